This design comes from an exercise in tuning for small area on the open sky130 flow, not from production work. At most, simulation tests tie the RTL to the original design; equivalence was not proved. The runs stand in the order in which they began. Some may have run side by side, so a run need not build on the results above it, and the first need not be the original design. The series may have gaps, and a smaller design here may also do less where the tests do not look. For run 18, only the layout was checked, not whether the RTL still works. In runs 20 to 22 the design's own scripts or RTL, not TritonCTS, make the clock network. No driver is modelled on the clock port, so clock power and skew are understated where the tree is cut down; a real chip needs a root buffer or a tree. Power figures rest on the tool's default switching activity, not on a simulated workload.

File: config.mk
export PLATFORM = sky130hd
export DESIGN_NAME = px4led
export DESIGN_NICKNAME = px4led
export VERILOG_FILES = /design/flow/design.v
export SDC_FILE = /design/flow/constraint.sdc
export NUM_CORES = 4
export LEC_CHECK = 0
export CAP_MARGIN = 20
export CORE_MARGIN = 2
export CORE_UTILIZATION = 40
export SLEW_MARGIN = 20
File: constraint.sdc
create_clock -name core_clock -period 10.0 [get_ports {clk}]
set_input_delay 2.0000 -clock core_clock [delete_from_list [all_inputs] [get_ports {clk}]]
set_output_delay 2.0000 -clock core_clock [all_outputs]
set_load 0.01 [all_outputs]
File: design.v
module px4led_bit_engine (
    input  wire       clk,
    input  wire       rst_n,
    input  wire       scl_i,
    input  wire       sda_i,
    output reg        sda_oe,
    output reg        ev_valid,
    output reg  [7:0] ev_code,
    output wire [7:0] ev_data,
    input  wire [7:0] tx_byte
);
    localparam [6:0] SLAVE_ADDR7 = 7'h55;
    localparam [2:0] BE_IDLE     = 3'd0,
                     BE_ADDR     = 3'd1,
                     BE_ADDR_ACK = 3'd2,
                     BE_RX       = 3'd3,
                     BE_RX_ACK   = 3'd4,
                     BE_TX       = 3'd5,
                     BE_TX_ACK   = 3'd6;
    localparam [7:0] EV_SLA_W     = 8'h60,
                     EV_RX_DATA   = 8'h80,
                     EV_RX_STOP   = 8'hA0,
                     EV_SLA_R     = 8'hA8,
                     EV_TX_DATA   = 8'hB8,
                     EV_TX_NACK   = 8'hC0,
                     EV_BUS_ERROR = 8'h00;
    reg [1:0] scl_sync, sda_sync;
    wire scl = scl_sync[1];
    wire sda = sda_sync[1];
    reg       scl_q, sda_q;
    reg [2:0] be_state;
    reg [3:0] bitcnt;
    reg [7:0] shreg;
    reg       dir;
    reg       ack_s;
    assign ev_data = shreg;
    wire c_start = scl_q &  sda_q & scl & ~sda;
    wire c_stop  = scl_q & ~sda_q & scl &  sda;
    wire c_rise  = ~scl_q & scl;
    wire c_fall  = scl_q & ~scl;
    always @(*) begin
        ev_valid = 1'b0;
        ev_code  = EV_BUS_ERROR;
        if (c_start || c_stop) begin
            if (be_state == BE_RX && bitcnt <= 4'd1) begin
                ev_valid = 1'b1;
                ev_code  = EV_RX_STOP;
            end else if (be_state != BE_IDLE && be_state != BE_ADDR) begin
                ev_valid = 1'b1;
                ev_code  = EV_BUS_ERROR;
            end
        end else if (c_fall) begin
            case (be_state)
                BE_ADDR_ACK: begin
                    ev_valid = 1'b1;
                    ev_code  = dir ? EV_SLA_R : EV_SLA_W;
                end
                BE_RX_ACK: begin
                    ev_valid = 1'b1;
                    ev_code  = EV_RX_DATA;
                end
                BE_TX_ACK: begin
                    ev_valid = 1'b1;
                    ev_code  = ack_s ? EV_TX_NACK : EV_TX_DATA;
                end
                default: ;
            endcase
        end
    end
    always @(posedge clk) begin
        if (!rst_n) begin
            scl_sync <= 2'b11;
            sda_sync <= 2'b11;
            scl_q    <= 1'b1;
            sda_q    <= 1'b1;
            be_state <= BE_IDLE;
            bitcnt   <= 4'd0;
            shreg    <= 8'h00;
            dir      <= 1'b0;
            ack_s    <= 1'b0;
            sda_oe   <= 1'b0;
        end else begin
            scl_sync <= {scl_sync[0], scl_i};
            sda_sync <= {sda_sync[0], sda_i};
            scl_q    <= scl;
            sda_q    <= sda;
            if (c_start || c_stop) begin
                sda_oe <= 1'b0;
                bitcnt <= 4'd0;
                if (c_start && !(ev_valid && ev_code == EV_BUS_ERROR))
                    be_state <= BE_ADDR;
                else
                    be_state <= BE_IDLE;
            end else if (c_rise) begin
                case (be_state)
                    BE_ADDR, BE_RX: begin
                        shreg  <= {shreg[6:0], sda};
                        bitcnt <= bitcnt + 4'd1;
                    end
                    BE_TX_ACK: ack_s <= sda;
                    default: ;
                endcase
            end else if (c_fall) begin
                case (be_state)
                    BE_ADDR: begin
                        if (bitcnt == 4'd8) begin
                            if (shreg[7:1] == SLAVE_ADDR7) begin
                                dir      <= shreg[0];
                                sda_oe   <= 1'b1;
                                be_state <= BE_ADDR_ACK;
                            end else begin
                                be_state <= BE_IDLE;
                            end
                        end
                    end
                    BE_ADDR_ACK: begin
                        bitcnt <= 4'd0;
                        if (!dir) begin
                            sda_oe   <= 1'b0;
                            be_state <= BE_RX;
                        end else begin
                            shreg    <= tx_byte;
                            sda_oe   <= ~tx_byte[7];
                            be_state <= BE_TX;
                        end
                    end
                    BE_RX: begin
                        if (bitcnt == 4'd8) begin
                            sda_oe   <= 1'b1;
                            be_state <= BE_RX_ACK;
                        end
                    end
                    BE_RX_ACK: begin
                        sda_oe   <= 1'b0;
                        bitcnt   <= 4'd0;
                        be_state <= BE_RX;
                    end
                    BE_TX: begin
                        bitcnt <= bitcnt + 4'd1;
                        if (bitcnt + 4'd1 < 4'd8) begin
                            sda_oe <= ~shreg[3'd7 - bitcnt[2:0] - 3'd1];
                        end else begin
                            sda_oe   <= 1'b0;
                            be_state <= BE_TX_ACK;
                        end
                    end
                    BE_TX_ACK: begin
                        bitcnt <= 4'd0;
                        if (!ack_s) begin
                            shreg    <= tx_byte;
                            sda_oe   <= ~tx_byte[7];
                            be_state <= BE_TX;
                        end else begin
                            sda_oe   <= 1'b0;
                            be_state <= BE_IDLE;
                        end
                    end
                    default: ;  
                endcase
            end
        end
    end
endmodule
module px4led_protocol_engine (
    input  wire         clk,
    input  wire         rst_n,
    input  wire         ev_valid,
    input  wire [7:0]   ev_code,
    input  wire [7:0]   ev_data,
    output reg  [7:0]   tx_byte,
    output wire         txn_ready,
    output reg  [3:0]   rx_len,
    output reg  [119:0] rx_buf,
    input  wire         fg_dispatch,
    input  wire         load_reply,
    input  wire [7:0]   reply0,
    input  wire [7:0]   reply1
);
    localparam [1:0] PE_IDLE = 2'd0,
                     PE_RECV = 2'd1,
                     PE_READY = 2'd2;
    localparam [7:0] EV_SLA_W   = 8'h60,
                     EV_RX_DATA = 8'h80,
                     EV_RX_STOP = 8'hA0,
                     EV_SLA_R   = 8'hA8,
                     EV_TX_DATA = 8'hB8;
    localparam [3:0] RX_CAP = 4'd15;
    reg [1:0]   pe_state;
    reg [119:0] tx_buf;
    reg [3:0]   tx_len;
    reg [3:0]   tx_cur;
    reg [3:0]   tx_cur_next;
    assign txn_ready = (pe_state == PE_READY);
    wire [3:0] cur = (ev_code == EV_SLA_R) ? 4'd0 : tx_cur;
    always @(*) begin
        if (cur < tx_len) begin
            tx_byte     = tx_buf[cur*8 +: 8];
            tx_cur_next = cur + 4'd1;
        end else begin
            tx_byte     = 8'h00;
            tx_cur_next = cur;
        end
    end
    integer i;
    always @(posedge clk) begin
        if (!rst_n) begin
            pe_state <= PE_IDLE;
            rx_len   <= 4'd0;
            rx_buf   <= 120'd0;
            tx_buf   <= 120'd0;
            tx_len   <= 4'd0;
            tx_cur   <= 4'd0;
        end else begin
            if (ev_valid) begin
                case (ev_code)
                    EV_SLA_W: begin
                        if (pe_state == PE_IDLE)
                            pe_state <= PE_RECV;
                    end
                    EV_RX_DATA: begin
                        if (pe_state != PE_READY && rx_len < RX_CAP) begin
                            for (i = 0; i < 15; i = i + 1)
                                if (rx_len == i)
                                    rx_buf[i*8 +: 8] <= ev_data;
                            rx_len <= rx_len + 4'd1;
                        end
                    end
                    EV_RX_STOP: pe_state <= PE_READY;
                    EV_SLA_R, EV_TX_DATA: tx_cur <= tx_cur_next;
                    default: begin
                        if (pe_state != PE_READY) begin
                            pe_state <= PE_IDLE;
                            rx_len   <= 4'd0;
                        end
                    end
                endcase
            end
            if (fg_dispatch) begin
                pe_state <= PE_IDLE;
                rx_len   <= 4'd0;
            end
            if (load_reply) begin
                tx_buf[7:0]  <= reply0;
                tx_buf[15:8] <= reply1;
                tx_len       <= 4'd2;
            end
        end
    end
endmodule
module px4led_foreground (
    input  wire         clk,
    input  wire         rst_n,
    input  wire         tick_i,
    input  wire         txn_ready,
    input  wire [3:0]   rx_len,
    input  wire [119:0] rx_buf,
    output wire         fg_dispatch,
    output wire         load_reply,
    output wire [7:0]   reply0,
    output wire [7:0]   reply1,
    output reg  [7:0]   red,
    output reg  [7:0]   green,
    output reg  [7:0]   blue,
    output reg          hb
);
    localparam [15:0] REFRESH_TICKS = 16'd10,
                      HEART_TICKS   = 16'd500;
    localparam [7:0] CMD_AUTOINC  = 8'h01,
                     CMD_BLUE     = 8'h81,
                     CMD_GREEN    = 8'h82,
                     CMD_RED      = 8'h83,
                     CMD_SETTINGS = 8'h84,
                     CMD_SCRIPT   = 8'hAA;
    reg        powersave;
    reg        enable;
    reg [7:0]  pattern_id;
    reg [15:0] tick;
    reg [15:0] dl_refresh;
    reg [15:0] dl_heart;
    wire [15:0] refresh_diff = dl_refresh - tick;
    wire [15:0] heart_diff   = dl_heart - tick;
    wire        refresh_due  = refresh_diff[15];    
    wire        heart_due    = heart_diff[15];      
    assign reply0 = ({2'b00, enable, powersave, 4'b0000} & 8'hF0) | {4'b0000, blue[7:4]};
    assign reply1 = {green[7:4], red[7:4]};
    assign fg_dispatch = txn_ready;
    assign load_reply  = refresh_due || (fg_dispatch && rx_len == 4'd0);
    wire [7:0] rx_byte [0:14];
    genvar g;
    generate
        for (g = 0; g < 15; g = g + 1) begin : g_rx_byte
            assign rx_byte[g] = rx_buf[g*8 +: 8];
        end
    endgenerate
    integer i;
    always @(posedge clk) begin
        if (!rst_n) begin
            tick       <= 16'd0;
            dl_refresh <= REFRESH_TICKS - 16'd1;
            dl_heart   <= HEART_TICKS - 16'd1;
            hb         <= 1'b0;
            red        <= 8'h00;
            green      <= 8'h00;
            blue       <= 8'h00;
            powersave  <= 1'b0;
            enable     <= 1'b0;
            pattern_id <= 8'h00;
        end else begin
            if (tick_i)
                tick <= tick + 16'd1;
            if (refresh_due)
                dl_refresh <= tick + REFRESH_TICKS - 16'd1;
            if (heart_due) begin
                hb       <= ~hb;
                dl_heart <= tick + HEART_TICKS - 16'd1;
            end
            if (fg_dispatch && rx_len != 4'd0) begin
                case (rx_byte[0])
                    CMD_BLUE, CMD_GREEN, CMD_RED: begin
                        for (i = 0; i < 7; i = i + 1) begin
                            if (2*i + 1 < rx_len) begin
                                case (rx_byte[2*i])
                                    CMD_BLUE:  blue  <= {rx_byte[2*i + 1][3:0], 4'h0};
                                    CMD_GREEN: green <= {rx_byte[2*i + 1][3:0], 4'h0};
                                    CMD_RED:   red   <= {rx_byte[2*i + 1][3:0], 4'h0};
                                    default: ;
                                endcase
                            end
                        end
                    end
                    CMD_AUTOINC: begin
                        if (rx_len == 4'd4) begin
                            blue  <= {rx_byte[1][3:0], 4'h0};
                            green <= {rx_byte[2][3:0], 4'h0};
                            red   <= {rx_byte[3][3:0], 4'h0};
                        end
                    end
                    CMD_SCRIPT: begin
                        if (rx_len >= 4'd2) begin
                            red        <= 8'h00;
                            green      <= 8'h00;
                            blue       <= 8'h00;
                            pattern_id <= rx_byte[1];
                        end
                    end
                    CMD_SETTINGS: begin
                        if (rx_len >= 4'd2) begin
                            powersave <= rx_byte[1][0];
                            enable    <= rx_byte[1][1];
                        end
                    end
                    default: ;  
                endcase
            end
        end
    end
endmodule
module px4led_pwm (
    input  wire       clk,
    input  wire       rst_n,
    input  wire       pwm_tick_i,
    input  wire [7:0] red,
    input  wire [7:0] green,
    input  wire [7:0] blue,
    output reg        pwm_r,
    output reg        pwm_g,
    output reg        pwm_b
);
    reg [7:0] phase;
    always @(posedge clk) begin
        if (!rst_n) begin
            phase <= 8'd0;
            pwm_r <= 1'b0;
            pwm_g <= 1'b0;
            pwm_b <= 1'b0;
        end else if (pwm_tick_i) begin
            if (phase == 8'd0 && red != 8'd0)        pwm_r <= 1'b1;
            if (phase == red && red != 8'd255)       pwm_r <= 1'b0;
            if (phase == 8'd0 && green != 8'd0)      pwm_g <= 1'b1;
            if (phase == green && green != 8'd255)   pwm_g <= 1'b0;
            if (phase == 8'd0 && blue != 8'd0)       pwm_b <= 1'b1;
            if (phase == blue && blue != 8'd255)     pwm_b <= 1'b0;
            phase <= phase + 8'd1;
        end
    end
endmodule
module px4led (
    input  wire clk,
    input  wire rst_n,
    input  wire scl_i,
    input  wire sda_i,
    output wire sda_oe_o,
    input  wire tick_i,
    input  wire pwm_tick_i,
    output wire pwm_r_o,
    output wire pwm_g_o,
    output wire pwm_b_o,
    output wire hb_o
);
    wire         ev_valid;
    wire [7:0]   ev_code;
    wire [7:0]   ev_data;
    wire [7:0]   tx_byte;
    wire         txn_ready;
    wire [3:0]   rx_len;
    wire [119:0] rx_buf;
    wire         fg_dispatch;
    wire         load_reply;
    wire [7:0]   reply0, reply1;
    wire [7:0]   red, green, blue;
    px4led_bit_engine u_bit (
        .clk      (clk),
        .rst_n    (rst_n),
        .scl_i    (scl_i),
        .sda_i    (sda_i),
        .sda_oe   (sda_oe_o),
        .ev_valid (ev_valid),
        .ev_code  (ev_code),
        .ev_data  (ev_data),
        .tx_byte  (tx_byte)
    );
    px4led_protocol_engine u_pe (
        .clk         (clk),
        .rst_n       (rst_n),
        .ev_valid    (ev_valid),
        .ev_code     (ev_code),
        .ev_data     (ev_data),
        .tx_byte     (tx_byte),
        .txn_ready   (txn_ready),
        .rx_len      (rx_len),
        .rx_buf      (rx_buf),
        .fg_dispatch (fg_dispatch),
        .load_reply  (load_reply),
        .reply0      (reply0),
        .reply1      (reply1)
    );
    px4led_foreground u_fg (
        .clk         (clk),
        .rst_n       (rst_n),
        .tick_i      (tick_i),
        .txn_ready   (txn_ready),
        .rx_len      (rx_len),
        .rx_buf      (rx_buf),
        .fg_dispatch (fg_dispatch),
        .load_reply  (load_reply),
        .reply0      (reply0),
        .reply1      (reply1),
        .red         (red),
        .green       (green),
        .blue        (blue),
        .hb          (hb_o)
    );
    px4led_pwm u_pwm (
        .clk        (clk),
        .rst_n      (rst_n),
        .pwm_tick_i (pwm_tick_i),
        .red        (red),
        .green      (green),
        .blue       (blue),
        .pwm_r      (pwm_r_o),
        .pwm_g      (pwm_g_o),
        .pwm_b      (pwm_b_o)
    );
endmodule
File: run.sh
#!/bin/bash
# synth_recipe.tcl (not shown) runs the flow's synth.tcl, then flattens the netlist and writes it again
# the make line also repeats each setting of config.mk as NAME=value (left out here)
make -C /OpenROAD-flow-scripts/flow DESIGN_CONFIG=/design/flow/config.mk WORK_HOME=/design/flow/orfs CLKGATE_MAP_FILE= SYNTH_SCRIPT=/design/flow/synth_recipe.tcl finish
==> run summary, run 1 <==
Distinct cells, synth 91; CP arrival roughly 4500 ps; max incr delay on CP approximately 800 ps; Die W 176 um; slowest CP cell buf_4; net count after synthesis 1491; Mean Syn Cell Area 8.19 um^2; clock skew 26.8 ps; hold depth 1; crit end category register; die height 176 um; vias in the first global route ~9600; core box area 28900 um^2; RSZ-0062 raised after global routing no; Hold Path End u_bit.sda_sync[1]; status finished clean; first-pass GRT wire length about 51000 um; nets@finish between 1000 and 1500; Max Freq 243 MHz; worst reg-to-reg path cell count 9; post-synth top area share 0.371; synthesized flop and latch total between 200 and 250; grt total ovfl 0; critical-path cell list buf_2 > buf_4 > inv_4 > buf_4 > nor2_1 > nand4_1 > o21ai_0; number of synthesized flops with an enable pin 0; CP Max Fanout a little over 80; I/O pin cnt 11; Post-Syn Area between 10000 and 15000 um^2; Seq. cell area 4380 um^2; Antenna Violating Nets Remaining 0; top cell type by total area after synthesis dfxtp_1; Initial Util 0.409; Worst VDD drop around 130 uV; clock sinks approximately 220; worst r2r dst u_fg.dl_refresh[3]; Crit path top cell by count buf_4; post-cts sizing count 0; clk slew on worst S/H paths around 70 ps; clock root cell clkbuf_16; # hold bufs at CTS 0; port buffer count 10; Total GRT Usage 0.205; full die area 30900 um^2; Final HPWL DP between 20000 and 25000 um; # DRC 0; Setup CP Type in2reg; drt via density ~5.7; crit-path leading delay family buffers and inverters; Final min period ~4100 ps; Layout area overhead 10.2%; share of cells above drive strength 1 0.0739; ys flop type dfxtp_1; Filler Cell Count between 2000 and 3000; WP data required around 10000 ps; Setup TNS 0 ps; GR Util met3 0.0299; Row Count 62; Synth Instances 1443; r2r startpoint u_fg.tick[5]; multi-input logic area ~7000 um^2; Final Hold Fails 0; met2 Use GR 0.330; H-tree depth 1; asr flop ratio synth 0; initial antenna violation count 0; commonest non-fill, non-tap cell in the layout dfxtp_1; CP Buf/Inv Count 4; R2R Setup Slk roughly 6700 ps; CTS max path bufs 3; DRT Pass-1 Iters 5; largest net degree at the start of global routing 83; PwrDens around 180 nW/um^2; 1st-iter DRT viols 782; Static Leak ~4.7 nW; TritonCTS clock tree built; CTS Buf Count 26; routed via count about 10000; GR Layer Usage met1 0.280; diode count 0; Final Setup Violations 0; final WL between 30000 and 40000 um; Rel. slew slack 0.283; Startpoint Class primary input; RePlAce Congestion around 0.95; measured slew at the worst slew-check pin about 1100 ps; Synth area leaders dfxtp_1 (37%), nand2_1 (5.3%), a21oi_1 (5.1%), mux2i_1 (5.1%), nor2_1 (4.8%); routed len/inst 17.5 um; clock latency on the worst-skew pair about 550 ps; most frequent cells in the layout dfxtp_1 (219), nand2_1 (168), nor2_1 (151); layer with the highest usage met2; sequential share of the synthesized area 0.371; yosys warns 4; Hold Slack 406 ps; HP Class reg2reg; Setup Fix Bufs, Post-CTS 0; HP Start u_bit.sda_sync[0]; part of the cycle the worst path needs 0.412; Max Slew Vio Count 0; max-capacitance violation count 0
-- cell families (layout without fill, tap and decap cells) --
group,after synthesis,in the layout,synth area share
AND/OR/NAND/NOR,593,593,0.256
AO/OA/AOI/OAI,324,324,0.172
flip-flops,219,219,0.371
buffers and inverters,128,106,0.0449
XOR/XNOR,71,71,0.0539
multiplexers,64,64,0.0565
adder cells (fa/ha/maj),44,44,0.0462
-- layout make-up --
type                            instances  area share
Inverter                               40      0.0117
Multi-Input combinational cell       1096       0.531
Timing Repair Buffer                   18      0.0119
Clock inverter                         13      0.0157
Clock buffer                           35      0.0564
Sequential cell                       219       0.337
Tap cell                              384      0.0369
-- worst max-delay path by stage --
| stage | to | from | cells after the start |
|---|---|---|---|
| after CTS | u_pe.rx_len[2] | rst_n | 7 |
| after detailed placement | u_pe.rx_len[1] | rst_n | 7 |
| after global placement | u_pe.rx_len[1] | rst_n | 7 |
| after floorplan | u_fg.tick[13] | tick_i | 6 |
| after global routing | u_pe.rx_len[2] | rst_n | 7 |
| final | u_pe.rx_len[1] | rst_n | 7 |
-- synth_stat cells (14+ instances only) --
| cell type | number |
|---|---|
| nand3_1 | 72 |
| xor2_1 | 28 |
| dfxtp_1 | 219 |
| clkbuf_1 | 60 |
| or3_1 | 14 |
| nand4_1 | 31 |
| a21oi_1 | 120 |
| and3_1 | 17 |
| nand2_1 | 168 |
| buf_2 | 18 |
| mux2i_1 | 60 |
| nor2_1 | 151 |
| xnor2_1 | 41 |
| ha_1 | 42 |
| a31oi_1 | 16 |
| nor3_1 | 23 |
| nor4_1 | 19 |
| inv_1 | 37 |
| o21ai_0 | 85 |
| a211oi_1 | 21 |
-- power breakdown --
part | internal (mW) | switching, mW | leakage (nW) | total, mW
Sequential | 0.908 | 0.0236 | 1.77 | 0.932
Combinational | 0.152 | 0.264 | 2.50 | 0.417
Clock | 0.644 | 0.390 | 0.462 | 1.03
-- sequential cells by signal (all words and copies together), names as in the netlist, 8 cells and up --
name and count:
u_fg.dl_refresh 16, u_pe.tx_buf 14, u_pwm.phase 8, u_fg.blue 8
u_pe.rx_buf 84, u_fg.green 8, u_fg.tick 16, u_fg.dl_heart 16
u_bit.shreg 8, u_fg.red 8
-- layer usage --
metal	share of wire	wire length, um
met1	0.47	14900
met2	0.45	14100
met3	0.053	1690
met4	0.031	971
met5	0	0
-- per-stage QoR --
stage	cell area (um^2)	power [mW]	setup WS, ps	utilization	instances
detailed placement	12100	1.37	5350	0.418	1757
finish	13000	2.38	5880	0.450	1805
global placement	12100	1.36	5380	0.418	1757
floorplan	11800	1.28	6750	-	1443
global route	13000	2.50	5680	0.450	1805
CTS	13000	2.41	5920	0.450	1805
==> run 2, diff against run 1 <==
==> design.v (replaced) <==
module px4led (
    input  wire clk,
    input  wire rst_n,
    input  wire scl_i,
    input  wire sda_i,
    output wire sda_oe_o,
    input  wire tick_i,
    input  wire pwm_tick_i,
    output reg  pwm_r_o,
    output reg  pwm_g_o,
    output reg  pwm_b_o,
    output reg  hb_o
);
    localparam [2:0] S_IDLE = 3'd0,
                     S_ADDR = 3'd1,
                     S_AAW  = 3'd2,    
                     S_AAR  = 3'd3,    
                     S_RX   = 3'd4,
                     S_RXA  = 3'd5,
                     S_TX   = 3'd6,
                     S_TXA  = 3'd7;
    reg [1:0] scl_sync, sda_sync;
    reg       scl_q, sda_q;
    wire      scl = scl_sync[1];
    wire      sda = sda_sync[1];
    reg [2:0] st;
    reg [8:0] sr;       
    wire c_ss   = scl_q & scl & (sda_q ^ sda);    
    wire c_rise = ~scl_q & scl;
    wire c_fall = scl_q & ~scl;
    wire st_idle = (st == S_IDLE);
    wire st_addr = (st == S_ADDR);
    wire st_aaw  = (st == S_AAW);
    wire st_aar  = (st == S_AAR);
    wire st_rx   = (st == S_RX);
    wire st_rxa  = (st == S_RXA);
    wire st_tx   = (st == S_TX);
    wire st_txa  = (st == S_TXA);
    wire rx_bound   = ~|sr[8:2];                  
    wire ev_rx_stop = c_ss & st_rx & rx_bound;
    wire ev_err     = c_ss & ~st_idle & ~st_addr & ~(st_rx & rx_bound);
    wire ev_rx_data = c_fall & st_rxa;
    wire ev_sla_r   = c_fall & st_aar;
    wire ev_tx_data = c_fall & st_txa & ~sr[0];
    assign sda_oe_o = st_aaw | st_aar | st_rxa | (st_tx & ~sr[8]);
    wire [7:0] tx_byte;
    always @(posedge clk) begin
        if (!rst_n) begin
            scl_sync <= 2'b11;
            sda_sync <= 2'b11;
            scl_q    <= 1'b1;
            sda_q    <= 1'b1;
            st       <= S_IDLE;
        end else begin
            scl_sync <= {scl_sync[0], scl_i};
            sda_sync <= {sda_sync[0], sda_i};
            scl_q    <= scl;
            sda_q    <= sda;
            if (c_ss) begin
                st <= (~sda & ~ev_err) ? S_ADDR : S_IDLE;
            end else if (c_fall) begin
                case (st)
                    S_ADDR: if (sr[8]) st <= (sr[7:1] == 7'h55) ? (sr[0] ? S_AAR : S_AAW) : S_IDLE;
                    S_AAW:  st <= S_RX;
                    S_AAR:  st <= S_TX;
                    S_RX:   if (sr[8]) st <= S_RXA;
                    S_RXA:  st <= S_RX;
                    S_TX:   if (~|sr[6:0]) st <= S_TXA;
                    S_TXA:  st <= sr[0] ? S_IDLE : S_TX;
                    default: ;
                endcase
            end
        end
    end
    always @(posedge clk) begin
        if (c_ss | (c_fall & (st_aaw | st_rxa)))
            sr <= 9'd1;
        else if (c_fall & (st_aar | (st_txa & ~sr[0])))
            sr <= {tx_byte, 1'b1};
        else if ((c_rise & (st_addr | st_rx | st_txa)) | (c_fall & st_tx))
            sr <= {sr[7:0], c_rise & sda};
    end
    reg        ready;       
    reg [3:0]  rx_len;
    reg        pm;          
    reg [1:0]  sel;         
    reg [3:0]  pb, pg, pr;  
    reg        vb, vg, vr;
    localparam [1:0] K_OTHER = 2'd0, K_AUTO = 2'd1, K_SCRIPT = 2'd2, K_SETTINGS = 2'd3;
    wire [7:0] rb    = sr[7:0];
    wire       take  = ev_rx_data & ~&rx_len;
    wire       first = (rx_len == 4'd0);
    wire [1:0] pcls  = (rb[7:2] == 6'b100000) ? rb[1:0] : 2'd0;
    wire [1:0] tgt   = (pm & ~first) ? (rx_len[0] ? sel : 2'd0)
                                     : ((rx_len[3:2] == 2'd0) ? rx_len[1:0] : 2'd0);
    always @(posedge clk) begin
        if (!rst_n) begin
            ready  <= 1'b0;
            rx_len <= 4'd0;
        end else begin
            ready <= ev_rx_stop;
            if (ready | ev_err)
                rx_len <= 4'd0;
            else if (take)
                rx_len <= rx_len + 4'd1;
        end
    end
    always @(posedge clk) begin
        if (take) begin
            if (first) begin
                pm  <= (pcls != 2'd0);
                sel <= (pcls != 2'd0)   ? pcls :
                       (rb == 8'h01)    ? K_AUTO :
                       (rb == 8'hAA)    ? K_SCRIPT :
                       (rb == 8'h84)    ? K_SETTINGS : K_OTHER;
                vb  <= 1'b0;
                vg  <= 1'b0;
                vr  <= 1'b0;
            end else if (pm & ~rx_len[0]) begin
                sel <= pcls;
            end
            if (tgt == 2'd1) begin pb <= rb[3:0]; vb <= 1'b1; end
            if (tgt == 2'd2) begin pg <= rb[3:0]; vg <= 1'b1; end
            if (tgt == 2'd3) begin pr <= rb[3:0]; vr <= 1'b1; end
        end
    end
    reg [3:0] red, green, blue;    
    reg       powersave, enable;
    reg [3:0] rcnt;                
    reg [5:0] hcnt;                
    wire refresh_due = (rcnt == 4'd0);
    wire heart_due   = refresh_due & (hcnt == 6'd49);
    wire n_zero      = (rx_len == 4'd0);
    wire n_ge2       = |rx_len[3:1];
    wire do_cmd      = ready & ~n_zero;
    wire do_colour   = do_cmd & (pm | ((sel == K_AUTO) & (rx_len == 4'd4)));
    wire do_script   = do_cmd & ~pm & (sel == K_SCRIPT) & n_ge2;
    wire do_settings = do_cmd & ~pm & (sel == K_SETTINGS) & n_ge2;
    wire load_reply  = refresh_due | (ready & n_zero);
    always @(posedge clk) begin
        if (!rst_n) begin
            red       <= 4'd0;
            green     <= 4'd0;
            blue      <= 4'd0;
            powersave <= 1'b0;
            enable    <= 1'b0;
            hb_o      <= 1'b0;
            rcnt      <= 4'd10;
            hcnt      <= 6'd0;
        end else begin
            rcnt <= (refresh_due ? 4'd10 : rcnt) - {3'd0, tick_i};
            if (refresh_due)
                hcnt <= (hcnt == 6'd49) ? 6'd0 : hcnt + 6'd1;
            if (heart_due)
                hb_o <= ~hb_o;
            if (do_script) begin
                red   <= 4'd0;
                green <= 4'd0;
                blue  <= 4'd0;
            end
            if (do_colour & vb) blue  <= pb;
            if (do_colour & vg) green <= pg;
            if (do_colour & vr) red   <= pr;
            if (do_settings) begin
                powersave <= pb[0];
                enable    <= pb[1];
            end
        end
    end
    reg       tv;           
    reg [5:0] s0;           
    reg [7:0] s1;           
    reg [1:0] cur;          
    wire [1:0] cur_e = ev_sla_r ? 2'd0 : cur;
    assign tx_byte = ~tv          ? 8'h00 :
                     (cur_e == 2'd0) ? {2'b00, s0} :
                     (cur_e == 2'd1) ? s1 : 8'h00;
    always @(posedge clk) begin
        if (!rst_n)
            tv <= 1'b0;
        else if (load_reply)
            tv <= 1'b1;
    end
    always @(posedge clk) begin
        if (load_reply) begin
            s0 <= {enable, powersave, blue};
            s1 <= {green, red};
        end
        if (ev_sla_r | ev_tx_data)
            cur <= (tv & ~cur_e[1]) ? cur_e + 2'd1 : cur_e;
    end
    reg [7:0] phase;
    wire      lowz = (phase[3:0] == 4'd0);
    wire      hz   = (phase[7:4] == 4'd0);
    always @(posedge clk) begin
        if (!rst_n) begin
            phase   <= 8'd0;
            pwm_r_o <= 1'b0;
            pwm_g_o <= 1'b0;
            pwm_b_o <= 1'b0;
        end else if (pwm_tick_i) begin
            phase <= phase + 8'd1;
            if (lowz) begin
                if (hz)                        pwm_r_o <= |red;
                else if (phase[7:4] == red)    pwm_r_o <= 1'b0;
                if (hz)                        pwm_g_o <= |green;
                else if (phase[7:4] == green)  pwm_g_o <= 1'b0;
                if (hz)                        pwm_b_o <= |blue;
                else if (phase[7:4] == blue)   pwm_b_o <= 1'b0;
            end
        end
    end
endmodule
==> run 2 against run 1 <==
Net effect: non-clock buffer count down 8; sequential share of layout area up 13 points; worst hold slack better by 18 ps; largest power group is now registers; critical endpoint is now sda_oe_o.
==> run summary, run 2 <==
Total GRT Usage 0.155 (was 0.205); Crit path top cell by count nand2_1 (was buf_4); measured slew at the worst slew-check pin 946 ps (was 1070 ps); HP Class reg2reg (unchanged); routed via count 3061 (was 10208); Startpoint Class register (was primary input); clock skew 14.5 ps (was 26.8 ps); Distinct cells, synth 60 (was 91); max incr delay on CP 630 ps (was 800 ps); clock sinks 94 (was 219); CTS max path bufs 2 (was 3); # DRC 0 (unchanged); # hold bufs at CTS 0 (unchanged); Rel. slew slack 0.369 (was 0.283); crit end category output pin (was register); most frequent cells in the layout dfxtp_1 (60), nor2_1 (38), nand2_1 (34), edfxtp_1 (34), a21oi_1 (32) (was dfxtp_1 (219), nand2_1 (168), nor2_1 (151)); R2R Setup Slk 7250 ps (was 6680 ps); Worst VDD drop 67.3 uV (was 132 uV); Mean Syn Cell Area 10.1 um^2 (was 8.19 um^2); RSZ-0062 raised after global routing no (unchanged); CP arrival 1830 ps (was 4540 ps); final instance area 4710 um^2 (was 13000 um^2); Top Registers sr (9), phase (8), s1 (8); CP Max Fanout 14 (was 82); max-capacitance violation count 0 (unchanged); CTS Buf Count 9 (was 26); crit-path leading delay family flip-flops (was buffers and inverters); Hold Slack 423 ps (was 406 ps); RePlAce Congestion 0.820 (was 0.949); routed len/inst 14.8 um (was 17.5 um); Final Setup Violations 0 (unchanged); Post-Syn Area 4320 um^2 (was 11800 um^2); sequential share of the synthesized area 0.514 (was 0.371); post-synth top area share 0.278 (was 0.371); Top reg by flops sr (was u_pe.rx_buf); clk slew on worst S/H paths 80 ps (was 70 ps); H-tree depth 3 (was 1); full die area 11700 um^2 (was 30900 um^2); Synth area leaders dfxtp_1 (28%), edfxtp_1 (24%), a21oi_1 (3.7%), xnor2_1 (3.4%), nor2_1 (3.3%) (was dfxtp_1 (37%), nand2_1 (5.3%), a21oi_1 (5.1%), mux2i_1 (5.1%), nor2_1 (4.8%)); core box area 10400 um^2 (was 28900 um^2); post-placement cell count 553 (was 1757); dpl cell area 4500 um^2 (was 12100 um^2); Die W 108 um (was 176 um); WP data required 8000 ps (was 10420 ps); ys flop type dfxtp_1 (unchanged); Antenna Violating Nets Remaining 0 (unchanged); largest net degree at the start of global routing 31 (was 83); slowest CP cell dfxtp_1 (was buf_4); yosys warns 1 (was 4); top cell type by total area after synthesis dfxtp_1 (unchanged); Final min period 3830 ps (was 4120 ps); net count after synthesis 443 (was 1491); Final Hold Fails 0 (unchanged); Initial Util 0.415 (was 0.409); top-count cell post-synth dfxtp_1 (unchanged); clock root cell clkbuf_8 (was clkbuf_16); commonest non-fill, non-tap cell in the layout dfxtp_1 (unchanged); grt total ovfl 0 (unchanged); Static Leak 1.67 nW (was 4.73 nW); share of cells above drive strength 1 0.0439 (was 0.0739); drt via density 5.38 (was 5.66); Setup CP Type reg2out (was in2reg); top post-synthesis cells by count dfxtp_1 (60), nor2_1 (38), edfxtp_1 (34), nand2_1 (34), a21oi_1 (32) (was dfxtp_1 (219), nand2_1 (168), nor2_1 (151)); final WL 8430 um (was 31600 um); number of synthesized flops with an enable pin 34 (was 0); max reg flops 9 (was 84); port buffer count 10 (unchanged); Max Slew Vio Count 0 (unchanged); DRT Pass-1 Iters 5 (unchanged); Setup TNS 0 ps (unchanged); Non-Filler Instances 569 (was 1805); synthesized flop and latch total 94 (was 219); nets@finish 444 (was 1449); asr flop ratio synth 0 (unchanged); die height 108 um (was 176 um); TritonCTS clock tree built (unchanged); diode count 0 (unchanged); critical-path cell list o21ai_0 > nand2_1 > nand2_1 > clkdlybuf4s50_1 (was buf_2 > buf_4 > inv_4 > buf_4 > nor2_1 > nand4_1 > o21ai_0); Final HPWL DP 5940 um (was 21700 um); Row Count 37 (was 62); Layout area overhead 9.03% (was 10.2%); 1st-iter DRT viols 204 (was 782); post-cts sizing count 0 (unchanged); Synth Instances 427 (was 1443); Setup Fix Bufs, Post-CTS 0 (unchanged); clock latency on the worst-skew pair 350 ps (was 550 ps); Max Freq 261 MHz (was 243 MHz); PwrDens 148 nW/um^2 (was 183 nW/um^2); part of the cycle the worst path needs 0.383 (was 0.412); first-pass GRT wire length 14200 um (was 51500 um); initial antenna violation count 0 (unchanged); status finished clean (unchanged); I/O pin cnt 11 (unchanged); vias in the first global route 2862 (was 9643); CP Buf/Inv Count 1 (was 4); overall power 695 uW (was 2.38 mW)
## run 2: per-stage QoR
stage / setup WS (ps) / util
after floorplan: 7010 / -
after global placement: 6210 / 0.432
after CTS: 6170 / 0.452
final: 6170 / 0.452
after global routing: 6030 / 0.452
after detailed placement: 6060 / 0.432
## run 2: layer usage
| metal | vias to the layer above | share of wire | wire, um | GRT usage |
|---|---|---|---|---|
| met5 | - | 0 | 0 | 0 |
| met2 | 52 | 0.46 | 3860 | 0.242 |
| met4 | 0 | 0.011 | 89 | 0.0559 |
| met1 | 1472 | 0.50 | 4230 | 0.218 |
| li1 | 1531 | - | - | - |
| met3 | 6 | 0.029 | 246 | 0.0241 |
## run 2: cell families after synthesis
group / share of synthesized area
flops: 0.514
buf+inv: 0.0353
compound gates: 0.142
mux: 0.0208
fa+ha+maj: 0.0313
simple gates: 0.198
xor+xnor: 0.0588
## run 2: final timing paths
kind	start	endpoint	cells past startpoint
setup reg to reg	st[1]	sr[1]	9
setup / recovery	st[2]	sda_oe_o	4
hold reg to reg	sda_sync[0]	sda_sync[1]	1
hold / removal	sda_sync[0]	sda_sync[1]	1
## run 2: worst reg2reg max path, stage by stage (launching register included)
cell	delay, ps
dfxtp_1	640
and3b_1	400
nand3_1	210
and2_1	250
inv_1	80
ha_1	310
nor2b_1	190
a22o_1	240
a32oi_1	200
a21oi_1	80
## run 2: area by class of cell
class                   count  area [um^2]
clock buffers              14          174
well taps                 136          170
clock inverters             2         38.8
inverters                  16         60.1
fillers                   986         5700
repair buffers             10          100
flip-flops and latches     94         2220
multi-input cells         297         1950
## run 2: power breakdown
group	internal, mW	switching, mW	leakage (nW)
Clock	0.139	0.126	0.106
Sequential	0.399	0.00698	0.784
Combinational	0.0113	0.0132	0.783
Total	0.549	0.146	1.67
==> run 3, diff against run 2 <==
--- a/config.mk
+++ b/config.mk
@@ -9,3 +9,5 @@
 export CORE_MARGIN = 2
 export CORE_UTILIZATION = 40
+export CTS_CLUSTER_DIAMETER = 500
+export CTS_CLUSTER_SIZE = 100
 export SLEW_MARGIN = 20
==> run 3 against run 2 <==
Net effect: global-route usage stayed put; worst setup slack stayed put; clock power hardly changed; synthesized cell count stayed put; register-to-register slack hardly changed; die area stayed put; sequential share of layout area stayed put; first-iteration DRC count stayed put; clock skew stayed put; final area stayed put; critical endpoint unchanged; largest power group unchanged; highest routed layer unchanged.
==> run summary, run 3 <==
status finished clean (unchanged); top cell type by total area after synthesis dfxtp_1 (unchanged); worst reg-to-reg path cell count 9 (unchanged); Setup Fix Bufs, Post-CTS 0 (unchanged); grt total ovfl 0 (unchanged); most frequent cells in the layout dfxtp_1 (60), nor2_1 (38), nand2_1 (34), edfxtp_1 (34), a21oi_1 (32) (unchanged); Max Freq 261 MHz (unchanged); Synth Instances 427 (unchanged); post-synth top area share 0.278 (unchanged); ys flop type dfxtp_1 (unchanged); RePlAce Congestion 0.820 (unchanged); H-tree depth 3 (unchanged); Worst VDD drop 67.3 uV (unchanged); clk slew on worst S/H paths 80 ps (about the same); TritonCTS clock tree built (unchanged); Distinct cells, synth 60 (unchanged); largest net degree at the start of global routing 31 (unchanged); routed via count 3061 (unchanged); routed len/inst 14.8 um (unchanged); die height 108 um (unchanged); Layout area overhead 9.03% (unchanged); vias in the first global route 2862 (unchanged); Mean Syn Cell Area 10.1 um^2 (unchanged); Final HPWL DP 5940 um (unchanged); crit end category output pin (unchanged); Post-Syn Area 4320 um^2 (unchanged); Synth area leaders dfxtp_1 (28%), edfxtp_1 (24%), a21oi_1 (3.7%), xnor2_1 (3.4%), nor2_1 (3.3%) (unchanged); # DRC 0 (unchanged); Total GRT Usage 0.155 (unchanged); port buffer count 10 (unchanged); synthesized flop and latch total 94 (unchanged); nets@finish 444 (unchanged); Rel. slew slack 0.369 (unchanged); commonest non-fill, non-tap cell in the layout dfxtp_1 (unchanged); hold depth 1 (unchanged); top-count cell post-synth dfxtp_1 (unchanged); CTS Buf Count 9 (unchanged); diode count 0 (unchanged); Top Registers sr (9), phase (8), s1 (8) (unchanged); HP Class reg2reg (unchanged); Startpoint Class register (unchanged); Final Hold Fails 0 (unchanged); Row Count 37 (unchanged); core box area 10400 um^2 (unchanged); clock skew 14.5 ps (unchanged); yosys warns 1 (unchanged); Core Util, Final 0.452 (unchanged); Initial Util 0.415 (unchanged); clock root cell clkbuf_8 (unchanged); Final min period 3830 ps (unchanged); asr flop ratio synth 0 (unchanged); max-capacitance violation count 0 (unchanged); drt via density 5.38 (unchanged); # hold bufs at CTS 0 (unchanged); full die area 11700 um^2 (unchanged); Die W 108 um (unchanged); 1st-iter DRT viols 204 (unchanged); Setup CP Type reg2out (unchanged); initial antenna violation count 0 (unchanged); clock latency on the worst-skew pair 350 ps (about the same); CP Max Fanout 14 (unchanged); Setup TNS 0 ps (unchanged); share of cells above drive strength 1 0.0439 (unchanged); overall power 695 uW (unchanged); clock sinks 94 (unchanged); Top reg by flops sr (unchanged); Max Slew Vio Count 0 (unchanged); number of synthesized flops with an enable pin 34 (unchanged); part of the cycle the worst path needs 0.383 (unchanged); Final Setup Violations 0 (unchanged); net count after synthesis 443 (unchanged); final instance area 4710 um^2 (unchanged); WP data required 8000 ps (about the same); dpl cell area 4500 um^2 (unchanged); measured slew at the worst slew-check pin 946 ps (unchanged); post-cts sizing count 0 (unchanged); Static Leak 1.67 nW (unchanged); PwrDens 148 nW/um^2 (unchanged); Hold Slack 423 ps (unchanged); CTS max path bufs 2 (unchanged); first-pass GRT wire length 14200 um (unchanged); DRT Pass-1 Iters 5 (unchanged); Antenna Violating Nets Remaining 0 (unchanged); RSZ-0062 raised after global routing no (unchanged); CP arrival 1830 ps (about the same); top post-synthesis cells by count dfxtp_1 (60), nor2_1 (38), edfxtp_1 (34), nand2_1 (34), a21oi_1 (32) (unchanged); Filler Cell Count 986 (unchanged); final WL 8430 um (unchanged); I/O pin cnt 11 (unchanged); sequential share of the synthesized area 0.514 (unchanged); max reg flops 9 (unchanged)
==> run 3: area by class of cell <==
cell class                 instances  area [um^2]  area share
inverter                          16         60.1      0.0127
clock inverter                     2         38.8     0.00823
sequential                        94         2220       0.471
clock buffer                      14          174      0.0369
multi-input combinational        297         1950       0.413
tap                              136          170      0.0361
timing repair buffer              10          100      0.0212
==> run 3: critical path, stage by stage (launching register included) <==
cell             delay (ps)
dfxtp_1                 630
o21ai_0                 190
nand2_1                 110
nand2_1                  70
clkdlybuf4s50_1         480
==> run 3: final timing paths <==
| check | start | end | slack [ps] |
|---|---|---|---|
| max | st[2] | sda_oe_o | 6170 |
| min | sda_sync[0] | sda_sync[1] | 420 |
| max reg2reg | st[1] | sr[1] | 7250 |
| min reg2reg | sda_sync[0] | sda_sync[1] | 420 |
==> run 3: cells by family (layout without fill, tap and decap cells) <==
group / Yosys count / count (layout) / synth area share
simple gates: 159 / 159 / 0.198
flops: 94 / 94 / 0.514
compound gates: 89 / 89 / 0.142
buf+inv: 36 / 42 / 0.0353
xor+xnor: 29 / 29 / 0.0588
fa+ha+maj: 11 / 11 / 0.0313
mux: 9 / 9 / 0.0208
==> run 3: stage by stage <==
stage,setup slack (ps),instances
5_1_grt,6030,569
3_3_place_gp,6210,553
6_report,6170,569
4_1_cts,6170,569
2_1_floorplan,7010,427
3_5_place_dp,6060,553
==> run 3: metal layers <==
| layer | vias up | GRT usage | wire [um] |
|---|---|---|---|
| met5 | - | 0 | 0 |
| met4 | 0 | 0.0559 | 89 |
| met3 | 6 | 0.0241 | 246 |
| met2 | 52 | 0.242 | 3860 |
| met1 | 1472 | 0.218 | 4230 |
| li1 | 1531 | - | - |
==> run 3: where the power goes <==
part	internal [mW]	switching, mW	leakage [nW]	total [mW]
Clock	0.139	0.126	0.106	0.265
Combinational	0.0113	0.0132	0.783	0.0245
Sequential	0.399	0.00698	0.784	0.406
==> run 4, diff against run 3 <==
--- a/config.mk
+++ b/config.mk
@@ -9,4 +9,5 @@
 export CORE_MARGIN = 2
 export CORE_UTILIZATION = 40
+export CTS_BUF_LIST = sky130_fd_sc_hd__clkbuf_8
 export CTS_CLUSTER_DIAMETER = 500
 export CTS_CLUSTER_SIZE = 100
==> run 4 against run 3 <==
Net effect: sequential share of layout area down 0.050 points; total power up 0.93%; still clean; non-clock buffer count unchanged; critical endpoint unchanged.
==> run summary, run 4 <==
Top reg by flops sr (unchanged); Max Slew Vio Count 0 (unchanged); top post-synthesis cells by count dfxtp_1 (60), nor2_1 (38), edfxtp_1 (34), nand2_1 (34), a21oi_1 (32) (unchanged); grt total ovfl 0 (unchanged); full die area 11700 um^2 (unchanged); sequential share of the synthesized area 0.514 (unchanged); Seq. cell area 2220 um^2 (unchanged); Row Count 37 (unchanged); post-placement cell count 553 (unchanged); largest net degree at the start of global routing 31 (unchanged); Non-Filler Instances 569 (unchanged); ys flop type dfxtp_1 (unchanged); Core Util, Final 0.453 (was 0.452); drt via density 5.39 (was 5.38); top cell type by total area after synthesis dfxtp_1 (unchanged); Worst VDD drop 66.8 uV (was 67.3 uV); measured slew at the worst slew-check pin 944 ps (was 946 ps); multi-input logic area 1950 um^2 (unchanged); # hold bufs at CTS 0 (unchanged); Distinct cells, synth 60 (unchanged); RePlAce Congestion 0.820 (unchanged); Final Setup Violations 0 (unchanged); Max Freq 261 MHz (about the same); asr flop ratio synth 0 (unchanged); Initial Util 0.415 (unchanged); vias in the first global route 2862 (unchanged); Final Hold Fails 0 (unchanged); synthesized flop and latch total 94 (unchanged); Synth area leaders dfxtp_1 (28%), edfxtp_1 (24%), a21oi_1 (3.7%), xnor2_1 (3.4%), nor2_1 (3.3%) (unchanged); CTS max path bufs 2 (unchanged); post-synth top area share 0.278 (unchanged); Setup TNS 0 ps (unchanged); Antenna Violating Nets Remaining 0 (unchanged); final instance area 4720 um^2 (was 4710 um^2); commonest non-fill, non-tap cell in the layout dfxtp_1 (unchanged); net count after synthesis 443 (unchanged); CP arrival 1830 ps (about the same); yosys warns 1 (unchanged); CTS Buf Count 9 (unchanged); TritonCTS clock tree built (unchanged); Post-Syn Area 4320 um^2 (unchanged); r2r startpoint st[1] (unchanged); Die W 108 um (unchanged); routed len/inst 14.8 um (about the same); clock sinks 94 (unchanged); crit end category output pin (unchanged); max incr delay on CP 630 ps (about the same); clock latency on the worst-skew pair 350 ps (about the same); HP Class reg2reg (unchanged); WP data required 8000 ps (about the same); Layout area overhead 9.15% (was 9.03%); core box area 10400 um^2 (unchanged); Crit path top cell by count nand2_1 (unchanged); die height 108 um (unchanged); # DRC 0 (unchanged); top-count cell post-synth dfxtp_1 (unchanged); post-cts sizing count 0 (unchanged); DRT Pass-1 Iters 5 (unchanged); final WL 8430 um (about the same); Top Registers sr (9), phase (8), s1 (8) (unchanged); RSZ-0062 raised after global routing no (unchanged); diode count 0 (unchanged); PwrDens 149 nW/um^2 (was 148 nW/um^2); Final min period 3830 ps (about the same); clock root cell clkbuf_8 (unchanged); part of the cycle the worst path needs 0.383 (about the same); dpl cell area 4500 um^2 (unchanged); port buffer count 10 (unchanged); number of synthesized flops with an enable pin 34 (unchanged); Final HPWL DP 5940 um (unchanged); critical-path cell list o21ai_0 > nand2_1 > nand2_1 > clkdlybuf4s50_1 (unchanged); Setup CP Type reg2out (unchanged); max reg flops 9 (unchanged); Startpoint Class register (unchanged); CP Max Fanout 14 (unchanged); I/O pin cnt 11 (unchanged); initial antenna violation count 0 (unchanged); clock skew 14.7 ps (was 14.5 ps); routed via count 3067 (was 3061); max-capacitance violation count 0 (unchanged); HP Start sda_sync[0] (unchanged); Static Leak 1.69 nW (was 1.67 nW); Mean Syn Cell Area 10.1 um^2 (unchanged); 1st-iter DRT viols 204 (unchanged); Setup Fix Bufs, Post-CTS 0 (unchanged); nets@finish 444 (unchanged); share of cells above drive strength 1 0.0439 (unchanged); Synth Instances 427 (unchanged); Filler Cell Count 986 (unchanged); slowest CP cell dfxtp_1 (unchanged); first-pass GRT wire length 14200 um (unchanged); Rel. slew slack 0.370 (was 0.369); H-tree depth 3 (unchanged); most frequent cells in the layout dfxtp_1 (60), nor2_1 (38), nand2_1 (34), edfxtp_1 (34), a21oi_1 (32) (unchanged); CP startpoint st[2] (unchanged); clk slew on worst S/H paths 80 ps (about the same); status finished clean (unchanged); Total GRT Usage 0.155 (unchanged)
## run 4: cell counts after synthesis
Identical to the previous run, type by type.
## run 4: cells by family (layout without fill, tap and decap cells)
group | after synthesis | count (layout) | share of synthesized area
simple gates | 159 | 159 | 0.198
xor+xnor | 29 | 29 | 0.0588
mux | 9 | 9 | 0.0208
buf+inv | 36 | 42 | 0.0353
compound gates | 89 | 89 | 0.142
fa+ha+maj | 11 | 11 | 0.0313
flops | 94 | 94 | 0.514
## run 4: final cells by class
class,instances,area share
sequential,94,0.471
multi-input combinational,297,0.413
tap,136,0.0361
clock buffer,10,0.0292
timing repair buffer,10,0.0212
clock inverter,6,0.0170
inverter,16,0.0127
## run 4: path summary, 6_finish.rpt
path	end	slack [ps]	cells after the start
worst max-delay path	sda_oe_o	6170	4
worst min-delay path	sda_sync[1]	420	1
worst min register to register	sda_sync[1]	420	1
worst max register to register	sr[1]	7250	9
## run 4: per-layer routing
metal / track usage / up-vias / share of wire
li1: - / 1531 / -
met1: 0.218 / 1477 / 0.50
met2: 0.242 / 53 / 0.46
met3: 0.0241 / 6 / 0.033
met4: 0.0559 / 0 / 0.011
met5: 0 / - / 0
## run 4: metrics by stage
step	power (mW)	hold WS [ps]	setup slack [ps]
6_report	0.702	423	6170
3_5_place_dp	0.440	395	6060
2_1_floorplan	0.431	386	7010
4_1_cts	0.709	428	6170
5_1_grt	0.730	461	6030
3_3_place_gp	0.439	392	6210
## run 4: worst max-delay path: cells and delay by family (launching register included)
kind	cells	cell delay, ps
flops	1	630
buf+inv	1	480
compound gates	1	190
simple gates	2	180
## run 4: power breakdown
group	internal (mW)	switching, mW	total [mW]	leakage [nW]
Sequential	0.399	0.00698	0.406	0.784
Clock	0.146	0.126	0.271	0.120
Combinational	0.0113	0.0132	0.0245	0.783
==> run 5, diff against run 4 <==
==> flow/run.sh (new file) <==
#!/bin/bash
# Standard layout with two changes: smaller port buffers and a flatter clock tree.
set -euo pipefail
export CTS_ARGS="-sink_clustering_enable -repair_clock_nets -dont_use_dummy_load -sink_clustering_size 50 -sink_clustering_max_diameter 500 -sink_clustering_levels 1 -buf_list sky130_fd_sc_hd__clkbuf_8"
export BUFFER_PORTS_ARGS="-buffer_cell sky130_fd_sc_hd__buf_1"
bash standard.sh > standard_flow.log 2>&1
==> standard.sh (new file) <==
#!/bin/bash
# synth_recipe.tcl (not shown) runs the flow's synth.tcl, then flattens the netlist and writes it again
# the make line also repeats each setting of config.mk as NAME=value (left out here)
make -C /OpenROAD-flow-scripts/flow DESIGN_CONFIG=/design/flow/config.mk WORK_HOME=/design/flow/orfs CLKGATE_MAP_FILE= SYNTH_SCRIPT=/design/flow/synth_recipe.tcl "${@:-finish}"
--- a/config.mk
+++ b/config.mk
@@ -9,6 +9,3 @@
 export CORE_MARGIN = 2
 export CORE_UTILIZATION = 40
-export CTS_BUF_LIST = sky130_fd_sc_hd__clkbuf_8
-export CTS_CLUSTER_DIAMETER = 500
-export CTS_CLUSTER_SIZE = 100
 export SLEW_MARGIN = 20
removed: run.sh
==> run 5 against run 4 <==
Net effect: still clean; total power shrank 11%; via count down 1.8%; clock skew grew 7.7 ps; first-iteration DRC count shrank 30%; synthesized cell count is the same; clock power shrank 29%; wire length about the same; combinational power fell by 7%; worst setup slack better by 390 ps; cell count fell by 1.2%; largest cell class unchanged.
==> run summary, run 5 <==
Hold Path End scl_sync[1] (was sda_sync[1]); drt via density 5.36 (was 5.39); full die area 11700 um^2 (unchanged); Critical Path Stages 3 (was 4); DRT Pass-1 Iters 4 (was 5); clock latency on the worst-skew pair 360 ps (was 350 ps); Setup CP Type reg2out (unchanged); ys flop type dfxtp_1 (unchanged); initial antenna violation count 0 (unchanged); met1 WL 4210 um (was 4200 um); Die W 108 um (unchanged); Final min period 3430 ps (was 3830 ps); Met2 Wirelength 3880 um (was 3870 um); RePlAce Congestion 0.830 (was 0.820); CTS max path bufs 2 (unchanged); hold depth 1 (unchanged); commonest non-fill, non-tap cell in the layout dfxtp_1 (unchanged); HP Class reg2reg (unchanged); worst reg-to-reg path cell count 8 (was 9); routed via count 3013 (was 3067); port buffer count 10 (unchanged); RSZ-0062 raised after global routing no (unchanged); Row Count 37 (unchanged); Top reg by flops sr (unchanged); Final Hold Fails 0 (unchanged); Rel. slew slack 0.358 (was 0.370); WP data required 8000 ps (about the same); routed wl met3 212 um (was 278 um); HP Start scl_sync[0] (was sda_sync[0]); Static Leak 1.61 nW (was 1.69 nW); Max Freq 291 MHz (was 261 MHz); clock root cell clkbuf_8 (unchanged); top-count cell post-synth dfxtp_1 (unchanged); grt total ovfl 0 (unchanged); synthesized flop and latch total 94 (unchanged); H-tree depth 3 (unchanged); Setup TNS 0 ps (unchanged); CTS Buf Count 9 (unchanged); net count after synthesis 443 (unchanged); # DRC 0 (unchanged); Top Registers sr (9), phase (8), s1 (8) (unchanged); Max Slew Vio Count 0 (unchanged); status finished clean (unchanged); max incr delay on CP 640 ps (was 630 ps); Startpoint Class register (unchanged); clock skew 22.4 ps (was 14.7 ps); slowest CP cell dfxtp_1 (unchanged); TritonCTS clock tree built (unchanged); final WL 8440 um (was 8430 um); max reg flops 9 (unchanged); Setup Fix Bufs, Post-CTS 0 (unchanged); r2r startpoint st[1] (unchanged); largest net degree at the start of global routing 31 (unchanged); # hold bufs at CTS 0 (unchanged); number of synthesized flops with an enable pin 34 (unchanged); crit-path leading delay family flip-flops (unchanged); max-capacitance violation count 0 (unchanged); Final HPWL DP 5970 um (was 5940 um); Distinct cells, synth 60 (unchanged); part of the cycle the worst path needs 0.343 (was 0.383); R2R Setup Slk 7320 ps (was 7250 ps); Final Setup Violations 0 (unchanged); CP arrival 1430 ps (was 1830 ps); measured slew at the worst slew-check pin 962 ps (was 944 ps); core box area 10400 um^2 (unchanged); critical-path cell list nand3b_1 > nand2_1 > buf_1 (was o21ai_0 > nand2_1 > nand2_1 > clkdlybuf4s50_1); most frequent cells in the layout dfxtp_1 (60), nor2_1 (38), nand2_1 (34), edfxtp_1 (34), a21oi_1 (32) (unchanged); clk slew on worst S/H paths 70 ps (was 80 ps); Total GRT Usage 0.157 (was 0.155); 1st-iter DRT viols 142 (was 204); clock sinks 94 (unchanged); CP Max Fanout 15 (was 14); top cell type by total area after synthesis dfxtp_1 (unchanged); PwrDens 136 nW/um^2 (was 149 nW/um^2); I/O pin cnt 11 (unchanged); crit end category output pin (unchanged); asr flop ratio synth 0 (unchanged); routed len/inst 15.0 um (was 14.8 um); yosys warns 1 (unchanged); Mean Syn Cell Area 10.1 um^2 (unchanged); vias in the first global route 2919 (was 2862); overall power 621 uW (was 702 uW); Synth area leaders dfxtp_1 (28%), edfxtp_1 (24%), a21oi_1 (3.7%), xnor2_1 (3.4%), nor2_1 (3.3%) (unchanged); top post-synthesis cells by count dfxtp_1 (60), nor2_1 (38), edfxtp_1 (34), nand2_1 (34), a21oi_1 (32) (unchanged); die height 108 um (unchanged); post-cts sizing count 0 (unchanged); first-pass GRT wire length 14200 um (about the same); sequential share of the synthesized area 0.514 (unchanged); CP Buf/Inv Count 1 (unchanged); Worst VDD drop 99.4 uV (was 66.8 uV); share of cells above drive strength 1 0.0352 (was 0.0439); Synth Instances 427 (unchanged); post-synth top area share 0.278 (unchanged); Post-Syn Area 4320 um^2 (unchanged); Antenna Violating Nets Remaining 0 (unchanged); nets@finish 444 (unchanged); diode count 0 (unchanged); worst r2r dst sr[4] (was sr[1]); Layout area overhead 5.53% (was 9.15%); top layer in use met4 (unchanged); Initial Util 0.415 (unchanged)
run 5: cell counts after synthesis:
No cell type changed its count.
run 5: worst max-delay path by stage:
| stage | from | end | slack (ps) |
|---|---|---|---|
| floorplan | pwm_tick_i | phase[7] | 7010 |
| global placement | rst_n | st[0] | 6530 |
| detailed placement | rst_n | st[0] | 6320 |
| CTS | st[0] | sda_oe_o | 6540 |
| global route | st[2] | sda_oe_o | 6440 |
| finish | st[0] | sda_oe_o | 6570 |
run 5: logic make-up (layout without fill, tap and decap cells):
group,Yosys count,in the layout,share of synthesized area
DFF,94,94,0.514
xor gates and xnor gates,29,29,0.0588
and+or+nand+nor,159,159,0.198
buffers and inverters,36,35,0.0353
muxes,9,9,0.0208
AOI/OAI and AO/OA,89,89,0.142
adders and majority gates,11,11,0.0313
run 5: where the power goes:
part | internal (mW) | switching (mW)
clock | 0.0808 | 0.111
combinational | 0.00948 | 0.0133
sequential | 0.399 | 0.00720
total | 0.489 | 0.132
run 5: routing by layer:
metal	track usage	vias to the layer above
met2	0.240	31
li1	-	1532
met4	0.0742	0
met1	0.220	1439
met5	0	-
met3	0.0217	11
run 5: stage by stage:
stage | worst slack [ps] | cell area (um^2) | hold slack (ps) | util | instances
2_1_floorplan | 7010 | 4320 | 386 | - | 427
3_3_place_gp | 6530 | 4440 | 391 | 0.426 | 553
3_5_place_dp | 6320 | 4440 | 396 | 0.426 | 553
4_1_cts | 6540 | 4560 | 412 | 0.438 | 562
5_1_grt | 6440 | 4560 | 424 | 0.438 | 562
6_report | 6570 | 4560 | 406 | 0.438 | 562
run 5: final cells by class:
| type | count | area, um^2 |
|---|---|---|
| tap | 136 | 170 |
| sequential | 94 | 2220 |
| timing repair buffer | 10 | 37.5 |
| inverter | 16 | 60.1 |
| clock buffer | 9 | 124 |
| fill | 1006 | 5850 |
| multi-input combinational | 297 | 1950 |
==> run 6, diff against run 5 <==
==> flow/run.sh (replaced) <==
#!/bin/bash
# Standard layout with two changes: smaller port buffers and no CTS dummy loads.
set -euo pipefail
export CTS_ARGS="-sink_clustering_enable -repair_clock_nets -dont_use_dummy_load"
export BUFFER_PORTS_ARGS="-buffer_cell sky130_fd_sc_hd__buf_1"
bash standard.sh > standard_flow.log 2>&1
==> run 6 against run 5 <==
Net effect: flip-flop and latch count stayed put; total power stayed put; first-iteration DRC count stayed put; clock skew stayed put; critical path type unchanged.
==> run summary, run 6 <==
dpl cell area 4440 um^2 (unchanged); final instance area 4560 um^2 (unchanged); CP Buf/Inv Count 1 (unchanged); Top reg by flops sr (unchanged); share of cells above drive strength 1 0.0352 (unchanged); nets@finish 444 (unchanged); CP arrival 1430 ps (about the same); top-count cell post-synth dfxtp_1 (unchanged); Setup CP Type reg2out (unchanged); routed len/inst 15.0 um (unchanged); most frequent cells in the layout dfxtp_1 (60), nor2_1 (38), nand2_1 (34), edfxtp_1 (34), a21oi_1 (32) (unchanged); net count after synthesis 443 (unchanged); clock latency on the worst-skew pair 360 ps (about the same); clk slew on worst S/H paths 70 ps (about the same); Die W 108 um (unchanged); max-capacitance violation count 0 (unchanged); Core Util, Final 0.438 (unchanged); top cell type by total area after synthesis dfxtp_1 (unchanged); port buffer count 10 (unchanged); Max Freq 291 MHz (unchanged); I/O pin cnt 11 (unchanged); max reg flops 9 (unchanged); # hold bufs at CTS 0 (unchanged); Final HPWL DP 5970 um (unchanged); routed via count 3013 (unchanged); final WL 8440 um (unchanged); crit end category output pin (unchanged); core box area 10400 um^2 (unchanged); Initial Util 0.415 (unchanged); slowest CP cell dfxtp_1 (unchanged); Antenna Violating Nets Remaining 0 (unchanged); # DRC 0 (unchanged); TritonCTS clock tree built (unchanged); commonest non-fill, non-tap cell in the layout dfxtp_1 (unchanged); Startpoint Class register (unchanged); synthesized flop and latch total 94 (unchanged); Final Setup Violations 0 (unchanged); Distinct cells, synth 60 (unchanged); Layout area overhead 5.53% (unchanged); top post-synthesis cells by count dfxtp_1 (60), nor2_1 (38), edfxtp_1 (34), nand2_1 (34), a21oi_1 (32) (unchanged); Synth Instances 427 (unchanged); first-pass GRT wire length 14200 um (unchanged); Post-Syn Area 4320 um^2 (unchanged); initial antenna violation count 0 (unchanged); number of synthesized flops with an enable pin 34 (unchanged); 1st-iter DRT viols 142 (unchanged); CTS Buf Count 9 (unchanged); asr flop ratio synth 0 (unchanged); Row Count 37 (unchanged); CP Max Fanout 15 (unchanged); PwrDens 136 nW/um^2 (unchanged); Hold Slack 406 ps (unchanged); grt total ovfl 0 (unchanged); die height 108 um (unchanged); measured slew at the worst slew-check pin 962 ps (unchanged); max incr delay on CP 640 ps (about the same); clock root cell clkbuf_8 (unchanged); Final Hold Fails 0 (unchanged); status finished clean (unchanged); ys flop type dfxtp_1 (unchanged); drt via density 5.36 (unchanged); post-synth top area share 0.278 (unchanged); Final min period 3430 ps (unchanged); WP data required 8000 ps (about the same); Filler Cell Count 1006 (unchanged); CTS max path bufs 2 (unchanged); diode count 0 (unchanged); post-cts sizing count 0 (unchanged); sequential share of the synthesized area 0.514 (unchanged); Worst VDD drop 99.4 uV (unchanged); largest net degree at the start of global routing 31 (unchanged); RSZ-0062 raised after global routing no (unchanged); yosys warns 1 (unchanged); H-tree depth 3 (unchanged); part of the cycle the worst path needs 0.343 (unchanged); overall power 621 uW (unchanged); Setup TNS 0 ps (unchanged); Setup Fix Bufs, Post-CTS 0 (unchanged); Synth area leaders dfxtp_1 (28%), edfxtp_1 (24%), a21oi_1 (3.7%), xnor2_1 (3.4%), nor2_1 (3.3%) (unchanged); critical-path cell list nand3b_1 > nand2_1 > buf_1 (unchanged); DRT Pass-1 Iters 4 (unchanged); clock sinks 94 (unchanged); HP Class reg2reg (unchanged); crit-path leading delay family flip-flops (unchanged); clock skew 22.4 ps (unchanged); Top Registers sr (9), phase (8), s1 (8) (unchanged); Static Leak 1.61 nW (unchanged); vias in the first global route 2919 (unchanged); full die area 11700 um^2 (unchanged); RePlAce Congestion 0.830 (unchanged); Total GRT Usage 0.157 (unchanged); Mean Syn Cell Area 10.1 um^2 (unchanged); Rel. slew slack 0.358 (unchanged); Max Slew Vio Count 0 (unchanged)
-- run 6: cell counts after synthesis --
Identical to the previous run, type by type.
-- run 6: metrics by stage --
step | std cells | setup slack, ps
2_1_floorplan | 427 | 7010
3_3_place_gp | 553 | 6530
3_5_place_dp | 553 | 6320
4_1_cts | 562 | 6540
5_1_grt | 562 | 6440
6_report | 562 | 6570
-- run 6: final timing paths --
kind / startpoint / cells past startpoint / slack, ps / end
setup / recovery: st[0] / 3 / 6570 / sda_oe_o
hold / removal: scl_sync[0] / 1 / 410 / scl_sync[1]
setup reg to reg: st[1] / 8 / 7320 / sr[4]
hold reg to reg: scl_sync[0] / 1 / 410 / scl_sync[1]
-- run 6: cells by family after synthesis --
group	after synthesis	share of synthesized area
buffers and inverters	36	0.0353
AOI/OAI and AO/OA	89	0.142
muxes	9	0.0208
and+or+nand+nor	159	0.198
DFF	94	0.514
xor gates and xnor gates	29	0.0588
adders and majority gates	11	0.0313
-- run 6: area by class of cell --
type                       count  area [um^2]  area share
timing repair buffer          10         37.5     0.00823
tap                          136          170      0.0373
clock buffer                   9          124      0.0272
multi-input combinational    297         1950       0.427
sequential                    94         2220       0.487
inverter                      16         60.1      0.0132
-- run 6: power breakdown --
part	switching, mW	total, mW	internal, mW
clock network	0.111	0.192	0.0808
logic	0.0133	0.0228	0.00948
registers	0.00720	0.406	0.399
-- run 6: metal layers --
| metal | global-route usage | share of wire | vias to the layer above |
|---|---|---|---|
| met5 | 0 | 0 | - |
| met4 | 0.0742 | 0.016 | 0 |
| met3 | 0.0217 | 0.025 | 11 |
| met2 | 0.240 | 0.46 | 31 |
| met1 | 0.220 | 0.50 | 1439 |
| li1 | - | - | 1532 |
==> run 7, diff against run 6 <==
==> flow/run.sh (replaced) <==
#!/bin/bash
# The standard layout (standard.sh) with two changes:
#  * ports are buffered with sky130_fd_sc_hd__buf_1;
#  * the clock tree is a single clock buffer driving every register
#    (flow/cts_single.tcl replaces TritonCTS inside ORFS's cts step).
set -euo pipefail
here=$(pwd)
export BUFFER_PORTS_ARGS="-buffer_cell sky130_fd_sc_hd__buf_1"
export PRE_CTS_TCL="$here/flow/cts_single.tcl"
export CTS_BUF_CELL_SINGLE="${CTS_BUF_CELL_SINGLE:-sky130_fd_sc_hd__clkbuf_16}"
bash standard.sh > standard_flow.log 2>&1
==> flow/cts_single.tcl (new file) <==
# Sourced by ORFS's cts.tcl before clock_tree_synthesis: replaces it with a
# one-buffer clock tree. The clock port drives one clock buffer, placed at the
# centre of the registers, which drives every register clock pin.
rename clock_tree_synthesis orfs_clock_tree_synthesis
proc clock_tree_synthesis {args} {
  set block [ord::get_db_block]
  set clk_port [lindex [get_ports clk] 0]
  set net [$block findNet [get_full_name $clk_port]]
  set sx 0.0; set sy 0.0; set n 0
  foreach it [$net getITerms] {
    set inst [$it getInst]
    set box [$inst getBBox]
    set sx [expr {$sx + ([$box xMin] + [$box xMax]) / 2.0}]
    set sy [expr {$sy + ([$box yMin] + [$box yMax]) / 2.0}]
    incr n
  }
  set dbu [$block getDbUnitsPerMicron]
  set x [expr {$sx / $n / $dbu}]
  set y [expr {$sy / $n / $dbu}]
  puts "single-buffer clock tree: $n sinks, buffer at ($x, $y)"
  insert_buffer -buffer_cell $::env(CTS_BUF_CELL_SINGLE) -net [$net getName] \
    -location [list $x $y] -buffer_name clkbuf_0_clk -net_name clknet_0_clk
  set cnet [$block findNet clknet_0_clk]
  $cnet setSigType CLOCK
  $net setSigType CLOCK
  set_propagated_clock [all_clocks]
}
==> run 7 against run 6 <==
Net effect: the flow now stops in 4_1_cts; synthesized cell count stayed put; area after synthesis is the same.
==> run summary, run 7 <==
Post-Syn Area 4320 um^2 (unchanged); Distinct cells, synth 60 (unchanged); Final HPWL DP 5970 um (unchanged); synthesized flop and latch total 94 (unchanged); Mean Syn Cell Area 10.1 um^2 (unchanged); top post-synthesis cells by count dfxtp_1 (60), nor2_1 (38), edfxtp_1 (34), nand2_1 (34), a21oi_1 (32) (unchanged); error msg Error: cts.tcl, 36 invalid command name "NULL"; ys flop type dfxtp_1 (unchanged); top-count cell post-synth dfxtp_1 (unchanged); Initial Util 0.415 (unchanged); Synth Instances 427 (unchanged); asr flop ratio synth 0 (unchanged); RePlAce Congestion 0.830 (unchanged); Die W 108 um (unchanged); port buffer count 10 (unchanged); Synth area leaders dfxtp_1 (28%), edfxtp_1 (24%), a21oi_1 (3.7%), xnor2_1 (3.4%), nor2_1 (3.3%) (unchanged); post-synth top area share 0.278 (unchanged); yosys warns 1 (unchanged); sequential share of the synthesized area 0.514 (unchanged); net count after synthesis 443 (unchanged); Exit stage 4_1_cts; I/O pin cnt 11 (unchanged); die height 108 um (unchanged); Row Count 37 (unchanged); status did not finish (was finished clean); top cell type by total area after synthesis dfxtp_1 (unchanged); number of synthesized flops with an enable pin 34 (unchanged)
run 7: cells by family after synthesis:
kind of cell,after synthesis,share of synthesized area
simple gates,159,0.198
flops,94,0.514
compound gates,89,0.142
buf+inv,36,0.0353
xor+xnor,29,0.0588
fa+ha+maj,11,0.0313
mux,9,0.0208
run 7: how the worst max path moves through the flow:
stage                     from        to  slack (ps)  cells past startpoint
global placement         rst_n     st[0]        6530                      3
detailed placement       rst_n     st[0]        6320                      3
floorplan           pwm_tick_i  phase[7]        7010                      4
run 7: power by group through the flow:
stage / clock (mW) / combinational (mW) / sequential, mW
after detailed placement: 0 / 0.0231 / 0.415
after global placement: 0 / 0.0224 / 0.415
after floorplan: 0 / 0.0193 / 0.412
run 7: through the flow:
step	util	setup WS, ps	instance area [um^2]	cells	hold slack (ps)
2_1_floorplan	-	7010	4320	427	386
3_3_place_gp	0.426	6530	4440	553	391
3_5_place_dp	0.426	6320	4440	553	396
==> run 8, diff against run 7 <==
==> flow/run.sh (replaced) <==
#!/bin/bash
# Standard layout with two changes: smaller port buffers and no CTS dummy loads.
set -euo pipefail
export CTS_ARGS="-sink_clustering_enable -repair_clock_nets -dont_use_dummy_load"
export BUFFER_PORTS_ARGS="-buffer_cell sky130_fd_sc_hd__buf_1"
bash standard.sh > standard_flow.log 2>&1
--- a/config.mk
+++ b/config.mk
@@ -8,4 +8,5 @@
 export CAP_MARGIN = 20
 export CORE_MARGIN = 2
-export CORE_UTILIZATION = 40
+export CORE_UTILIZATION = 55
+export PLACE_DENSITY = 0.75
 export SLEW_MARGIN = 20
removed: flow/cts_single.tcl
==> run 8 against run 7 <==
Net effect: now clean on timing, DRC and antenna; area after synthesis unchanged; synthesized cell count unchanged.
==> run summary, run 8 <==
Startpoint Class register; Final Hold Fails 0; number of synthesized flops with an enable pin 34 (unchanged); H-tree depth 3; CP arrival approximately 1400 ps; largest family of logic cells by synthesized area simple AND/OR/NAND/NOR gates (unchanged); Adder-Cell Fraction of Synth Area 0.0313 (unchanged); TritonCTS clock tree built; Initial Util 0.562 (was 0.415); max reg flops 9; HP Class reg2reg; Layout area overhead 4.54%; die height 92.7 um (was 108 um); slowest CP cell dfxtp_1; grt total ovfl 0; max-capacitance violation count 0; Hold Slack 414 ps; CTS max path bufs 2; # DRC 0; post-cts sizing count 0; clock latency on the worst-skew pair 350 ps; final WL 8090 um; mux cell area share after synthesis 0.0208 (unchanged); clk slew on worst S/H paths about 60 ps; Max Slew Vio Count 0; WP data required 8000 ps; sequential power share 0.653; RePlAce Congestion 0.816 (was 0.830); Filler Cell Count about 680; net count after synthesis 443 (unchanged); sequential share of the synthesized area 0.514 (unchanged); Setup TNS 0 ps; Static Leak between 1.5 and 2 nW; clock root cell clkbuf_8; synthesized flop and latch total 94 (unchanged); Total GRT Usage 0.207; Final Setup Violations 0; most frequent cells in the layout dfxtp_1 (60), nor2_1 (38), nand2_1 (34), edfxtp_1 (34), a21oi_1 (32); post-place setup slack 6420 ps (was 6320 ps); I/O pin cnt 11 (unchanged); asr flop ratio synth 0 (unchanged); RSZ-0062 raised after global routing no; top post-synthesis cells by count dfxtp_1 (60), nor2_1 (38), edfxtp_1 (34), nand2_1 (34), a21oi_1 (32) (unchanged); measured slew at the worst slew-check pin between 900 and 1000 ps; xor/xnor share of the synthesized area 0.0588 (unchanged); Antenna Violating Nets Remaining 0; setup ws final approximately 6600 ps; port buffer count 10 (unchanged); dpl cell area 4400 um^2 (was 4440 um^2); crit end category output pin; Worst VDD drop around 96 uV; Clk pwr share 0.310; Rel. slew slack 0.377; Final HPWL DP 5750 um (was 5970 um); CP Buf/Inv Count 1; # hold bufs at CTS 0; routed len/inst ~15 um; top-count cell post-synth dfxtp_1 (unchanged); Comb power frac 0.037; yosys warns 1 (unchanged); initial antenna violation count 0; commonest non-fill, non-tap cell in the layout dfxtp_1; Synth Instances 427 (unchanged); Setup Fix Bufs, Post-CTS 0; Top reg by flops sr; Mean Syn Cell Area 10.1 um^2 (unchanged); diode count 0; PwrDens ~140 nW/um^2; CTS Buf Count 9; nets@finish ~440; clock sinks 94; Top Registers sr (9), phase (8), s1 (8); crit-path leading delay family flip-flops; drt via density slightly below 6; Compound-Gate Fraction of Synth Area 0.142 (unchanged); ys flop type dfxtp_1 (unchanged); critical-path cell list nand3b_1 > nand2_1 > buf_1; P_int a little under 500 uW; top cell type by total area after synthesis dfxtp_1 (unchanged); status finished clean (was did not finish); Final min period about 3400 ps; post-synth top area share 0.278 (unchanged); clock skew between 20 and 30 ps; Max Freq roughly 300 MHz; routed via count ~3100; Seq. cell area 2220 um^2; vias in the first global route ~3000; max incr delay on CP 620 ps; simple-gate portion of the synthesized area 0.198 (unchanged); Die W 92.7 um (was 108 um); Distinct cells, synth 60 (unchanged); P_sw ~130 uW; Synth area leaders dfxtp_1 (28%), edfxtp_1 (24%), a21oi_1 (3.7%), xnor2_1 (3.4%), nor2_1 (3.3%) (unchanged); Post-Syn Area 4320 um^2 (unchanged); share of cells above drive strength 1 0.0352; CP Max Fanout 15; first-pass GRT wire length 14100 um; Setup CP Type reg2out; multi-input logic area around 2000 um^2; full die area 8580 um^2; part of the cycle the worst path needs 0.338; overall power 622 uW; Row Count 32 (was 37); core box area between 7000 and 8000 um^2; Sw Ratio 0.213; DRT Pass-1 Iters 4; largest net degree at the start of global routing 31; 1st-iter DRT viols 200; final instance area ~4500 um^2
## run 8: cell counts after synthesis
Identical to the previous run, type by type.
## run 8: cell families after synthesis
family | Yosys count
AND/OR/NAND/NOR | 159
flip-flops | 94
AO/OA/AOI/OAI | 89
buffers and inverters | 36
XOR/XNOR | 29
adder cells (fa/ha/maj) | 11
multiplexers | 9
## run 8: stage by stage
stage	utilization	std cells
detailed placement	0.572	519
floorplan	-	427
global placement	0.572	519
global route	0.588	528
CTS	0.588	528
finish	0.588	528
## run 8: per-layer routing
metal,track usage,routed length (um),vias up
met5,0,0,-
met3,0.0448,360,9
met4,0.0576,100,0
met1,0.284,3770,1454
met2,0.333,3860,61
li1,-,-,1528
## run 8: layout make-up
| class | count | area share |
|---|---|---|
| Multi-Input combinational cell | 297 | 0.431 |
| Tap cell | 102 | 0.0282 |
| Inverter | 16 | 0.0133 |
| Sequential cell | 94 | 0.492 |
| Timing Repair Buffer | 10 | 0.00831 |
| Clock buffer | 9 | 0.0274 |
## run 8: path summary, 6_finish.rpt
path,startpoint,to,slack (ps),cells after the start
worst max register to register,st[1],sr[1],7320,9
worst min-delay path,sda_sync[0],sda_sync[1],410,1
worst min register to register,sda_sync[0],sda_sync[1],410,1
worst max-delay path,st[0],sda_oe_o,6620,3
## run 8: power by group through the flow
stage / Combinational, mW / Clock (mW) / Sequential [mW]
floorplan: 0.0193 / 0 / 0.412
global placement: 0.0220 / 0 / 0.414
detailed placement: 0.0231 / 0 / 0.415
CTS: 0.0232 / 0.197 / 0.406
global route: 0.0265 / 0.215 / 0.407
finish: 0.0230 / 0.193 / 0.406
## run 8: worst register-to-register path: stages (launching register included)
cell	delay (ps)
dfxtp_1	630
and3b_1	390
nand3_1	210
and2_1	260
inv_1	70
ha_1	300
nor2b_1	170
a22o_1	230
a32oi_1	200
a21oi_1	80
==> run 9, diff against run 8 <==
--- a/config.mk
+++ b/config.mk
@@ -8,5 +8,5 @@
 export CAP_MARGIN = 20
 export CORE_MARGIN = 2
-export CORE_UTILIZATION = 55
-export PLACE_DENSITY = 0.75
+export CORE_UTILIZATION = 70
+export PLACE_DENSITY = 0.85
 export SLEW_MARGIN = 20
==> run 9 against run 8 <==
Net effect: wire length up 0.79%; largest power group unchanged; combinational power up 3%; cell count down 5.1%; flip-flop and latch count unchanged; via count up 2.7%; still clean; worst hold slack better by 16 ps.
==> run summary, run 9 <==
core box area 5960 um^2 (was 7690 um^2); first-pass GRT wire length 13000 um (was 14100 um); CP Max Fanout 15 (unchanged); number of synthesized flops with an enable pin 34 (unchanged); dpl cell area 4360 um^2 (was 4400 um^2); final WL 8150 um (was 8090 um); grt total ovfl 0 (unchanged); CTS max path bufs 2 (unchanged); nets@finish 444 (unchanged); die height 82.6 um (was 92.7 um); Row Count 28 (was 32); crit end category output pin (unchanged); post-synth top area share 0.278 (unchanged); top post-synthesis cells by count dfxtp_1 (60), nor2_1 (38), edfxtp_1 (34), nand2_1 (34), a21oi_1 (32) (unchanged); 1st-iter DRT viols 199 (was 200); top-count cell post-synth dfxtp_1 (unchanged); Final min period 3380 ps (about the same); Layout area overhead 3.76% (was 4.54%); synthesized flop and latch total 94 (unchanged); Synth Instances 427 (unchanged); commonest non-fill, non-tap cell in the layout dfxtp_1 (unchanged); final instance area 4490 um^2 (was 4520 um^2); measured slew at the worst slew-check pin 954 ps (was 934 ps); part of the cycle the worst path needs 0.338 (about the same); Antenna Violating Nets Remaining 0 (unchanged); crit path to sda_oe_o (unchanged); Total GRT Usage 0.255 (was 0.207); CTS Buf Count 9 (unchanged); RSZ-0062 raised after global routing no (unchanged); max reg flops 9 (unchanged); R2R Setup Slk 7310 ps (was 7320 ps); # hold bufs at CTS 0 (unchanged); I/O pin cnt 11 (unchanged); clk slew on worst S/H paths 80 ps (was 60 ps); Max Slew Vio Count 0 (unchanged); RePlAce Congestion 0.809 (was 0.816); Rel. slew slack 0.363 (was 0.377); Setup Fix Bufs, Post-CTS 0 (unchanged); clock skew 21.2 ps (was 25.3 ps); Final HPWL DP 5730 um (was 5750 um); WP data required 8000 ps (about the same); H-tree depth 3 (unchanged); clock sinks 94 (unchanged); r2r startpoint st[1] (unchanged); PwrDens 138 nW/um^2 (about the same); sequential share of the synthesized area 0.514 (unchanged); largest net degree at the start of global routing 31 (unchanged); TritonCTS clock tree built (unchanged); top cell type by total area after synthesis dfxtp_1 (unchanged); vias in the first global route 2821 (was 2972); worst r2r dst sr[1] (unchanged); diode count 0 (unchanged); max-capacitance violation count 0 (unchanged); Max Freq 296 MHz (about the same); worst reg-to-reg path cell count 9 (unchanged); DRT Pass-1 Iters 4 (unchanged); routed via count 3133 (was 3052); most frequent cells in the layout dfxtp_1 (60), nor2_1 (38), nand2_1 (34), edfxtp_1 (34), a21oi_1 (32) (unchanged); Worst VDD drop 112 uV (was 95.7 uV); drt via density 6.25 (was 5.78); clock root cell clkbuf_8 (unchanged); Synth area leaders dfxtp_1 (28%), edfxtp_1 (24%), a21oi_1 (3.7%), xnor2_1 (3.4%), nor2_1 (3.3%) (unchanged); full die area 6820 um^2 (was 8580 um^2); routed len/inst 16.3 um (was 15.3 um); Die W 82.6 um (was 92.7 um); CP arrival 1380 ps (about the same); port buffer count 10 (unchanged); CP startpoint st[0] (unchanged); status finished clean (unchanged); Hold Slack 430 ps (was 414 ps); Core Util, Final 0.753 (was 0.588); HP Class reg2reg (unchanged); asr flop ratio synth 0 (unchanged); share of cells above drive strength 1 0.0352 (unchanged); Final Hold Fails 0 (unchanged); Static Leak 1.61 nW (unchanged); Top reg by flops sr (unchanged); Final Setup Violations 0 (unchanged); yosys warns 1 (unchanged); Distinct cells, synth 60 (unchanged); overall power 620 uW (was 622 uW); net count after synthesis 443 (unchanged); Post-Syn Area 4320 um^2 (unchanged); post-cts sizing count 0 (unchanged); # DRC 0 (unchanged); Setup TNS 0 ps (unchanged); Initial Util 0.726 (was 0.562); initial antenna violation count 0 (unchanged); Startpoint Class register (unchanged); Top Registers sr (9), phase (8), s1 (8) (unchanged); Mean Syn Cell Area 10.1 um^2 (unchanged); Setup CP Type reg2out (unchanged); clock latency on the worst-skew pair 350 ps (about the same); ys flop type dfxtp_1 (unchanged)
run 9: cell counts in the layout (fill, tap and decap cells not counted):
Identical to the previous run, type by type.
run 9: metrics by stage:
stage | cells | setup WS (ps)
2_1_floorplan | 427 | 7010
3_3_place_gp | 492 | 6590
3_5_place_dp | 492 | 6520
4_1_cts | 501 | 6610
5_1_grt | 501 | 6510
6_report | 501 | 6620
run 9: how the worst min path moves through the flow:
stage                      startpoint     endpoint  slack, ps  cells after the start
final                     scl_sync[0]  scl_sync[1]        430                      1
after global placement    sda_sync[0]  sda_sync[1]        390                      1
after global routing      scl_sync[0]  scl_sync[1]        450                      1
after detailed placement  scl_sync[0]  scl_sync[1]        390                      1
after CTS                 scl_sync[0]  scl_sync[1]        430                      1
after floorplan           scl_sync[0]  scl_sync[1]        390                      1
run 9: cell type report:
class / count / area [um^2]
Sequential cell: 94 / 2220
Multi-Input combinational cell: 297 / 1950
Fill cell: 428 / 1470
Clock buffer: 9 / 124
Tap cell: 75 / 93.8
Inverter: 16 / 60.1
Timing Repair Buffer: 10 / 37.5
run 9: logic make-up after synthesis:
group                      after synthesis  share of synthesized area
DFF                                     94                      0.514
muxes                                    9                     0.0208
AOI/OAI and AO/OA                       89                      0.142
and+or+nand+nor                        159                      0.198
xor gates and xnor gates                29                     0.0588
buffers and inverters                   36                     0.0353
adders and majority gates               11                     0.0313
run 9: critical path, stage by stage (launching register included):
cell and delay (ps):
dfxtp_1 610, o21ai_0 170, nand2_1 90, nand2_1 50, buf_1 120
run 9: per-layer routing:
| metal | part of all wire | wire, um | global-route usage | up-vias |
|---|---|---|---|---|
| li1 | - | - | - | 1529 |
| met1 | 0.47 | 3830 | 0.346 | 1532 |
| met2 | 0.48 | 3910 | 0.415 | 63 |
| met3 | 0.041 | 335 | 0.0457 | 9 |
| met4 | 0.0098 | 80 | 0.0836 | 0 |
| met5 | 0 | 0 | 0 | - |
run 9: power by group:
| part | switching, mW | total, mW | internal, mW |
|---|---|---|---|
| Combinational | 0.0139 | 0.0236 | 0.00964 |
| Clock | 0.110 | 0.190 | 0.0808 |
| Sequential | 0.00707 | 0.406 | 0.399 |
| Total | 0.131 | 0.620 | 0.489 |
==> run 10, diff against run 9 <==
==> flow/run.sh (replaced) <==
#!/bin/bash
# The standard layout (standard.sh) with three changes: ports are buffered
# with sky130_fd_sc_hd__buf_1, clock tree synthesis adds no dummy loads, and
# gates off the critical paths are downsized after global routing.
set -euo pipefail
export CTS_ARGS="-sink_clustering_enable -repair_clock_nets -dont_use_dummy_load"
export BUFFER_PORTS_ARGS="-buffer_cell sky130_fd_sc_hd__buf_1"
export RECOVER_POWER=100
bash standard.sh > standard_flow.log 2>&1
--- a/config.mk
+++ b/config.mk
@@ -8,5 +8,4 @@
 export CAP_MARGIN = 20
 export CORE_MARGIN = 2
-export CORE_UTILIZATION = 70
-export PLACE_DENSITY = 0.85
+export CORE_UTILIZATION = 40
 export SLEW_MARGIN = 20
==> run 10 against run 9 <==
Net effect: non-clock buffer count did not move; clock skew increased by 1.1 ps; cell count grew 12%; clock-buffer cell count unchanged; register-to-register slack about the same; clock power about the same.
==> run summary, run 10 <==
Setup TNS 0 ps (unchanged); asr flop ratio synth 0 (unchanged); routed via count 3014 (was 3133); crit path to sda_oe_o (unchanged); WP data required 8000 ps (about the same); port buffer count 10 (unchanged); ys flop type dfxtp_1 (unchanged); Total GRT Usage 0.157 (was 0.255); die height 108 um (was 82.6 um); Antenna Violating Nets Remaining 0 (unchanged); number of synthesized flops with an enable pin 34 (unchanged); Final Hold Fails 0 (unchanged); Row Count 37 (was 28); Final min period 3430 ps (was 3380 ps); Max Slew Vio Count 0 (unchanged); clk slew on worst S/H paths 70 ps (was 80 ps); nets@finish 444 (unchanged); Die W 108 um (was 82.6 um); Top reg by flops sr (unchanged); CP arrival 1430 ps (was 1380 ps); synthesized flop and latch total 94 (unchanged); net count after synthesis 443 (unchanged); critical-path cell list nand3b_1 > nand2_1 > buf_1 (was o21ai_0 > nand2_1 > nand2_1 > buf_1); Worst VDD drop 99.5 uV (was 112 uV); max incr delay on CP 640 ps (was 610 ps); Startpoint Class register (unchanged); CTS Buf Count 9 (unchanged); Setup Fix Bufs, Post-CTS 0 (unchanged); setup ws final 6570 ps (was 6620 ps); overall power 621 uW (was 620 uW); yosys warns 1 (unchanged); Mean Syn Cell Area 10.1 um^2 (unchanged); max reg flops 9 (unchanged); Final Setup Violations 0 (unchanged); initial antenna violation count 0 (unchanged); Rel. slew slack 0.361 (was 0.363); measured slew at the worst slew-check pin 957 ps (was 954 ps); clock skew 22.3 ps (was 21.2 ps); worst reg-to-reg path cell count 6 (was 9); Distinct cells, synth 60 (unchanged); part of the cycle the worst path needs 0.343 (was 0.338); routed len/inst 15.0 um (was 16.3 um); DRT Pass-1 Iters 4 (unchanged); Layout area overhead 5.33% (was 3.76%); clock latency on the worst-skew pair 350 ps (about the same); grt total ovfl 0 (unchanged); Initial Util 0.415 (was 0.726); Synth area leaders dfxtp_1 (28%), edfxtp_1 (24%), a21oi_1 (3.7%), xnor2_1 (3.4%), nor2_1 (3.3%) (unchanged); post-synth top area share 0.278 (unchanged); CP Max Fanout 15 (unchanged); post-cts sizing count 0 (unchanged); Synth Instances 427 (unchanged); core box area 10400 um^2 (was 5960 um^2); Post-Syn Area 4320 um^2 (unchanged); Core Util, Final 0.437 (was 0.753); HP Class reg2reg (unchanged); Max Freq 292 MHz (was 296 MHz); CTS max path bufs 2 (unchanged); Static Leak 1.60 nW (was 1.61 nW); # hold bufs at CTS 0 (unchanged); R2R Setup Slk 7300 ps (was 7310 ps); PwrDens 136 nW/um^2 (was 138 nW/um^2); TritonCTS clock tree built (unchanged); first-pass GRT wire length 14200 um (was 13000 um); status finished clean (unchanged); top-count cell post-synth dfxtp_1 (unchanged); final WL 8450 um (was 8150 um); clock root cell clkbuf_8 (unchanged); 1st-iter DRT viols 149 (was 199); H-tree depth 3 (unchanged); sequential share of the synthesized area 0.514 (unchanged); HP Start scl_sync[0] (unchanged); I/O pin cnt 11 (unchanged); clock sinks 94 (unchanged); Top Registers sr (9), phase (8), s1 (8) (unchanged); drt via density 5.36 (was 6.25); vias in the first global route 2919 (was 2821); full die area 11700 um^2 (was 6820 um^2); Setup CP Type reg2out (unchanged); Final HPWL DP 5970 um (was 5730 um); crit end category output pin (unchanged); top cell type by total area after synthesis dfxtp_1 (unchanged); diode count 0 (unchanged); top post-synthesis cells by count dfxtp_1 (60), nor2_1 (38), edfxtp_1 (34), nand2_1 (34), a21oi_1 (32) (unchanged); share of cells above drive strength 1 0.0305 (was 0.0352); worst r2r dst pr[3] (was sr[1]); largest net degree at the start of global routing 31 (unchanged); max-capacitance violation count 0 (unchanged); post-place setup slack 6320 ps (was 6520 ps); most frequent cells in the layout dfxtp_1 (60), nor2_1 (38), nand2_1 (34), edfxtp_1 (34), a21oi_1 (33) (was dfxtp_1 (60), nor2_1 (38), nand2_1 (34), edfxtp_1 (34), a21oi_1 (32)); slowest CP cell dfxtp_1 (unchanged); CP startpoint st[0] (unchanged); RSZ-0062 raised after global routing no (unchanged); # DRC 0 (unchanged); r2r startpoint rx_len[0] (was st[1]); commonest non-fill, non-tap cell in the layout dfxtp_1 (unchanged); RePlAce Congestion 0.830 (was 0.809)
-- run 10: cell count changes in the layout (fill, tap and decap cells not counted) --
| cell | before | now |
|---|---|---|
| a21oi_2 | 2 | 1 |
| clkbuf_1 | 0 | 1 |
| and2_0 | 0 | 1 |
| a211oi_2 | 1 | 0 |
| and2_1 | 1 | 0 |
| a211oi_1 | 8 | 9 |
| a21oi_1 | 32 | 33 |
| buf_1 | 10 | 9 |
-- run 10: cells by family (layout without fill, tap and decap cells) --
| kind of cell | count (synthesis) | in the layout | share of synthesized area |
|---|---|---|---|
| AO/OA/AOI/OAI | 89 | 89 | 0.142 |
| XOR/XNOR | 29 | 29 | 0.0588 |
| adder cells (fa/ha/maj) | 11 | 11 | 0.0313 |
| buffers and inverters | 36 | 35 | 0.0353 |
| flip-flops | 94 | 94 | 0.514 |
| multiplexers | 9 | 9 | 0.0208 |
| AND/OR/NAND/NOR | 159 | 159 | 0.198 |
-- run 10: per-stage QoR --
stage,std cells,cell area [um^2],hold slack [ps]
finish,562,4550,405
floorplan,427,4320,386
detailed placement,553,4440,396
global route,562,4550,424
CTS,562,4560,412
global placement,553,4440,391
-- run 10: layer usage --
metal | up-vias | share of wire | GRT usage
met4 | 0 | 0.016 | 0.0742
met2 | 37 | 0.46 | 0.240
li1 | 1530 | - | -
met5 | - | 0 | 0
met3 | 11 | 0.022 | 0.0217
met1 | 1436 | 0.50 | 0.220
-- run 10: how the worst min path moves through the flow --
stage	endpoint	slack, ps	cells past startpoint
3_5_place_dp	sda_sync[1]	400	1
2_1_floorplan	scl_sync[1]	390	1
5_1_grt	scl_sync[1]	420	1
3_3_place_gp	sda_sync[1]	390	1
6_report	scl_sync[1]	410	1
4_1_cts	sda_sync[1]	410	1
-- run 10: layout make-up --
cell class	count	area, um^2
inverter	16	60.1
clock buffer	9	124
sequential	94	2220
timing repair buffer	10	37.5
fill	1009	5860
multi-input combinational	297	1940
tap	136	170
-- run 10: worst max-delay path: cells and delay by family (launching register included) --
kind | cells | cell delay, ps
AND/OR/NAND/NOR | 2 | 290
buffers and inverters | 1 | 150
flip-flops | 1 | 640
-- run 10: where the power goes --
part / total, mW / internal, mW / switching (mW)
clock network: 0.192 / 0.0808 / 0.111
registers: 0.406 / 0.399 / 0.00715
logic: 0.0228 / 0.00949 / 0.0133
total: 0.621 / 0.489 / 0.131
==> run 11, diff against run 10 <==
==> design.v (replaced) <==
module px4led_bit_engine (
    input  wire       clk,
    input  wire       rst_n,
    input  wire       scl_i,
    input  wire       sda_i,
    output wire       sda_oe,
    output wire       ev_rx_stop,    
    output wire       ev_rx_data,    
    output wire       ev_sla_w,      
    output wire       ev_tx_load,    
    output wire       tx_first,      
    output wire [7:0] rx_byte,
    input  wire [7:0] tx_byte
);
    localparam [2:0] S_IDLE = 3'd0,
                     S_ADDR = 3'd1,
                     S_AAW  = 3'd2,
                     S_AAR  = 3'd3,
                     S_RX   = 3'd4,
                     S_RXA  = 3'd5,
                     S_TX   = 3'd6,
                     S_TXA  = 3'd7;
    reg [1:0] scl_sync, sda_sync;
    reg       scl_q, sda_q;
    wire      scl = scl_sync[1];
    wire      sda = sda_sync[1];
    reg [2:0] st;
    reg [8:0] sr;
    wire c_ss   = scl_q & scl & (sda_q ^ sda);
    wire c_rise = ~scl_q & scl;
    wire c_fall = scl_q & ~scl;
    wire st_idle = (st == S_IDLE);
    wire st_addr = (st == S_ADDR);
    wire st_aaw  = (st == S_AAW);
    wire st_aar  = (st == S_AAR);
    wire st_rx   = (st == S_RX);
    wire st_rxa  = (st == S_RXA);
    wire st_tx   = (st == S_TX);
    wire st_txa  = (st == S_TXA);
    wire rx_bound = ~|sr[8:2];
    wire ev_err   = c_ss & ~st_idle & ~st_addr & ~(st_rx & rx_bound);
    assign ev_rx_stop = c_ss & st_rx & rx_bound;
    assign ev_rx_data = c_fall & st_rxa;
    assign ev_sla_w   = c_fall & st_aaw;
    assign ev_tx_load = c_fall & (st_aar | (st_txa & ~sr[0]));
    assign tx_first   = st_aar;
    assign rx_byte    = sr[7:0];
    assign sda_oe     = st_aaw | st_aar | st_rxa | (st_tx & ~sr[8]);
    always @(posedge clk) begin
        if (!rst_n) begin
            scl_sync <= 2'b11;
            sda_sync <= 2'b11;
            scl_q    <= 1'b1;
            sda_q    <= 1'b1;
            st       <= S_IDLE;
        end else begin
            scl_sync <= {scl_sync[0], scl_i};
            sda_sync <= {sda_sync[0], sda_i};
            scl_q    <= scl;
            sda_q    <= sda;
            if (c_ss) begin
                st <= (~sda & ~ev_err) ? S_ADDR : S_IDLE;
            end else if (c_fall) begin
                case (st)
                    S_ADDR: if (sr[8]) st <= (sr[7:1] == 7'h55) ? (sr[0] ? S_AAR : S_AAW) : S_IDLE;
                    S_AAW:  st <= S_RX;
                    S_AAR:  st <= S_TX;
                    S_RX:   if (sr[8]) st <= S_RXA;
                    S_RXA:  st <= S_RX;
                    S_TX:   if (~|sr[6:0]) st <= S_TXA;
                    S_TXA:  st <= sr[0] ? S_IDLE : S_TX;
                    default: ;
                endcase
            end
        end
    end
    always @(posedge clk) begin
        if (c_ss | (c_fall & (st_aaw | st_rxa)))
            sr <= 9'd1;
        else if (ev_tx_load)
            sr <= {tx_byte, 1'b1};
        else if ((c_rise & (st_addr | st_rx | st_txa)) | (c_fall & st_tx))
            sr <= {sr[7:0], c_rise & sda};
    end
endmodule
module px4led_protocol_engine (
    input  wire       clk,
    input  wire       rst_n,
    input  wire       ev_rx_stop,
    input  wire       ev_rx_data,
    input  wire       ev_sla_w,
    input  wire       ev_tx_load,
    input  wire       tx_first,
    input  wire [7:0] rx_byte,
    output wire [7:0] tx_byte,
    output reg        ready,
    output wire       n_zero,
    output wire       do_colour,
    output wire       do_script,
    output wire       do_settings,
    output reg  [3:0] pb, pg, pr,
    output reg        vb, vg, vr,
    input  wire       load_reply,
    input  wire [5:0] reply0,
    input  wire [7:0] reply1
);
    localparam [1:0] K_OTHER = 2'd0, K_AUTO = 2'd1, K_SCRIPT = 2'd2, K_SETTINGS = 2'd3;
    reg [3:0] rx_len;
    reg       pm;
    reg [1:0] sel;
    wire [7:0] rb    = rx_byte;
    wire       take  = ev_rx_data & ~&rx_len;
    wire       first = (rx_len == 4'd0);
    wire [1:0] pcls  = (rb[7:2] == 6'b100000) ? rb[1:0] : 2'd0;
    wire [1:0] tgt   = (pm & ~first) ? (rx_len[0] ? sel : 2'd0)
                                     : ((rx_len[3:2] == 2'd0) ? rx_len[1:0] : 2'd0);
    always @(posedge clk) begin
        if (!rst_n)
            ready <= 1'b0;
        else
            ready <= ev_rx_stop;
    end
    always @(posedge clk) begin
        if (ev_sla_w)
            rx_len <= 4'd0;
        else if (take)
            rx_len <= rx_len + 4'd1;
    end
    always @(posedge clk) begin
        if (take) begin
            if (first) begin
                pm  <= (pcls != 2'd0);
                sel <= (pcls != 2'd0)   ? pcls :
                       (rb == 8'h01)    ? K_AUTO :
                       (rb == 8'hAA)    ? K_SCRIPT :
                       (rb == 8'h84)    ? K_SETTINGS : K_OTHER;
                vb  <= 1'b0;
                vg  <= 1'b0;
                vr  <= 1'b0;
            end else if (pm & ~rx_len[0]) begin
                sel <= pcls;
            end
            if (tgt == 2'd1) begin pb <= rb[3:0]; vb <= 1'b1; end
            if (tgt == 2'd2) begin pg <= rb[3:0]; vg <= 1'b1; end
            if (tgt == 2'd3) begin pr <= rb[3:0]; vr <= 1'b1; end
        end
    end
    wire n_ge2  = |rx_len[3:1];
    assign n_zero      = first;
    assign do_colour   = ready & ~first & (pm | ((sel == K_AUTO) & (rx_len == 4'd4)));
    assign do_script   = ready & ~first & ~pm & (sel == K_SCRIPT) & n_ge2;
    assign do_settings = ready & ~first & ~pm & (sel == K_SETTINGS) & n_ge2;
    reg       tv;
    reg [5:0] s0;
    reg [7:0] s1;
    reg [1:0] cur;
    wire [1:0] cur_e = tx_first ? 2'd0 : cur;
    assign tx_byte = ~tv             ? 8'h00 :
                     (cur_e == 2'd0) ? {2'b00, s0} :
                     (cur_e == 2'd1) ? s1 : 8'h00;
    always @(posedge clk) begin
        if (!rst_n)
            tv <= 1'b0;
        else if (load_reply)
            tv <= 1'b1;
    end
    always @(posedge clk) begin
        if (load_reply) begin
            s0 <= reply0;
            s1 <= reply1;
        end
        if (ev_tx_load)
            cur <= (tv & ~cur_e[1]) ? cur_e + 2'd1 : cur_e;
    end
endmodule
module px4led_foreground (
    input  wire       clk,
    input  wire       rst_n,
    input  wire       tick_i,
    input  wire       ready,
    input  wire       n_zero,
    input  wire       do_colour,
    input  wire       do_script,
    input  wire       do_settings,
    input  wire [3:0] pb, pg, pr,
    input  wire       vb, vg, vr,
    output wire       load_reply,
    output wire [5:0] reply0,
    output wire [7:0] reply1,
    output reg  [3:0] red, green, blue,
    output reg        hb
);
    reg       powersave, enable;
    reg [3:0] rcnt;
    reg [5:0] hcnt;
    wire refresh_due = (rcnt == 4'd0);
    wire heart_due   = refresh_due & (hcnt == 6'd49);
    assign load_reply = refresh_due | (ready & n_zero);
    assign reply0     = {enable, powersave, blue};
    assign reply1     = {green, red};
    always @(posedge clk) begin
        if (!rst_n) begin
            red       <= 4'd0;
            green     <= 4'd0;
            blue      <= 4'd0;
            powersave <= 1'b0;
            enable    <= 1'b0;
            hb        <= 1'b0;
            rcnt      <= 4'd10;
            hcnt      <= 6'd0;
        end else begin
            rcnt <= (refresh_due ? 4'd10 : rcnt) - {3'd0, tick_i};
            if (refresh_due)
                hcnt <= (hcnt == 6'd49) ? 6'd0 : hcnt + 6'd1;
            if (heart_due)
                hb <= ~hb;
            if (do_script) begin
                red   <= 4'd0;
                green <= 4'd0;
                blue  <= 4'd0;
            end
            if (do_colour & vb) blue  <= pb;
            if (do_colour & vg) green <= pg;
            if (do_colour & vr) red   <= pr;
            if (do_settings) begin
                powersave <= pb[0];
                enable    <= pb[1];
            end
        end
    end
endmodule
module px4led_pwm (
    input  wire       clk,
    input  wire       rst_n,
    input  wire       pwm_tick_i,
    input  wire [3:0] red, green, blue,
    output reg        pwm_r,
    output reg        pwm_g,
    output reg        pwm_b
);
    reg [7:0] phase;
    wire      lowz = (phase[3:0] == 4'd0);
    wire      hz   = (phase[7:4] == 4'd0);
    always @(posedge clk) begin
        if (!rst_n) begin
            phase <= 8'd0;
            pwm_r <= 1'b0;
            pwm_g <= 1'b0;
            pwm_b <= 1'b0;
        end else if (pwm_tick_i) begin
            phase <= phase + 8'd1;
            if (lowz) begin
                if (hz)                        pwm_r <= |red;
                else if (phase[7:4] == red)    pwm_r <= 1'b0;
                if (hz)                        pwm_g <= |green;
                else if (phase[7:4] == green)  pwm_g <= 1'b0;
                if (hz)                        pwm_b <= |blue;
                else if (phase[7:4] == blue)   pwm_b <= 1'b0;
            end
        end
    end
endmodule
module px4led (
    input  wire clk,
    input  wire rst_n,
    input  wire scl_i,
    input  wire sda_i,
    output wire sda_oe_o,
    input  wire tick_i,
    input  wire pwm_tick_i,
    output wire pwm_r_o,
    output wire pwm_g_o,
    output wire pwm_b_o,
    output wire hb_o
);
    wire       ev_rx_stop, ev_rx_data, ev_sla_w, ev_tx_load, tx_first;
    wire [7:0] rx_byte, tx_byte;
    wire       ready, n_zero, do_colour, do_script, do_settings;
    wire [3:0] pb, pg, pr;
    wire       vb, vg, vr;
    wire       load_reply;
    wire [5:0] reply0;
    wire [7:0] reply1;
    wire [3:0] red, green, blue;
    px4led_bit_engine u_bit (
        .clk        (clk),
        .rst_n      (rst_n),
        .scl_i      (scl_i),
        .sda_i      (sda_i),
        .sda_oe     (sda_oe_o),
        .ev_rx_stop (ev_rx_stop),
        .ev_rx_data (ev_rx_data),
        .ev_sla_w   (ev_sla_w),
        .ev_tx_load (ev_tx_load),
        .tx_first   (tx_first),
        .rx_byte    (rx_byte),
        .tx_byte    (tx_byte)
    );
    px4led_protocol_engine u_pe (
        .clk         (clk),
        .rst_n       (rst_n),
        .ev_rx_stop  (ev_rx_stop),
        .ev_rx_data  (ev_rx_data),
        .ev_sla_w    (ev_sla_w),
        .ev_tx_load  (ev_tx_load),
        .tx_first    (tx_first),
        .rx_byte     (rx_byte),
        .tx_byte     (tx_byte),
        .ready       (ready),
        .n_zero      (n_zero),
        .do_colour   (do_colour),
        .do_script   (do_script),
        .do_settings (do_settings),
        .pb          (pb),
        .pg          (pg),
        .pr          (pr),
        .vb          (vb),
        .vg          (vg),
        .vr          (vr),
        .load_reply  (load_reply),
        .reply0      (reply0),
        .reply1      (reply1)
    );
    px4led_foreground u_fg (
        .clk         (clk),
        .rst_n       (rst_n),
        .tick_i      (tick_i),
        .ready       (ready),
        .n_zero      (n_zero),
        .do_colour   (do_colour),
        .do_script   (do_script),
        .do_settings (do_settings),
        .pb          (pb),
        .pg          (pg),
        .pr          (pr),
        .vb          (vb),
        .vg          (vg),
        .vr          (vr),
        .load_reply  (load_reply),
        .reply0      (reply0),
        .reply1      (reply1),
        .red         (red),
        .green       (green),
        .blue        (blue),
        .hb          (hb_o)
    );
    px4led_pwm u_pwm (
        .clk        (clk),
        .rst_n      (rst_n),
        .pwm_tick_i (pwm_tick_i),
        .red        (red),
        .green      (green),
        .blue       (blue),
        .pwm_r      (pwm_r_o),
        .pwm_g      (pwm_g_o),
        .pwm_b      (pwm_b_o)
    );
endmodule
==> flow/run.sh (replaced) <==
#!/bin/bash
# Layout flow: the standard layout (standard.sh) with these changes.
#  * Ports are buffered with sky130_fd_sc_hd__buf_1.
#  * Clock tree synthesis adds no dummy loads.
#  * Gates off the critical paths are downsized after global routing.
# Each step's full output goes to a log file in this folder; ORFS's own
# per-step logs are under orfs/logs/.
set -euo pipefail
W=$(pwd)

# synthesis script: synth_recipe.tcl sourcing a copy of ORFS's synth.tcl in
# which only the ABC script argument is replaced
sed "s|^  log_cmd abc {\*}\$abc_args|  lset abc_args 1 $W/flow/abc_area.script\n  log_cmd abc {*}\$abc_args|" \
    "$FLOW_HOME/scripts/synth.tcl" > "$W/synth_body_area.tcl"
grep -q "lset abc_args 1" "$W/synth_body_area.tcl"
sed "s|\$::env(SCRIPTS_DIR)/synth.tcl|$W/synth_body_area.tcl|" synth_recipe.tcl > "$W/synth_area.tcl"
grep -q "synth_body_area.tcl" "$W/synth_area.tcl"
sed "s|SYNTH_SCRIPT=[^ ]*|SYNTH_SCRIPT=$W/synth_area.tcl ADDER_MAP_FILE=|" standard.sh > "$W/standard_area.sh"
grep -q "synth_area.tcl ADDER_MAP_FILE=" "$W/standard_area.sh"

bash "$W/standard_area.sh" synth > "$W/synth.log" 2>&1

export CTS_ARGS="-sink_clustering_enable -repair_clock_nets -dont_use_dummy_load"
export BUFFER_PORTS_ARGS="-buffer_cell sky130_fd_sc_hd__buf_1"
export RECOVER_POWER=100
bash standard.sh > "$W/layout.log" 2>&1
==> flow/abc_area.script (new file) <==
&get -n
&st
&dch
&nf -R 1000
&put
topo
==> run 11 against run 10 <==
Net effect: the layout now fails its checks (capacitance limit, slew limit); clock-buffer cell count stayed put; first-iteration DRC count is 1.3% higher; synthesized cell count is 14% lower; sequential power is 2% higher; register-to-register slack worse by 160 ps; combinational power is 46% higher; critical endpoint is now u_pwm.pwm_r; cell count is 11% lower.
==> run summary, run 11 <==
Antenna Violating Nets Remaining 0 (unchanged); RePlAce Congestion 0.811 (was 0.830); R2R Setup Slk 7140 ps (was 7300 ps); P_int 496 uW (was 489 uW); part of the cycle the worst path needs 0.379 (was 0.343); commonest non-fill, non-tap cell in the layout dfxtp_1 (unchanged); clock latency on the worst-skew pair 350 ps (about the same); Sw Ratio 0.219 (was 0.212); # hold bufs at CTS 0 (unchanged); clock sinks 94 (unchanged); Setup Fix Bufs, Post-CTS 0 (unchanged); Die W 101 um (was 108 um); Distinct cells, synth 40 (was 60); first-pass GRT wire length 12800 um (was 14200 um); r2r startpoint u_pe.rx_len[1] (was rx_len[0]); final WL 7640 um (was 8450 um); die height 101 um (was 108 um); largest net degree at the start of global routing 27 (was 31); hold depth 1 (unchanged); Clk pwr share 0.297 (was 0.309); Top reg by flops u_bit.sr (was sr); post-cts sizing count 0 (unchanged); 1st-iter DRT viols 151 (was 149); Total GRT Usage 0.160 (was 0.157); Max Slew Vio Count 16 (was 0); drt via density 5.53 (was 5.36); top-count cell post-synth dfxtp_1 (unchanged); max reg flops 9 (unchanged); worst r2r dst u_pe.s0[5] (was pr[3]); full die area 10300 um^2 (was 11700 um^2); WP data required 10240 ps (was 8000 ps); initial antenna violation count 0 (unchanged); Synth area leaders dfxtp_1 (32%), edfxtp_1 (27%), nor2_1 (5.6%), a21oi_1 (3.6%), xor2_1 (3.2%) (was dfxtp_1 (28%), edfxtp_1 (24%), a21oi_1 (3.7%), xnor2_1 (3.4%), nor2_1 (3.3%)); yosys warns 4 (was 1); measured slew at the worst slew-check pin 1900 ps (was 957 ps); Layout area overhead 8.33% (was 5.33%); Row Count 35 (was 37); Failing Checks capacitance limit, slew limit; sequential share of the synthesized area 0.587 (was 0.514); HP Class reg2reg (unchanged); final instance area 4100 um^2 (was 4550 um^2); vias in the first global route 2642 (was 2919); dpl cell area 3990 um^2 (was 4440 um^2); diode count 0 (unchanged); most frequent cells in the layout dfxtp_1 (60), nor2_1 (56), edfxtp_1 (34) (was dfxtp_1 (60), nor2_1 (38), nand2_1 (34), edfxtp_1 (34), a21oi_1 (33)); top cell type by total area after synthesis dfxtp_1 (unchanged); Setup CP Type in2reg (was reg2out); routed via count 2778 (was 3014); status finished with violations (was finished clean); Final Setup Violations 0 (unchanged); synthesized flop and latch total 94 (unchanged); DRT Pass-1 Iters 5 (was 4); routed len/inst 15.2 um (was 15.0 um); CP arrival 4030 ps (was 1430 ps); Max Freq 264 MHz (was 292 MHz); CTS Buf Count 9 (unchanged); max-capacitance violation count 1 (was 0); Setup TNS 0 ps (unchanged); Post-Syn Area 3780 um^2 (was 4320 um^2); Initial Util 0.412 (was 0.415); H-tree depth 3 (unchanged); RSZ-0062 raised after global routing no (unchanged); Hold Path End u_bit.sda_sync[1] (was scl_sync[1]); Synth Instances 368 (was 427); Rel. slew slack -0.279 (was 0.361); P_sw 139 uW (was 131 uW); number of synthesized flops with an enable pin 34 (unchanged); asr flop ratio synth 0 (unchanged); Startpoint Class primary input (was register); Mean Syn Cell Area 10.3 um^2 (was 10.1 um^2); PwrDens 155 nW/um^2 (was 136 nW/um^2); Worst VDD drop 63.0 uV (was 99.5 uV); Final HPWL DP 5380 um (was 5970 um); net count after synthesis 374 (was 443); clock root cell clkbuf_8 (unchanged); nets@finish 399 (was 444); crit end category register (was output pin); CTS max path bufs 2 (unchanged); clk slew on worst S/H paths 100 ps (was 70 ps); core box area 9200 um^2 (was 10400 um^2); Non-Filler Instances 502 (was 562); share of cells above drive strength 1 0.0230 (was 0.0305); CP Max Fanout 26 (was 15); worst reg-to-reg path cell count 3 (was 6); # DRC 0 (unchanged); Final min period 3790 ps (was 3430 ps); Final Hold Fails 0 (unchanged); I/O pin cnt 11 (unchanged); grt total ovfl 0 (unchanged); TritonCTS clock tree built (unchanged); port buffer count 10 (unchanged); top post-synthesis cells by count dfxtp_1 (60), nor2_1 (56), edfxtp_1 (34) (was dfxtp_1 (60), nor2_1 (38), edfxtp_1 (34), nand2_1 (34), a21oi_1 (32)); Top Registers u_bit.sr (9), u_pe.s1 (8), u_pwm.phase (8) (was sr (9), phase (8), s1 (8)); HP Start u_bit.sda_sync[0] (was scl_sync[0]); Static Leak 1.45 nW (was 1.60 nW); post-synth top area share 0.317 (was 0.278); post-placement cell count 493 (was 553); CP startpoint rst_n (was st[0]); Comb power frac 0.053 (was 0.037); ys flop type dfxtp_1 (unchanged); clock skew 26.8 ps (was 22.3 ps); sequential power share 0.650 (was 0.654)
-- run 11: cell count changes after synthesis, moves of 11 or more --
cell | before | now
nor2_1 | 38 | 56
inv_1 | 16 | 0
nand3b_1 | 17 | 2
xnor2_1 | 17 | 2
a22oi_1 | 1 | 14
clkbuf_1 | 13 | 0
clkinv_1 | 0 | 11
-- run 11: metrics by stage --
step,util,setup slack [ps],power (mW),hold WS [ps]
2_1_floorplan,-,7000,0.443,386
6_report,0.446,6210,0.635,413
4_1_cts,0.447,6460,0.645,417
3_5_place_dp,0.434,6400,0.455,400
5_1_grt,0.446,5920,0.663,428
3_3_place_gp,0.434,6470,0.455,391
-- run 11: logic make-up after synthesis --
logic type | after synthesis | share of synthesized area
buf+inv | 11 | 0.0109
simple gates | 153 | 0.200
flops | 94 | 0.587
xor+xnor | 16 | 0.0370
compound gates | 94 | 0.165
-- run 11: how the worst max path moves through the flow --
| stage | to | slack, ps |
|---|---|---|
| after detailed placement | u_pwm.pwm_r | 6400 |
| after global placement | u_pwm.pwm_r | 6470 |
| final | u_pwm.pwm_r | 6210 |
| after floorplan | u_pwm.phase[7] | 7000 |
| after CTS | sda_oe_o | 6460 |
| after global routing | u_pwm.pwm_r | 5920 |
-- run 11: area by class of cell --
cell class / count / area, um^2
Inverter: 11 / 41.3
Clock buffer: 9 / 124
Multi-Input combinational cell: 263 / 1520
Sequential cell: 94 / 2220
Tap cell: 111 / 139
Timing Repair Buffer: 14 / 52.6
Fill cell: 889 / 5100
-- run 11: power by group through the flow --
stage / combinational (mW) / sequential [mW] / clock, mW
detailed placement: 0.0339 / 0.422 / 0
finish: 0.0334 / 0.413 / 0.189
CTS: 0.0340 / 0.413 / 0.198
global route: 0.0388 / 0.414 / 0.210
global placement: 0.0334 / 0.421 / 0
floorplan: 0.0246 / 0.418 / 0
-- run 11: per-layer routing --
layer	routed length, um	share of wire	up-vias	track usage
met4	29	0.0038	0	0.0634
met5	0	0	-	0
met3	214	0.028	2	0.0283
met1	3770	0.49	1329	0.213
li1	-	-	1419	-
met2	3620	0.47	28	0.260
-- run 11: worst max-delay path, stage by stage --
cell and delay (ps):
buf_1 60, clkbuf_1 610, clkinv_1 890, a221oi_1 470
==> run 12, diff against run 11 <==
--- a/flow/run.sh
+++ b/flow/run.sh
@@ -3,5 +3,4 @@
 #  * Ports are buffered with sky130_fd_sc_hd__buf_1.
 #  * Clock tree synthesis adds no dummy loads.
-#  * Gates off the critical paths are downsized after global routing.
 # Each step's full output goes to a log file in this folder; ORFS's own
 # per-step logs are under orfs/logs/.
@@ -23,4 +22,3 @@
 export CTS_ARGS="-sink_clustering_enable -repair_clock_nets -dont_use_dummy_load"
 export BUFFER_PORTS_ARGS="-buffer_cell sky130_fd_sc_hd__buf_1"
-export RECOVER_POWER=100
 bash standard.sh > "$W/layout.log" 2>&1
==> run 12 against run 11 <==
Net effect: the run now finishes clean; clock power about the same; fmax up 7.9%; sequential share of layout area down 0.25 points; wire length up 0.42%; total power up 0.24%; worst setup slack better by 280 ps; die area unchanged; global-route usage unchanged; largest cell class unchanged.
==> run summary, run 12 <==
I/O pin cnt 11 (unchanged); asr flop ratio synth 0 (unchanged); measured slew at the worst slew-check pin 912 ps (was 1900 ps); Max Slew Vio Count 0 (was 16); initial antenna violation count 0 (unchanged); Setup Fix Bufs, Post-CTS 0 (unchanged); commonest non-fill, non-tap cell in the layout dfxtp_1 (unchanged); Post-Syn Area 3780 um^2 (unchanged); DRT Pass-1 Iters 5 (unchanged); share of cells above drive strength 1 0.0358 (was 0.0230); Top reg by flops u_bit.sr (unchanged); CP Buf/Inv Count 2 (was 3); Mean Syn Cell Area 10.3 um^2 (unchanged); PwrDens 155 nW/um^2 (about the same); max incr delay on CP 520 ps (was 890 ps); RePlAce Congestion 0.811 (unchanged); Final min period 3510 ps (was 3790 ps); Core Util, Final 0.448 (was 0.446); post-cts sizing count 0 (unchanged); Distinct cells, synth 40 (unchanged); routed len/inst 15.3 um (was 15.2 um); CP Max Fanout 10 (was 26); nets@finish 399 (unchanged); yosys warns 4 (unchanged); H-tree depth 3 (unchanged); final WL 7670 um (was 7640 um); drt via density 5.53 (unchanged); part of the cycle the worst path needs 0.351 (was 0.379); clock sinks 94 (unchanged); CP arrival 1510 ps (was 4030 ps); Final HPWL DP 5380 um (unchanged); routed via count 2778 (unchanged); Row Count 35 (unchanged); largest net degree at the start of global routing 27 (unchanged); Startpoint Class register (was primary input); die height 101 um (unchanged); first-pass GRT wire length 12800 um (unchanged); status finished clean (was finished with violations); crit end category output pin (was register); full die area 10300 um^2 (unchanged); Total GRT Usage 0.160 (unchanged); Worst VDD drop 63.1 uV (was 63.0 uV); Die W 101 um (unchanged); # hold bufs at CTS 0 (unchanged); grt total ovfl 0 (unchanged); max-capacitance violation count 0 (was 1); clock skew 26.5 ps (was 26.8 ps); WP data required 8000 ps (was 10240 ps); Final Setup Violations 0 (unchanged); Synth Instances 368 (unchanged); clock latency on the worst-skew pair 350 ps (about the same); clk slew on worst S/H paths 80 ps (was 100 ps); clock root cell clkbuf_8 (unchanged); Max Freq 284 MHz (was 264 MHz); net count after synthesis 374 (unchanged); number of synthesized flops with an enable pin 34 (unchanged); post-place setup slack 6400 ps (unchanged); Rel. slew slack 0.383 (was -0.279); synthesized flop and latch total 94 (unchanged); Hold Slack 413 ps (about the same); Static Leak 1.47 nW (was 1.45 nW); diode count 0 (unchanged); top cell type by total area after synthesis dfxtp_1 (unchanged); HP Class reg2reg (unchanged); Setup CP Type reg2out (was in2reg); Setup TNS 0 ps (unchanged); crit-path leading delay family flip-flops (was buffers and inverters); RSZ-0062 raised after global routing no (unchanged); sequential share of the synthesized area 0.587 (unchanged); Synth area leaders dfxtp_1 (32%), edfxtp_1 (27%), nor2_1 (5.6%), a21oi_1 (3.6%), xor2_1 (3.2%) (unchanged); slowest CP cell dfxtp_1 (was clkinv_1); core box area 9200 um^2 (unchanged); most frequent cells in the layout dfxtp_1 (60), nor2_1 (56), edfxtp_1 (34) (unchanged); setup ws final 6490 ps (was 6210 ps); CTS max path bufs 2 (unchanged); critical-path cell list clkinv_1 > nor2_1 > a21oi_1 > o21ai_0 > buf_1 (was buf_1 > clkbuf_1 > clkinv_1 > a221oi_1); post-synth top area share 0.317 (unchanged); vias in the first global route 2642 (unchanged); Layout area overhead 8.83% (was 8.33%); Filler Cell Count 882 (was 889); Initial Util 0.412 (unchanged); Final Hold Fails 0 (unchanged); Antenna Violating Nets Remaining 0 (unchanged); top post-synthesis cells by count dfxtp_1 (60), nor2_1 (56), edfxtp_1 (34) (unchanged); CTS Buf Count 9 (unchanged); top-count cell post-synth dfxtp_1 (unchanged); 1st-iter DRT viols 147 (was 151); TritonCTS clock tree built (unchanged); max reg flops 9 (unchanged); Top Registers u_bit.sr (9), u_pe.s1 (8), u_pwm.phase (8) (unchanged); port buffer count 10 (unchanged); # DRC 0 (unchanged); ys flop type dfxtp_1 (unchanged)
run 12: final timing paths:
kind | startpoint | endpoint | slack, ps | cells past startpoint
worst max register to register | u_bit.sr[3] | u_bit.st[0] | 7440 | 6
worst min-delay path | u_bit.sda_sync[0] | u_bit.sda_sync[1] | 410 | 1
worst min register to register | u_bit.sda_sync[0] | u_bit.sda_sync[1] | 410 | 1
worst max-delay path | u_bit.st[2] | sda_oe_o | 6490 | 5
run 12: power by group:
group / internal (mW) / switching, mW / leakage (nW)
sequential: 0.402 / 0.0107 / 0.782
combinational: 0.0131 / 0.0209 / 0.619
clock: 0.0809 / 0.109 / 0.0647
run 12: kinds of logic (layout without fill, tap and decap cells):
| group | Yosys count | in the layout | share of synthesized area |
|---|---|---|---|
| flops | 94 | 94 | 0.587 |
| buf+inv | 11 | 34 | 0.0109 |
| compound gates | 94 | 94 | 0.165 |
| simple gates | 153 | 153 | 0.200 |
| xor+xnor | 16 | 16 | 0.0370 |
run 12: cell type report:
class                   instances  area [um^2]  area share
well taps                     111          139      0.0337
repair buffers                 14         67.6      0.0164
multi-input cells             263         1530       0.370
clock buffers                   9          124      0.0301
inverters                      11         41.3      0.0100
flip-flops and latches         94         2220       0.539
run 12: per-stage QoR:
step | power, mW | std cells | cell area (um^2)
2_1_floorplan | 0.443 | 368 | 3780
3_3_place_gp | 0.455 | 493 | 3990
3_5_place_dp | 0.455 | 493 | 3990
4_1_cts | 0.645 | 502 | 4120
5_1_grt | 0.664 | 502 | 4120
6_report | 0.637 | 502 | 4120
run 12: routing by layer:
metal  GRT usage  part of all wire
met1       0.213              0.49
met2       0.260              0.47
met3      0.0283             0.032
met4      0.0634            0.0038
met5           0                 0
==> run 13, diff against run 12 <==
==> flow/abc_area.script (replaced) <==
&get -n
&st
&deepsyn -T 20
&dch
&nf -R 1000
&put
topo
==> run 13 against run 12 <==
Net effect: still clean; global-route usage is 0.28 points lower; worst setup slack better by 78 ps; total power is 3.7% lower; wire length is 2.9% lower.
==> run summary, run 13 <==
Synth Instances 341 (was 368); TritonCTS clock tree built (unchanged); CTS max path bufs 2 (unchanged); clock root cell clkbuf_8 (unchanged); synthesized flop and latch total 94 (unchanged); PwrDens 155 nW/um^2 (about the same); Layout area overhead 8.54% (was 8.83%); CP arrival 1440 ps (was 1510 ps); Setup TNS 0 ps (unchanged); share of cells above drive strength 1 0.0304 (was 0.0358); 1st-iter DRT viols 190 (was 147); crit-path leading delay family flip-flops (unchanged); top post-synthesis cells by count dfxtp_1 (60), edfxtp_1 (34), nor2_1 (33) (was dfxtp_1 (60), nor2_1 (56), edfxtp_1 (34)); sequential share of the synthesized area 0.609 (was 0.587); crit end category output pin (unchanged); RSZ-0062 raised after global routing no (unchanged); initial antenna violation count 0 (unchanged); clock sinks 94 (unchanged); nets@finish 370 (was 399); clock skew 26.1 ps (was 26.5 ps); DRT Pass-1 Iters 4 (was 5); max reg flops 9 (unchanged); Max Slew Vio Count 0 (unchanged); HP Class reg2reg (unchanged); Startpoint Class register (unchanged); CTS Buf Count 9 (unchanged); final instance area 3960 um^2 (was 4120 um^2); first-pass GRT wire length 12200 um (was 12800 um); Mean Syn Cell Area 10.7 um^2 (was 10.3 um^2); ys flop type dfxtp_1 (unchanged); asr flop ratio synth 0 (unchanged); Non-Filler Instances 470 (was 502); CP Max Fanout 15 (was 10); Max Freq 291 MHz (was 284 MHz); largest net degree at the start of global routing 27 (unchanged); hold depth 1 (unchanged); Rel. slew slack 0.368 (was 0.383); post-placement cell count 461 (was 493); worst reg-to-reg path cell count 6 (unchanged); yosys warns 4 (unchanged); net count after synthesis 347 (was 374); Total GRT Usage 0.157 (was 0.160); Final Hold Fails 0 (unchanged); measured slew at the worst slew-check pin 941 ps (was 912 ps); clk slew on worst S/H paths 80 ps (about the same); I/O pin cnt 11 (unchanged); vias in the first global route 2436 (was 2642); die height 99.5 um (was 101 um); Top Registers u_bit.sr (9), u_pe.s1 (8), u_pwm.phase (8) (unchanged); routed len/inst 15.9 um (was 15.3 um); routed via count 2640 (was 2778); Distinct cells, synth 37 (was 40); R2R Setup Slk 7310 ps (was 7440 ps); Synth area leaders dfxtp_1 (33%), edfxtp_1 (28%), nor2_1 (3.4%), xor2_1 (3.4%), o21ai_0 (3.2%) (was dfxtp_1 (32%), edfxtp_1 (27%), nor2_1 (5.6%), a21oi_1 (3.6%), xor2_1 (3.2%)); # hold bufs at CTS 0 (unchanged); HP Start u_bit.scl_sync[0] (was u_bit.sda_sync[0]); top-count cell post-synth dfxtp_1 (unchanged); commonest non-fill, non-tap cell in the layout dfxtp_1 (unchanged); part of the cycle the worst path needs 0.344 (was 0.351); r2r startpoint u_bit.sr[3] (unchanged); clock latency on the worst-skew pair 350 ps (about the same); Final min period 3440 ps (was 3510 ps); Antenna Violating Nets Remaining 0 (unchanged); core box area 8810 um^2 (was 9200 um^2); setup ws final 6560 ps (was 6490 ps); Static Leak 1.55 nW (was 1.47 nW); status finished clean (unchanged); # DRC 0 (unchanged); Worst VDD drop 92.6 uV (was 63.1 uV); full die area 9900 um^2 (was 10300 um^2); max incr delay on CP 600 ps (was 520 ps); post-place setup slack 6240 ps (was 6400 ps); Initial Util 0.414 (was 0.412); diode count 0 (unchanged); CP startpoint u_bit.st[2] (unchanged); grt total ovfl 0 (unchanged); H-tree depth 3 (unchanged); Die W 99.5 um (was 101 um); drt via density 5.62 (was 5.53); port buffer count 10 (unchanged); post-cts sizing count 0 (unchanged); worst r2r dst u_bit.st[0] (unchanged); number of synthesized flops with an enable pin 34 (unchanged); max-capacitance violation count 0 (unchanged); most frequent cells in the layout dfxtp_1 (60), edfxtp_1 (34), nor2_1 (33) (was dfxtp_1 (60), nor2_1 (56), edfxtp_1 (34)); Final Setup Violations 0 (unchanged); top cell type by total area after synthesis dfxtp_1 (unchanged); Hold Path End u_bit.scl_sync[1] (was u_bit.sda_sync[1]); slowest CP cell dfxtp_1 (unchanged); final WL 7450 um (was 7670 um); Final HPWL DP 5260 um (was 5380 um); Setup Fix Bufs, Post-CTS 0 (unchanged); CP Buf/Inv Count 1 (was 2); RePlAce Congestion 0.826 (was 0.811); Setup CP Type reg2out (unchanged); dpl cell area 3840 um^2 (was 3990 um^2); WP data required 8000 ps (about the same); Row Count 34 (was 35); Post-Syn Area 3650 um^2 (was 3780 um^2); Top reg by flops u_bit.sr (unchanged); post-synth top area share 0.329 (was 0.317); critical-path cell list a21oi_1 > a31oi_1 > buf_1 (was clkinv_1 > nor2_1 > a21oi_1 > o21ai_0 > buf_1)
## run 13: area by class of cell
class | count | area, um^2
Timing Repair Buffer | 12 | 52.6
Sequential cell | 94 | 2220
Multi-Input combinational cell | 237 | 1390
Fill cell | 826 | 4840
Tap cell | 108 | 135
Inverter | 10 | 37.5
Clock buffer | 9 | 124
## run 13: worst max-delay path by stage
stage / end / slack (ps) / cells past startpoint
2_1_floorplan: u_pwm.phase[7] / 6920 / 6
4_1_cts: sda_oe_o / 6550 / 3
6_report: sda_oe_o / 6560 / 3
3_3_place_gp: u_bit.st[0] / 6330 / 7
3_5_place_dp: u_bit.st[0] / 6240 / 7
5_1_grt: u_bit.st[0] / 6420 / 7
## run 13: where the power goes
group | internal [mW] | leakage (nW) | switching, mW
Combinational | 0.00736 | 0.650 | 0.0117
Sequential | 0.399 | 0.834 | 0.00551
Clock | 0.0809 | 0.0647 | 0.109
Total | 0.487 | 1.55 | 0.127
## run 13: stage by stage
stage | util | hold slack [ps] | total power, mW
floorplan | - | 386 | 0.424
global placement | 0.436 | 392 | 0.431
detailed placement | 0.436 | 392 | 0.432
CTS | 0.450 | 410 | 0.618
global route | 0.450 | 422 | 0.638
finish | 0.450 | 408 | 0.613
## run 13: cells by family after synthesis
group	share of synthesized area
AO/OA/AOI/OAI	0.154
XOR/XNOR	0.0360
buffers and inverters	0.0103
flip-flops	0.609
multiplexers	0.00274
AND/OR/NAND/NOR	0.189
## run 13: routing by layer
layer	GRT usage	up-vias	wire, um
li1	-	1322	-
met1	0.216	1274	3810
met2	0.251	42	3400
met3	0.0260	2	214
met4	0.0601	0	25
met5	0	-	0
==> run 14, diff against run 13 <==
--- a/design.v
+++ b/design.v
@@ -156,7 +156,6 @@
     reg [1:0] cur;
     wire [1:0] cur_e = tx_first ? 2'd0 : cur;
-    assign tx_byte = ~tv             ? 8'h00 :
-                     (cur_e == 2'd0) ? {2'b00, s0} :
-                     (cur_e == 2'd1) ? s1 : 8'h00;
+    assign tx_byte = (tv & ~cur_e[1] & ~cur_e[0]) ? {2'b00, s0} :
+                     (tv & cur_e[0])             ? s1 : 8'h00;
     always @(posedge clk) begin
         if (!rst_n)
@@ -171,5 +170,5 @@
         end
         if (ev_tx_load)
-            cur <= (tv & ~cur_e[1]) ? cur_e + 2'd1 : cur_e;
+            cur <= tv ? {cur_e[0] | cur_e[1], ~cur_e[0] & ~cur_e[1]} : cur_e;
     end
 endmodule
@@ -194,6 +193,7 @@
     reg [3:0] rcnt;
     reg [5:0] hcnt;
-    wire refresh_due = (rcnt == 4'd0);
-    wire heart_due   = refresh_due & (hcnt == 6'd49);
+    wire refresh_due = rcnt[3] & rcnt[1];                
+    wire heart_end   = hcnt[5] & hcnt[4] & hcnt[0];      
+    wire heart_due   = refresh_due & heart_end;
     assign load_reply = refresh_due | (ready & n_zero);
     assign reply0     = {enable, powersave, blue};
@@ -207,10 +207,10 @@
             enable    <= 1'b0;
             hb        <= 1'b0;
-            rcnt      <= 4'd10;
+            rcnt      <= 4'd0;
             hcnt      <= 6'd0;
         end else begin
-            rcnt <= (refresh_due ? 4'd10 : rcnt) - {3'd0, tick_i};
+            rcnt <= (refresh_due ? 4'd0 : rcnt) + {3'd0, tick_i};
             if (refresh_due)
-                hcnt <= (hcnt == 6'd49) ? 6'd0 : hcnt + 6'd1;
+                hcnt <= heart_end ? 6'd0 : hcnt + 6'd1;
             if (heart_due)
                 hb <= ~hb;
@@ -251,10 +251,7 @@
             phase <= phase + 8'd1;
             if (lowz) begin
-                if (hz)                        pwm_r <= |red;
-                else if (phase[7:4] == red)    pwm_r <= 1'b0;
-                if (hz)                        pwm_g <= |green;
-                else if (phase[7:4] == green)  pwm_g <= 1'b0;
-                if (hz)                        pwm_b <= |blue;
-                else if (phase[7:4] == blue)   pwm_b <= 1'b0;
+                pwm_r <= (phase[7:4] != red)   & (hz | pwm_r);
+                pwm_g <= (phase[7:4] != green) & (hz | pwm_g);
+                pwm_b <= (phase[7:4] != blue)  & (hz | pwm_b);
             end
         end
==> run 14 against run 13 <==
Net effect: still clean; critical path depth up 1; final area up 0.13%; flip-flop and latch count unchanged; combinational power fell by 13%; total power is 0.31% lower; fmax shrank 4.8%; first-iteration DRC count decreased by 14%; cell count increased by 0.85%; critical endpoint unchanged.
==> run summary, run 14 <==
status finished clean (unchanged); max-capacitance violation count 0 (unchanged); Post-Syn Area 3650 um^2 (about the same); worst r2r dst u_pe.vr (was u_bit.st[0]); clock root cell clkbuf_8 (unchanged); Total GRT Usage 0.159 (was 0.157); top cell type by total area after synthesis dfxtp_1 (unchanged); TritonCTS clock tree built (unchanged); Sw Ratio 0.208 (was 0.206); slowest CP cell dfxtp_1 (unchanged); critical-path cell list nand2_1 > xor2_1 > a21oi_1 > buf_1 (was a21oi_1 > a31oi_1 > buf_1); post-cts sizing count 0 (unchanged); largest net degree at the start of global routing 32 (was 27); worst reg-to-reg path cell count 5 (was 6); most frequent cells in the layout dfxtp_1 (60), nand2_1 (36), edfxtp_1 (34) (was dfxtp_1 (60), edfxtp_1 (34), nor2_1 (33)); CTS max path bufs 2 (unchanged); WP data required 8000 ps (about the same); grt total ovfl 0 (unchanged); asr flop ratio synth 0 (unchanged); CTS Buf Count 9 (unchanged); crit-path leading delay family flip-flops (unchanged); HP Class reg2reg (unchanged); RSZ-0062 raised after global routing no (unchanged); Layout area overhead 8.52% (was 8.54%); Final HPWL DP 5180 um (was 5260 um); crit end category output pin (unchanged); ys flop type dfxtp_1 (unchanged); Final Setup Violations 0 (unchanged); Distinct cells, synth 38 (was 37); Setup CP Type reg2out (unchanged); crit path to sda_oe_o (unchanged); yosys warns 4 (unchanged); met2 Use GR 0.256 (was 0.251); first-pass GRT wire length 12300 um (was 12200 um); CP arrival 1610 ps (was 1440 ps); P_sw 127 uW (about the same); Synth area leaders dfxtp_1 (33%), edfxtp_1 (28%), nand2_1 (3.7%), nor2_1 (3.2%), a22oi_1 (3.1%) (was dfxtp_1 (33%), edfxtp_1 (28%), nor2_1 (3.4%), xor2_1 (3.4%), o21ai_0 (3.2%)); Max Freq 277 MHz (was 291 MHz); die height 99.6 um (was 99.5 um); initial antenna violation count 0 (unchanged); Hold Slack 405 ps (was 408 ps); Max Slew Vio Count 0 (unchanged); CP startpoint u_bit.st[0] (was u_bit.st[2]); measured slew at the worst slew-check pin 899 ps (was 941 ps); Rel. slew slack 0.400 (was 0.368); Worst VDD drop 76.3 uV (was 92.6 uV); overall power 612 uW (was 613 uW); clock skew 15.1 ps (was 26.1 ps); Seq. cell area 2220 um^2 (unchanged); part of the cycle the worst path needs 0.361 (was 0.344); P_int 485 uW (was 487 uW); layer with the highest usage met2 (unchanged); Static Leak 1.47 nW (was 1.55 nW); 1st-iter DRT viols 163 (was 190); sequential power share 0.656 (was 0.659); Clk pwr share 0.317 (was 0.310); clock latency on the worst-skew pair 350 ps (about the same); Antenna Violating Nets Remaining 0 (unchanged); nets@finish 374 (was 370); GR Layer Usage met1 0.208 (was 0.216); synthesized flop and latch total 94 (unchanged); I/O pin cnt 11 (unchanged); CP Buf/Inv Count 1 (unchanged); H-tree depth 3 (unchanged); top-count cell post-synth dfxtp_1 (unchanged); max incr delay on CP 490 ps (was 600 ps); CP Max Fanout 9 (was 15); full die area 9920 um^2 (was 9900 um^2); Initial Util 0.415 (was 0.414); number of synthesized flops with an enable pin 34 (unchanged); port buffer count 10 (unchanged); routed len/inst 15.4 um (was 15.9 um); GR Util met3 0.0443 (was 0.0260); routed via count 2567 (was 2640); Top reg by flops u_bit.sr (unchanged); net count after synthesis 351 (was 347); multi-input logic area 1410 um^2 (was 1390 um^2); R2R Setup Slk 7290 ps (was 7310 ps); final WL 7290 um (was 7450 um); max reg flops 9 (unchanged); Row Count 34 (unchanged); Filler Cell Count 858 (was 826); share of cells above drive strength 1 0.0301 (was 0.0304); clock sinks 94 (unchanged); top post-synthesis cells by count dfxtp_1 (60), nand2_1 (36), edfxtp_1 (34) (was dfxtp_1 (60), edfxtp_1 (34), nor2_1 (33)); RePlAce Congestion 0.826 (about the same); Critical Path Stages 4 (was 3); Top Registers u_bit.sr (9), u_pe.s1 (8), u_pwm.phase (8) (unchanged); PwrDens 154 nW/um^2 (was 155 nW/um^2); sequential share of the synthesized area 0.608 (was 0.609); Synth Instances 345 (was 341); Comb power frac 0.027 (was 0.031); Mean Syn Cell Area 10.6 um^2 (was 10.7 um^2); Die W 99.6 um (was 99.5 um); clk slew on worst S/H paths 80 ps (about the same); commonest non-fill, non-tap cell in the layout dfxtp_1 (unchanged); core box area 8810 um^2 (unchanged); # hold bufs at CTS 0 (unchanged); vias in the first global route 2478 (was 2436); Final min period 3610 ps (was 3440 ps); diode count 0 (unchanged); drt via density 5.42 (was 5.62); Setup TNS 0 ps (unchanged); Final Hold Fails 0 (unchanged); DRT Pass-1 Iters 4 (unchanged); # DRC 0 (unchanged); Setup Fix Bufs, Post-CTS 0 (unchanged); post-synth top area share 0.329 (about the same); Startpoint Class register (unchanged); r2r startpoint u_bit.st[0] (was u_bit.sr[3])
-- run 14: layer usage --
metal | up-vias | wire length, um
met5 | - | 0
met4 | 0 | 119
met3 | 9 | 247
met2 | 39 | 3380
met1 | 1206 | 3540
li1 | 1313 | -
-- run 14: worst min path at each step --
stage / start / slack [ps] / cells past startpoint / end
final: u_bit.sda_sync[0] / 400 / 1 / u_bit.sda_sync[1]
after detailed placement: u_bit.sda_sync[0] / 390 / 1 / u_bit.sda_sync[1]
after floorplan: u_bit.scl_sync[0] / 390 / 1 / u_bit.scl_sync[1]
after CTS: u_bit.sda_sync[0] / 410 / 1 / u_bit.sda_sync[1]
after global routing: u_bit.sda_sync[0] / 420 / 1 / u_bit.sda_sync[1]
after global placement: u_bit.sda_sync[0] / 390 / 1 / u_bit.sda_sync[1]
-- run 14: power by group through the flow --
stage | logic (mW) | registers [mW] | clock network, mW
floorplan | 0.0103 | 0.409 | 0
global placement | 0.0165 | 0.410 | 0
detailed placement | 0.0169 | 0.410 | 0
CTS | 0.0169 | 0.401 | 0.202
global route | 0.0191 | 0.401 | 0.215
finish | 0.0167 | 0.401 | 0.194
-- run 14: metrics by stage --
step                      std cells  setup WS, ps  utilization  cell area (um^2)
final                           474          6390        0.450              3970
after global routing            474          6250        0.450              3970
after CTS                       474          6400        0.450              3970
after detailed placement        465          6530        0.436              3840
after global placement          465          6580        0.436              3840
after floorplan                 345          6910            -              3650
-- run 14: cell type report --
| class | count | area share |
|---|---|---|
| clock buffer | 9 | 0.0312 |
| inverter | 7 | 0.00662 |
| multi-input combinational | 244 | 0.355 |
| sequential | 94 | 0.560 |
| tap | 108 | 0.0341 |
| timing repair buffer | 12 | 0.0132 |
-- run 14: logic make-up (layout without fill, tap and decap cells) --
| kind of cell | Yosys count | in the layout | share of synthesized area |
|---|---|---|---|
| flip-flops | 94 | 94 | 0.608 |
| buffers and inverters | 7 | 28 | 0.00719 |
| AO/OA/AOI/OAI | 84 | 84 | 0.150 |
| AND/OR/NAND/NOR | 147 | 147 | 0.203 |
| XOR/XNOR | 13 | 13 | 0.0312 |
-- run 14: worst register-to-register path: stages, from the launching register on --
cell     delay, ps
dfxtp_1        490
nand2_1        240
nor3_1         690
nand2_1        210
nor3_1         600
or2_0          190
==> run 15, diff against run 14 <==
==> flow/abc_area.script (replaced) <==
&get -n
&st
&deepsyn -T 60
&dch
&nf -R 1000
&put
topo
--- a/config.mk
+++ b/config.mk
@@ -8,4 +8,5 @@
 export CAP_MARGIN = 20
 export CORE_MARGIN = 2
-export CORE_UTILIZATION = 40
+export CORE_UTILIZATION = 65
+export PLACE_DENSITY = 0.8
 export SLEW_MARGIN = 20
==> run 15 against run 14 <==
Net effect: clock-buffer cell count stayed put; wire length is 9.6% lower; via count is 0.27% lower; final area is 1.6% lower; highest routed layer unchanged; cell count is 8.0% lower; synthesized cell count is 0.87% lower; worst hold slack better by 9.4 ps; utilization is 27 points higher; first-iteration DRC count is 1.8% higher; flip-flop and latch count stayed put; die area is 38% lower.
==> run summary, run 15 <==
status finished clean (unchanged); worst r2r dst u_pe.vr (unchanged); commonest non-fill, non-tap cell in the layout dfxtp_1 (unchanged); asr flop ratio synth 0 (unchanged); share of cells above drive strength 1 0.0330 (was 0.0301); r2r startpoint u_bit.st[0] (unchanged); RePlAce Congestion 0.915 (was 0.826); Static Leak 1.41 nW (was 1.47 nW); setup ws final 6380 ps (was 6390 ps); clock latency on the worst-skew pair 330 ps (was 350 ps); clock skew 22.7 ps (was 15.1 ps); WP data required 8000 ps (about the same); Filler Cell Count 395 (was 858); top post-synthesis cells by count dfxtp_1 (60), edfxtp_1 (34), nor2_1 (32) (was dfxtp_1 (60), nand2_1 (36), edfxtp_1 (34)); part of the cycle the worst path needs 0.362 (was 0.361); slowest CP cell dfxtp_1 (unchanged); Worst VDD drop 98.4 uV (was 76.3 uV); DRT Pass-1 Iters 4 (unchanged); Final min period 3620 ps (was 3610 ps); Final Setup Violations 0 (unchanged); Antenna Violating Nets Remaining 0 (unchanged); sequential share of the synthesized area 0.612 (was 0.608); Final Hold Fails 0 (unchanged); max reg flops 9 (unchanged); routed via count 2560 (was 2567); Final HPWL DP 4680 um (was 5180 um); yosys warns 4 (unchanged); measured slew at the worst slew-check pin 832 ps (was 899 ps); most frequent cells in the layout dfxtp_1 (60), edfxtp_1 (34), nor2_1 (32) (was dfxtp_1 (60), nand2_1 (36), edfxtp_1 (34)); post-cts sizing count 0 (unchanged); Post-Syn Area 3630 um^2 (was 3650 um^2); Initial Util 0.667 (was 0.415); synthesized flop and latch total 94 (unchanged); full die area 6200 um^2 (was 9920 um^2); grt total ovfl 0 (unchanged); Setup CP Type reg2out (unchanged); simple-gate portion of the synthesized area 0.194 (was 0.203); first-pass GRT wire length 11000 um (was 12300 um); max incr delay on CP 530 ps (was 490 ps); clk slew on worst S/H paths 80 ps (about the same); Hold Slack 414 ps (was 405 ps); 1st-iter DRT viols 166 (was 163); RSZ-0062 raised after global routing no (unchanged); clock sinks 94 (unchanged); Adder-Cell Fraction of Synth Area 0 (unchanged); clock root cell clkbuf_8 (unchanged); CP Max Fanout 11 (was 9); post-place setup slack 6460 ps (was 6530 ps); Layout area overhead 7.55% (was 8.52%); crit end category output pin (unchanged); port buffer count 10 (unchanged); TritonCTS clock tree built (unchanged); Die W 78.7 um (was 99.6 um); mux cell area share after synthesis 0 (unchanged); R2R Setup Slk 7180 ps (was 7290 ps); max-capacitance violation count 0 (unchanged); worst reg-to-reg path cell count 5 (unchanged); CTS Buf Count 9 (unchanged); ys flop type dfxtp_1 (unchanged); # hold bufs at CTS 0 (unchanged); largest family of logic cells by synthesized area simple AND/OR/NAND/NOR gates (unchanged); routed len/inst 15.1 um (was 15.4 um); CP arrival 1620 ps (was 1610 ps); post-placement cell count 427 (was 465); drt via density 5.87 (was 5.42); post-synth top area share 0.331 (was 0.329); hold depth 1 (unchanged); HP Start u_bit.sda_sync[0] (unchanged); Rel. slew slack 0.440 (was 0.400); Total GRT Usage 0.229 (was 0.159); Non-Filler Instances 436 (was 474); initial antenna violation count 0 (unchanged); Synth area leaders dfxtp_1 (33%), edfxtp_1 (28%), a21oi_1 (3.7%), nor2_1 (3.3%), a22oi_1 (3.1%) (was dfxtp_1 (33%), edfxtp_1 (28%), nand2_1 (3.7%), nor2_1 (3.2%), a22oi_1 (3.1%)); top cell type by total area after synthesis dfxtp_1 (unchanged); Synth Instances 342 (was 345); H-tree depth 3 (unchanged); number of synthesized flops with an enable pin 34 (unchanged); Hold Path End u_bit.sda_sync[1] (unchanged); net count after synthesis 348 (was 351); vias in the first global route 2316 (was 2478); Max Freq 277 MHz (about the same); Row Count 27 (was 34); # DRC 0 (unchanged); top-count cell post-synth dfxtp_1 (unchanged); Top reg by flops u_bit.sr (unchanged); core box area 5440 um^2 (was 8810 um^2); Distinct cells, synth 33 (was 38); CTS max path bufs 2 (unchanged); HP Class reg2reg (unchanged); die height 78.7 um (was 99.6 um); critical-path cell list nand2_1 > xor2_1 > a21oi_1 > buf_1 (unchanged); nets@finish 372 (was 374); xor/xnor share of the synthesized area 0.0338 (was 0.0312); Mean Syn Cell Area 10.6 um^2 (about the same); Startpoint Class register (unchanged); Compound-Gate Fraction of Synth Area 0.152 (was 0.150); largest net degree at the start of global routing 30 (was 32); final WL 6590 um (was 7290 um); Setup Fix Bufs, Post-CTS 0 (unchanged); Top Registers u_bit.sr (9), u_pe.s1 (8), u_pwm.phase (8) (unchanged); Setup TNS 0 ps (unchanged); I/O pin cnt 11 (unchanged); diode count 0 (unchanged); Max Slew Vio Count 0 (unchanged); PwrDens 155 nW/um^2 (was 154 nW/um^2)
## run 15: changes by cell type after synthesis, moves of 3 or more
cell      previous run  this run
nand2_1             36        30
a21oi_1             22        27
nor3_1              12        17
nand2b_1            14        10
nand3_1              8        11
xnor2_1              9        12
## run 15: worst max-delay path by stage
stage / from / end / slack, ps / cells past startpoint
floorplan: pwm_tick_i / u_pwm.phase[7] / 6920 / 6
detailed placement: pwm_tick_i / u_pwm.pwm_g / 6460 / 7
global route: u_bit.st[0] / sda_oe_o / 6260 / 4
global placement: pwm_tick_i / u_pwm.pwm_b / 6580 / 7
finish: u_bit.st[0] / sda_oe_o / 6380 / 4
CTS: u_bit.st[0] / sda_oe_o / 6390 / 4
## run 15: per-layer routing
metal / up-vias / global-route usage / share of wire / wire length (um)
met2: 54 / 0.365 / 0.47 / 3100
met4: 0 / 0.0860 / 0.011 / 74
met1: 1185 / 0.320 / 0.48 / 3150
met5: - / 0 / 0 / 0
met3: 8 / 0.0364 / 0.040 / 263
li1: 1313 / - / - / -
## run 15: logic make-up after synthesis
kind of cell	after synthesis
AND/OR/NAND/NOR	141
flip-flops	94
AO/OA/AOI/OAI	86
XOR/XNOR	14
buffers and inverters	7
## run 15: stage by stage
| stage | instance area (um^2) | util | total power, mW |
|---|---|---|---|
| floorplan | 3630 | - | 0.418 |
| CTS | 3900 | 0.718 | 0.605 |
| detailed placement | 3780 | 0.695 | 0.425 |
| finish | 3900 | 0.718 | 0.603 |
| global route | 3900 | 0.718 | 0.621 |
| global placement | 3780 | 0.695 | 0.424 |
## run 15: critical path, delay by kind of cell, from the launching register on
family,cells,cell delay [ps]
AO/OA/AOI/OAI,1,140
XOR/XNOR,1,210
buffers and inverters,1,160
flip-flops,1,530
AND/OR/NAND/NOR,1,250
## run 15: power breakdown
group	total, mW	switching (mW)	internal [mW]
registers	0.400	0.00330	0.397
logic	0.0164	0.00958	0.00681
clock network	0.187	0.106	0.0808
## run 15: area by class of cell
class                      instances  area [um^2]  area share
clock buffer                       9          124      0.0317
inverter                           7         26.3     0.00673
multi-input combinational        241         1380       0.354
tap                               72         90.1      0.0231
timing repair buffer              13         60.1      0.0154
sequential                        94         2220       0.569
==> run 16, diff against run 15 <==
--- a/config.mk
+++ b/config.mk
@@ -8,5 +8,4 @@
 export CAP_MARGIN = 20
 export CORE_MARGIN = 2
-export CORE_UTILIZATION = 65
-export PLACE_DENSITY = 0.8
+export CORE_UTILIZATION = 40
 export SLEW_MARGIN = 20
==> run 16 against run 15 <==
Net effect: worst setup slack lost 49 ps; critical path type unchanged; flip-flop and latch count is the same; register-to-register slack gained 430 ps; non-clock buffer count grew 2.
==> run summary, run 16 <==
status finished clean (unchanged); Row Count 34 (was 27); largest net degree at the start of global routing 30 (unchanged); most frequent cells in the layout dfxtp_1 (60), edfxtp_1 (34), nor2_1 (32) (unchanged); GR Layer Usage met1 0.206 (was 0.320); vias in the first global route 2502 (was 2316); Distinct cells, synth 33 (unchanged); routed len/inst 15.2 um (was 15.1 um); RSZ-0062 raised after global routing no (unchanged); drt via density 5.39 (was 5.87); Final Hold Fails 0 (unchanged); GR Util met3 0.0436 (was 0.0364); Setup TNS 0 ps (unchanged); # DRC 0 (unchanged); # hold bufs at CTS 0 (unchanged); crit end category output pin (unchanged); Non-Filler Instances 474 (was 436); CP arrival 1660 ps (was 1620 ps); clk slew on worst S/H paths 90 ps (was 80 ps); yosys warns 4 (unchanged); measured slew at the worst slew-check pin 950 ps (was 832 ps); final WL 7200 um (was 6590 um); Initial Util 0.414 (was 0.667); max reg flops 9 (unchanged); Final HPWL DP 5070 um (was 4680 um); diode count 0 (unchanged); HP Class reg2reg (unchanged); share of cells above drive strength 1 0.0383 (was 0.0330); Mean Syn Cell Area 10.6 um^2 (unchanged); Die W 99.2 um (was 78.7 um); Top reg by flops u_bit.sr (unchanged); top-count cell post-synth dfxtp_1 (unchanged); clock skew 23.8 ps (was 22.7 ps); port buffer count 10 (unchanged); first-pass GRT wire length 12000 um (was 11000 um); Rel. slew slack 0.361 (was 0.440); grt total ovfl 0 (unchanged); CP Max Fanout 11 (unchanged); number of synthesized flops with an enable pin 34 (unchanged); routed via count 2555 (was 2560); Synth area leaders dfxtp_1 (33%), edfxtp_1 (28%), a21oi_1 (3.7%), nor2_1 (3.3%), a22oi_1 (3.1%) (unchanged); Final min period 3660 ps (was 3620 ps); Total GRT Usage 0.155 (was 0.229); TritonCTS clock tree built (unchanged); Startpoint Class register (unchanged); 1st-iter DRT viols 137 (was 166); commonest non-fill, non-tap cell in the layout dfxtp_1 (unchanged); CP startpoint u_bit.st[0] (unchanged); post-placement cell count 465 (was 427); ys flop type dfxtp_1 (unchanged); layer with the highest usage met2 (unchanged); CTS max path bufs 2 (unchanged); Layout area overhead 9.21% (was 7.55%); H-tree depth 3 (unchanged); Top Registers u_bit.sr (9), u_pe.s1 (8), u_pwm.phase (8) (unchanged); Max Slew Vio Count 0 (unchanged); clock root cell clkbuf_8 (unchanged); max-capacitance violation count 0 (unchanged); part of the cycle the worst path needs 0.366 (was 0.362); full die area 9850 um^2 (was 6200 um^2); top cell type by total area after synthesis dfxtp_1 (unchanged); CTS Buf Count 9 (unchanged); I/O pin cnt 11 (unchanged); HP Start u_bit.sda_sync[0] (unchanged); clock latency on the worst-skew pair 350 ps (was 330 ps); Max Freq 273 MHz (was 277 MHz); WP data required 8000 ps (about the same); top post-synthesis cells by count dfxtp_1 (60), edfxtp_1 (34), nor2_1 (32) (unchanged); Post-Syn Area 3630 um^2 (unchanged); met2 Use GR 0.245 (was 0.365); post-cts sizing count 0 (unchanged); Final Setup Violations 0 (unchanged); r2r startpoint u_bit.sr[2] (was u_bit.st[0]); PwrDens 154 nW/um^2 (was 155 nW/um^2); Static Leak 1.42 nW (was 1.41 nW); DRT Pass-1 Iters 4 (unchanged); Antenna Violating Nets Remaining 0 (unchanged); Synth Instances 342 (unchanged); Setup Fix Bufs, Post-CTS 0 (unchanged); sequential share of the synthesized area 0.612 (unchanged); RePlAce Congestion 0.774 (was 0.915); nets@finish 374 (was 372); overall power 609 uW (was 603 uW); initial antenna violation count 0 (unchanged); clock sinks 94 (unchanged); asr flop ratio synth 0 (unchanged); synthesized flop and latch total 94 (unchanged); Worst VDD drop 71.0 uV (was 98.4 uV); post-synth top area share 0.331 (unchanged); core box area 8760 um^2 (was 5440 um^2); Setup CP Type reg2out (unchanged); die height 99.2 um (was 78.7 um); net count after synthesis 348 (unchanged)
run 16: cell counts after synthesis:
Identical to the previous run, type by type.
run 16: through the flow:
stage	utilization	setup WS (ps)	instance area, um^2	hold WS, ps
final	0.452	6340	3960	392
after global routing	0.452	6230	3960	416
after CTS	0.452	6360	3960	400
after detailed placement	0.438	6490	3840	405
after global placement	0.438	6550	3840	390
after floorplan	-	6920	3630	386
run 16: path summary, 6_finish.rpt:
check             slack [ps]  cells past startpoint           endpoint
hold / removal           390                      1  u_bit.sda_sync[1]
setup reg to reg        7610                      6        u_pe.sel[1]
setup / recovery        6340                      4           sda_oe_o
hold reg to reg          390                      1  u_bit.sda_sync[1]
run 16: cell families after synthesis:
| kind of cell | count (synthesis) | share of synthesized area |
|---|---|---|
| simple gates | 141 | 0.194 |
| flops | 94 | 0.612 |
| compound gates | 86 | 0.152 |
| xor+xnor | 14 | 0.0338 |
| buf+inv | 7 | 0.00724 |
run 16: report_power, final:
part           leakage (nW)  switching, mW  internal [mW]  total (mW)
Sequential            0.817        0.00312          0.397       0.400
Clock                0.0647          0.111         0.0808       0.192
Combinational         0.535         0.0101        0.00684      0.0169
run 16: metal layers:
layer | wire, um | part of all wire
met5 | 0 | 0
met4 | 109 | 0.015
met3 | 268 | 0.037
met2 | 3330 | 0.46
met1 | 3490 | 0.48
run 16: area by class of cell:
| class | count | area [um^2] |
|---|---|---|
| tap | 108 | 135 |
| sequential | 94 | 2220 |
| clock buffer | 9 | 124 |
| timing repair buffer | 15 | 75.1 |
| inverter | 7 | 26.3 |
| multi-input combinational | 241 | 1380 |
| fill | 831 | 4800 |
run 16: worst max-delay path, stage by stage, from the launching register on:
cell	delay [ps]
dfxtp_1	550
nand2_1	250
xor2_1	210
a21oi_1	140
buf_1	160
==> run 17, diff against run 16 <==
--- a/config.mk
+++ b/config.mk
@@ -8,4 +8,5 @@
 export CAP_MARGIN = 20
 export CORE_MARGIN = 2
-export CORE_UTILIZATION = 40
+export CORE_UTILIZATION = 80
+export PLACE_DENSITY = 0.9
 export SLEW_MARGIN = 20
==> run 17 against run 16 <==
Net effect: clock power about the same; synthesized cell count stayed put; fmax is 1.0% lower; non-clock buffer count fell by 3; highest routed layer unchanged.
==> run summary, run 17 <==
synthesized flop and latch total 94 (unchanged); clock latency on the worst-skew pair 350 ps (about the same); Final min period 3700 ps (was 3660 ps); vias in the first global route 2651 (was 2502); nets@finish 371 (was 374); most frequent cells in the layout dfxtp_1 (60), edfxtp_1 (34), nor2_1 (32) (unchanged); P_int 484 uW (about the same); Rel. slew slack 0.342 (was 0.361); Final HPWL DP 5080 um (was 5070 um); Post-Syn Area 3630 um^2 (unchanged); net count after synthesis 348 (unchanged); Setup Fix Bufs, Post-CTS 0 (unchanged); top-count cell post-synth dfxtp_1 (unchanged); Distinct cells, synth 33 (unchanged); RSZ-0062 raised after global routing no (unchanged); Antenna Violating Nets Remaining 0 (unchanged); Row Count 24 (was 34); asr flop ratio synth 0 (unchanged); first-pass GRT wire length 12800 um (was 12000 um); WP data required 8000 ps (about the same); RePlAce Congestion 0.835 (was 0.774); sequential share of the synthesized area 0.612 (unchanged); Final Setup Violations 0 (unchanged); core box area 4350 um^2 (was 8760 um^2); Top reg by flops u_bit.sr (unchanged); status finished clean (unchanged); top post-synthesis cells by count dfxtp_1 (60), edfxtp_1 (34), nor2_1 (32) (unchanged); # hold bufs at CTS 0 (unchanged); sequential power share 0.656 (was 0.657); Synth area leaders dfxtp_1 (33%), edfxtp_1 (28%), a21oi_1 (3.7%), nor2_1 (3.3%), a22oi_1 (3.1%) (unchanged); CP arrival 1700 ps (was 1660 ps); multi-input logic area 1390 um^2 (was 1380 um^2); DRT Pass-1 Iters 5 (was 4); clk slew on worst S/H paths 70 ps (was 90 ps); routed via count 2846 (was 2555); die height 71.3 um (was 99.2 um); clock sinks 94 (unchanged); Sw Ratio 0.207 (was 0.204); Static Leak 1.40 nW (was 1.42 nW); part of the cycle the worst path needs 0.370 (was 0.366); Synth Instances 342 (unchanged); Setup CP Type reg2out (unchanged); clock root cell clkbuf_8 (unchanged); number of synthesized flops with an enable pin 34 (unchanged); Max Freq 270 MHz (was 273 MHz); clock skew 18.9 ps (was 23.8 ps); HP Class reg2reg (unchanged); drt via density 6.86 (was 5.39); full die area 5090 um^2 (was 9850 um^2); Initial Util 0.833 (was 0.414); measured slew at the worst slew-check pin 980 ps (was 950 ps); initial antenna violation count 0 (unchanged); Max Slew Vio Count 0 (unchanged); Clk pwr share 0.316 (about the same); final WL 7920 um (was 7200 um); PwrDens 157 nW/um^2 (was 154 nW/um^2); max-capacitance violation count 0 (unchanged); Total GRT Usage 0.333 (was 0.155); ys flop type dfxtp_1 (unchanged); top cell type by total area after synthesis dfxtp_1 (unchanged); post-cts sizing count 0 (unchanged); crit end category output pin (unchanged); post-synth top area share 0.331 (unchanged); Layout area overhead 6.83% (was 9.21%); TritonCTS clock tree built (unchanged); yosys warns 4 (unchanged); routed len/inst 19.1 um (was 15.2 um); P_sw 126 uW (was 124 uW); # DRC 0 (unchanged); H-tree depth 3 (unchanged); max reg flops 9 (unchanged); 1st-iter DRT viols 318 (was 137); Worst VDD drop 147 uV (was 71.0 uV); port buffer count 10 (unchanged); Comb power frac 0.028 (about the same); overall power 610 uW (was 609 uW); CTS max path bufs 2 (unchanged); commonest non-fill, non-tap cell in the layout dfxtp_1 (unchanged); Die W 71.3 um (was 99.2 um); diode count 0 (unchanged); Mean Syn Cell Area 10.6 um^2 (unchanged); grt total ovfl 0 (unchanged); I/O pin cnt 11 (unchanged); Setup TNS 0 ps (unchanged); Startpoint Class register (unchanged); share of cells above drive strength 1 0.0331 (was 0.0383); Final Hold Fails 0 (unchanged); CTS Buf Count 9 (unchanged); Seq. cell area 2220 um^2 (unchanged); Top Registers u_bit.sr (9), u_pe.s1 (8), u_pwm.phase (8) (unchanged); CP Max Fanout 11 (unchanged); largest net degree at the start of global routing 30 (unchanged); Filler Cell Count 201 (was 831)
==> run 17: cell counts after synthesis <==
No cell type changed its count.
==> run 17: final timing paths <==
| path | start | endpoint | slack (ps) | cells after the start |
|---|---|---|---|---|
| max | u_bit.st[0] | sda_oe_o | 6300 | 4 |
| min | u_bit.scl_sync[0] | u_bit.scl_sync[1] | 420 | 1 |
| max reg2reg | u_bit.st[0] | u_pe.vr | 7030 | 5 |
| min reg2reg | u_bit.scl_sync[0] | u_bit.scl_sync[1] | 420 | 1 |
==> run 17: layer usage <==
layer	part of all wire	up-vias	track usage
li1	-	1308	-
met1	0.40	1343	0.430
met2	0.49	169	0.539
met3	0.081	26	0.0759
met4	0.031	0	0.157
met5	0	-	0
==> run 17: kinds of logic after synthesis <==
kind of cell,Yosys count,synth area share
compound gates,86,0.152
simple gates,141,0.194
buf+inv,7,0.00724
xor+xnor,14,0.0338
flops,94,0.612
==> run 17: final cells by class <==
type | instances | area share
clock buffer | 9 | 0.0320
multi-input combinational | 241 | 0.358
tap | 52 | 0.0168
sequential | 94 | 0.573
timing repair buffer | 12 | 0.0136
inverter | 7 | 0.00678
==> run 17: power by group through the flow <==
| stage | registers [mW] | clock network (mW) | logic [mW] |
|---|---|---|---|
| 3_5_place_dp | 0.409 | 0 | 0.0168 |
| 2_1_floorplan | 0.408 | 0 | 0.0102 |
| 4_1_cts | 0.400 | 0.191 | 0.0170 |
| 6_report | 0.400 | 0.193 | 0.0172 |
| 3_3_place_gp | 0.408 | 0 | 0.0157 |
| 5_1_grt | 0.401 | 0.206 | 0.0192 |
==> run 17: stage by stage <==
step                      hold slack, ps  area, um^2  worst slack [ps]  utilization  instances
final                                416        3880              6300        0.890        415
after global routing                 442        3880              6220        0.890        415
after CTS                            414        3880              6330        0.890        415
after detailed placement             398        3750              6450        0.862        406
after global placement               389        3750              6590        0.860        406
after floorplan                      386        3630              6920            -        342
==> run 17: worst max-delay path: stages, from the launching register on <==
cell and delay (ps):
dfxtp_1 540, nand2_1 270, xor2_1 220, a21oi_1 160, buf_1 170
==> run 18, diff against run 17 <==
--- a/design.v
+++ b/design.v
@@ -105,5 +105,5 @@
     input  wire [7:0] reply1
 );
-    localparam [1:0] K_OTHER = 2'd0, K_AUTO = 2'd1, K_SCRIPT = 2'd2, K_SETTINGS = 2'd3;
+    localparam [1:0] K_OTHER = 2'd3, K_AUTO = 2'd1, K_SCRIPT = 2'd2, K_SETTINGS = 2'd0;
     reg [3:0] rx_len;
     reg       pm;
@@ -131,8 +131,6 @@
             if (first) begin
                 pm  <= (pcls != 2'd0);
-                sel <= (pcls != 2'd0)   ? pcls :
-                       (rb == 8'h01)    ? K_AUTO :
-                       (rb == 8'hAA)    ? K_SCRIPT :
-                       (rb == 8'h84)    ? K_SETTINGS : K_OTHER;
+                sel <= ((pcls != 2'd0) | (rb == 8'h01) | (rb == 8'hAA)) ? rb[1:0] :
+                       (rb == 8'h84) ? K_SETTINGS : K_OTHER;
                 vb  <= 1'b0;
                 vg  <= 1'b0;
--- a/config.mk
+++ b/config.mk
@@ -8,5 +8,5 @@
 export CAP_MARGIN = 20
 export CORE_MARGIN = 2
-export CORE_UTILIZATION = 80
-export PLACE_DENSITY = 0.9
+export CORE_UTILIZATION = 65
+export PLACE_DENSITY = 0.8
 export SLEW_MARGIN = 20
==> run 18 against run 17 <==
Net effect: still clean on timing, DRC and antenna; via count decreased by 7.4%; total power shrank 1.0%; clock-buffer cell count unchanged; die area is 22% higher; worst setup slack better by 170 ps; register-to-register slack better by 730 ps; fmax is 4.7% higher; sequential power is essentially flat; synthesized cell count unchanged; critical path type unchanged.
==> run summary, run 18 <==
Critical Path Stages 4 (unchanged); part of the cycle the worst path needs 0.353 (was 0.370); port buffer count 10 (unchanged); Top reg by flops u_bit.sr (unchanged); Comb power frac 0.026 (was 0.028); H-tree depth 3 (unchanged); Antenna Violating Nets Remaining 0 (unchanged); I/O pin cnt 11 (unchanged); Worst VDD drop 125 uV (was 147 uV); Clk pwr share 0.309 (was 0.316); CP Max Fanout 9 (was 11); worst reg-to-reg path cell count 7 (was 5); clock sinks 94 (unchanged); post-synth top area share 0.331 (about the same); Layout area overhead 7.13% (was 6.83%); CTS Buf Count 9 (unchanged); R2R Setup Slk 7760 ps (was 7030 ps); Final Hold Fails 0 (unchanged); DRT Pass-1 Iters 5 (unchanged); top post-synthesis cells by count dfxtp_1 (60), nand2_1 (36), edfxtp_1 (34) (was dfxtp_1 (60), edfxtp_1 (34), nor2_1 (32)); max reg flops 9 (unchanged); P_sw 120 uW (was 126 uW); Max Slew Vio Count 0 (unchanged); CP arrival 1530 ps (was 1700 ps); TritonCTS clock tree built (unchanged); routed len/inst 15.6 um (was 19.1 um); commonest non-fill, non-tap cell in the layout dfxtp_1 (unchanged); Post-Syn Area 3630 um^2 (about the same); routed via count 2634 (was 2846); worst r2r dst u_bit.sr[7] (was u_pe.vr); Static Leak 1.54 nW (was 1.40 nW); Setup CP Type reg2out (unchanged); Core Util, Final 0.715 (was 0.890); final WL 6790 um (was 7920 um); Row Count 27 (was 24); sequential share of the synthesized area 0.612 (about the same); synthesized flop and latch total 94 (unchanged); PwrDens 155 nW/um^2 (was 157 nW/um^2); yosys warns 4 (unchanged); status finished clean (unchanged); Setup TNS 0 ps (unchanged); Initial Util 0.668 (was 0.833); CTS max path bufs 2 (unchanged); slowest CP cell dfxtp_1 (unchanged); Synth Instances 342 (unchanged); RePlAce Congestion 0.946 (was 0.835); ys flop type dfxtp_1 (unchanged); Mean Syn Cell Area 10.6 um^2 (about the same); Max Freq 283 MHz (was 270 MHz); Startpoint Class register (unchanged); measured slew at the worst slew-check pin 987 ps (was 980 ps); Final min period 3530 ps (was 3700 ps); Filler Cell Count 406 (was 201); # DRC 0 (unchanged); clock latency on the worst-skew pair 360 ps (was 350 ps); crit path to sda_oe_o (unchanged); max incr delay on CP 490 ps (was 540 ps); Top Registers u_bit.sr (9), u_pe.s1 (8), u_pwm.phase (8) (unchanged); Synth area leaders dfxtp_1 (33%), edfxtp_1 (28%), a21oi_1 (4.1%), nand2_1 (3.7%), xor2_1 (3.6%) (was dfxtp_1 (33%), edfxtp_1 (28%), a21oi_1 (3.7%), nor2_1 (3.3%), a22oi_1 (3.1%)); initial antenna violation count 0 (unchanged); largest net degree at the start of global routing 23 (was 30); critical-path cell list nand2_1 > xor2_1 > a21oi_1 > buf_1 (unchanged); crit end category output pin (unchanged); crit-path leading delay family flip-flops (unchanged); clk slew on worst S/H paths 90 ps (was 70 ps); Final Setup Violations 0 (unchanged); core box area 5440 um^2 (was 4350 um^2); net count after synthesis 348 (unchanged); 1st-iter DRT viols 209 (was 318); grt total ovfl 0 (unchanged); Setup Fix Bufs, Post-CTS 0 (unchanged); r2r startpoint u_bit.st[0] (unchanged); die height 78.7 um (was 71.3 um); Die W 78.7 um (was 71.3 um); top cell type by total area after synthesis dfxtp_1 (unchanged); most frequent cells in the layout dfxtp_1 (60), nand2_1 (36), edfxtp_1 (34) (was dfxtp_1 (60), edfxtp_1 (34), nor2_1 (32)); Final HPWL DP 4840 um (was 5080 um); # hold bufs at CTS 0 (unchanged); top-count cell post-synth dfxtp_1 (unchanged); WP data required 8000 ps (about the same); P_int 484 uW (about the same); Sw Ratio 0.199 (was 0.207); drt via density 6.07 (was 6.86); RSZ-0062 raised after global routing no (unchanged); asr flop ratio synth 0 (unchanged); CP startpoint u_bit.st[0] (unchanged); share of cells above drive strength 1 0.0276 (was 0.0331); sequential power share 0.665 (was 0.656); clock root cell clkbuf_8 (unchanged); diode count 0 (unchanged); number of synthesized flops with an enable pin 34 (unchanged); Distinct cells, synth 34 (was 33); full die area 6200 um^2 (was 5090 um^2); HP Class reg2reg (unchanged); max-capacitance violation count 0 (unchanged); post-cts sizing count 0 (unchanged); Rel. slew slack 0.336 (was 0.342); CP Buf/Inv Count 1 (unchanged); first-pass GRT wire length 11500 um (was 12800 um); Total GRT Usage 0.247 (was 0.333); vias in the first global route 2480 (was 2651); nets@finish 370 (was 371); clock skew 30.2 ps (was 18.9 ps)
-- run 18: cell count changes in the layout (fill, tap and decap cells not counted), sizes merged, moves of 3 or more --
cell     change
a21oi        +3
a222oi       +8
a22oi       -15
and2         +4
clkinv       +4
nand2        +6
nand3        -4
nor2         -3
nor3b        -3
nor4         +3
o2111ai      -3
xnor2       -10
xor2        +13
-- run 18: per-stage QoR --
step	cells	power, mW	instance area [um^2]	setup slack, ps	hold WS (ps)
floorplan	342	0.419	3630	6920	386
global placement	425	0.425	3770	6660	389
detailed placement	425	0.426	3770	6600	399
CTS	434	0.608	3890	6480	411
global route	434	0.624	3890	6390	434
finish	434	0.604	3890	6470	417
-- run 18: cell families after synthesis --
family | Yosys count | share of synthesized area
xor+xnor | 17 | 0.0410
simple gates | 139 | 0.191
buf+inv | 11 | 0.0114
flops | 94 | 0.612
compound gates | 81 | 0.145
-- run 18: power by group through the flow --
stage | Clock, mW | Combinational [mW] | Sequential (mW)
after floorplan | 0 | 0.00979 | 0.409
after global placement | 0 | 0.0152 | 0.410
after detailed placement | 0 | 0.0158 | 0.410
after CTS | 0.191 | 0.0159 | 0.402
after global routing | 0.204 | 0.0183 | 0.402
final | 0.186 | 0.0160 | 0.402
-- run 18: per-layer routing --
metal / share of wire / track usage / up-vias
li1: - / - / 1296
met1: 0.45 / 0.326 / 1232
met2: 0.48 / 0.401 / 94
met3: 0.058 / 0.0614 / 12
met4: 0.017 / 0.0860 / 0
met5: 0 / 0 / -
-- run 18: final cells by class --
class / instances / area [um^2] / area share
repair buffers: 11 / 45.0 / 0.0116
multi-input cells: 237 / 1370 / 0.352
clock buffers: 9 / 124 / 0.0318
flip-flops and latches: 94 / 2220 / 0.571
well taps: 72 / 90.1 / 0.0232
inverters: 11 / 41.3 / 0.0106
-- run 18: worst min path at each step --
stage	depth (start not counted)	slack, ps	startpoint	endpoint
after floorplan	1	390	u_bit.scl_sync[0]	u_bit.scl_sync[1]
after global placement	1	390	u_bit.sda_sync[0]	u_bit.sda_sync[1]
after detailed placement	1	400	u_bit.sda_sync[0]	u_bit.sda_sync[1]
after CTS	0	410	u_fg.powersave	u_pe.s0[4]
after global routing	0	430	u_fg.powersave	u_pe.s0[4]
final	0	420	u_fg.powersave	u_pe.s0[4]
==> run 19, diff against run 18 <==
--- a/design.v
+++ b/design.v
@@ -149,17 +149,11 @@
     assign do_script   = ready & ~first & ~pm & (sel == K_SCRIPT) & n_ge2;
     assign do_settings = ready & ~first & ~pm & (sel == K_SETTINGS) & n_ge2;
-    reg       tv;
     reg [5:0] s0;
     reg [7:0] s1;
     reg [1:0] cur;
-    wire [1:0] cur_e = tx_first ? 2'd0 : cur;
-    assign tx_byte = (tv & ~cur_e[1] & ~cur_e[0]) ? {2'b00, s0} :
-                     (tv & cur_e[0])             ? s1 : 8'h00;
-    always @(posedge clk) begin
-        if (!rst_n)
-            tv <= 1'b0;
-        else if (load_reply)
-            tv <= 1'b1;
-    end
+    wire       built = ~(cur[1] & cur[0]);
+    wire [1:0] cur_e = (tx_first & built) ? 2'd0 : cur;
+    assign tx_byte = (~cur_e[1] & ~cur_e[0]) ? {2'b00, s0} :
+                     (~cur_e[1] &  cur_e[0]) ? s1 : 8'h00;
     always @(posedge clk) begin
         if (load_reply) begin
@@ -167,6 +161,12 @@
             s1 <= reply1;
         end
-        if (ev_tx_load)
-            cur <= tv ? {cur_e[0] | cur_e[1], ~cur_e[0] & ~cur_e[1]} : cur_e;
+    end
+    always @(posedge clk) begin
+        if (!rst_n)
+            cur <= 2'b11;
+        else if (ev_tx_load & built)
+            cur <= {cur_e[0] | cur_e[1], ~cur_e[0] & ~cur_e[1]};
+        else if (load_reply & ~built)
+            cur <= 2'b00;
     end
 endmodule
==> run 19 against run 18 <==
Net effect: non-clock buffer count unchanged; area after synthesis down 0.93%; largest cell class unchanged; clock skew down 17 ps; highest routed layer unchanged; critical path type is now reg2reg; via count down 1.0%; global-route usage about the same; still clean; first-iteration DRC count up 2.9%; worst setup slack better by 7.9 ps; clock power about the same.
==> run summary, run 19 <==
status finished clean (unchanged); slowest CP cell dfxtp_1 (unchanged); # hold bufs at CTS 0 (unchanged); top post-synthesis cells by count dfxtp_1 (61), nand2_1 (34), a21oi_1 (32), edfxtp_1 (32), nor2_1 (26) (was dfxtp_1 (60), nand2_1 (36), edfxtp_1 (34)); sequential power share 0.658 (was 0.665); HP Class reg2reg (unchanged); synthesized flop and latch total 93 (was 94); first-pass GRT wire length 11400 um (was 11500 um); Sw Ratio 0.208 (was 0.199); net count after synthesis 344 (was 348); CP arrival 3750 ps (was 1530 ps); Crit path top cell by count a21oi_1; CP Max Fanout 10 (was 9); Setup Fix Bufs, Post-CTS 0 (unchanged); nets@finish 366 (was 370); P_int 482 uW (was 484 uW); Critical Path Stages 13 (was 4); sequential share of the synthesized area 0.607 (was 0.612); post-place setup slack 6400 ps (was 6600 ps); CP startpoint u_bit.st[2] (was u_bit.st[0]); Row Count 27 (unchanged); initial antenna violation count 0 (unchanged); share of cells above drive strength 1 0.0279 (was 0.0276); CTS max path bufs 2 (unchanged); ys flop type dfxtp_1 (unchanged); crit-path leading delay family compound AO/OA/AOI/OAI gates (was flip-flops); Max Slew Vio Count 0 (unchanged); post-synth top area share 0.339 (was 0.331); Core Util, Final 0.709 (was 0.715); multi-input logic area 1370 um^2 (about the same); DRT Pass-1 Iters 5 (unchanged); Final HPWL DP 4890 um (was 4840 um); worst reg-to-reg path cell count 13 (was 7); clock root cell clkbuf_8 (unchanged); Final Hold Fails 0 (unchanged); clock latency on the worst-skew pair 340 ps (was 360 ps); top-count cell post-synth dfxtp_1 (unchanged); max-capacitance violation count 0 (unchanged); Layout area overhead 7.20% (was 7.13%); Final min period 3530 ps (about the same); Antenna Violating Nets Remaining 0 (unchanged); max incr delay on CP 430 ps (was 490 ps); crit end category register (was output pin); Final Setup Violations 0 (unchanged); 1st-iter DRT viols 215 (was 209); Setup CP Type reg2reg (was reg2out); Clk pwr share 0.310 (was 0.309); Total GRT Usage 0.247 (about the same); clk slew on worst S/H paths 80 ps (was 90 ps); core box area 5440 um^2 (unchanged); Filler Cell Count 431 (was 406); routed via count 2607 (was 2634); Max Freq 284 MHz (was 283 MHz); setup ws final 6470 ps (about the same); routed len/inst 16.2 um (was 15.6 um); clock skew 13.7 ps (was 30.2 ps); Worst VDD drop 128 uV (was 125 uV); r2r startpoint u_bit.st[2] (was u_bit.st[0]); drt via density 6.06 (was 6.07); Synth Instances 338 (was 342); CP Buf/Inv Count 1 (unchanged); Die W 78.4 um (was 78.7 um); commonest non-fill, non-tap cell in the layout dfxtp_1 (unchanged); port buffer count 10 (unchanged); Post-Syn Area 3600 um^2 (was 3630 um^2); Synth area leaders dfxtp_1 (34%), edfxtp_1 (27%), a21oi_1 (4.5%), nand2_1 (3.5%), a22o_1 (3.2%) (was dfxtp_1 (33%), edfxtp_1 (28%), a21oi_1 (4.1%), nand2_1 (3.7%), xor2_1 (3.6%)); Mean Syn Cell Area 10.6 um^2 (about the same); die height 78.4 um (was 78.7 um); asr flop ratio synth 0 (unchanged); post-cts sizing count 0 (unchanged); PwrDens 158 nW/um^2 (was 155 nW/um^2); most frequent cells in the layout dfxtp_1 (61), nand2_1 (34), a21oi_1 (32), edfxtp_1 (32), nor2_1 (26) (was dfxtp_1 (60), nand2_1 (36), edfxtp_1 (34)); RSZ-0062 raised after global routing no (unchanged); final WL 6950 um (was 6790 um); max reg flops 9 (unchanged); Initial Util 0.661 (was 0.668); Seq. cell area 2180 um^2 (was 2220 um^2); Top reg by flops u_bit.sr (unchanged); critical-path cell list nor2b_1 > xor2_1 > and4b_1 > o21bai_1 > or2_0 > o21ai_0 > nor2_1 > nand2_1 > a21oi_1 > a21oi_1 > and2_0 > a222oi_1 > clkinv_1 (was nand2_1 > xor2_1 > a21oi_1 > buf_1); measured slew at the worst slew-check pin 667 ps (was 987 ps); TritonCTS clock tree built (unchanged); diode count 0 (unchanged); WP data required 10220 ps (was 8000 ps); top cell type by total area after synthesis dfxtp_1 (unchanged); full die area 6140 um^2 (was 6200 um^2); Startpoint Class register (unchanged); Rel. slew slack 0.554 (was 0.336); CTS Buf Count 9 (unchanged); # DRC 0 (unchanged); Distinct cells, synth 36 (was 34); yosys warns 4 (unchanged); crit path to u_bit.sr[7] (was sda_oe_o); clock sinks 93 (was 94); RePlAce Congestion 0.868 (was 0.946); Setup TNS 0 ps (unchanged); number of synthesized flops with an enable pin 32 (was 34); I/O pin cnt 11 (unchanged); H-tree depth 3 (unchanged); grt total ovfl 0 (unchanged); worst r2r dst u_bit.sr[7] (unchanged); Comb power frac 0.032 (was 0.026); Static Leak 1.52 nW (was 1.54 nW); largest net degree at the start of global routing 33 (was 23); vias in the first global route 2491 (was 2480); Top Registers u_bit.sr (9), u_pe.s1 (8), u_pwm.phase (8) (unchanged); P_sw 126 uW (was 120 uW); part of the cycle the worst path needs 0.353 (about the same); R2R Setup Slk 6470 ps (was 7760 ps)
[run 19: area by class of cell]
| type | count | share of cell area |
|---|---|---|
| Clock buffer | 9 | 0.0321 |
| Timing Repair Buffer | 11 | 0.0117 |
| Tap cell | 72 | 0.0234 |
| Multi-Input combinational cell | 233 | 0.355 |
| Inverter | 12 | 0.0117 |
| Sequential cell | 93 | 0.566 |
[run 19: worst min-delay path by stage]
stage,cells past startpoint,slack [ps],to,startpoint
2_1_floorplan,1,390,u_bit.scl_sync[1],u_bit.scl_sync[0]
3_3_place_gp,1,390,u_bit.scl_sync[1],u_bit.scl_sync[0]
3_5_place_dp,1,400,u_bit.scl_sync[1],u_bit.scl_sync[0]
4_1_cts,1,410,u_bit.scl_sync[1],u_bit.scl_sync[0]
5_1_grt,1,420,u_bit.scl_sync[1],u_bit.scl_sync[0]
6_report,1,410,u_bit.scl_sync[1],u_bit.scl_sync[0]
[run 19: layer usage]
metal | GRT usage | up-vias | part of all wire
li1 | - | 1282 | -
met1 | 0.317 | 1214 | 0.43
met2 | 0.397 | 100 | 0.48
met3 | 0.0356 | 11 | 0.065
met4 | 0.149 | 0 | 0.017
met5 | 0 | - | 0
[run 19: kinds of logic (layout without fill, tap and decap cells)]
group           count (synthesis)  in the layout  share of synthesized area
simple gates                  131            131                      0.185
compound gates                 86             86                      0.157
xor+xnor                       16             16                     0.0390
flops                          93             93                      0.607
buf+inv                        12             32                     0.0125
[run 19: metrics by stage]
step	instances	hold slack, ps	instance area [um^2]	power [mW]
finish	430	413	3860	0.608
global placement	421	388	3730	0.427
floorplan	338	386	3600	0.419
CTS	430	413	3860	0.611
detailed placement	421	395	3730	0.428
global route	430	418	3860	0.628
[run 19: power by group through the flow]
stage	clock, mW	sequential, mW	combinational [mW]
6_report	0.189	0.400	0.0192
3_5_place_dp	0	0.409	0.0192
3_3_place_gp	0	0.409	0.0185
4_1_cts	0.191	0.400	0.0193
2_1_floorplan	0	0.407	0.0124
5_1_grt	0.206	0.401	0.0217
==> run 20, diff against run 19 <==
--- a/flow/run.sh
+++ b/flow/run.sh
@@ -2,5 +2,7 @@
 # Layout flow: the standard layout (standard.sh) with these changes.
 #  * Ports are buffered with sky130_fd_sc_hd__buf_1.
-#  * Clock tree synthesis adds no dummy loads.
+#  * The clock tree is built by flow/cts_tree.tcl in place of TritonCTS: a
+#    root clock buffer and CTS_TREE_LEAVES leaf buffers, each driving a
+#    cluster of registers.
 # Each step's full output goes to a log file in this folder; ORFS's own
 # per-step logs are under orfs/logs/.
@@ -20,5 +22,9 @@
 bash "$W/standard_area.sh" synth > "$W/synth.log" 2>&1
 
-export CTS_ARGS="-sink_clustering_enable -repair_clock_nets -dont_use_dummy_load"
+export PRE_CTS_TCL="$W/flow/cts_tree.tcl"
+export CTS_TREE_PORT=clk
+export CTS_TREE_ROOT=sky130_fd_sc_hd__clkbuf_8
+export CTS_TREE_LEAF=sky130_fd_sc_hd__clkbuf_8
+export CTS_TREE_LEAVES=6
 export BUFFER_PORTS_ARGS="-buffer_cell sky130_fd_sc_hd__buf_1"
 bash standard.sh > "$W/layout.log" 2>&1
==> flow/cts_tree.tcl (new file) <==
# Sourced by ORFS's cts.tcl (PRE_CTS_TCL) before its clock_tree_synthesis call,
# which it replaces with a two-level clock tree: the clock port drives one root
# clock buffer, which drives CTS_TREE_LEAVES leaf clock buffers, each driving
# one cluster of register clock pins (k-means clusters of the placed
# registers, the leaf buffer at the cluster's centre). Every register sees the
# same two buffers from the clock port. The rest of cts.tcl (legalisation,
# timing repair) runs unchanged.
rename clock_tree_synthesis orfs_clock_tree_synthesis

proc clock_tree_synthesis {args} {
  set root_cell $::env(CTS_TREE_ROOT)
  set leaf_cell $::env(CTS_TREE_LEAF)
  set K $::env(CTS_TREE_LEAVES)
  set block [ord::get_db_block]
  set dbu [$block getDbUnitsPerMicron]
  set clk_net [$block findNet [get_full_name [get_ports $::env(CTS_TREE_PORT)]]]
  set pts {}
  foreach it [$clk_net getITerms] {
    set box [[$it getInst] getBBox]
    lappend pts [list [expr {([$box xMin] + [$box xMax]) / 2.0 / $dbu}] \
                      [expr {([$box yMin] + [$box yMax]) / 2.0 / $dbu}] \
                      [$it getName]]
  }
  set n [llength $pts]
  # start from K sinks spread along x, then Lloyd iterations
  set sorted [lsort -real -index 0 $pts]
  set cs {}
  for {set k 0} {$k < $K} {incr k} {
    set p [lindex $sorted [expr {int(($k + 0.5) * $n / $K)}]]
    lappend cs [list [lindex $p 0] [lindex $p 1]]
  }
  for {set iter 0} {$iter < 100} {incr iter} {
    set asg {}
    foreach p $pts {
      set best 0
      set bd 1e18
      for {set k 0} {$k < $K} {incr k} {
        set c [lindex $cs $k]
        set d [expr {abs([lindex $p 0] - [lindex $c 0]) + abs([lindex $p 1] - [lindex $c 1])}]
        if {$d < $bd} { set bd $d; set best $k }
      }
      lappend asg $best
    }
    set ncs {}
    for {set k 0} {$k < $K} {incr k} {
      set sx 0.0
      set sy 0.0
      set m 0
      foreach p $pts a $asg {
        if {$a == $k} {
          set sx [expr {$sx + [lindex $p 0]}]
          set sy [expr {$sy + [lindex $p 1]}]
          incr m
        }
      }
      if {$m > 0} { lappend ncs [list [expr {$sx / $m}] [expr {$sy / $m}]] } else { lappend ncs [lindex $cs $k] }
    }
    set cs $ncs
  }
  set rx 0.0
  set ry 0.0
  set used 0
  for {set k 0} {$k < $K} {incr k} {
    set pins {}
    foreach p $pts a $asg { if {$a == $k} { lappend pins [get_pins [lindex $p 2]] } }
    if {[llength $pins] == 0} { continue }
    set c [lindex $cs $k]
    set rx [expr {$rx + [lindex $c 0]}]
    set ry [expr {$ry + [lindex $c 1]}]
    incr used
    puts "clock tree leaf $k: [llength $pins] sinks, buffer at $c"
    insert_buffer -buffer_cell $leaf_cell -net [$clk_net getName] -load_pins $pins \
      -location $c -buffer_name clkbuf_1_${k}_clk -net_name clknet_1_${k}_clk
  }
  set rx [expr {$rx / $used}]
  set ry [expr {$ry / $used}]
  puts "clock tree root at ($rx, $ry), $used leaves, $n sinks"
  insert_buffer -buffer_cell $root_cell -net [$clk_net getName] -location [list $rx $ry] \
    -buffer_name clkbuf_0_clk -net_name clknet_0_clk
  # every net from the clock port to the registers is a clock net
  set todo [list $clk_net]
  while {[llength $todo]} {
    set net [lindex $todo 0]
    set todo [lrange $todo 1 end]
    $net setSigType CLOCK
    foreach it [$net getITerms] {
      set inst [$it getInst]
      if {[$it isInputSignal] && [string match "*clkbuf*" [[$inst getMaster] getName]]} {
        foreach o [$inst getITerms] {
          if {[$o isOutputSignal] && [$o getNet] ne "NULL"} { lappend todo [$o getNet] }
        }
      }
    }
  }
  set_propagated_clock [all_clocks]
}
==> run 20 against run 19 <==
Net effect: area after synthesis did not move; critical path depth did not move; total power shrank 3.5%; die area is the same; flip-flop and latch count stayed put; combinational power hardly changed; cell count decreased by 0.47%; clock skew up 17 ps; highest routed layer unchanged; still clean; utilization fell by 0.51 points.
==> run summary, run 20 <==
RePlAce Congestion 0.868 (unchanged); max reg flops 9 (unchanged); diode count 0 (unchanged); HP Class reg2reg (unchanged); crit path to u_bit.sr[7] (unchanged); post-synth top area share 0.339 (unchanged); top cell type by total area after synthesis dfxtp_1 (unchanged); post-placement cell count 421 (unchanged); routed len/inst 16.0 um (was 16.2 um); # hold bufs at CTS 0 (unchanged); max-capacitance violation count 0 (unchanged); setup ws final 6470 ps (about the same); die height 78.4 um (unchanged); CP startpoint u_bit.st[2] (unchanged); first-pass GRT wire length 11300 um (was 11400 um); synthesized flop and latch total 93 (unchanged); commonest non-fill, non-tap cell in the layout dfxtp_1 (unchanged); Row Count 27 (unchanged); Synth area leaders dfxtp_1 (34%), edfxtp_1 (27%), a21oi_1 (4.5%), nand2_1 (3.5%), a22o_1 (3.2%) (unchanged); dpl cell area 3730 um^2 (unchanged); PwrDens 153 nW/um^2 (was 158 nW/um^2); Static Leak 1.50 nW (was 1.52 nW); top post-synthesis cells by count dfxtp_1 (61), nand2_1 (34), a21oi_1 (32), edfxtp_1 (32), nor2_1 (26) (unchanged); number of synthesized flops with an enable pin 32 (unchanged); final WL 6850 um (was 6950 um); 1st-iter DRT viols 217 (was 215); Setup Fix Bufs, Post-CTS 0 (unchanged); Final Setup Violations 0 (unchanged); Filler Cell Count 438 (was 431); Distinct cells, synth 36 (unchanged); worst r2r dst u_bit.sr[7] (unchanged); clock skew 30.3 ps (was 13.7 ps); r2r startpoint u_bit.st[2] (unchanged); CP Max Fanout 10 (unchanged); Layout area overhead 6.43% (was 7.20%); ys flop type dfxtp_1 (unchanged); Setup CP Type reg2reg (unchanged); Worst VDD drop 137 uV (was 128 uV); most frequent cells in the layout dfxtp_1 (61), nand2_1 (34), a21oi_1 (32), edfxtp_1 (32), nor2_1 (26) (unchanged); Initial Util 0.661 (unchanged); port buffer count 10 (unchanged); Total GRT Usage 0.228 (was 0.247); Post-Syn Area 3600 um^2 (unchanged); # DRC 0 (unchanged); crit end category register (unchanged); post-place setup slack 6400 ps (unchanged); Final Hold Fails 0 (unchanged); Non-Filler Instances 428 (was 430); WP data required 10220 ps (about the same); R2R Setup Slk 6470 ps (about the same); Final min period 3530 ps (about the same); I/O pin cnt 11 (unchanged); Mean Syn Cell Area 10.6 um^2 (unchanged); Top reg by flops u_bit.sr (unchanged); post-cts sizing count 0 (unchanged); core box area 5440 um^2 (unchanged); DRT Pass-1 Iters 5 (unchanged); status finished clean (unchanged); net count after synthesis 344 (unchanged); share of cells above drive strength 1 0.0225 (was 0.0279); Top Registers u_bit.sr (9), u_pe.s1 (8), u_pwm.phase (8) (unchanged); clock latency on the worst-skew pair 340 ps (about the same); Antenna Violating Nets Remaining 0 (unchanged); RSZ-0062 raised after global routing no (unchanged); grt total ovfl 0 (unchanged); part of the cycle the worst path needs 0.353 (about the same); asr flop ratio synth 0 (unchanged); Max Freq 284 MHz (about the same); Rel. slew slack 0.554 (about the same); Final HPWL DP 4890 um (unchanged); Die W 78.4 um (unchanged); largest net degree at the start of global routing 33 (unchanged); measured slew at the worst slew-check pin 668 ps (was 667 ps); Synth Instances 338 (unchanged); Startpoint Class register (unchanged); top-count cell post-synth dfxtp_1 (unchanged); sequential share of the synthesized area 0.607 (unchanged); overall power 587 uW (was 608 uW); drt via density 6.07 (was 6.06); worst reg-to-reg path cell count 13 (unchanged); clk slew on worst S/H paths 90 ps (was 80 ps); routed via count 2599 (was 2607); full die area 6140 um^2 (unchanged); yosys warns 4 (unchanged); Setup TNS 0 ps (unchanged); final instance area 3830 um^2 (was 3860 um^2); Max Slew Vio Count 0 (unchanged); initial antenna violation count 0 (unchanged); nets@finish 364 (was 366); vias in the first global route 2463 (was 2491); CP arrival 3750 ps (about the same)
-- run 20: cell count changes in the layout (fill, tap and decap cells not counted), sizes merged --
cell    previous run  this run
clkbuf             9         7
-- run 20: where the power goes --
part	leakage [nW]	internal (mW)	total, mW	switching [mW]
logic	0.627	0.00750	0.0191	0.0116
clock network	0.0503	0.0635	0.167	0.104
registers	0.827	0.394	0.400	0.00659
-- run 20: metal layers --
metal | part of all wire | global-route usage | wire (um)
met1 | 0.43 | 0.315 | 2960
met2 | 0.49 | 0.391 | 3350
met4 | 0.015 | 0.0632 | 103
met5 | 0 | 0 | 0
met3 | 0.063 | 0.0172 | 434
-- run 20: metrics by stage --
stage                     hold WS (ps)  utilization
after floorplan                    386            -
after global placement             388        0.686
after detailed placement           395        0.686
after CTS                          417        0.704
after global routing               422        0.704
final                              417        0.704
-- run 20: cells by family (layout without fill, tap and decap cells) --
logic type      Yosys count  after routing  synth area share
compound gates           86             86             0.157
xor+xnor                 16             16            0.0390
buf+inv                  12             30            0.0125
flops                    93             93             0.607
simple gates            131            131             0.185
-- run 20: worst min path at each step --
stage / from / end / slack, ps / cells past startpoint
2_1_floorplan: u_bit.scl_sync[0] / u_bit.scl_sync[1] / 390 / 1
3_3_place_gp: u_bit.scl_sync[0] / u_bit.scl_sync[1] / 390 / 1
3_5_place_dp: u_bit.scl_sync[0] / u_bit.scl_sync[1] / 400 / 1
4_1_cts: u_bit.scl_sync[0] / u_bit.scl_sync[1] / 420 / 1
5_1_grt: u_bit.scl_sync[0] / u_bit.scl_sync[1] / 420 / 1
6_report: u_bit.scl_sync[0] / u_bit.scl_sync[1] / 420 / 1
-- run 20: cell type report, without the clock buffers --
class	instances	area [um^2]	share of cell area
tap	72	90.1	0.0235
timing repair buffer	11	45.0	0.0118
multi-input combinational	233	1370	0.358
inverter	12	45.0	0.0118
sequential	93	2180	0.570
-- run 20: critical path: stages, from the launching register on --
cell	delay [ps]
dfxtp_1	440
nor2b_1	330
xor2_1	170
and4b_1	240
o21bai_1	330
or2_0	260
o21ai_0	150
nor2_1	120
nand2_1	80
a21oi_1	390
a21oi_1	130
and2_0	310
a222oi_1	330
clkinv_1	120
==> run 21, diff against run 20 <==
--- a/flow/run.sh
+++ b/flow/run.sh
@@ -24,5 +24,5 @@
 export PRE_CTS_TCL="$W/flow/cts_tree.tcl"
 export CTS_TREE_PORT=clk
-export CTS_TREE_ROOT=sky130_fd_sc_hd__clkbuf_8
+export CTS_TREE_ROOT=sky130_fd_sc_hd__clkbuf_4
 export CTS_TREE_LEAF=sky130_fd_sc_hd__clkbuf_8
 export CTS_TREE_LEAVES=6
==> run 21 against run 20 <==
Net effect: fmax down 0.93%; utilization down 0.11 points; flip-flop and latch count unchanged; die area unchanged; worst setup slack got worse by 33 ps; sequential share of layout area increased by 0.093 points; area after synthesis unchanged; first-iteration DRC count increased by 9.2%; clock power shrank 3%.
==> run summary, run 21 <==
# DRC 0 (unchanged); worst reg-to-reg path cell count 13 (unchanged); worst r2r dst u_bit.sr[7] (unchanged); WP data required 10280 ps (was 10220 ps); HP Start u_bit.scl_sync[0] (unchanged); clock skew 31.9 ps (was 30.3 ps); CP arrival 3840 ps (was 3750 ps); largest net degree at the start of global routing 33 (unchanged); mux cell area share after synthesis 0 (unchanged); ys flop type dfxtp_1 (unchanged); die height 78.4 um (unchanged); top post-synthesis cells by count dfxtp_1 (61), nand2_1 (34), a21oi_1 (32), edfxtp_1 (32), nor2_1 (26) (unchanged); Setup TNS 0 ps (unchanged); Die W 78.4 um (unchanged); Antenna Violating Nets Remaining 0 (unchanged); Setup CP Type reg2reg (unchanged); number of synthesized flops with an enable pin 32 (unchanged); post-cts sizing count 0 (unchanged); hold depth 1 (unchanged); part of the cycle the worst path needs 0.356 (was 0.353); Post-Syn Area 3600 um^2 (unchanged); slowest CP cell dfxtp_1 (unchanged); Compound-Gate Fraction of Synth Area 0.157 (unchanged); Total GRT Usage 0.228 (about the same); simple-gate portion of the synthesized area 0.185 (unchanged); crit-path leading delay family compound AO/OA/AOI/OAI gates (was simple AND/OR/NAND/NOR gates); Initial Util 0.661 (unchanged); Top Registers u_bit.sr (9), u_pe.s1 (8), u_pwm.phase (8) (unchanged); status finished clean (unchanged); clk slew on worst S/H paths 90 ps (about the same); nets@finish 364 (unchanged); max incr delay on CP 440 ps (about the same); port buffer count 10 (unchanged); grt total ovfl 0 (unchanged); Final HPWL DP 4890 um (unchanged); share of cells above drive strength 1 0.0225 (unchanged); routed via count 2608 (was 2599); R2R Setup Slk 6440 ps (was 6470 ps); DRT Pass-1 Iters 5 (unchanged); commonest non-fill, non-tap cell in the layout dfxtp_1 (unchanged); CP Buf/Inv Count 1 (unchanged); Rel. slew slack 0.553 (was 0.554); top cell type by total area after synthesis dfxtp_1 (unchanged); Setup Fix Bufs, Post-CTS 0 (unchanged); RSZ-0062 raised after global routing no (unchanged); # hold bufs at CTS 0 (unchanged); clock latency on the worst-skew pair 410 ps (was 340 ps); Synth Instances 338 (unchanged); top-count cell post-synth dfxtp_1 (unchanged); Worst VDD drop 134 uV (was 137 uV); asr flop ratio synth 0 (unchanged); final WL 6890 um (was 6850 um); Distinct cells, synth 36 (unchanged); Final Hold Fails 0 (unchanged); sequential share of the synthesized area 0.607 (unchanged); Final Setup Violations 0 (unchanged); drt via density 6.09 (was 6.07); max reg flops 9 (unchanged); r2r startpoint u_bit.st[2] (unchanged); most frequent cells in the layout dfxtp_1 (61), nand2_1 (34), a21oi_1 (32), edfxtp_1 (32), nor2_1 (26) (unchanged); full die area 6140 um^2 (unchanged); xor/xnor share of the synthesized area 0.0390 (unchanged); CP Max Fanout 10 (unchanged); vias in the first global route 2458 (was 2463); core box area 5440 um^2 (unchanged); post-synth top area share 0.339 (unchanged); Adder-Cell Fraction of Synth Area 0 (unchanged); first-pass GRT wire length 11300 um (about the same); synthesized flop and latch total 93 (unchanged); Startpoint Class register (unchanged); critical-path cell list nor2b_1 > xor2_1 > and4b_1 > o21bai_1 > or2_0 > o21ai_0 > nor2_1 > nand2_1 > a21oi_1 > a21oi_1 > and2_0 > a222oi_1 > clkinv_1 (unchanged); PwrDens 152 nW/um^2 (was 153 nW/um^2); Hold Path End u_bit.scl_sync[1] (unchanged); Filler Cell Count 438 (unchanged); RePlAce Congestion 0.868 (unchanged); I/O pin cnt 11 (unchanged); Static Leak 1.50 nW (about the same); net count after synthesis 344 (unchanged); measured slew at the worst slew-check pin 670 ps (was 668 ps); Max Freq 281 MHz (was 284 MHz); Crit path top cell by count a21oi_1 (unchanged); routed len/inst 16.1 um (was 16.0 um); yosys warns 4 (unchanged); largest family of logic cells by synthesized area simple AND/OR/NAND/NOR gates (unchanged); diode count 0 (unchanged); HP Class reg2reg (unchanged); Core Util, Final 0.703 (was 0.704); Synth area leaders dfxtp_1 (34%), edfxtp_1 (27%), a21oi_1 (4.5%), nand2_1 (3.5%), a22o_1 (3.2%) (unchanged); max-capacitance violation count 0 (unchanged); Mean Syn Cell Area 10.6 um^2 (unchanged); Top reg by flops u_bit.sr (unchanged); Layout area overhead 6.26% (was 6.43%); Row Count 27 (unchanged); Final min period 3560 ps (was 3530 ps); 1st-iter DRT viols 237 (was 217); initial antenna violation count 0 (unchanged); Max Slew Vio Count 0 (unchanged); crit end category register (unchanged)
-- run 21: worst max-delay path by stage --
stage	start	cells after the start	slack, ps	endpoint
after detailed placement	rst_n	7	6400	u_fg.red[2]
after CTS	u_bit.st[2]	4	6500	sda_oe_o
after floorplan	pwm_tick_i	6	6920	u_pwm.phase[7]
final	u_bit.st[2]	13	6440	u_bit.sr[7]
after global placement	rst_n	7	6520	u_fg.red[3]
after global routing	u_bit.scl_q	12	6090	u_bit.sr[7]
-- run 21: kinds of logic after synthesis --
family | Yosys count
buffers and inverters | 12
AOI/OAI and AO/OA | 86
and+or+nand+nor | 131
DFF | 93
xor gates and xnor gates | 16
-- run 21: per-layer routing --
| layer | part of all wire | track usage | vias to the layer above |
|---|---|---|---|
| li1 | - | - | 1280 |
| met1 | 0.43 | 0.315 | 1221 |
| met2 | 0.49 | 0.391 | 97 |
| met3 | 0.068 | 0.0172 | 10 |
| met4 | 0.018 | 0.0667 | 0 |
| met5 | 0 | 0 | - |
-- run 21: stage by stage --
| step | hold slack [ps] | power [mW] | setup slack, ps | std cells | area (um^2) |
|---|---|---|---|---|---|
| 6_report | 417 | 0.582 | 6440 | 428 | 3820 |
| 5_1_grt | 422 | 0.602 | 6090 | 428 | 3820 |
| 4_1_cts | 418 | 0.586 | 6500 | 428 | 3820 |
| 3_5_place_dp | 395 | 0.428 | 6400 | 421 | 3730 |
| 3_3_place_gp | 388 | 0.427 | 6520 | 421 | 3730 |
| 2_1_floorplan | 386 | 0.419 | 6920 | 338 | 3600 |
-- run 21: worst reg2reg max path, stage by stage, from the launching register on --
cell and delay (ps):
dfxtp_1 440, nor2b_1 330, xor2_1 180, and4b_1 240, o21bai_1 330, or2_0 260, o21ai_0 150, nor2_1 120
nand2_1 80, a21oi_1 400, a21oi_1 130, and2_0 310, a222oi_1 350, clkinv_1 120
-- run 21: report_power, final --
part           switching (mW)  leakage (nW)  internal [mW]
registers             0.00657         0.827          0.394
logic                  0.0118         0.627        0.00750
clock network           0.104        0.0477         0.0586
-- run 21: cell type report, without the clock buffers --
| cell class | instances | area [um^2] | share of cell area |
|---|---|---|---|
| flip-flops and latches | 93 | 2180 | 0.571 |
| repair buffers | 11 | 45.0 | 0.0118 |
| well taps | 72 | 90.1 | 0.0236 |
| multi-input cells | 233 | 1370 | 0.358 |
| inverters | 12 | 45.0 | 0.0118 |
==> run 22, diff against run 21 <==
--- a/design.v
+++ b/design.v
@@ -15,9 +15,9 @@
     localparam [2:0] S_IDLE = 3'd0,
                      S_ADDR = 3'd1,
-                     S_AAW  = 3'd2,
-                     S_AAR  = 3'd3,
-                     S_RX   = 3'd4,
-                     S_RXA  = 3'd5,
-                     S_TX   = 3'd6,
+                     S_AAW  = 3'd4,
+                     S_AAR  = 3'd5,
+                     S_RX   = 3'd2,
+                     S_RXA  = 3'd6,
+                     S_TX   = 3'd3,
                      S_TXA  = 3'd7;
     reg [1:0] scl_sync, sda_sync;
==> run 22 against run 21 <==
Net effect: combinational power down 21%; via count decreased by 2.2%; synthesized cell count is 2.4% lower; still clean; total power decreased by 1.4%; largest cell class unchanged; sequential share of layout area is 0.60 points higher; sequential power about the same; highest routed layer unchanged.
==> run summary, run 22 <==
part of the cycle the worst path needs 0.360 (was 0.356); P_int 457 uW (was 460 uW); DRT Pass-1 Iters 4 (was 5); Row Count 26 (was 27); initial antenna violation count 0 (unchanged); Compound-Gate Fraction of Synth Area 0.153 (was 0.157); post-place setup slack 6580 ps (was 6400 ps); first-pass GRT wire length 11200 um (was 11300 um); Worst VDD drop 114 uV (was 134 uV); crit end category output pin (was register); Synth area leaders dfxtp_1 (34%), edfxtp_1 (27%), nand2_1 (4.1%), a21oi_1 (4.1%), xor2_1 (3.5%) (was dfxtp_1 (34%), edfxtp_1 (27%), a21oi_1 (4.5%), nand2_1 (3.5%), a22o_1 (3.2%)); RSZ-0062 raised after global routing no (unchanged); ys flop type dfxtp_1 (unchanged); Top Registers u_bit.sr (9), u_pe.s1 (8), u_pwm.phase (8) (unchanged); Antenna Violating Nets Remaining 0 (unchanged); drt via density 6.09 (about the same); full die area 6060 um^2 (was 6140 um^2); post-synth top area share 0.345 (was 0.339); largest net degree at the start of global routing 25 (was 33); worst reg-to-reg path cell count 5 (was 13); Startpoint Class register (unchanged); commonest non-fill, non-tap cell in the layout dfxtp_1 (unchanged); sequential share of the synthesized area 0.616 (was 0.607); Post-Syn Area 3540 um^2 (was 3600 um^2); Adder-Cell Fraction of Synth Area 0 (unchanged); Die W 77.8 um (was 78.4 um); simple-gate portion of the synthesized area 0.180 (was 0.185); post-cts sizing count 0 (unchanged); largest family of logic cells by synthesized area simple AND/OR/NAND/NOR gates (unchanged); Layout area overhead 6.71% (was 6.26%); yosys warns 4 (unchanged); CP Max Fanout 11 (was 10); # DRC 0 (unchanged); Setup Fix Bufs, Post-CTS 0 (unchanged); mux cell area share after synthesis 0 (unchanged); # hold bufs at CTS 0 (unchanged); clock skew 31.3 ps (was 31.9 ps); critical-path cell list nand2_1 > nor3_1 > a21o_1 > buf_1 (was nor2b_1 > xor2_1 > and4b_1 > o21bai_1 > or2_0 > o21ai_0 > nor2_1 > nand2_1 > a21oi_1 > a21oi_1 > and2_0 > a222oi_1 > clkinv_1); core box area 5170 um^2 (was 5440 um^2); Static Leak 1.50 nW (about the same); routed wl met3 283 um (was 467 um); met1 WL 3090 um (was 2950 um); top cell type by total area after synthesis dfxtp_1 (unchanged); max-capacitance violation count 0 (unchanged); Comb power frac 0.026 (was 0.033); die height 77.8 um (was 78.4 um); R2R Setup Slk 7590 ps (was 6440 ps); P_sw 117 uW (was 122 uW); max reg flops 9 (unchanged); xor/xnor share of the synthesized area 0.0420 (was 0.0390); WP data required 8000 ps (was 10280 ps); asr flop ratio synth 0 (unchanged); Distinct cells, synth 33 (was 36); number of synthesized flops with an enable pin 32 (unchanged); Initial Util 0.685 (was 0.661); grt total ovfl 0 (unchanged); setup ws final 6400 ps (was 6440 ps); diode count 0 (unchanged); Final Hold Fails 0 (unchanged); clock latency on the worst-skew pair 420 ps (was 410 ps); RePlAce Congestion 0.847 (was 0.868); Mean Syn Cell Area 10.7 um^2 (was 10.6 um^2); net count after synthesis 336 (was 344); final WL 6730 um (was 6890 um); most frequent cells in the layout dfxtp_1 (61), nand2_1 (39), edfxtp_1 (32) (was dfxtp_1 (61), nand2_1 (34), a21oi_1 (32), edfxtp_1 (32), nor2_1 (26)); nets@finish 357 (was 364); share of cells above drive strength 1 0.0287 (was 0.0225); Max Freq 278 MHz (was 281 MHz); clk slew on worst S/H paths 90 ps (about the same); Total GRT Usage 0.229 (was 0.228); Setup TNS 0 ps (unchanged); measured slew at the worst slew-check pin 941 ps (was 670 ps); top-count cell post-synth dfxtp_1 (unchanged); PwrDens 152 nW/um^2 (about the same); r2r startpoint u_bit.sr[3] (was u_bit.st[2]); Synth Instances 330 (was 338); Final Setup Violations 0 (unchanged); HP Class reg2reg (unchanged); Final HPWL DP 5070 um (was 4890 um); Clk pwr share 0.282 (was 0.279); Max Slew Vio Count 0 (unchanged); max incr delay on CP 530 ps (was 440 ps); Final min period 3600 ps (was 3560 ps); CP arrival 1600 ps (was 3840 ps); crit path to sda_oe_o (was u_bit.sr[7]); worst r2r dst u_bit.st[0] (was u_bit.sr[7]); top layer in use met4 (unchanged); I/O pin cnt 11 (unchanged); slowest CP cell dfxtp_1 (unchanged); Met2 Wirelength 3160 um (was 3340 um); status finished clean (unchanged); routed len/inst 16.1 um (about the same); vias in the first global route 2400 (was 2458); Top reg by flops u_bit.sr (unchanged); sequential power share 0.691 (was 0.688); CP startpoint u_bit.st[1] (was u_bit.st[2]); port buffer count 10 (unchanged); Rel. slew slack 0.364 (was 0.553); top post-synthesis cells by count dfxtp_1 (61), nand2_1 (39), edfxtp_1 (32) (was dfxtp_1 (61), nand2_1 (34), a21oi_1 (32), edfxtp_1 (32), nor2_1 (26)); Sw Ratio 0.204 (was 0.210); synthesized flop and latch total 93 (unchanged); Setup CP Type reg2out (was reg2reg); routed via count 2551 (was 2608); 1st-iter DRT viols 169 (was 237)
run 22: routing by layer:
layer | global-route usage | vias up
met5 | 0 | -
met2 | 0.384 | 60
met3 | 0.0186 | 18
li1 | - | 1262
met1 | 0.318 | 1211
met4 | 0.0750 | 0
run 22: power groups by stage:
stage,Combinational [mW],Sequential (mW),Clock [mW]
2_1_floorplan,0.00933,0.404,0
3_3_place_gp,0.0147,0.405,0
3_5_place_dp,0.0151,0.405,0
4_1_cts,0.0153,0.397,0.164
5_1_grt,0.0169,0.398,0.178
6_report,0.0152,0.397,0.162
run 22: area by class of cell, without the clock buffers:
class                      instances  area (um^2)
sequential                        93         2180
fill                             367         1390
multi-input combinational        228         1340
tap                               70         87.6
timing repair buffer              12         52.6
inverter                           9         33.8
run 22: through the flow:
step	instance area, um^2	utilization	hold WS, ps	total power, mW	cells
2_1_floorplan	3540	-	386	0.414	330
3_3_place_gp	3690	0.713	389	0.420	412
3_5_place_dp	3690	0.714	397	0.421	412
4_1_cts	3780	0.731	419	0.576	419
5_1_grt	3780	0.731	448	0.592	419
6_report	3780	0.731	414	0.574	419
run 22: how the worst min path moves through the flow:
| stage | from | endpoint | cells after the start |
|---|---|---|---|
| after global routing | u_bit.scl_sync[0] | u_bit.scl_sync[1] | 1 |
| after global placement | u_bit.sda_sync[0] | u_bit.sda_sync[1] | 1 |
| final | u_bit.scl_sync[0] | u_bit.scl_sync[1] | 1 |
| after detailed placement | u_bit.scl_sync[0] | u_bit.scl_sync[1] | 1 |
| after CTS | u_bit.scl_sync[0] | u_bit.scl_sync[1] | 1 |
| after floorplan | u_bit.scl_sync[0] | u_bit.scl_sync[1] | 1 |
run 22: logic make-up after synthesis:
kind of cell / Yosys count
buf+inv: 9
compound gates: 80
flops: 93
xor+xnor: 17
simple gates: 131
run 22: critical path: cells and delay by family, from the launching register on:
| kind | cells | cell delay [ps] |
|---|---|---|
| flops | 1 | 530 |
| buf+inv | 1 | 140 |
| simple gates | 2 | 400 |
| compound gates | 1 | 110 |

## separate check: timing with driven ports
How much do the figures lean on ideal ports? The routed layouts below were timed once more, with nothing changed but the port constraints.
Step 1 (the two cells are an assumption about what drives the block):
set clk [get_ports {clk}]
set_driving_cell -lib_cell sky130_fd_sc_hd__clkbuf_16 $clk
set_driving_cell -lib_cell sky130_fd_sc_hd__buf_2 [delete_from_list [all_inputs] $clk]
Step 2 also shifts input and output timing later by t, the mid clock arrival at the registers, as if the neighbouring blocks saw the same clock.
Slacks: no drivers / after step 1 / after step 2; pairs: no drivers / after step 1.
run | shift t [ns] | slack for setup (ns) | cell pins on the clock port's net
run 1 | 0.586 | 5.883 / 5.916 / 5.330 | 1
run 2 | 0.371 | 6.173 / 6.140 / 6.139 | 1
run 3 | 0.371 | 6.173 / 6.140 / 6.139 | 1
run 4 | 0.371 | 6.173 / 6.140 / 6.140 | 1
run 5 | 0.378 | 6.565 / 6.532 / 6.373 | 1
run 6 | 0.378 | 6.565 / 6.532 / 6.373 | 1
run 8 | 0.372 | 6.617 / 6.587 / 6.446 | 1
run 9 | 0.369 | 6.617 / 6.589 / 6.482 | 1
run 10 | 0.376 | 6.573 / 6.540 / 6.362 | 1
run 11 | 0.364 | 6.207 / 6.216 / 5.852 | 1
run 12 | 0.364 | 6.485 / 6.454 / 6.471 | 1
run 13 | 0.361 | 6.563 / 6.536 / 6.242 | 1
run 14 | 0.376 | 6.390 / 6.357 / 6.504 | 1
run 15 | 0.349 | 6.384 / 6.357 / 6.477 | 1
run 16 | 0.370 | 6.336 / 6.304 / 6.483 | 1
run 17 | 0.372 | 6.298 / 6.269 / 6.416 | 1
run 18 | 0.376 | 6.465 / 6.435 / 6.584 | 1
run 19 | 0.367 | 6.473 / 6.473 / 6.411 | 1
run 20 | 0.357 | 6.473 / 6.473 / 6.391 | 1
run 21 | 0.422 | 6.440 / 6.440 / 6.373 | 1
run 22 | 0.430 | 6.403 / 6.377 / 6.518 | 1
The setup slack of run 1, which loses most, moves by +0.033 ns with the drivers and by -0.553 ns with both steps.
